Background: an optimization exercise with open tools, aiming at small area. Do not read the settings as production practice. Where RTL was checked, it was by simulation tests only, not by an equivalence proof against the original. The runs stand in the order in which they began. Some may have run side by side, so a run need not build on the results above it, and the first need not be the original design. Some runs may be left out. An edit can pass the tests and still lose a function that they never use. Function not checked in runs 18 and 23: the RTL went through the layout flow alone. No driver is modelled on the clock port, so clocking that relies on it looks cheaper here than on a real chip. Power is estimated from default activity; no workload was simulated.

`flow/run.sh`:
```
#!/bin/bash
# synth_recipe.tcl (not shown) runs the flow's synth.tcl, then flattens the netlist and writes it again
# the make line also repeats each setting of config.mk as NAME=value (left out here)
make -C /OpenROAD-flow-scripts/flow DESIGN_CONFIG=/design/flow/config.mk WORK_HOME=/design/flow/orfs CLKGATE_MAP_FILE= SYNTH_SCRIPT=/design/flow/synth_recipe.tcl finish
```
`flow/config.mk`:
```
export PLATFORM = sky130hd
export DESIGN_NAME = irdata_core
export DESIGN_NICKNAME = irdata_core
export VERILOG_FILES = /design/flow/design.v
export SDC_FILE = /design/flow/constraint.sdc
export NUM_CORES = 4
export LEC_CHECK = 0
export CAP_MARGIN = 20
export CORE_MARGIN = 2
export CORE_UTILIZATION = 40
export SLEW_MARGIN = 20
```
`flow/constraint.sdc`:
```
create_clock -name core_clock -period 10.0 [get_ports {clk}]
set_input_delay 2.0000 -clock core_clock [delete_from_list [all_inputs] [get_ports {clk}]]
set_output_delay 2.0000 -clock core_clock [all_outputs]
set_load 0.01 [all_outputs]
```
`flow/design.v`:
```
module irdata_core (
    input  wire        clk,
    input  wire        rst,           
    input  wire        cmd_valid,
    input  wire [79:0] cmd_word,
    output reg         busy,
    input  wire [7:0]  cap_len,
    output reg  [7:0]  cap_addr,
    input  wire [15:0] cap_data,
    output reg         em_valid,
    output reg         em_mark,       
    output reg  [15:0] em_dur,        
    input  wire        em_ready,
    output reg  [2:0]  res_status,
    output reg         res_kind,
    output reg  [2:0]  res_ctype,
    output reg  [6:0]  res_bits,
    output reg  [63:0] res_value,
    output reg  [7:0]  res_proto
);
    localparam [15:0] T_HDR_MARK   = 16'd9000;
    localparam [15:0] T_HDR_SPACE  = 16'd4500;
    localparam [15:0] T_ONE_MARK   = 16'd560;
    localparam [15:0] T_ONE_SPACE  = 16'd1690;
    localparam [15:0] T_ZERO_MARK  = 16'd560;
    localparam [15:0] T_ZERO_SPACE = 16'd560;
    localparam [15:0] T_END_MARK   = 16'd560;
    localparam [15:0] T_END_SPACE  = 16'd0;
    localparam [4:0]  CTRL_PREFIX  = 5'b10100;
    localparam [7:0]  PROTOCOL_ID  = 8'h49;
    localparam [7:0]  MIN_CAPTURE_LEN = 8'd6;
    localparam [6:0]  CTRL_BITS     = 7'd8;
    localparam [6:0]  MAX_DATA_BITS = 7'd64;
    localparam [2:0] ST_NONE   = 3'd0;
    localparam [2:0] ST_OK     = 3'd1;
    localparam [2:0] ST_SHORT  = 3'd2;
    localparam [2:0] ST_HEADER = 3'd3;
    localparam [2:0] ST_PREFIX = 3'd4;
    localparam [2:0] ST_TYPE   = 3'd5;
    localparam [1:0] OP_SENDC  = 2'b01;
    localparam [1:0] OP_SENDD  = 2'b10;
    localparam [1:0] OP_DECODE = 2'b11;
    function automatic match;
        input [15:0] actual;
        input [15:0] expected;
        reg   [15:0] diff;
        begin
            diff  = (actual >= expected) ? (actual - expected) : (expected - actual);
            match = ({2'b00, diff} << 2) <= {2'b00, expected};
        end
    endfunction
    localparam [4:0] S_IDLE     = 5'd0;
    localparam [4:0] S_D_RESET  = 5'd1;
    localparam [4:0] S_D_LEN    = 5'd2;
    localparam [4:0] S_D_HDR_M  = 5'd3;    
    localparam [4:0] S_D_HDR_S  = 5'd4;    
    localparam [4:0] S_D_HDR_E  = 5'd5;    
    localparam [4:0] S_D_DIS_M  = 5'd6;
    localparam [4:0] S_D_DIS_S  = 5'd7;
    localparam [4:0] S_D_DIS_E  = 5'd8;
    localparam [4:0] S_D_BIT    = 5'd9;    
    localparam [4:0] S_D_BIT_S  = 5'd10;   
    localparam [4:0] S_D_BIT_E  = 5'd11;   
    localparam [4:0] S_D_CCHK   = 5'd12;
    localparam [4:0] S_D_DONE   = 5'd13;
    localparam [4:0] S_S_HM     = 5'd16;
    localparam [4:0] S_S_HS     = 5'd17;
    localparam [4:0] S_S_BM     = 5'd18;
    localparam [4:0] S_S_BS     = 5'd19;
    localparam [4:0] S_S_EM     = 5'd20;
    localparam [4:0] S_S_ES     = 5'd21;
    localparam [4:0] S_S_NOP    = 5'd22;
    reg [4:0]  state;
    reg [7:0]  cursor;
    reg [63:0] acc;
    reg [6:0]  nbits;
    reg        isctrl;
    reg [15:0] mark_q;            
    reg [63:0] tx_shift;          
    reg [6:0]  tx_left;           
    wire accept = cmd_valid && !busy;
    wire [1:0] cmd_op    = cmd_word[1:0];
    wire [2:0] cmd_ctype = cmd_word[4:2];
    wire [7:0] cmd_count = cmd_word[15:8];
    wire [63:0] cmd_value = cmd_word[79:16];
    wire ctype_ok = (cmd_ctype >= 3'd1) && (cmd_ctype <= 3'd4);
    wire is_header_pair = match(mark_q, T_HDR_MARK) && match(cap_data, T_HDR_SPACE);
    wire is_one_pair    = match(mark_q, T_ONE_MARK) && match(cap_data, T_ONE_SPACE);
    wire [8:0] cursor_p1 = {1'b0, cursor} + 9'd1;
    wire pair_in_range   = cursor_p1 < {1'b0, cap_len};
    wire [7:0] ctrl_byte = acc[7:0];
    always @(*) begin
        case (state)
            S_D_HDR_M: cap_addr = 8'd1;
            S_D_HDR_S: cap_addr = 8'd2;
            S_D_DIS_M: cap_addr = 8'd3;
            S_D_DIS_S: cap_addr = 8'd4;
            S_D_BIT:   cap_addr = cursor;
            S_D_BIT_S: cap_addr = cursor + 8'd1;
            default:   cap_addr = 8'd0;
        endcase
    end
    always @(*) begin
        em_valid = 1'b1;
        em_mark  = 1'b0;
        em_dur   = 16'd0;
        case (state)
            S_S_HM: begin em_mark = 1'b1; em_dur = T_HDR_MARK;  end
            S_S_HS: begin em_mark = 1'b0; em_dur = T_HDR_SPACE; end
            S_S_BM: begin em_mark = 1'b1; em_dur = tx_shift[63] ? T_ONE_MARK : T_ZERO_MARK; end
            S_S_BS: begin em_mark = 1'b0; em_dur = tx_shift[63] ? T_ONE_SPACE : T_ZERO_SPACE; end
            S_S_EM: begin em_mark = 1'b1; em_dur = T_END_MARK;  end
            S_S_ES: begin em_mark = 1'b0; em_dur = T_END_SPACE; end
            default: em_valid = 1'b0;
        endcase
    end
    always @(posedge clk) begin
        if (rst) begin
            state      <= S_IDLE;
            busy       <= 1'b0;
            cursor     <= 8'd0;
            acc        <= 64'd0;
            nbits      <= 7'd0;
            isctrl     <= 1'b0;
            mark_q     <= 16'd0;
            tx_shift   <= 64'd0;
            tx_left    <= 7'd0;
            res_status <= ST_NONE;
            res_kind   <= 1'b0;
            res_ctype  <= 3'd0;
            res_bits   <= 7'd0;
            res_value  <= 64'd0;
            res_proto  <= 8'd0;
        end else begin
            case (state)
                S_IDLE: begin
                    if (accept) begin
                        case (cmd_op)
                            OP_SENDC: if (ctype_ok) begin
                                busy     <= 1'b1;
                                tx_shift <= {CTRL_PREFIX, cmd_ctype, 56'd0};
                                tx_left  <= CTRL_BITS;
                                state    <= S_S_HM;
                            end
                            OP_SENDD: begin
                                busy <= 1'b1;
                                if (cmd_count > 8'd64) begin
                                    state <= S_S_NOP;
                                end else begin
                                    tx_shift <= cmd_value << (7'd64 - cmd_count[6:0]);
                                    tx_left  <= cmd_count[6:0];
                                    state    <= S_S_HM;
                                end
                            end
                            OP_DECODE: begin
                                busy  <= 1'b1;
                                state <= S_D_RESET;
                            end
                            default: ;
                        endcase
                    end
                end
                S_D_RESET: begin
                    cursor     <= 8'd0;
                    acc        <= 64'd0;
                    nbits      <= 7'd0;
                    isctrl     <= 1'b0;
                    res_status <= ST_NONE;
                    res_kind   <= 1'b0;
                    res_ctype  <= 3'd0;
                    res_bits   <= 7'd0;
                    res_value  <= 64'd0;
                    res_proto  <= 8'd0;
                    state      <= S_D_LEN;
                end
                S_D_LEN: begin
                    if (cap_len < MIN_CAPTURE_LEN) begin
                        res_status <= ST_SHORT;
                        state      <= S_IDLE;
                        busy       <= 1'b0;
                    end else begin
                        state <= S_D_HDR_M;
                    end
                end
                S_D_HDR_M: state <= S_D_HDR_S;
                S_D_HDR_S: begin
                    mark_q <= cap_data;
                    state  <= S_D_HDR_E;
                end
                S_D_HDR_E: begin
                    if (!is_header_pair) begin
                        res_status <= ST_HEADER;
                        state      <= S_IDLE;
                        busy       <= 1'b0;
                    end else begin
                        cursor <= 8'd3;
                        state  <= S_D_DIS_M;
                    end
                end
                S_D_DIS_M: state <= S_D_DIS_S;
                S_D_DIS_S: begin
                    mark_q <= cap_data;
                    state  <= S_D_DIS_E;
                end
                S_D_DIS_E: begin
                    isctrl <= is_one_pair;
                    state  <= S_D_BIT;
                end
                S_D_BIT: begin
                    if (isctrl) begin
                        if (nbits < CTRL_BITS) begin
                            if (pair_in_range) begin
                                state <= S_D_BIT_S;
                            end else begin
                                acc    <= {acc[62:0], 1'b0};
                                cursor <= cursor + 8'd2;
                                nbits  <= nbits + 7'd1;
                            end
                        end else begin
                            state <= S_D_CCHK;
                        end
                    end else begin
                        if (pair_in_range && nbits < MAX_DATA_BITS) begin
                            state <= S_D_BIT_S;
                        end else begin
                            res_kind  <= 1'b0;
                            res_bits  <= nbits;
                            res_value <= acc;
                            state     <= S_D_DONE;
                        end
                    end
                end
                S_D_BIT_S: begin
                    mark_q <= cap_data;
                    state  <= S_D_BIT_E;
                end
                S_D_BIT_E: begin
                    acc    <= {acc[62:0], is_one_pair};
                    cursor <= cursor + 8'd2;
                    nbits  <= nbits + 7'd1;
                    state  <= S_D_BIT;
                end
                S_D_CCHK: begin
                    if (ctrl_byte[7:3] != CTRL_PREFIX) begin
                        res_status <= ST_PREFIX;
                        state      <= S_IDLE;
                        busy       <= 1'b0;
                    end else if (ctrl_byte[2:0] < 3'd1 || ctrl_byte[2:0] > 3'd4) begin
                        res_status <= ST_TYPE;
                        state      <= S_IDLE;
                        busy       <= 1'b0;
                    end else begin
                        res_kind  <= 1'b1;
                        res_ctype <= ctrl_byte[2:0];
                        res_bits  <= nbits;
                        res_value <= {56'd0, ctrl_byte};
                        state     <= S_D_DONE;
                    end
                end
                S_D_DONE: begin
                    res_status <= ST_OK;
                    res_proto  <= PROTOCOL_ID;
                    state      <= S_IDLE;
                    busy       <= 1'b0;
                end
                S_S_HM: if (em_ready) state <= S_S_HS;
                S_S_HS: if (em_ready) state <= (tx_left != 7'd0) ? S_S_BM : S_S_EM;
                S_S_BM: if (em_ready) state <= S_S_BS;
                S_S_BS: if (em_ready) begin
                    tx_shift <= {tx_shift[62:0], 1'b0};
                    tx_left  <= tx_left - 7'd1;
                    state    <= (tx_left != 7'd1) ? S_S_BM : S_S_EM;
                end
                S_S_EM: if (em_ready) state <= S_S_ES;
                S_S_ES: if (em_ready) begin
                    state <= S_IDLE;
                    busy  <= 1'b0;
                end
                S_S_NOP: begin
                    state <= S_IDLE;
                    busy  <= 1'b0;
                end
                default: begin
                    state <= S_IDLE;
                    busy  <= 1'b0;
                end
            endcase
        end
    end
endmodule
```
==> results of run 1 <==
## power by group
group / switching (mW) / leakage [nW] / internal [mW]
logic: 0.922 / 4.59 / 0.580
registers: 0.140 / 2.04 / 1.15
clock network: 0.430 / 0.473 / 0.635
## final cells by class
type,count,share of cell area
well taps,585,0.0356
repair buffers,231,0.110
multi-input cells,1806,0.554
clock buffers,46,0.0433
clock inverters,8,0.00396
diodes,2,0.000244
flip-flops and latches,252,0.246
inverters,44,0.00804
## logic make-up after synthesis
| group | after synthesis | share of synthesized area |
|---|---|---|
| fa+ha+maj | 40 | 0.0287 |
| xor+xnor | 42 | 0.0212 |
| buf+inv | 265 | 0.0623 |
| compound gates | 640 | 0.236 |
| mux | 125 | 0.111 |
| other cells | 1 | 0.000216 |
| simple gates | 949 | 0.250 |
| flops | 252 | 0.291 |
## sequential cells by signal, summed over array words and instances (netlist names)
signal / flops
res_status: 3
busy: 1
res_ctype: 3
tx_left: 7
mark_q: 16
cursor: 8
res_kind: 1
tx_shift: 64
res_bits: 7
res_value: 64
isctrl: 1
acc: 64
res_proto: 1
state: 5
nbits: 7
## worst paths after layout
check,start,end,slack (ps),cells past startpoint
setup reg to reg,state[2],tx_shift[52],6000,11
setup / recovery,cap_data[2],isctrl,4010,12
hold / removal,acc[30],acc[31],440,2
hold reg to reg,acc[30],acc[31],440,2
## stage by stage
| stage | std cells | util | worst slack (ps) |
|---|---|---|---|
| CTS | 2972 | 0.479 | 4110 |
| global placement | 2918 | 0.456 | 3640 |
| floorplan | 2323 | - | 4690 |
| finish | 2974 | 0.479 | 4010 |
| detailed placement | 2918 | 0.456 | 3570 |
| global route | 2974 | 0.479 | 3650 |
## layout by cell type, fill, tap and decap left out, types with 14 or more instances in the layout
| master | n |
|---|---|
| nand2_1 | 345 |
| dfxtp_1 | 252 |
| a21oi_1 | 245 |
| nor2_1 | 217 |
| clkdlybuf4s50_1 | 205 |
| nand3_1 | 161 |
| o21ai_0 | 105 |
| nor3_1 | 82 |
| mux2i_1 | 59 |
| mux4_2 | 53 |
| inv_1 | 42 |
| o211ai_1 | 42 |
| a211oi_1 | 39 |
| ha_1 | 38 |
| a221oi_1 | 33 |
| clkbuf_16 | 29 |
| buf_4 | 25 |
| xnor2_1 | 24 |
| o21a_1 | 23 |
| nand3b_1 | 21 |
| a31oi_1 | 18 |
| nand2b_1 | 17 |
| nor2b_1 | 15 |
| or3_1 | 14 |
| o31ai_1 | 14 |
## critical path: cells and delay by family
| kind | cells | cell delay (ps) |
|---|---|---|
| AO/OA/AOI/OAI | 6 | 2470 |
| adder cells (fa/ha/maj) | 1 | 240 |
| AND/OR/NAND/NOR | 1 | 370 |
| multiplexers | 1 | 210 |
| buffers and inverters | 2 | 1030 |
| XOR/XNOR | 1 | 150 |
## layer usage
metal	global-route usage	vias up
met2	0.391	457
met4	0.0799	0
met5	0	-
met1	0.312	8248
met3	0.0239	76
li1	-	8467
==> flow_metrics.tcl, run 1 <==
set metrics [dict create \
    tritoncts "done" \
    slew_violations 0 \
    power_density_nw_per_um2 188 \
    finalHoldViolations 0 \
    crit_chain "clkdlybuf4s50_1, inv_1, ha_1, o21a_1, o21ai_0, a2111oi_2, nor2_1, mux2i_1, xnor2_1, a2111oi_0, o2111ai_1, o21ai_0" \
    drv_cap 0 \
    regArea_um2 5040 \
    n_fill_cell 4282 \
    synth_top_area_frac 0.291 \
    end_kind "flop" \
    cp_slowest_cell "a2111oi_2" \
    die_area_um2 45000 \
    hold_buffers 0 \
    clockRootBuffer "clkbuf_16" \
    place.gp.congestion 0.868 \
    hold_class "flop to flop" \
    route.met3.wl_mm 2.46 \
    crit_top_cell "o21ai_0" \
    coreArea_um2 42900 \
    final.setup.tns_ps 0 \
    syn_inst 2314 \
    viasPerCell 5.80 \
    cts_sinks 252 \
    ant_nets 0 \
    leakagePower_nw 7.10 \
    synth-edff-count 0 \
    yosysUniqueCellTypes 81 \
    period_share 0.599 \
    syn_avg_cell_area_um2 7.49 \
    post_cts_buffers 0 \
    die_h_um 212 \
    grt_overflow 0 \
    design_power_total_mw 3.85 \
    hold_slack_ps 439 \
    drt-total-wl_mm 53.6 \
    outcome "finished clean" \
    synth_top_cell_by_area "dfxtp_1" \
    worstSkewPairLatency_ps 570 \
    antenna_found_initial 2 \
    slew_headroom 0.321 \
    async_flop_share 0 \
    drc 0 \
    synthTopCellsByCount "nand2_1 (346), dfxtp_1 (252), a21oi_1 (246)" \
    synth-seq-cells 252 \
    worst_ep_required_time_ps 10480 \
    grt_util_all_layers 0.233 \
    top_layer_used "met4" \
    synth_ff_type "dfxtp_1" \
    yosysWarnings 1 \
    critPathLaunchType "input port" \
    netlist_area_um2 17300 \
    grt_max_degree 99 \
    cts.reportedPaths.clkPinSlew_ps 60 \
    cts_buffer_depth 3 \
    setup_viol 0 \
    tightestPinTransition_ps 1010 \
    yosysMostFrequentCell "nand2_1" \
    ios 221 \
    ir_worst_vdd_mv 0.141 \
    die_w_um 212 \
    critical_path_class "input port to flop" \
    grt_pass1_wl_mm 85.7 \
    cp.arrival_ps 6480 \
    first_pass_iters 5 \
    cts.repair.resized 0 \
    place_hpwl_mm 37.5 \
    drt_iter0_markers 1378 \
    h-tree-depth 1 \
    cp_max_fo 13 \
    drive_above_1_share 0.0754 \
    cts-buffers-inserted 29 \
    syn2layout_area_growth_pct 18.5 \
    finalNetCount 2511 \
    cp_slowest_stage_delay_ps 950 \
    start_util 0.404 \
    wire_per_inst_um 18.0 \
    placed_cell_area_um2 19600 \
    multi_input_area_um2 11400 \
    fin_skew_ps 43.4 \
    rsz0062_at_grt "no" \
    dr_wl_met2_mm 25.9 \
    synth_seq_area_share 0.291 \
    rows 76 \
    portBuffers 207 \
    final_area_um2 20500 \
    min_period_ps 5990 \
    grt_pass1_vias 15800 \
    vias 17200 \
    wl_met1_mm 23.6 \
    max_freq_ghz 0.167 \
    synth_area_leaders "dfxtp_1 (29%), nand2_1 (7.5%), a21oi_1 (7.1%)" \
]
==> inputs of run 2 (changes only) <==
==> flow/design.v (replaced) <==
module irdata_core (
    input  wire        clk,
    input  wire        rst,           
    input  wire        cmd_valid,
    input  wire [79:0] cmd_word,
    output reg         busy,
    input  wire [7:0]  cap_len,
    output wire [7:0]  cap_addr,
    input  wire [15:0] cap_data,
    output wire        em_valid,
    output wire        em_mark,       
    output reg  [15:0] em_dur,        
    input  wire        em_ready,
    output reg  [2:0]  res_status,
    output reg         res_kind,
    output wire [2:0]  res_ctype,
    output reg  [6:0]  res_bits,
    output reg  [63:0] res_value,
    output wire [7:0]  res_proto
);
    localparam [1:0] SEC_HDR   = 2'd0;
    localparam [1:0] SEC_BITS  = 2'd1;
    localparam [1:0] SEC_END   = 2'd2;    
    localparam [1:0] SEC_FIRST = 2'd2;    
    localparam [1:0] SEC_NOP   = 2'd3;    
    reg        mode;          
    reg [1:0]  sec;
    reg        ph;            
    reg [6:0]  tcnt;          
    reg        mflag;         
    reg [63:0] tx;            
    wire m9000 = (cap_data >= 16'd6750) && (cap_data <= 16'd11250);
    wire m4500 = (cap_data >= 16'd3375) && (cap_data <= 16'd5625);
    wire m560  = (cap_data >= 16'd420)  && (cap_data <= 16'd700);
    wire m1690 = (cap_data >= 16'd1268) && (cap_data <= 16'd2112);
    assign cap_addr  = {res_bits, ph} + 8'd3;
    assign res_ctype = res_kind ? res_value[2:0] : 3'd0;
    wire   st_ok     = (res_status == 3'd1);
    assign res_proto = {1'b0, st_ok, 2'b00, st_ok, 2'b00, st_ok};
    assign em_valid = busy && !mode && (sec != SEC_NOP);
    assign em_mark  = !ph;
    wire   tx_bit   = tx[tcnt[5:0]];
    always @(*) begin
        case (sec)
            SEC_HDR:  em_dur = ph ? 16'd4500 : 16'd9000;
            SEC_BITS: em_dur = (ph && tx_bit) ? 16'd1690 : 16'd560;
            default:  em_dur = ph ? 16'd0 : 16'd560;
        endcase
    end
    wire [1:0] cmd_op    = cmd_word[1:0];
    wire [2:0] cmd_ctype = cmd_word[4:2];
    wire [7:0] cmd_count = cmd_word[15:8];
    wire ctype_ok  = (cmd_ctype >= 3'd1) && (cmd_ctype <= 3'd4);
    wire cmd_ok    = cmd_op[1] || (cmd_op[0] && ctype_ok);
    wire op_dec    = cmd_op[1] && cmd_op[0];
    wire count_big = cmd_count > 8'd64;
    wire start_dec = cmd_valid && op_dec;       
    wire d_hspace = (sec == SEC_HDR) && !ph && !res_bits[6];
    wire in_range = cap_addr < cap_len;
    wire d_bit    = mflag && m1690;
    wire d_stop   = (sec == SEC_BITS) && ph &&
                    (res_kind ? res_bits[3] : (res_bits[6] || !in_range));
    wire short_c  = cap_len < 8'd6;
    wire hdr_bad  = !(mflag && m4500);
    wire [7:0] cb = res_value[7:0];
    wire pfx_bad  = cb[7:3] != 5'b10100;
    wire typ_bad  = !((cb[2:0] >= 3'd1) && (cb[2:0] <= 3'd4));
    wire d_fail   = (d_hspace && (short_c || hdr_bad)) ||
                    (d_stop && res_kind && (pfx_bad || typ_bad));
    wire [2:0] fail_code = d_hspace ? (short_c ? 3'd2 : 3'd3)
                                    : (pfx_bad ? 3'd4 : 3'd5);
    wire d_shift  = (sec != SEC_HDR) && !ph;
    wire hs       = em_valid && em_ready;
    always @(posedge clk) begin
        if (!busy) begin
            mode <= op_dec;
            sec  <= (cmd_op == 2'b10 && count_big) ? SEC_NOP : SEC_HDR;
            ph   <= 1'b0;
            tcnt <= cmd_op[1] ? cmd_count[6:0] : 7'd8;
            tx[63:8] <= cmd_word[79:24];
            tx[7:0]  <= cmd_op[1] ? cmd_word[23:16] : {5'b10100, cmd_ctype};
        end else if (mode) begin
            ph <= !ph;
            if (ph) mflag <= (sec == SEC_HDR) ? m9000 : (m560 && in_range);
            if (d_hspace) sec <= SEC_FIRST;
            else if ((sec == SEC_FIRST) && !ph) sec <= SEC_BITS;
        end else begin
            if (hs) begin
                ph <= !ph;
                if (sec == SEC_BITS && !ph) tcnt <= tcnt - 7'd1;
                if (ph && sec != SEC_END) sec <= (tcnt == 7'd0) ? SEC_END : SEC_BITS;
            end
        end
        if (rst) begin
            busy       <= 1'b0;
            res_status <= 3'd0;
            res_kind   <= 1'b0;
            res_bits   <= 7'd0;
            res_value  <= 64'd0;
        end else if (!busy) begin
            if (cmd_valid && cmd_ok) busy <= 1'b1;
            if (start_dec) begin
                res_bits  <= 7'h7f;
                res_value <= 64'd0;
            end
        end else if (mode) begin
            if (d_fail) begin
                busy       <= 1'b0;
                res_status <= fail_code;
                res_kind   <= 1'b0;
                res_bits   <= 7'd0;
                res_value  <= 64'd0;
            end else if (d_stop) begin
                busy       <= 1'b0;
                res_status <= 3'd1;
            end else begin
                if (ph) res_bits <= res_bits + 7'd1;
                if (d_shift) res_value <= {res_value[62:0], d_bit};
                if ((sec == SEC_FIRST) && !ph) res_kind <= d_bit;
            end
        end else begin
            if ((sec == SEC_NOP) || (hs && ph && sec == SEC_END)) busy <= 1'b0;
        end
    end
endmodule
==> flow_metrics.tcl, run 2 <==
set metrics [dict create \
    outcome "finished clean" \
    drive_above_1_share 0.0644 \
    grt_util_all_layers 0.192 \
    grt_max_degree 79 \
    cts.repair.resized 0 \
    tritoncts "done" \
    ios 221 \
    synthTopCellsByCount "nand2_1 (93), a21oi_1 (79), dfxtp_1 (77)" \
    hold_class "flop to flop" \
    slew_violations 0 \
    synth_area_leaders "edfxtp_1 (31%), dfxtp_1 (21%), a21oi_1 (5.5%)" \
    rsz0062_at_grt "no" \
    multi_input_area_um2 2990 \
    max_freq_ghz 0.172 \
    drt-total-wl_mm 18.4 \
    crit_top_cell "mux4_2" \
    synth_top_area_frac 0.313 \
    place.gp.congestion 0.871 \
    final_area_um2 9780 \
    slew_headroom 0.267 \
    post_cts_buffers 0 \
    fin_skew_ps 19.3 \
    place_hpwl_mm 13.2 \
    syn_inst 692 \
    min_period_ps 5800 \
    grt_pass1_vias 5729 \
    vias 5953 \
    cp_slowest_cell "edfxtp_1" \
    r2r_cells 13 \
    setup_viol 0 \
    ant_nets 0 \
    hold_buffers 0 \
    largestRegisters "res_value: 64 flops, tx: 64 flops" \
    grt_pass1_wl_mm 29.7 \
    whs_path_depth 2 \
    worstSkewPairLatency_ps 420 \
    critPathLaunchType "flop" \
    crit_chain "mux4_1, mux4_2, mux4_2, o21ai_1, clkdlybuf4s50_1" \
    n_fill_cell 1563 \
    drc 0 \
    start_util 0.404 \
    async_flop_share 0 \
    ir_worst_vdd_mv 0.138 \
    synth_seq_area_share 0.528 \
    antenna_found_initial 0 \
    wire_per_inst_um 16.5 \
    coreArea_um2 17800 \
    syn2layout_area_growth_pct 36.1 \
    cp.arrival_ps 3800 \
    synth-edff-count 75 \
    portBuffers 207 \
    drv_cap 0 \
    critical_path_class "flop to primary output" \
    hold_slack_ps 460 \
    cts_buffer_depth 2 \
    yosysWarnings 1 \
    synth_top_cell_by_area "edfxtp_1" \
    worst_ep_required_time_ps 8000 \
    cp.depth 5 \
    end_kind "primary output" \
    clockRootBuffer "clkbuf_16" \
    yosysUniqueCellTypes 64 \
    period_share 0.580 \
    die_w_um 138 \
    regArea_um2 3790 \
    netlist_area_um2 7180 \
    cpLargestDelayFamily "multiplexers" \
    viasPerCell 5.34 \
    antennaDiodeCount 0 \
    h-tree-depth 4 \
    synth-seq-cells 152 \
    worst-path-buf-inv 1 \
    cts-buffers-inserted 17 \
    syn_avg_cell_area_um2 10.4 \
    cts.reportedPaths.clkPinSlew_ps 70 \
    finalHoldViolations 0 \
    die_h_um 138 \
    yosysMostFrequentCell "nand2_1" \
    finalNetCount 991 \
    cp_max_fo 18 \
    die_area_um2 19000 \
    power_density_nw_per_um2 165 \
    cts_sinks 152 \
    final_common_cell "clkdlybuf4s50_1" \
    dp_slack_ps 4540 \
    cp_slowest_stage_delay_ps 970 \
    most-common-layout-cells "clkdlybuf4s50_1 (206), nand2_1 (93), a21oi_1 (79)" \
    placed_cell_area_um2 9240 \
    fin_cells 1114 \
    drt_iter0_markers 417 \
    first_pass_iters 5 \
    tightestPinTransition_ps 1090 \
    grt_overflow 0 \
    final.setup.tns_ps 0 \
    setup_slack_ps 4200 \
    dp_cells 1082 \
    synth_ff_type "dfxtp_1" \
    rows 49 \
    leakagePower_nw 3.41 \
]
==> run 2: changes by cell type after synthesis, sizes merged, moves of 86 or more <==
| cell | previous run | this run |
|---|---|---|
| a21oi | 247 | 79 |
| clkbuf | 167 | 26 |
| dfxtp | 252 | 77 |
| nand2 | 346 | 94 |
| nand3 | 161 | 75 |
| nor2 | 218 | 29 |
==> run 2: per-stage QoR <==
stage	util	power (mW)
after global routing	0.550	1.68
after floorplan	-	0.930
after CTS	0.550	1.63
after global placement	0.520	1.04
after detailed placement	0.520	1.04
final	0.550	1.61
==> run 2: logic make-up after synthesis <==
logic type	share of synthesized area
simple gates	0.176
flops	0.528
compound gates	0.119
buf+inv	0.0623
mux	0.0772
xor+xnor	0.0171
fa+ha+maj	0.0192
other cells	0.000522
==> run 2: worst min-delay path: cells and delay by family (launching register included) <==
kind | cells | cell delay (ps)
flops | 1 | 320
simple gates | 1 | 50
compound gates | 1 | 50
==> run 2: final timing paths <==
path,start,to,slack (ps)
worst max register to register,ph,res_bits[1],5940
worst min-delay path,res_value[63],res_value[63],460
worst min register to register,res_value[63],res_value[63],460
worst max-delay path,tcnt[0],em_dur[5],4200
==> run 2: layer usage <==
layer,share of wire,vias to the layer above,global-route usage,wire (µm)
li1,-,2870,-,-
met1,0.42,2830,0.246,7780
met2,0.49,225,0.310,8900
met3,0.070,28,0.0547,1290
met4,0.020,0,0.0714,376
met5,0,-,0,0
==> run 2: layout make-up <==
class / instances / area share
clock buffer: 19 / 0.0443
clock inverter: 13 / 0.00985
inverter: 20 / 0.00768
multi-input combinational: 469 / 0.306
sequential: 152 / 0.388
tap: 229 / 0.0293
timing repair buffer: 212 / 0.215
==> run 2: where the power goes <==
group	switching (mW)	internal, mW
combinational	0.145	0.144
sequential	0.0392	0.701
clock	0.260	0.321
==> inputs of run 3 (changes only) <==
==> flow/design.v (replaced) <==
module irdata_core (
    input  wire        clk,
    input  wire        rst,           
    input  wire        cmd_valid,
    input  wire [79:0] cmd_word,
    output reg         busy,
    input  wire [7:0]  cap_len,
    output wire [7:0]  cap_addr,
    input  wire [15:0] cap_data,
    output wire        em_valid,
    output wire        em_mark,       
    output reg  [15:0] em_dur,        
    input  wire        em_ready,
    output reg  [2:0]  res_status,
    output reg         res_kind,
    output wire [2:0]  res_ctype,
    output reg  [6:0]  res_bits,
    output reg  [63:0] res_value,
    output wire [7:0]  res_proto
);
    localparam [1:0] SEC_HM   = 2'd0;     
    localparam [1:0] SEC_HS   = 2'd1;     
    localparam [1:0] SEC_BODY = 2'd2;     
    localparam [1:0] SEC_NOP  = 2'd3;     
    reg        mode;          
    reg [1:0]  sec;
    reg [7:0]  pos;
    reg        mflag;         
    reg [63:0] tx;            
    wire m9000 = (cap_data >= 16'd6750) && (cap_data <= 16'd11250);
    wire m4500 = (cap_data >= 16'd3375) && (cap_data <= 16'd5625);
    wire m560  = (cap_data >= 16'd420)  && (cap_data <= 16'd700);
    wire m1690 = (cap_data >= 16'd1268) && (cap_data <= 16'd2112);
    assign cap_addr  = pos;
    assign res_ctype = res_kind ? res_value[2:0] : 3'd0;
    wire   st_ok     = (res_status == 3'd1);
    assign res_proto = {1'b0, st_ok, 2'b00, st_ok, 2'b00, st_ok};
    wire   s_end    = &pos[7:1];
    wire [5:0]  tx_j  = ~pos[6:1];                  
    wire [63:0] tx_r  = {tx[62:0], tx[63]};         
    wire   tx_bit   = tx_r[tx_j];
    assign em_valid = busy && !mode && (sec != SEC_NOP);
    assign em_mark  = sec[1] ? !pos[0] : !sec[0];
    always @(*) begin
        case (sec)
            SEC_HM:  em_dur = 16'd9000;
            SEC_HS:  em_dur = 16'd4500;
            default: em_dur = !pos[0] ? 16'd560 :
                              s_end   ? 16'd0   :
                              tx_bit  ? 16'd1690 : 16'd560;
        endcase
    end
    wire hs = em_valid && em_ready;
    wire [1:0] cmd_op    = cmd_word[1:0];
    wire [2:0] cmd_ctype = cmd_word[4:2];
    wire [7:0] cmd_count = cmd_word[15:8];
    wire ctype_ok  = (cmd_ctype >= 3'd1) && (cmd_ctype <= 3'd4);
    wire cmd_ok    = cmd_op[1] || (cmd_op[0] && ctype_ok);
    wire op_dec    = cmd_op[1] && cmd_op[0];
    wire count_big = cmd_count > 8'd64;
    wire start_dec = cmd_valid && op_dec;       
    wire [6:0] snd_n = cmd_op[1] ? cmd_count[6:0] : 7'd8;
    wire d_hdr    = (pos[7:2] == 6'd0);
    wire d_hspace = (pos == 8'd3);
    wire d_first  = (pos == 8'd5);
    wire in_range = pos < cap_len;
    wire d_bit    = mflag && m1690;
    wire d_mark   = !d_hdr && !pos[0];
    wire d_space  = !d_hdr && pos[0];
    wire d_stop   = d_mark && (res_kind ? (pos[4] && pos[2])
                                        : ((pos[7] && pos[2]) || !in_range));
    wire short_c  = cap_len < 8'd6;
    wire hdr_bad  = !(mflag && m4500);
    wire [7:0] cb = res_value[7:0];
    wire pfx_bad  = cb[7:3] != 5'b10100;
    wire typ_bad  = !((cb[2:0] >= 3'd1) && (cb[2:0] <= 3'd4));
    wire d_fail   = (d_hspace && (short_c || hdr_bad)) ||
                    (d_stop && res_kind && (pfx_bad || typ_bad));
    wire [2:0] fail_code = d_hspace ? (short_c ? 3'd2 : 3'd3)
                                    : (pfx_bad ? 3'd4 : 3'd5);
    wire dec      = busy && mode;
    wire v_clr   = rst || (!busy && start_dec) || (dec && d_fail);
    wire v_sh    = !rst && dec && d_space;
    wire v_hold  = !v_clr && !v_sh;
    wire [63:0] v_next = ({64{v_sh}} & {res_value[62:0], d_bit}) |
                         ({64{v_hold}} & res_value);
    always @(posedge clk) res_value <= v_next;
    wire [6:0] n_dec = {pos[7:2] - 6'd1, pos[1]};    
    wire b_ld   = !rst && dec && d_stop && !d_fail;
    wire b_hold = !rst && !(dec && (d_stop || d_fail));
    wire [6:0] b_next = ({7{b_ld}} & n_dec) | ({7{b_hold}} & res_bits);
    always @(posedge clk) res_bits <= b_next;
    wire [63:0] tx_in = {cmd_word[79:24],
                         cmd_op[1] ? cmd_word[23:16] : {5'b10100, cmd_ctype}};
    wire t_ld   = !busy && cmd_valid;
    wire [63:0] t_next = ({64{t_ld}} & tx_in) | ({64{busy}} & tx);
    always @(posedge clk) tx <= t_next;
    always @(posedge clk) begin
        mflag <= d_hdr ? m9000 : (m560 && in_range);
        if (!busy) begin
            mode <= op_dec;
            sec  <= (cmd_op == 2'b10 && count_big) ? SEC_NOP : SEC_HM;
            pos  <= op_dec ? 8'd1 : {~snd_n, 1'b0};
        end else if (mode) begin
            pos <= pos + 8'd1;
        end else if (hs) begin
            if (sec == SEC_BODY) pos <= pos + 8'd1;
            else sec <= sec + 2'd1;
        end
        if (rst) begin
            busy       <= 1'b0;
            res_status <= 3'd0;
            res_kind   <= 1'b0;
        end else if (!busy) begin
            if (cmd_valid && cmd_ok) busy <= 1'b1;
        end else if (mode) begin
            if (d_fail) begin
                busy       <= 1'b0;
                res_status <= fail_code;
                res_kind   <= 1'b0;
            end else if (d_stop) begin
                busy       <= 1'b0;
                res_status <= 3'd1;
            end else if (d_first) begin
                res_kind   <= d_bit;
            end
        end else begin
            if ((sec == SEC_NOP) || (hs && s_end && pos[0])) busy <= 1'b0;
        end
    end
endmodule
==> flow_metrics.tcl, run 3 <==
set metrics [dict create \
    outcome "finished clean" \
    crit_chain "buf_4, mux2_2, a222oi_1, or4b_2, nand4_1, or2_2, o22ai_1, clkdlybuf4s50_1" \
    leakagePower_nw 3.62 \
    finalNetCount 931 \
    cts.reportedPaths.clkPinSlew_ps 60 \
    end_kind "primary output" \
    cp_max_fo 16 \
    synth_ff_type "dfxtp_1" \
    vias 5691 \
    largestRegisters "res_value: 64 flops, tx: 64 flops, pos: 8 flops" \
    setup_viol 0 \
    antenna_found_initial 0 \
    r2r-start "pos[3]" \
    drt-total-wl_mm 18.2 \
    final_common_cell "clkdlybuf4s50_1" \
    ios 221 \
    synth_top_area_frac 0.421 \
    fin_skew_ps 7.95 \
    yosysMostFrequentCell "dfxtp_1" \
    place.gp.congestion 0.820 \
    slew_violations 0 \
    first_pass_iters 5 \
    synth_top_cell_by_area "dfxtp_1" \
    cts_sinks 152 \
    hold_class "flop to flop" \
    grt_pass1_wl_mm 28.7 \
    grt_overflow 0 \
    synth-edff-count 11 \
    viasPerCell 5.48 \
    async_flop_share 0 \
    synth-seq-cells 152 \
    cp_slowest_cell "edfxtp_1" \
    cpLargestDelayFamily "simple AND/OR/NAND/NOR gates" \
    drive_above_1_share 0.0855 \
    syn_inst 628 \
    cp_slowest_stage_delay_ps 770 \
    grt_util_all_layers 0.200 \
    hold_slack_ps 459 \
    r2r_cells 7 \
    ant_nets 0 \
    ir_worst_vdd_mv 0.116 \
    grt_max_degree 90 \
    die_w_um 133 \
    cts-buffers-inserted 17 \
    finalHoldViolations 0 \
    final_util 0.571 \
    cp.depth 8 \
    portBuffers 207 \
    cts_buffer_depth 2 \
    h-tree-depth 4 \
    power_density_nw_per_um2 179 \
    rr_endpoint "res_bits[0]" \
    period_share 0.587 \
    drt_iter0_markers 384 \
    n_fill_cell 1425 \
    start_util 0.407 \
    r2r_setup_slack_ps 7080 \
    most-common-layout-cells "clkdlybuf4s50_1 (207), dfxtp_1 (140), a22o_1 (124)" \
    wire_per_inst_um 17.5 \
    cp.arrival_ps 3870 \
    max_freq_ghz 0.170 \
    synth_seq_area_share 0.470 \
    critPathLaunchType "flop" \
    synth_area_leaders "dfxtp_1 (42%), a22o_1 (16%), edfxtp_1 (4.9%)" \
    rows 47 \
    yosysWarnings 1 \
    worst-path-buf-inv 2 \
    die_area_um2 17800 \
    syn2layout_area_growth_pct 40.2 \
    drv_cap 0 \
    cts.repair.resized 0 \
    place_hpwl_mm 13.2 \
    post_cts_buffers 0 \
    worstSetupEndpoint "em_dur[3]" \
    min_period_ps 5870 \
    netlist_area_um2 6710 \
    final.setup.tns_ps 0 \
    rsz0062_at_grt "no" \
    antennaDiodeCount 0 \
    clockRootBuffer "clkbuf_16" \
    critical_path_class "flop to primary output" \
    hold_buffers 0 \
    tightestPinTransition_ps 1050 \
    drc 0 \
    slew_headroom 0.281 \
    die_h_um 133 \
    yosysUniqueCellTypes 64 \
    critPathLaunch "pos[1]" \
    grt_pass1_vias 5476 \
    worst_ep_required_time_ps 8000 \
    worstSkewPairLatency_ps 420 \
    coreArea_um2 16500 \
    tritoncts "done" \
    synthTopCellsByCount "dfxtp_1 (141), a22o_1 (124), clkbuf_1 (34)" \
    syn_avg_cell_area_um2 10.7 \
]
## run 3: cell types whose count changed in the layout (fill, tap and decap cells not counted), sizes merged, moves of 58 or more
cell,previous run,this run
nand2,94,28
nand3,75,14
dfxtp,77,141
edfxtp,75,11
a21oi,79,21
a22o,0,124
## run 3: worst min-delay path by stage
| stage | cells after the start | slack (ps) | start | to |
|---|---|---|---|---|
| final | 2 | 460 | tx[5] | tx[5] |
| after global routing | 1 | 490 | res_bits[4] | res_bits[4] |
| after CTS | 2 | 460 | tx[5] | tx[5] |
| after detailed placement | 2 | 440 | tx[5] | tx[5] |
| after global placement | 2 | 440 | tx[5] | tx[5] |
| after floorplan | 2 | 420 | tx[7] | tx[7] |
## run 3: worst register-to-register path, cell delays in order, from the launching register on
cell	delay (ps)
edfxtp_1	950
inv_1	340
ha_1	320
a221oi_1	330
inv_1	100
a211oi_1	320
a211oi_2	160
a2bb2o_1	310
## run 3: cells by family (layout without fill, tap and decap cells)
kind of cell               Yosys count  in the layout  share of synthesized area
xor gates and xnor gates            11             11                     0.0144
muxes                               26             26                     0.0645
adders and majority gates           17             17                     0.0317
AOI/OAI and AO/OA                  218            218                      0.261
other                                1             10                   0.000559
and+or+nand+nor                    122            122                     0.0957
DFF                                152            152                      0.470
buffers and inverters               81            263                     0.0617
## run 3: layout make-up
type                            count  area (µm²)  share of cell area
Inverter                           19        71.3             0.00758
Sequential cell                   152        3150               0.335
Timing Repair Buffer              212        2110               0.224
Clock inverter                     15         183              0.0194
Tap cell                          220         275              0.0293
Multi-Input combinational cell    404        3190               0.339
Clock buffer                       17         425              0.0452
## run 3: layer usage
metal | GRT usage | wire length [µm] | vias to the layer above
met1 | 0.276 | 8860 | 2762
met5 | 0 | 0 | -
li1 | - | - | 2747
met3 | 0.0438 | 798 | 12
met2 | 0.325 | 8450 | 170
met4 | 0.0443 | 117 | 0
## run 3: stage by stage
| stage | total power, mW | instance area [µm²] | cells | setup slack, ps |
|---|---|---|---|---|
| global placement | 1.05 | 8790 | 1007 | 4550 |
| finish | 1.69 | 9410 | 1039 | 4130 |
| detailed placement | 1.06 | 8790 | 1007 | 4530 |
| global route | 1.76 | 9410 | 1039 | 3890 |
| CTS | 1.70 | 9400 | 1039 | 4060 |
| floorplan | 0.912 | 6740 | 637 | 5460 |
## run 3: report_power, final
part | switching, mW | internal, mW
Clock | 0.285 | 0.360
Combinational | 0.155 | 0.178
Sequential | 0.0526 | 0.656
==> inputs of run 4 (changes only) <==
==> flow/flow/run.sh (new file) <==
#!/bin/bash
# Layout with ORFS through standard.sh: standard synthesis, then the
# standard steps with smaller port buffers, no ABC buffers kept, and a clock
# tree of small buffers without dummy loads.
set -euo pipefail
bash standard.sh synth > synth.log 2>&1
bash standard.sh \
  REMOVE_ABC_BUFFERS=1 \
  "BUFFER_PORTS_ARGS=-buffer_cell sky130_fd_sc_hd__buf_1" \
  "CTS_ARGS=-sink_clustering_enable -repair_clock_nets -dont_use_dummy_load -buf_list {sky130_fd_sc_hd__clkbuf_4 sky130_fd_sc_hd__clkbuf_8}" \
  finish > layout.log 2>&1
==> flow/standard.sh (new file) <==
#!/bin/bash
# synth_recipe.tcl (not shown) runs the flow's synth.tcl, then flattens the netlist and writes it again
# the make line also repeats each setting of config.mk as NAME=value (left out here)
make -C /OpenROAD-flow-scripts/flow DESIGN_CONFIG=/design/flow/config.mk WORK_HOME=/design/flow/orfs CLKGATE_MAP_FILE= SYNTH_SCRIPT=/design/flow/synth_recipe.tcl "${@:-finish}"
removed: flow/run.sh
==> flow_metrics.tcl, run 4 <==
set metrics [dict create \
    r2r-start "pos[2]" \
    cts_sinks 152 \
    portBuffers 207 \
    syn2layout_area_growth_pct 15.2 \
    synth_area_leaders "dfxtp_1 (42%), a22o_1 (16%), edfxtp_1 (4.9%)" \
    yosysWarnings 1 \
    drv_cap 0 \
    die_h_um 133 \
    place_hpwl_mm 12.5 \
    period_share 0.524 \
    drive_above_1_share 0.0672 \
    synth_top_cell_by_area "dfxtp_1" \
    coreArea_um2 16500 \
    r2r_setup_slack_ps 6830 \
    h-tree-depth 4 \
    drc 0 \
    fin_skew_ps 32.1 \
    cp_slowest_stage_delay_ps 970 \
    antennaDiodeCount 0 \
    synth-seq-cells 152 \
    slew_headroom 0.371 \
    viasPerCell 5.54 \
    power_density_nw_per_um2 170 \
    antenna_found_initial 0 \
    finalNetCount 930 \
    critPathLaunch "pos[2]" \
    rsz0062_at_grt "no" \
    synth-edff-count 11 \
    tritoncts "done" \
    drt-total-wl_mm 17.4 \
    tightestPinTransition_ps 944 \
    syn_avg_cell_area_um2 10.7 \
    grt_pass1_vias 5484 \
    yosysUniqueCellTypes 64 \
    cts_buffer_depth 2 \
    n_fill_cell 1593 \
    worstSkewPairLatency_ps 440 \
    setup_viol 0 \
    outcome "finished clean" \
    grt_pass1_wl_mm 27.9 \
    die_area_um2 17800 \
    final.setup.tns_ps 0 \
    rr_endpoint "res_bits[0]" \
    grt_overflow 0 \
    cts-buffers-inserted 17 \
    start_util 0.407 \
    r2r_cells 7 \
    ant_nets 0 \
    largestRegisters "res_value: 64 flops, tx: 64 flops, pos: 8 flops" \
    end_kind "primary output" \
    synth_seq_area_share 0.470 \
    cpLargestDelayFamily "simple AND/OR/NAND/NOR gates" \
    synth_top_area_frac 0.421 \
    rows 47 \
    cp.arrival_ps 3240 \
    place.gp.congestion 0.838 \
    grt_util_all_layers 0.195 \
    slew_violations 0 \
    die_w_um 133 \
    syn_inst 628 \
    max_freq_ghz 0.191 \
    vias 5666 \
    cp_slowest_cell "edfxtp_1" \
    synthTopCellsByCount "dfxtp_1 (141), a22o_1 (124), clkbuf_1 (34)" \
    grt_max_degree 89 \
    cts.repair.resized 0 \
    ir_worst_vdd_mv 0.112 \
    critical_path_class "flop to primary output" \
    crit_chain "or3b_2, o221ai_1, a211o_1, nand4_1, or2_2, nor3b_1, buf_1" \
    hold_class "flop to flop" \
    most-common-layout-cells "buf_1 (207), dfxtp_1 (140), a22o_1 (124)" \
    cts.reportedPaths.clkPinSlew_ps 70 \
    post_cts_buffers 0 \
    async_flop_share 0 \
    cp_max_fo 23 \
    design_power_total_mw 1.31 \
    leakagePower_nw 2.92 \
    hold_buffers 0 \
    final_common_cell "buf_1" \
    ios 221 \
    synth_ff_type "dfxtp_1" \
    worst-path-buf-inv 1 \
    yosysMostFrequentCell "dfxtp_1" \
    finalHoldViolations 0 \
    wire_per_inst_um 17.0 \
    worst_ep_required_time_ps 8000 \
    drt_iter0_markers 384 \
    cp.depth 7 \
    first_pass_iters 6 \
    clockRootBuffer "clkbuf_8" \
    netlist_area_um2 6710 \
    min_period_ps 5240 \
    worstSetupEndpoint "em_dur[10]" \
    critPathLaunchType "flop" \
]
run 4: cell types whose count changed in the layout (fill, tap and decap cells not counted), sizes merged:
cell | previous run | this run
clkinvlp | 1 | 0
inv | 28 | 19
buf | 5 | 211
clkdlybuf4s50 | 207 | 0
bufinv | 1 | 0
clkinv | 4 | 0
run 4: where the power goes:
group,switching (mW),internal [mW]
Sequential,0.0539,0.656
Combinational,0.149,0.122
Clock,0.183,0.150
run 4: metal layers:
| layer | share of wire | global-route usage | vias up |
|---|---|---|---|
| li1 | - | - | 2721 |
| met5 | 0 | 0 | - |
| met1 | 0.46 | 0.259 | 2710 |
| met2 | 0.45 | 0.308 | 223 |
| met4 | 0.013 | 0.0496 | 0 |
| met3 | 0.072 | 0.0609 | 12 |
run 4: area by class of cell:
class / instances / area [µm²] / area share
Tap cell: 220 / 275 / 0.0356
Sequential cell: 152 / 3150 / 0.408
Clock buffer: 17 / 234 / 0.0303
Timing Repair Buffer: 211 / 807 / 0.104
Multi-Input combinational cell: 404 / 3190 / 0.412
Inverter: 19 / 71.3 / 0.00923
run 4: worst min path at each step:
stage	startpoint	end	slack [ps]	cells after the start
CTS	res_bits[6]	res_bits[6]	470	1
detailed placement	res_bits[6]	res_bits[6]	440	1
finish	res_bits[6]	res_bits[6]	470	1
floorplan	tx[7]	tx[7]	420	2
global placement	tx[5]	tx[5]	440	2
global route	res_bits[3]	res_bits[3]	490	1
run 4: logic make-up after synthesis:
| group | count (synthesis) | share of synthesized area |
|---|---|---|
| AOI/OAI and AO/OA | 218 | 0.261 |
| DFF | 152 | 0.470 |
| and+or+nand+nor | 122 | 0.0957 |
| buffers and inverters | 81 | 0.0617 |
| muxes | 26 | 0.0645 |
| adders and majority gates | 17 | 0.0317 |
| xor gates and xnor gates | 11 | 0.0144 |
| other | 1 | 0.000559 |
run 4: per-stage QoR:
| stage | cells | util | hold WS [ps] | cell area, µm² | worst slack [ps] |
|---|---|---|---|---|---|
| 3_5_place_dp | 1006 | 0.455 | 445 | 7490 | 5230 |
| 4_1_cts | 1023 | 0.469 | 466 | 7720 | 4720 |
| 2_1_floorplan | 575 | - | 423 | 6400 | 4770 |
| 6_report | 1023 | 0.469 | 465 | 7730 | 4760 |
| 3_3_place_gp | 1006 | 0.455 | 438 | 7490 | 5260 |
| 5_1_grt | 1023 | 0.469 | 490 | 7730 | 4530 |
run 4: worst register-to-register path: cells and delay by family (launching register included):
family	cells	cell delay, ps
flops	1	970
compound gates	6	1730
fa+ha+maj	1	400
==> inputs of run 5 (changes only) <==
--- a/flow/design.v
+++ b/flow/design.v
@@ -65,3 +65,15 @@
     wire d_first  = (pos == 8'd5);
-    wire in_range = pos < cap_len;
+    function automatic lt8;
+        input [7:0] a;
+        input [7:0] b;
+        integer i;
+        reg r;
+        begin
+            r = 1'b0;
+            for (i = 0; i < 8; i = i + 1)
+                r = (!a[i] && b[i]) || (!(a[i] && !b[i]) && r);
+            lt8 = r;
+        end
+    endfunction
+    wire in_range = lt8(pos, cap_len);
     wire d_bit    = mflag && m1690;
@@ -87,6 +99,5 @@
     always @(posedge clk) res_value <= v_next;
-    wire [6:0] n_dec = {pos[7:2] - 6'd1, pos[1]};    
-    wire b_ld   = !rst && dec && d_stop && !d_fail;
-    wire b_hold = !rst && !(dec && (d_stop || d_fail));
-    wire [6:0] b_next = ({7{b_ld}} & n_dec) | ({7{b_hold}} & res_bits);
+    wire b_inc  = !rst && dec && d_space;
+    wire b_hold = !rst && !(dec && (d_space || d_fail)) && !(!busy && start_dec);
+    wire [6:0] b_next = ({7{b_inc}} & (res_bits + 7'd1)) | ({7{b_hold}} & res_bits);
     always @(posedge clk) res_bits <= b_next;
==> flow_metrics.tcl, run 5 <==
set metrics [dict create \
    fin_cells 1040 \
    slew_violations 0 \
    async_flop_share 0 \
    hold_path_end "tx[7]" \
    rows 47 \
    portBuffers 207 \
    critPathLaunchType "flop" \
    whs_path_depth 2 \
    ant_nets 0 \
    final_area_um2 7680 \
    r2r_setup_slack_ps 6780 \
    netlist_area_um2 6660 \
    grt_util_all_layers 0.193 \
    finalHoldViolations 0 \
    min_period_ps 5250 \
    cts.reportedPaths.clkPinSlew_ps 60 \
    coreArea_um2 16400 \
    dp_slack_ps 5190 \
    hold_buffers 0 \
    syn2layout_area_growth_pct 15.3 \
    place.gp.congestion 0.840 \
    dp_cells 1023 \
    wire_per_inst_um 17.0 \
    worstSkewPairLatency_ps 450 \
    syn_inst 643 \
    start_util 0.406 \
    ios 221 \
    max_freq_ghz 0.191 \
    final_common_cell "buf_1" \
    cts_sinks 152 \
    power_density_nw_per_um2 171 \
    synth_top_area_frac 0.424 \
    cp.arrival_ps 3250 \
    die_h_um 133 \
    end_kind "primary output" \
    syn_avg_cell_area_um2 10.4 \
    period_share 0.525 \
    drc 0 \
    outcome "finished clean" \
    setup_slack_ps 4750 \
    multi_input_area_um2 3140 \
    synthTopCellsByCount "dfxtp_1 (141), a22o_1 (125), nand2_1 (41)" \
    post_cts_buffers 0 \
    drv_cap 0 \
    worstHoldStart "tx[7]" \
    most-common-layout-cells "buf_1 (207), dfxtp_1 (140), a22o_1 (125)" \
    first_pass_iters 5 \
    grt_overflow 0 \
    slew_headroom 0.392 \
    cp_slowest_stage_delay_ps 570 \
    antennaDiodeCount 0 \
    tritoncts "done" \
    viasPerCell 5.56 \
    hold_class "flop to flop" \
    placed_cell_area_um2 7440 \
    rsz0062_at_grt "no" \
    yosysUniqueCellTypes 66 \
    ir_worst_vdd_mv 0.0806 \
    place_hpwl_mm 12.5 \
    cts-buffers-inserted 17 \
    die_area_um2 17700 \
    synth-seq-cells 152 \
    h-tree-depth 4 \
    r2r-start "pos[2]" \
    vias 5781 \
    synth_seq_area_share 0.474 \
    grt_max_degree 91 \
    die_w_um 133 \
    rr_endpoint "res_bits[0]" \
    r2r_cells 8 \
    worst_ep_required_time_ps 8000 \
    crit_top_cell "mux2i_1" \
    n_fill_cell 1557 \
    cts_buffer_depth 2 \
    grt_pass1_vias 5445 \
    crit_chain "buf_4, mux4_2, mux2i_1, o22ai_1, nand3b_1, mux2i_1, o32ai_1, buf_1" \
    synth_top_cell_by_area "dfxtp_1" \
    setup_viol 0 \
    synth-edff-count 11 \
    cts.repair.resized 0 \
    design_power_total_mw 1.31 \
    drt-total-wl_mm 17.7 \
    yosysWarnings 1 \
    hold_slack_ps 457 \
    leakagePower_nw 2.98 \
    cp_slowest_cell "edfxtp_1" \
    drive_above_1_share 0.0573 \
    fin_skew_ps 22.9 \
    largestRegisters "res_value: 64 flops, tx: 64 flops, pos: 8 flops" \
    tightestPinTransition_ps 912 \
    synth_ff_type "dfxtp_1" \
    critical_path_class "flop to primary output" \
    clockRootBuffer "clkbuf_8" \
    final.setup.tns_ps 0 \
    cp_max_fo 26 \
    synth_area_leaders "dfxtp_1 (42%), a22o_1 (16%), edfxtp_1 (5.0%)" \
    final_util 0.468 \
    antenna_found_initial 0 \
    yosysMostFrequentCell "dfxtp_1" \
    regArea_um2 3150 \
    finalNetCount 937 \
    grt_pass1_wl_mm 27.4 \
    drt_iter0_markers 433 \
]
-- run 5: cell families after synthesis --
| group | Yosys count | synth area share |
|---|---|---|
| adder cells (fa/ha/maj) | 11 | 0.0197 |
| multiplexers | 35 | 0.0646 |
| buffers and inverters | 77 | 0.0611 |
| flip-flops | 152 | 0.474 |
| AND/OR/NAND/NOR | 143 | 0.111 |
| XOR/XNOR | 7 | 0.00921 |
| other | 1 | 0.000563 |
| AO/OA/AOI/OAI | 217 | 0.261 |
-- run 5: metal layers --
metal	share of wire	track usage
met5	0	0
met4	0.019	0.0681
met3	0.080	0.0552
met2	0.46	0.301
met1	0.44	0.256
-- run 5: how the worst max path moves through the flow --
stage                             end      start  cells after the start  slack, ps
after CTS                   em_dur[3]     pos[1]                      8       4710
after floorplan           res_bits[6]  cmd_valid                      3       4330
after detailed placement    em_dur[3]     pos[1]                      8       5190
after global routing        em_dur[1]     pos[1]                      9       4480
after global placement      em_dur[3]     pos[1]                      8       5240
final                       em_dur[3]     pos[1]                      8       4750
-- run 5: area by class of cell --
cell class / instances / share of cell area
inverter: 16 / 0.00782
timing repair buffer: 212 / 0.106
clock buffer: 17 / 0.0305
multi-input combinational: 423 / 0.409
sequential: 152 / 0.411
tap: 220 / 0.0358
-- run 5: power by group --
group	leakage, nW	switching, mW	internal (mW)
sequential	1.27	0.0463	0.655
clock	0.122	0.192	0.150
combinational	1.59	0.156	0.113
-- run 5: critical path, delay by kind of cell, from the launching register on --
kind,cells,cell delay (ps)
muxes,3,1080
and+or+nand+nor,1,250
buffers and inverters,2,650
DFF,1,570
AOI/OAI and AO/OA,2,260
==> inputs of run 6 (changes only) <==
--- a/flow/design.v
+++ b/flow/design.v
@@ -20,8 +20,4 @@
 );
-    localparam [1:0] SEC_HM   = 2'd0;     
-    localparam [1:0] SEC_HS   = 2'd1;     
-    localparam [1:0] SEC_BODY = 2'd2;     
-    localparam [1:0] SEC_NOP  = 2'd3;     
     reg        mode;          
-    reg [1:0]  sec;
+    reg        hdr;           
     reg [7:0]  pos;
@@ -33,34 +29,2 @@
     wire m1690 = (cap_data >= 16'd1268) && (cap_data <= 16'd2112);
-    assign cap_addr  = pos;
-    assign res_ctype = res_kind ? res_value[2:0] : 3'd0;
-    wire   st_ok     = (res_status == 3'd1);
-    assign res_proto = {1'b0, st_ok, 2'b00, st_ok, 2'b00, st_ok};
-    wire   s_end    = &pos[7:1];
-    wire [5:0]  tx_j  = ~pos[6:1];                  
-    wire [63:0] tx_r  = {tx[62:0], tx[63]};         
-    wire   tx_bit   = tx_r[tx_j];
-    assign em_valid = busy && !mode && (sec != SEC_NOP);
-    assign em_mark  = sec[1] ? !pos[0] : !sec[0];
-    always @(*) begin
-        case (sec)
-            SEC_HM:  em_dur = 16'd9000;
-            SEC_HS:  em_dur = 16'd4500;
-            default: em_dur = !pos[0] ? 16'd560 :
-                              s_end   ? 16'd0   :
-                              tx_bit  ? 16'd1690 : 16'd560;
-        endcase
-    end
-    wire hs = em_valid && em_ready;
-    wire [1:0] cmd_op    = cmd_word[1:0];
-    wire [2:0] cmd_ctype = cmd_word[4:2];
-    wire [7:0] cmd_count = cmd_word[15:8];
-    wire ctype_ok  = (cmd_ctype >= 3'd1) && (cmd_ctype <= 3'd4);
-    wire cmd_ok    = cmd_op[1] || (cmd_op[0] && ctype_ok);
-    wire op_dec    = cmd_op[1] && cmd_op[0];
-    wire count_big = cmd_count > 8'd64;
-    wire start_dec = cmd_valid && op_dec;       
-    wire [6:0] snd_n = cmd_op[1] ? cmd_count[6:0] : 7'd8;
-    wire d_hdr    = (pos[7:2] == 6'd0);
-    wire d_hspace = (pos == 8'd3);
-    wire d_first  = (pos == 8'd5);
     function automatic lt8;
@@ -77,3 +41,36 @@
     endfunction
-    wire in_range = lt8(pos, cap_len);
+    assign cap_addr  = pos;
+    assign res_ctype = res_kind ? res_value[2:0] : 3'd0;
+    wire   st_ok     = (res_status == 3'd1);
+    assign res_proto = {1'b0, st_ok, 2'b00, st_ok, 2'b00, st_ok};
+    wire   s_end    = &pos[7:1];
+    wire   s_nop    = !hdr && !pos[7] && !pos[6];
+    wire [5:0]  tx_j  = ~pos[6:1];                  
+    wire [63:0] tx_r  = {tx[62:0], tx[63]};         
+    wire   tx_bit   = tx_r[tx_j];
+    assign em_valid = busy && !mode && !s_nop;
+    assign em_mark  = !pos[0];
+    always @(*) begin
+        if (hdr)
+            em_dur = pos[0] ? 16'd4500 : 16'd9000;
+        else
+            em_dur = !pos[0] ? 16'd560 :
+                     s_end   ? 16'd0   :
+                     tx_bit  ? 16'd1690 : 16'd560;
+    end
+    wire hs = em_valid && em_ready;
+    wire [1:0] cmd_op    = cmd_word[1:0];
+    wire [2:0] cmd_ctype = cmd_word[4:2];
+    wire [7:0] cmd_count = cmd_word[15:8];
+    wire ctype_ok  = (cmd_ctype >= 3'd1) && (cmd_ctype <= 3'd4);
+    wire cmd_ok    = cmd_op[1] || (cmd_op[0] && ctype_ok);
+    wire op_dec    = cmd_op[1] && cmd_op[0];
+    wire count_big = cmd_count[7] || (cmd_count[6] && (cmd_count[5:0] != 6'd0));
+    wire start_dec = cmd_valid && op_dec;       
+    wire [6:0] snd_n = cmd_op[1] ? cmd_count[6:0] : 7'd8;
+    wire [7:0] pos_ld = (op_dec || (cmd_op[1] && count_big)) ? 8'd0 : {~snd_n, 1'b0};
+    wire d_hdr    = (pos[7:2] == 6'd0);
+    wire d_hspace = d_hdr && pos[1] && pos[0];              
+    wire d_first  = (pos[7:3] == 5'd0) && pos[2] && !pos[1] && pos[0];   
+    wire in_range = lt8({pos[7:1], 1'b0}, cap_len);
     wire d_bit    = mflag && m1690;
@@ -108,2 +105,4 @@
     always @(posedge clk) tx <= t_next;
+    wire pos_step = mode || hs;
+    wire [7:0] pos_inc = {pos[7:1] + {6'd0, pos[0] && !hdr}, !pos[0]};
     always @(posedge clk) begin
@@ -112,9 +111,7 @@
             mode <= op_dec;
-            sec  <= (cmd_op == 2'b10 && count_big) ? SEC_NOP : SEC_HM;
-            pos  <= op_dec ? 8'd1 : {~snd_n, 1'b0};
-        end else if (mode) begin
-            pos <= pos + 8'd1;
-        end else if (hs) begin
-            if (sec == SEC_BODY) pos <= pos + 8'd1;
-            else sec <= sec + 2'd1;
+            hdr  <= !op_dec && !(cmd_op[1] && count_big);
+            pos  <= pos_ld;
+        end else if (pos_step) begin
+            pos  <= pos_inc;
+            if (pos[0]) hdr <= 1'b0;
         end
@@ -138,3 +135,3 @@
         end else begin
-            if ((sec == SEC_NOP) || (hs && s_end && pos[0])) busy <= 1'b0;
+            if (s_nop || (hs && !hdr && s_end && pos[0])) busy <= 1'b0;
         end
==> flow/flow/run.sh (replaced) <==
#!/bin/bash
# Layout with ORFS through standard.sh: the standard synthesis, then
# the standard steps with
#  - buf_1 port buffers,
#  - combinational cells sized down to their smallest drive before the
#    post-placement repair (flow/downsize.tcl),
#  - a clock tree of a clkbuf_8 root and clkbuf_4 leaves without dummy loads,
#    where a leaf whose flip-flops would see a slow clock slew is upsized to
#    clkbuf_8 (flow/clkfix.tcl).
# Each make step writes its own log under orfs/logs/; the make output goes to
# synth.log and layout.log here.
set -euo pipefail
here=$PWD
export PRE_RESIZE_TCL=$here/flow/downsize.tcl
export POST_CTS_TCL=$here/flow/clkfix.tcl
export CLKFIX_LIMIT_PS=100
bash standard.sh synth > synth.log 2>&1
bash standard.sh \
  "BUFFER_PORTS_ARGS=-buffer_cell sky130_fd_sc_hd__buf_1" \
  "CTS_ARGS=-sink_clustering_enable -repair_clock_nets -dont_use_dummy_load -root_buf sky130_fd_sc_hd__clkbuf_8 -buf_list sky130_fd_sc_hd__clkbuf_4" \
  "PRE_RESIZE_TCL=$here/flow/downsize.tcl" \
  "POST_CTS_TCL=$here/flow/clkfix.tcl" \
  finish > layout.log 2>&1
==> flow/flow/clkfix.tcl (new file) <==
estimate_parasitics -placement
set n_up 0
foreach inst [[ord::get_db_block] getInsts] {
  set m [[$inst getMaster] getName]
  if {$m ne "sky130_fd_sc_hd__clkbuf_4"} { continue }
  set worst 0.0
  set out [get_pins [$inst getName]/X]
  set net [get_nets -of_objects $out]
  foreach p [get_pins -of_objects $net -filter "direction==input"] {
    set s [get_property $p slew_max]
    if {$s > $worst} { set worst $s }
  }
  puts "clkfix: [$inst getName] worst sink slew [format %.1f [expr {$worst*1e3}]] ps"
  if {$worst > $::env(CLKFIX_LIMIT_PS)*1e-3} {
    replace_cell [get_cells [$inst getName]] sky130_fd_sc_hd__clkbuf_8
    incr n_up
  }
}
puts "clkfix: upsized $n_up clock buffers"
if {$n_up > 0} {
  detailed_placement
  estimate_parasitics -placement
}
==> flow/flow/downsize.tcl (new file) <==
# Size every combinational cell down to the smallest cell of its family
# (same function and pins, e.g. nor2b_4 -> nor2b_1); repair_design, which
# runs next, fixes any slew or capacitance this breaks.
set n_swapped 0
set saved 0.0
foreach inst [[ord::get_db_block] getInsts] {
  set name [[$inst getMaster] getName]
  if {![regexp {^(sky130_fd_sc_hd__[a-z0-9]+)_([0-9]+)$} $name -> fam drive]} { continue }
  if {[regexp {df|dl|clkbuf|clkinv|conb|tap|fill|decap|diode|buf} $fam]} { continue }
  set cur [get_lib_cells $name]
  if {$cur eq ""} { continue }
  set cur_area [get_property $cur area]
  set best ""
  set best_area $cur_area
  foreach c [get_lib_cells ${fam}_*] {
    set cn [get_name $c]
    if {![regexp "^${fam}_\[0-9\]+\$" $cn]} { continue }
    set a [get_property $c area]
    if {$a < $best_area} { set best_area $a; set best $cn }
  }
  if {$best ne ""} {
    replace_cell [get_cells [$inst getName]] $best
    set saved [expr {$saved + $cur_area - $best_area}]
    incr n_swapped
  }
}
puts "downsize: swapped $n_swapped cells, [format %.1f $saved] um2"
==> flow_metrics.tcl, run 6 <==
set metrics [dict create \
    synth_ff_type "dfxtp_1" \
    rows 46 \
    synth_top_cell_by_area "dfxtp_1" \
    pwr-share-clk 0.240 \
    grt_pass1_vias 5342 \
    leakagePower_nw 2.78 \
    place_hpwl_mm 12.5 \
    final_area_um2 7520 \
    antennaDiodeCount 0 \
    most-common-layout-cells "buf_1 (207), dfxtp_1 (140), a22o_1 (127)" \
    cts.reportedPaths.clkPinSlew_ps 100 \
    drt_iter0_markers 304 \
    netlist_area_um2 6570 \
    wire_per_inst_um 17.2 \
    cp.arrival_ps 3060 \
    drt-total-wl_mm 17.5 \
    seqPwrFrac 0.557 \
    worst_ep_required_time_ps 8000 \
    yosysMostFrequentCell "dfxtp_1" \
    syn_inst 622 \
    hold_class "flop to flop" \
    end_kind "primary output" \
    synth-seq-cells 151 \
    synth_area_leaders "dfxtp_1 (43%), a22o_1 (17%), mux4_2 (5.1%)" \
    async_flop_share 0 \
    rsz0062_at_grt "no" \
    tritoncts "done" \
    slew_headroom 0.434 \
    max_freq_ghz 0.198 \
    synth_seq_area_share 0.475 \
    finalNetCount 910 \
    final_util 0.470 \
    cp_max_fo 23 \
    cts_sinks 151 \
    final_common_cell "buf_1" \
    coreArea_um2 16000 \
    syn_avg_cell_area_um2 10.6 \
    outcome "finished clean" \
    drive_above_1_share 0.0627 \
    placed_cell_area_um2 7340 \
    n_fill_cell 1578 \
    multi_input_area_um2 3040 \
    fin_skew_ps 32.2 \
    cellInternalPower_mw 0.871 \
    yosysWarnings 1 \
    grt_util_all_layers 0.198 \
    syn2layout_area_growth_pct 14.4 \
    swShare 0.291 \
    drv_cap 0 \
    critPathLaunchType "flop" \
    die_area_um2 17500 \
    vias 5684 \
    die_w_um 132 \
    drc 0 \
    gr-usage-met3 0.0581 \
    slew_violations 0 \
    tightestPinTransition_ps 849 \
    yosysUniqueCellTypes 67 \
    finalHoldViolations 0 \
    ir_worst_vdd_mv 0.0828 \
    first_pass_iters 5 \
    synthTopCellsByCount "dfxtp_1 (141), a22o_1 (127), clkbuf_1 (33)" \
    period_share 0.506 \
    antenna_found_initial 0 \
    grt_pass1_wl_mm 28.1 \
    grt.met2_usage 0.313 \
    use_met1 0.263 \
    switching_power_mw 0.357 \
    place.gp.congestion 0.924 \
    final.setup.tns_ps 0 \
    grt_overflow 0 \
    portBuffers 207 \
    synth-edff-count 10 \
    start_util 0.411 \
    largestRegisters "res_value: 64 flops, tx: 64 flops, pos: 8 flops" \
    regArea_um2 3120 \
    synth_top_area_frac 0.429 \
    worstSkewPairLatency_ps 430 \
    ant_nets 0 \
    power_density_nw_per_um2 163 \
    top_usage_layer "met2" \
    power_frac_comb 0.203 \
    grt_max_degree 84 \
    min_period_ps 5060 \
    die_h_um 132 \
    critical_path_class "flop to primary output" \
    viasPerCell 5.61 \
    design_power_total_mw 1.23 \
    setup_viol 0 \
    ios 221 \
]
## run 6: cell types whose count changed after synthesis, moves of 5 or more
cell | before | now
nor3_1 | 3 | 12
mux2i_1 | 25 | 2
nand2b_1 | 3 | 10
clkbuf_1 | 27 | 33
and3_1 | 8 | 3
nand2_1 | 41 | 30
mux4_2 | 6 | 15
o21ai_0 | 28 | 19
nor2_1 | 26 | 15
a22oi_1 | 10 | 2
## run 6: worst max-delay path: stages (launching register included)
cell and delay, ps:
edfxtp_1 360, buf_4 380, mux4_2 550, and2_1 160, o41ai_1 430, a21o_1 190
nor4_1 90, or2_2 310, buf_1 130
## run 6: layer usage
layer,wire [µm],share of wire
met3,1320,0.075
met1,7820,0.45
met2,8130,0.47
met4,190,0.011
met5,0,0
## run 6: cell families after synthesis
group,after synthesis,synth area share
other,1,0.000570
multiplexers,22,0.0630
AO/OA/AOI/OAI,223,0.271
XOR/XNOR,5,0.00666
buffers and inverters,81,0.0643
adder cells (fa/ha/maj),6,0.0103
flip-flops,151,0.475
AND/OR/NAND/NOR,133,0.109
## run 6: layout make-up
| cell class | count | area share |
|---|---|---|
| inverter | 16 | 0.00799 |
| timing repair buffer | 214 | 0.113 |
| sequential | 151 | 0.415 |
| tap | 216 | 0.0359 |
| clock buffer | 17 | 0.0236 |
| multi-input combinational | 399 | 0.404 |
## run 6: worst paths after layout
check	start	to	slack, ps	cells past startpoint
worst max-delay path	pos[1]	em_dur[3]	4940	8
worst min-delay path	tx[4]	tx[4]	470	2
worst max register to register	pos[5]	res_value[19]	6430	7
worst min register to register	tx[4]	tx[4]	470	2
## run 6: per-stage QoR
stage	worst slack, ps	hold WS [ps]	instances
floorplan	5560	420	631
global placement	5350	438	995
detailed placement	5360	446	996
global route	4690	484	1013
finish	4940	465	1013
## run 6: power groups by stage
| stage | clock network [mW] | registers [mW] | logic (mW) |
|---|---|---|---|
| global route | 0.332 | 0.690 | 0.275 |
| detailed placement | 0 | 0.697 | 0.252 |
| floorplan | 0 | 0.684 | 0.193 |
| global placement | 0 | 0.696 | 0.249 |
| finish | 0.295 | 0.684 | 0.250 |
==> inputs of run 7 (changes only) <==
--- a/flow/config.mk
+++ b/flow/config.mk
@@ -7,5 +7,5 @@
 export LEC_CHECK = 0
-export CAP_MARGIN = 20
+export CAP_MARGIN = 0
 export CORE_MARGIN = 2
 export CORE_UTILIZATION = 40
-export SLEW_MARGIN = 20
+export SLEW_MARGIN = 0
==> flow_metrics.tcl, run 7 <==
set metrics [dict create \
    finalHoldViolations 0 \
    fin_cells 1013 \
    synth_top_area_frac 0.429 \
    ir_worst_vdd_mv 0.0828 \
    critPathLaunchType "flop" \
    tightestPinTransition_ps 849 \
    min_period_ps 5060 \
    synth_area_leaders "dfxtp_1 (43%), a22o_1 (17%), mux4_2 (5.1%)" \
    cts_sinks 151 \
    synth-seq-cells 151 \
    power_density_nw_per_um2 163 \
    cp_slowest_stage_delay_ps 550 \
    end_kind "primary output" \
    drt-total-wl_mm 17.5 \
    setup_viol 0 \
    outcome "finished clean" \
    route.met3.wl_mm 1.32 \
    rsz0062_at_grt "no" \
    synth_ff_type "dfxtp_1" \
    synthMuxAreaShare 0.0630 \
    wl_met1_mm 7.82 \
    ios 221 \
    drive_above_1_share 0.0627 \
    synth-simple-area-share 0.109 \
    viasPerCell 5.61 \
    synthAdderAreaFrac 0.0103 \
    async_flop_share 0 \
    vias 5684 \
    tritoncts "done" \
    top_layer_used "met4" \
    drc 0 \
    slew_violations 0 \
    antenna_found_initial 0 \
    syn_avg_cell_area_um2 10.6 \
    finalNetCount 910 \
    die_h_um 132 \
    multi_input_area_um2 3040 \
    largestRegisters "res_value: 64 flops, tx: 64 flops, pos: 8 flops" \
    most-common-layout-cells "buf_1 (207), dfxtp_1 (140), a22o_1 (127)" \
    grt_pass1_vias 5342 \
    synthTopCellsByCount "dfxtp_1 (141), a22o_1 (127), clkbuf_1 (33)" \
    yosysMostFrequentCell "dfxtp_1" \
    n_fill_cell 1578 \
    synth_comb_area_leader "compound AO/OA/AOI/OAI gates" \
    grt_max_degree 84 \
    hold_class "flop to flop" \
    grt_util_all_layers 0.198 \
    leakagePower_nw 2.78 \
    synth_compound_area_frac 0.271 \
    grt_pass1_wl_mm 28.1 \
    ant_nets 0 \
    cp.arrival_ps 3060 \
    first_pass_iters 5 \
    place.gp.congestion 0.924 \
    drv_cap 0 \
    regArea_um2 3120 \
    syn_inst 622 \
    period_share 0.506 \
    r2r_setup_slack_ps 6430 \
    yosysUniqueCellTypes 67 \
    final.setup.tns_ps 0 \
    portBuffers 207 \
    crit_chain "buf_4, mux4_2, and2_1, o41ai_1, a21o_1, nor4_1, or2_2, buf_1" \
    die_area_um2 17500 \
    place_hpwl_mm 12.5 \
    worstSkewPairLatency_ps 430 \
    rows 46 \
    synthXorXnorAreaFrac 0.00666 \
    grt_overflow 0 \
    wire_per_inst_um 17.2 \
    yosysWarnings 1 \
    cp_slowest_cell "mux4_2" \
    die_w_um 132 \
    fin_skew_ps 32.2 \
    dp_cells 996 \
    netlist_area_um2 6570 \
    final_common_cell "buf_1" \
    syn2layout_area_growth_pct 14.4 \
    cp_max_fo 23 \
    drt_iter0_markers 304 \
    antennaDiodeCount 0 \
    worst_ep_required_time_ps 8000 \
    synth-edff-count 10 \
    synth_seq_area_share 0.475 \
    synth_top_cell_by_area "dfxtp_1" \
    critical_path_class "flop to primary output" \
    slew_headroom 0.434 \
    max_freq_ghz 0.198 \
    start_util 0.411 \
    coreArea_um2 16000 \
    cts.reportedPaths.clkPinSlew_ps 100 \
    dr_wl_met2_mm 8.13 \
]
==> run 7: cell counts after synthesis <==
Identical to the previous run, type by type.
==> run 7: kinds of logic after synthesis <==
group / count (synthesis)
AOI/OAI and AO/OA: 223
xor gates and xnor gates: 5
adders and majority gates: 6
buffers and inverters: 81
DFF: 151
muxes: 22
other: 1
and+or+nand+nor: 133
==> run 7: final cells by class <==
type                    instances  share of cell area
well taps                     216              0.0359
inverters                      16             0.00799
repair buffers                214               0.113
multi-input cells             399               0.404
flip-flops and latches        151               0.415
clock buffers                  17              0.0236
==> run 7: metrics by stage <==
step	util	power, mW	area, µm²	hold slack, ps	setup slack, ps
after floorplan	-	0.877	6610	420	5560
after global placement	0.459	0.944	7350	438	5350
after detailed placement	0.459	0.949	7340	446	5360
after global routing	0.470	1.30	7520	484	4690
final	0.470	1.23	7520	465	4940
==> run 7: final timing paths <==
check / from / endpoint / cells past startpoint
min reg2reg: tx[4] / tx[4] / 2
max reg2reg: pos[5] / res_value[19] / 7
min: tx[4] / tx[4] / 2
max: pos[1] / em_dur[3] / 8
==> run 7: layer usage <==
layer	track usage	vias up
met1	0.263	2717
li1	-	2722
met3	0.0581	17
met2	0.313	228
met5	0	-
met4	0.0609	0
==> run 7: worst max-delay path: cells and delay by family (launching register included) <==
family / cells / cell delay [ps]
and+or+nand+nor: 3 / 560
buffers and inverters: 2 / 510
DFF: 1 / 360
muxes: 1 / 550
AOI/OAI and AO/OA: 2 / 620
==> run 7: power breakdown <==
part           internal [mW]  leakage [nW]  switching (mW)  total, mW
registers              0.649          1.26          0.0349      0.684
clock network          0.113        0.0989           0.182      0.295
logic                  0.109          1.42           0.140      0.250
==> inputs of run 8 (changes only) <==
--- a/flow/flow/run.sh
+++ b/flow/flow/run.sh
@@ -19,3 +19,3 @@
   "BUFFER_PORTS_ARGS=-buffer_cell sky130_fd_sc_hd__buf_1" \
-  "CTS_ARGS=-sink_clustering_enable -repair_clock_nets -dont_use_dummy_load -root_buf sky130_fd_sc_hd__clkbuf_8 -buf_list sky130_fd_sc_hd__clkbuf_4" \
+  "CTS_ARGS=-sink_clustering_enable -repair_clock_nets -dont_use_dummy_load -sink_clustering_size 40 -root_buf sky130_fd_sc_hd__clkbuf_4 -buf_list sky130_fd_sc_hd__clkbuf_16" \
   "PRE_RESIZE_TCL=$here/flow/downsize.tcl" \
--- a/flow/config.mk
+++ b/flow/config.mk
@@ -7,5 +7,5 @@
 export LEC_CHECK = 0
-export CAP_MARGIN = 0
+export CAP_MARGIN = 20
 export CORE_MARGIN = 2
 export CORE_UTILIZATION = 40
-export SLEW_MARGIN = 0
+export SLEW_MARGIN = 20
==> flow_metrics.tcl, run 8 <==
set metrics [dict create \
    yosysMostFrequentCell "dfxtp_1" \
    grt_pass1_wl_mm 28.5 \
    min_period_ps 5130 \
    synth_ff_type "dfxtp_1" \
    drv_cap 0 \
    grt_max_degree 84 \
    top_usage_layer "met2" \
    outcome "finished clean" \
    wire_per_inst_um 17.4 \
    rr_endpoint "res_value[15]" \
    design_power_total_mw 1.43 \
    die_w_um 132 \
    rsz0062_at_grt "no" \
    grt_overflow 0 \
    period_share 0.513 \
    antenna_found_initial 0 \
    start_util 0.411 \
    slew_headroom 0.438 \
    cts_sinks 151 \
    viasPerCell 5.61 \
    grt_pass1_vias 5401 \
    netlist_area_um2 6570 \
    worstHoldStart "tx[4]" \
    synthAdderAreaFrac 0.0103 \
    syn_avg_cell_area_um2 10.6 \
    die_h_um 132 \
    drc 0 \
    worstSkewPairLatency_ps 520 \
    tightestPinTransition_ps 844 \
    yosysUniqueCellTypes 67 \
    critPathLaunchType "flop" \
    drt-total-wl_mm 17.7 \
    drive_above_1_share 0.0627 \
    die_area_um2 17500 \
    ir_worst_vdd_mv 0.0987 \
    cp.arrival_ps 3130 \
    tritoncts "done" \
    ant_nets 0 \
    whs_path_depth 2 \
    slew_violations 0 \
    ios 221 \
    hold_class "flop to flop" \
    first_pass_iters 5 \
    portBuffers 207 \
    use_met1 0.265 \
    setup_viol 0 \
    grt.met2_usage 0.319 \
    worst_ep_required_time_ps 8000 \
    synth_top_cell_by_area "dfxtp_1" \
    critical_path_class "flop to primary output" \
    synth-simple-area-share 0.109 \
    antennaDiodeCount 0 \
    drt_iter0_markers 316 \
    final.setup.tns_ps 0 \
    syn2layout_area_growth_pct 18.0 \
    synth_area_leaders "dfxtp_1 (43%), a22o_1 (17%), mux4_2 (5.1%)" \
    place.gp.congestion 0.924 \
    synth_compound_area_frac 0.271 \
    finalHoldViolations 0 \
    place_hpwl_mm 12.5 \
    vias 5678 \
    r2r-start "pos[5]" \
    r2r_setup_slack_ps 6470 \
    r2r_cells 7 \
    most-common-layout-cells "buf_1 (207), dfxtp_1 (140), a22o_1 (127)" \
    synth_seq_area_share 0.475 \
    leakagePower_nw 2.89 \
    finalNetCount 910 \
    rows 46 \
    cp_max_fo 23 \
    end_kind "primary output" \
    coreArea_um2 16000 \
    yosysWarnings 1 \
    hold_path_end "tx[4]" \
    synth-edff-count 10 \
    synth-seq-cells 151 \
    synth_top_area_frac 0.429 \
    max_freq_ghz 0.195 \
    synthXorXnorAreaFrac 0.00666 \
    largestRegisters "res_value: 64 flops, tx: 64 flops, pos: 8 flops" \
    fin_skew_ps 15.8 \
    synthTopCellsByCount "dfxtp_1 (141), a22o_1 (127), clkbuf_1 (33)" \
    gr-usage-met3 0.0611 \
    syn_inst 622 \
    synth_comb_area_leader "compound AO/OA/AOI/OAI gates" \
    final_common_cell "buf_1" \
    synthMuxAreaShare 0.0630 \
    async_flop_share 0 \
    cts.reportedPaths.clkPinSlew_ps 50 \
    power_density_nw_per_um2 184 \
    grt_util_all_layers 0.201 \
]
[run 8: layout make-up]
cell class | count | area [µm²]
repair buffers | 214 | 850
flip-flops and latches | 151 | 3120
clock buffers | 17 | 414
inverters | 16 | 60.1
well taps | 216 | 270
multi-input cells | 399 | 3040
fillers | 1560 | 8240
[run 8: per-layer routing]
metal,part of all wire,routed length (µm)
met2,0.46,8130
met4,0.015,267
met3,0.072,1270
met5,0,0
met1,0.45,7990
[run 8: logic make-up after synthesis]
family          Yosys count
compound gates          223
xor+xnor                  5
fa+ha+maj                 6
buf+inv                  81
flops                   151
mux                      22
other cells               1
simple gates            133
[run 8: through the flow]
step	hold WS (ps)	setup WS [ps]	util	instance area [µm²]	cells
floorplan	420	5560	-	6610	631
global placement	438	5350	0.459	7350	995
detailed placement	446	5360	0.459	7340	996
global route	475	4630	0.485	7760	1013
finish	466	4870	0.485	7760	1013
[run 8: worst max path at each step]
stage / slack (ps) / start / cells after the start / endpoint
floorplan: 5560 / pos[2] / 8 / em_dur[3]
global placement: 5350 / pos[1] / 8 / em_dur[5]
detailed placement: 5360 / pos[1] / 8 / em_dur[3]
global route: 4630 / pos[1] / 8 / em_dur[5]
finish: 4870 / pos[1] / 8 / em_dur[3]
[run 8: power breakdown]
group	switching, mW	internal, mW	total (mW)
clock network	0.212	0.282	0.494
logic	0.140	0.109	0.250
registers	0.0350	0.650	0.685
total	0.387	1.04	1.43
[run 8: worst max-delay path: stages, from the launching register on]
cell and delay [ps]:
edfxtp_1 340, buf_4 390, mux4_2 550, and2_1 160
o41ai_1 430, a21o_1 190, nor4_1 90, or2_2 310
buf_1 130
==> inputs of run 9 (changes only) <==
--- a/flow/flow/run.sh
+++ b/flow/flow/run.sh
@@ -19,3 +19,3 @@
   "BUFFER_PORTS_ARGS=-buffer_cell sky130_fd_sc_hd__buf_1" \
-  "CTS_ARGS=-sink_clustering_enable -repair_clock_nets -dont_use_dummy_load -sink_clustering_size 40 -root_buf sky130_fd_sc_hd__clkbuf_4 -buf_list sky130_fd_sc_hd__clkbuf_16" \
+  "CTS_ARGS=-sink_clustering_enable -repair_clock_nets -dont_use_dummy_load -sink_clustering_size 25 -root_buf sky130_fd_sc_hd__clkbuf_4 -buf_list sky130_fd_sc_hd__clkbuf_8" \
   "PRE_RESIZE_TCL=$here/flow/downsize.tcl" \
==> flow_metrics.tcl, run 9 <==
set metrics [dict create \
    power_density_nw_per_um2 168 \
    synth-seq-cells 151 \
    grt_pass1_wl_mm 28.3 \
    most-common-layout-cells "buf_1 (207), dfxtp_1 (140), a22o_1 (127)" \
    antenna_found_initial 0 \
    vias 5652 \
    finalNetCount 910 \
    rows 46 \
    ios 221 \
    hold_class "flop to flop" \
    synth_seq_area_share 0.475 \
    critical_path_class "flop to primary output" \
    viasPerCell 5.58 \
    drt-total-wl_mm 17.6 \
    n_fill_cell 1571 \
    finalHoldViolations 0 \
    r2r_setup_slack_ps 6470 \
    r2r_cells 7 \
    hold_slack_ps 464 \
    multi_input_area_um2 3040 \
    synth-edff-count 10 \
    syn_inst 622 \
    syn2layout_area_growth_pct 15.2 \
    antennaDiodeCount 0 \
    synth_top_cell_by_area "dfxtp_1" \
    cts_sinks 151 \
    crit_chain "buf_4, mux4_2, and2_1, o41ai_1, a21o_1, nor4_1, or2_2, buf_1" \
    min_period_ps 5030 \
    synth_ff_type "dfxtp_1" \
    drv_cap 0 \
    rsz0062_at_grt "no" \
    grt_overflow 0 \
    place.gp.congestion 0.924 \
    critPathLaunchType "flop" \
    yosysUniqueCellTypes 67 \
    ir_worst_vdd_mv 0.0863 \
    syn_avg_cell_area_um2 10.6 \
    drive_above_1_share 0.0627 \
    grt_max_degree 84 \
    setup_viol 0 \
    die_area_um2 17500 \
    cp_slowest_stage_delay_ps 550 \
    synth_top_area_frac 0.429 \
    coreArea_um2 16000 \
    slew_violations 0 \
    fin_skew_ps 19.8 \
    largestRegisters "res_value: 64 flops, tx: 64 flops, pos: 8 flops" \
    dp_slack_ps 5360 \
    start_util 0.411 \
    ant_nets 0 \
    async_flop_share 0 \
    end_kind "primary output" \
    dp_cells 996 \
    whs_path_depth 2 \
    place_hpwl_mm 12.5 \
    yosysMostFrequentCell "dfxtp_1" \
    period_share 0.503 \
    design_power_total_mw 1.27 \
    grt_pass1_vias 5362 \
    final_area_um2 7580 \
    netlist_area_um2 6570 \
    wire_per_inst_um 17.4 \
    fin_cells 1013 \
    setup_slack_ps 4970 \
    max_freq_ghz 0.199 \
    slew_headroom 0.430 \
    cts.reportedPaths.clkPinSlew_ps 70 \
    placed_cell_area_um2 7340 \
    tightestPinTransition_ps 856 \
    worstSkewPairLatency_ps 440 \
    first_pass_iters 5 \
    synth_area_leaders "dfxtp_1 (43%), a22o_1 (17%), mux4_2 (5.1%)" \
    die_h_um 132 \
    cp.arrival_ps 3030 \
    tritoncts "done" \
    drt_iter0_markers 322 \
    leakagePower_nw 2.81 \
    final_util 0.473 \
    cp_max_fo 23 \
    yosysWarnings 1 \
    regArea_um2 3120 \
    final.setup.tns_ps 0 \
    portBuffers 207 \
    worst_ep_required_time_ps 8000 \
    grt_util_all_layers 0.200 \
    outcome "finished clean" \
    die_w_um 132 \
    drc 0 \
    cp_slowest_cell "mux4_2" \
    synthTopCellsByCount "dfxtp_1 (141), a22o_1 (127), clkbuf_1 (33)" \
    final_common_cell "buf_1" \
]
## run 9: cell counts after synthesis
Identical to the previous run, type by type.
## run 9: cell families (layout without fill, tap and decap cells)
family,Yosys count,in the layout,share of synthesized area
AO/OA/AOI/OAI,223,223,0.271
flip-flops,151,151,0.475
AND/OR/NAND/NOR,133,133,0.109
buffers and inverters,81,247,0.0643
multiplexers,22,22,0.0630
adder cells (fa/ha/maj),6,6,0.0103
XOR/XNOR,5,5,0.00666
other,1,10,0.000570
## run 9: where the power goes
group | internal [mW] | total (mW) | switching [mW] | leakage [nW]
clock network | 0.150 | 0.340 | 0.190 | 0.122
registers | 0.650 | 0.684 | 0.0348 | 1.26
logic | 0.109 | 0.249 | 0.140 | 1.42
## run 9: metal layers
layer  wire (µm)  up-vias  part of all wire  GRT usage
li1            -     2710                 -          -
met1        8050     2715              0.46      0.264
met2        8140      210              0.46      0.318
met3        1220       17             0.070     0.0642
met4         197        0             0.011     0.0502
met5           0        -                 0          0
## run 9: path summary, 6_finish.rpt
path,start,endpoint
hold reg to reg,tx[5],tx[5]
hold / removal,tx[5],tx[5]
setup / recovery,pos[1],em_dur[3]
setup reg to reg,pos[5],res_value[15]
## run 9: final cells by class
type                            instances  area share
Multi-Input combinational cell        399       0.401
Inverter                               16     0.00793
Tap cell                              216      0.0357
Sequential cell                       151       0.412
Timing Repair Buffer                  214       0.112
Clock buffer                           17      0.0309
## run 9: critical path: cells and delay by family, from the launching register on
| family | cells | cell delay (ps) |
|---|---|---|
| AND/OR/NAND/NOR | 3 | 560 |
| buffers and inverters | 2 | 510 |
| AO/OA/AOI/OAI | 2 | 610 |
| multiplexers | 1 | 550 |
| flip-flops | 1 | 340 |
==> inputs of run 10 (changes only) <==
--- a/flow/flow/run.sh
+++ b/flow/flow/run.sh
@@ -15,3 +15,3 @@
 export POST_CTS_TCL=$here/flow/clkfix.tcl
-export CLKFIX_LIMIT_PS=100
+export CLKFIX_LIMIT_PS=118
 bash standard.sh synth > synth.log 2>&1
@@ -19,3 +19,3 @@
   "BUFFER_PORTS_ARGS=-buffer_cell sky130_fd_sc_hd__buf_1" \
-  "CTS_ARGS=-sink_clustering_enable -repair_clock_nets -dont_use_dummy_load -sink_clustering_size 25 -root_buf sky130_fd_sc_hd__clkbuf_4 -buf_list sky130_fd_sc_hd__clkbuf_8" \
+  "CTS_ARGS=-sink_clustering_enable -repair_clock_nets -dont_use_dummy_load -root_buf sky130_fd_sc_hd__clkbuf_8 -buf_list sky130_fd_sc_hd__clkbuf_4" \
   "PRE_RESIZE_TCL=$here/flow/downsize.tcl" \
==> flow_metrics.tcl, run 10 <==
set metrics [dict create \
    period_share 0.504 \
    die_area_um2 17500 \
    start_util 0.411 \
    coreArea_um2 16000 \
    critPathLaunchType "flop" \
    synth-edff-count 10 \
    viasPerCell 5.58 \
    vias 5650 \
    leakagePower_nw 2.77 \
    netlist_area_um2 6570 \
    antenna_found_initial 0 \
    yosysUniqueCellTypes 67 \
    min_period_ps 5040 \
    cts_sinks 151 \
    fin_skew_ps 34.8 \
    die_h_um 132 \
    die_w_um 132 \
    syn_inst 622 \
    drt_iter0_markers 313 \
    grt_pass1_wl_mm 28.1 \
    yosysWarnings 1 \
    synth_ff_type "dfxtp_1" \
    drive_above_1_share 0.0627 \
    ios 221 \
    critical_path_class "flop to primary output" \
    rsz0062_at_grt "no" \
    synth-seq-cells 151 \
    synthTopCellsByCount "dfxtp_1 (141), a22o_1 (127), clkbuf_1 (33)" \
    grt_max_degree 84 \
    n_fill_cell 1582 \
    grt_util_all_layers 0.199 \
    first_pass_iters 5 \
    dp_cells 996 \
    syn_avg_cell_area_um2 10.6 \
    synth_seq_area_share 0.475 \
    finalHoldViolations 0 \
    multi_input_area_um2 3040 \
    drc 0 \
    drt-total-wl_mm 17.5 \
    synth_top_cell_by_area "dfxtp_1" \
    place_hpwl_mm 12.5 \
    finalNetCount 910 \
    hold_class "flop to flop" \
    yosysMostFrequentCell "dfxtp_1" \
    worstSkewPairLatency_ps 430 \
    largestRegisters "res_value: 64 flops, tx: 64 flops, pos: 8 flops" \
    tritoncts "done" \
    drv_cap 0 \
    worst_ep_required_time_ps 8000 \
    slew_headroom 0.442 \
    fin_cells 1013 \
    synth_area_leaders "dfxtp_1 (43%), a22o_1 (17%), mux4_2 (5.1%)" \
    cp.arrival_ps 3040 \
    end_kind "primary output" \
    setup_viol 0 \
    final_common_cell "buf_1" \
    r2r_setup_slack_ps 6460 \
    final_util 0.468 \
    syn2layout_area_growth_pct 14.0 \
    slew_violations 0 \
    most-common-layout-cells "buf_1 (207), dfxtp_1 (140), a22o_1 (127)" \
    cp_max_fo 23 \
    cts.reportedPaths.clkPinSlew_ps 100 \
    ir_worst_vdd_mv 0.0785 \
    power_density_nw_per_um2 161 \
    grt_overflow 0 \
    outcome "finished clean" \
    portBuffers 207 \
    final.setup.tns_ps 0 \
    rows 46 \
    antennaDiodeCount 0 \
    tightestPinTransition_ps 837 \
    wire_per_inst_um 17.2 \
    synth_top_area_frac 0.429 \
    grt_pass1_vias 5348 \
    max_freq_ghz 0.198 \
    ant_nets 0 \
    async_flop_share 0 \
    regArea_um2 3120 \
    place.gp.congestion 0.924 \
]
[run 10: area by class of cell]
class,instances,area share
flip-flops and latches,151,0.417
multi-input cells,399,0.405
repair buffers,214,0.113
well taps,216,0.0361
clock buffers,17,0.0204
inverters,16,0.00801
[run 10: cell families (layout without fill, tap and decap cells)]
family	Yosys count	count (layout)	share of synthesized area
flops	151	151	0.475
other cells	1	10	0.000570
compound gates	223	223	0.271
buf+inv	81	247	0.0643
fa+ha+maj	6	6	0.0103
xor+xnor	5	5	0.00666
mux	22	22	0.0630
simple gates	133	133	0.109
[run 10: critical path, cell delays in order, from the launching register on]
cell	delay, ps
edfxtp_1	360
buf_4	390
mux4_2	550
and2_1	160
o41ai_1	430
a21o_1	190
nor4_1	90
or2_2	310
buf_1	130
[run 10: power by group]
group / switching (mW) / internal (mW) / leakage (nW)
clock: 0.181 / 0.0961 / 0.0886
combinational: 0.140 / 0.109 / 1.42
sequential: 0.0351 / 0.649 / 1.26
total: 0.356 / 0.855 / 2.77
[run 10: per-layer routing]
layer  track usage  part of all wire  routed length [µm]  up-vias
met5             0                 0                   0        -
met4        0.0609             0.012                 201        0
met1         0.263              0.45                7860     2690
met3        0.0596             0.075                1300       19
li1              -                 -                   -     2722
met2         0.313              0.46                8090      219
[run 10: metrics by stage]
stage,cell area (µm²),power (mW),setup slack [ps],hold WS [ps]
5_1_grt,7490,1.28,4700,484
6_report,7490,1.21,4960,470
2_1_floorplan,6610,0.877,5560,420
3_5_place_dp,7340,0.949,5360,446
3_3_place_gp,7350,0.944,5350,438
[run 10: worst paths after layout]
check                            start            end  cells after the start
worst min register to register   tx[5]          tx[5]                      2
worst min-delay path             tx[5]          tx[5]                      2
worst max-delay path            pos[1]      em_dur[3]                      8
worst max register to register  pos[5]  res_value[25]                      7
==> inputs of run 11 (changes only) <==
--- a/flow/config.mk
+++ b/flow/config.mk
@@ -10,2 +10,3 @@
 export CORE_UTILIZATION = 40
+export GPL_TIMING_DRIVEN = 0
 export SLEW_MARGIN = 20
==> flow_metrics.tcl, run 11 <==
set metrics [dict create \
    leakagePower_nw 2.92 \
    power_density_nw_per_um2 159 \
    design_power_total_mw 1.24 \
    hold_slack_ps 482 \
    synth_ff_type "dfxtp_1" \
    cp.arrival_ps 3460 \
    fin_skew_ps 28.2 \
    antenna_found_initial 0 \
    place_hpwl_mm 14.2 \
    synth-seq-cells 151 \
    start_util 0.411 \
    placed_cell_area_um2 7620 \
    drt-total-wl_mm 18.7 \
    grt_overflow 0 \
    setup_viol 0 \
    finalHoldViolations 0 \
    ir_worst_vdd_mv 0.0739 \
    die_area_um2 17500 \
    grt_util_all_layers 0.207 \
    syn2layout_area_growth_pct 18.2 \
    critical_path_class "flop to primary output" \
    syn_inst 622 \
    ant_nets 0 \
    yosysWarnings 1 \
    setup_slack_ps 4540 \
    drc 0 \
    grt_max_degree 17 \
    die_w_um 132 \
    final.setup.tns_ps 0 \
    worstSkewPairLatency_ps 430 \
    portBuffers 204 \
    tightestPinTransition_ps 875 \
    coreArea_um2 16000 \
    finalNetCount 965 \
    synth_top_area_frac 0.429 \
    largestRegisters "res_value: 64 flops, tx: 64 flops, pos: 8 flops" \
    die_h_um 132 \
    tritoncts "done" \
    max_freq_ghz 0.183 \
    synth-edff-count 10 \
    async_flop_share 0 \
    cts.reportedPaths.clkPinSlew_ps 90 \
    dp_slack_ps 4900 \
    viasPerCell 5.52 \
    yosysMostFrequentCell "dfxtp_1" \
    slew_violations 0 \
    min_period_ps 5460 \
    synth_area_leaders "dfxtp_1 (43%), a22o_1 (17%), mux4_2 (5.1%)" \
    syn_avg_cell_area_um2 10.6 \
    drt_iter0_markers 287 \
    rsz0062_at_grt "no" \
    netlist_area_um2 6570 \
    final_common_cell "buf_1" \
    most-common-layout-cells "buf_1 (207), dfxtp_1 (141), a22o_1 (127)" \
    outcome "finished clean" \
    cts_sinks 151 \
    place.gp.congestion 0.872 \
    fin_cells 1068 \
    period_share 0.546 \
    grt_pass1_vias 5655 \
    first_pass_iters 4 \
    r2r_setup_slack_ps 6560 \
    synth_top_cell_by_area "dfxtp_1" \
    ios 221 \
    yosysUniqueCellTypes 67 \
    cp_max_fo 10 \
    vias 5895 \
    drive_above_1_share 0.0822 \
    rows 46 \
    hold_class "flop to flop" \
    slew_headroom 0.412 \
    synthTopCellsByCount "dfxtp_1 (141), a22o_1 (127), clkbuf_1 (33)" \
    wire_per_inst_um 17.5 \
    worst_ep_required_time_ps 8000 \
    synth_seq_area_share 0.475 \
    final_util 0.486 \
    end_kind "primary output" \
    antennaDiodeCount 0 \
    critPathLaunchType "flop" \
    drv_cap 0 \
    final_area_um2 7770 \
    grt_pass1_wl_mm 29.2 \
    dp_cells 1051 \
]
[run 11: cell counts after synthesis]
Identical to the previous run, type by type.
[run 11: worst paths after layout]
check | to | depth (start not counted) | start
setup reg to reg | res_value[35] | 9 | pos[7]
setup / recovery | em_dur[7] | 9 | pos[2]
hold / removal | tx[5] | 2 | tx[5]
hold reg to reg | tx[5] | 2 | tx[5]
[run 11: worst max-delay path: stages (launching register included)]
cell	delay [ps]
edfxtp_1	400
buf_2	270
buf_2	330
buf_1	470
nor3b_1	250
o41ai_1	100
a21o_1	200
nor4_1	640
or2_2	230
buf_1	150
[run 11: where the power goes]
group,internal [mW],switching (mW)
clock network,0.0962,0.184
registers,0.649,0.0280
logic,0.123,0.158
total,0.868,0.370
[run 11: kinds of logic (layout without fill, tap and decap cells)]
group | after synthesis | count (layout) | synth area share
fa+ha+maj | 6 | 6 | 0.0103
other cells | 1 | 10 | 0.000570
simple gates | 133 | 133 | 0.109
compound gates | 223 | 223 | 0.271
mux | 22 | 22 | 0.0630
buf+inv | 81 | 302 | 0.0643
flops | 151 | 151 | 0.475
xor+xnor | 5 | 5 | 0.00666
[run 11: layout make-up]
type,instances,area [µm²]
Inverter,16,60.1
Timing Repair Buffer,204,766
Buffer,65,363
Clock buffer,17,153
Multi-Input combinational cell,399,3040
Tap cell,216,270
Fill cell,1584,8230
Sequential cell,151,3120
[run 11: metal layers]
layer,share of wire,global-route usage
met1,0.44,0.269
met2,0.47,0.342
met3,0.074,0.0515
met4,0.010,0.0603
met5,0,0
==> inputs of run 12 (changes only) <==
--- a/flow/flow/run.sh
+++ b/flow/flow/run.sh
@@ -8,3 +8,5 @@
 #    where a leaf whose flip-flops would see a slow clock slew is upsized to
-#    clkbuf_8 (flow/clkfix.tcl).
+#    clkbuf_8 (flow/clkfix.tcl),
+#  - the buffers that placement and CTS repair inserted sized down as far as
+#    slew and capacitance limits allow (flow/bufdown.tcl).
 # Each make step writes its own log under orfs/logs/; the make output goes to
@@ -14,3 +16,3 @@
 export PRE_RESIZE_TCL=$here/flow/downsize.tcl
-export POST_CTS_TCL=$here/flow/clkfix.tcl
+export POST_CTS_TCL=$here/flow/postcts.tcl
 export CLKFIX_LIMIT_PS=118
@@ -21,3 +23,3 @@
   "PRE_RESIZE_TCL=$here/flow/downsize.tcl" \
-  "POST_CTS_TCL=$here/flow/clkfix.tcl" \
+  "POST_CTS_TCL=$here/flow/postcts.tcl" \
   finish > layout.log 2>&1
==> flow/flow/bufdown.tcl (new file) <==
set_max_transition 1.2 [current_design]
estimate_parasitics -placement
set base_slew [sta::max_slew_violation_count]
set base_cap [sta::max_capacitance_violation_count]
set saved 0.0
foreach inst [[ord::get_db_block] getInsts] {
  set m [[$inst getMaster] getName]
  if {![regexp {^sky130_fd_sc_hd__buf_([0-9]+)$} $m -> drive]} { continue }
  if {$drive == 1} { continue }
  set cell [get_cells [$inst getName]]
  set orig_area [get_property [get_lib_cells $m] area]
  foreach d {1 2 4 6 8 12} {
    if {$d >= $drive} { break }
    replace_cell $cell sky130_fd_sc_hd__buf_$d
    estimate_parasitics -placement
    if {[sta::max_slew_violation_count] <= $base_slew && [sta::max_capacitance_violation_count] <= $base_cap} {
      set saved [expr {$saved + $orig_area - [get_property [get_lib_cells sky130_fd_sc_hd__buf_$d] area]}]
      puts "bufdown: [$inst getName] $m -> buf_$d"
      set m ""
      break
    }
  }
  if {$m ne ""} { replace_cell $cell $m }
}
set_max_transition 1.5 [current_design]
estimate_parasitics -placement
puts "bufdown: saved [format %.1f $saved] um2"
detailed_placement
estimate_parasitics -placement
==> flow/flow/postcts.tcl (new file) <==
# After CTS: upsize slow clock leaves, then size repair buffers down.
set here [file dirname [info script]]
source $here/clkfix.tcl
source $here/bufdown.tcl
--- a/flow/config.mk
+++ b/flow/config.mk
@@ -10,3 +10,2 @@
 export CORE_UTILIZATION = 40
-export GPL_TIMING_DRIVEN = 0
 export SLEW_MARGIN = 20
==> flow_metrics.tcl, run 12 <==
set metrics [dict create \
    outcome "finished clean" \
    cts_sinks 151 \
    grt_util_all_layers 0.199 \
    cts.reportedPaths.clkPinSlew_ps 100 \
    rsz0062_at_grt "no" \
    end_kind "primary output" \
    setup_viol 0 \
    swShare 0.293 \
    drv_cap 0 \
    syn_avg_cell_area_um2 10.6 \
    drt_iter0_markers 274 \
    cp_slowest_cell "buf_2" \
    rows 46 \
    hold_class "flop to flop" \
    dp_cells 996 \
    tritoncts "done" \
    synth_ff_type "dfxtp_1" \
    yosysMostFrequentCell "dfxtp_1" \
    worst_ep_required_time_ps 8000 \
    min_period_ps 5270 \
    synthTopCellsByCount "dfxtp_1 (141), a22o_1 (127), clkbuf_1 (33)" \
    crit_chain "buf_2, mux4_2, and2_1, o41ai_1, a21o_1, nor4_1, or2_2, buf_1" \
    grt_max_degree 84 \
    cp_max_fo 23 \
    cp_slowest_stage_delay_ps 600 \
    pwr-share-clk 0.228 \
    grt_pass1_wl_mm 28.2 \
    tightestPinTransition_ps 839 \
    async_flop_share 0 \
    netlist_area_um2 6570 \
    power_frac_comb 0.206 \
    synth_top_cell_by_area "dfxtp_1" \
    leakagePower_nw 2.77 \
    die_h_um 132 \
    finalNetCount 911 \
    r2r-start "pos[5]" \
    vias 5654 \
    place.gp.congestion 0.924 \
    wire_per_inst_um 17.2 \
    portBuffers 207 \
    antennaDiodeCount 0 \
    switching_power_mw 0.353 \
    syn_inst 622 \
    synth_seq_area_share 0.475 \
    drt-total-wl_mm 17.4 \
    grt_overflow 0 \
    design_power_total_mw 1.21 \
    first_pass_iters 4 \
    period_share 0.527 \
    cp.arrival_ps 3270 \
    syn2layout_area_growth_pct 13.8 \
    final_common_cell "buf_1" \
    worstHoldStart "tx[4]" \
    largestRegisters "res_value: 64 flops, tx: 64 flops, pos: 8 flops" \
    final_area_um2 7480 \
    place_hpwl_mm 12.5 \
    synth-seq-cells 151 \
    cellInternalPower_mw 0.853 \
    critical_path_class "flop to primary output" \
    coreArea_um2 16000 \
    synth_area_leaders "dfxtp_1 (43%), a22o_1 (17%), mux4_2 (5.1%)" \
    die_w_um 132 \
    viasPerCell 5.58 \
    fin_cells 1014 \
    n_fill_cell 1586 \
    power_density_nw_per_um2 161 \
    finalHoldViolations 0 \
    critPathLaunch "pos[1]" \
    critPathLaunchType "flop" \
    worstSkewPairLatency_ps 420 \
    seqPwrFrac 0.567 \
    drc 0 \
    drive_above_1_share 0.0639 \
    max_freq_ghz 0.190 \
    ir_worst_vdd_mv 0.0782 \
    yosysUniqueCellTypes 67 \
    final.setup.tns_ps 0 \
    slew_headroom 0.441 \
    placed_cell_area_um2 7340 \
    ios 221 \
    yosysWarnings 1 \
    synth_top_area_frac 0.429 \
    synth-edff-count 10 \
    slew_violations 0 \
    antenna_found_initial 0 \
    grt_pass1_vias 5353 \
    die_area_um2 17500 \
    most-common-layout-cells "buf_1 (207), dfxtp_1 (140), a22o_1 (127)" \
    ant_nets 0 \
    fin_skew_ps 33.0 \
    hold_slack_ps 468 \
    start_util 0.411 \
]
[run 12: cell counts after synthesis]
No cell type changed its count.
[run 12: cell type report]
| cell class | count | area (µm²) | share of cell area |
|---|---|---|---|
| repair buffers | 215 | 837 | 0.112 |
| multi-input cells | 399 | 3040 | 0.406 |
| clock buffers | 17 | 153 | 0.0204 |
| flip-flops and latches | 151 | 3120 | 0.418 |
| well taps | 216 | 270 | 0.0361 |
| inverters | 16 | 60.1 | 0.00803 |
[run 12: stage by stage]
step / util / setup WS (ps)
3_5_place_dp: 0.459 / 5360
6_report: 0.468 / 4730
2_1_floorplan: - / 5560
5_1_grt: 0.468 / 4420
3_3_place_gp: 0.459 / 5350
[run 12: power groups by stage]
stage / Combinational (mW) / Sequential, mW / Clock, mW
2_1_floorplan: 0.193 / 0.684 / 0
3_3_place_gp: 0.249 / 0.696 / 0
3_5_place_dp: 0.252 / 0.697 / 0
5_1_grt: 0.274 / 0.690 / 0.315
6_report: 0.248 / 0.684 / 0.275
[run 12: final timing paths]
kind         slack, ps             to  depth (start not counted)
max               4730      em_dur[3]                          8
min                470          tx[4]                          2
max reg2reg       6160  res_value[25]                          7
min reg2reg        470          tx[4]                          2
[run 12: logic make-up (layout without fill, tap and decap cells)]
group / Yosys count / after routing / synth area share
buf+inv: 81 / 248 / 0.0643
other cells: 1 / 10 / 0.000570
simple gates: 133 / 133 / 0.109
compound gates: 223 / 223 / 0.271
fa+ha+maj: 6 / 6 / 0.0103
xor+xnor: 5 / 5 / 0.00666
mux: 22 / 22 / 0.0630
flops: 151 / 151 / 0.475
[run 12: worst max-delay path, delay by kind of cell, from the launching register on]
kind	cells	cell delay [ps]
mux	1	580
simple gates	3	560
flops	1	350
compound gates	2	610
buf+inv	2	730
[run 12: routing by layer]
| metal | track usage | vias up | wire [µm] |
|---|---|---|---|
| met5 | 0 | - | 0 |
| met4 | 0.0609 | 0 | 207 |
| met3 | 0.0596 | 19 | 1240 |
| met2 | 0.313 | 206 | 8010 |
| met1 | 0.264 | 2703 | 7980 |
| li1 | - | 2726 | - |
==> inputs of run 13 (changes only) <==
--- a/flow/flow/bufdown.tcl
+++ b/flow/flow/bufdown.tcl
@@ -11,3 +11,3 @@
   set orig_area [get_property [get_lib_cells $m] area]
-  foreach d {1 2 4 6 8 12} {
+  foreach d {2 4 6 8 12} {
     if {$d >= $drive} { break }
--- a/flow/config.mk
+++ b/flow/config.mk
@@ -9,3 +9,3 @@
 export CORE_MARGIN = 2
-export CORE_UTILIZATION = 40
+export CORE_UTILIZATION = 55
 export SLEW_MARGIN = 20
==> flow_metrics.tcl, run 13 <==
set metrics [dict create \
    drc 0 \
    end_kind "primary output" \
    ir_worst_vdd_mv 0.0967 \
    leakagePower_nw 2.76 \
    yosysWarnings 1 \
    coreArea_um2 11600 \
    antennaDiodeCount 0 \
    synth-simple-area-share 0.109 \
    die_h_um 113 \
    slew_violations 0 \
    final_common_cell "buf_1" \
    yosysMostFrequentCell "dfxtp_1" \
    final_area_um2 7360 \
    critPathLaunchType "flop" \
    synth-edff-count 10 \
    wire_per_inst_um 17.1 \
    ant_nets 0 \
    slew_headroom 0.289 \
    synthAdderAreaFrac 0.0103 \
    power_density_nw_per_um2 162 \
    grt_overflow 0 \
    final.setup.tns_ps 0 \
    setup_viol 0 \
    netlist_area_um2 6570 \
    cts.reportedPaths.clkPinSlew_ps 80 \
    synth-seq-cells 151 \
    synth_compound_area_frac 0.271 \
    worstSetupEndpoint "em_dur[3]" \
    r2r_setup_slack_ps 6140 \
    gr-usage-met3 0.0637 \
    synth_comb_area_leader "compound AO/OA/AOI/OAI gates" \
    largestRegisters "res_value: 64 flops, tx: 64 flops, pos: 8 flops" \
    use_met1 0.324 \
    synthXorXnorAreaFrac 0.00666 \
    period_share 0.548 \
    grt_util_all_layers 0.252 \
    rows 39 \
    grt.met2_usage 0.417 \
    antenna_found_initial 0 \
    outcome "finished clean" \
    place.gp.congestion 0.896 \
    place_hpwl_mm 11.5 \
    fin_cells 940 \
    rsz0062_at_grt "no" \
    critPathLaunch "pos[1]" \
    cp_max_fo 19 \
    synthMuxAreaShare 0.0630 \
    drive_above_1_share 0.0627 \
    first_pass_iters 5 \
    synth_seq_area_share 0.475 \
    grt_pass1_wl_mm 26.1 \
    finalNetCount 910 \
    ios 221 \
    fin_skew_ps 34.5 \
    synth_area_leaders "dfxtp_1 (43%), a22o_1 (17%), mux4_2 (5.1%)" \
    tightestPinTransition_ps 1070 \
    cp.arrival_ps 3480 \
    critical_path_class "flop to primary output" \
    r2r-start "pos[5]" \
    most-common-layout-cells "buf_1 (207), dfxtp_1 (140), a22o_1 (127)" \
    async_flop_share 0 \
    placed_cell_area_um2 7250 \
    die_w_um 113 \
    grt_pass1_vias 5282 \
    start_util 0.568 \
    cts_sinks 151 \
    synthTopCellsByCount "dfxtp_1 (141), a22o_1 (127), clkbuf_1 (33)" \
    dp_cells 923 \
    synth_ff_type "dfxtp_1" \
    drv_cap 0 \
    die_area_um2 12800 \
    min_period_ps 5480 \
    top_usage_layer "met2" \
    vias 5659 \
    whs_path_depth 2 \
    hold_class "flop to flop" \
    r2r_cells 7 \
    max_freq_ghz 0.183 \
    finalHoldViolations 0 \
    drt-total-wl_mm 16.0 \
    viasPerCell 6.02 \
    drt_iter0_markers 455 \
    worst_ep_required_time_ps 8000 \
    rr_endpoint "res_value[34]" \
    design_power_total_mw 1.19 \
    syn_avg_cell_area_um2 10.6 \
    yosysUniqueCellTypes 67 \
    worstSkewPairLatency_ps 430 \
    syn2layout_area_growth_pct 12.0 \
    portBuffers 207 \
    synth_top_cell_by_area "dfxtp_1" \
    syn_inst 622 \
    grt_max_degree 83 \
    n_fill_cell 1027 \
    synth_top_area_frac 0.429 \
    tritoncts "done" \
]
run 13: area by class of cell:
cell class	count	area, µm²	share of cell area
Timing Repair Buffer	214	817	0.111
Clock buffer	17	146	0.0199
Inverter	16	60.1	0.00815
Tap cell	143	179	0.0243
Multi-Input combinational cell	399	3040	0.413
Sequential cell	151	3120	0.424
run 13: metal layers:
metal,wire length (µm),vias up
met5,0,-
met4,235,0
met3,980,23
met2,7820,218
met1,7000,2699
li1,-,2719
run 13: through the flow:
step	worst slack (ps)	util	hold slack [ps]
after floorplan	5560	-	420
after global placement	5180	0.628	434
after detailed placement	5150	0.627	439
after global routing	4260	0.637	489
final	4520	0.637	459
run 13: where the power goes:
group          internal, mW  leakage [nW]  switching, mW
combinational         0.107          1.41          0.131
clock                0.0918        0.0860          0.176
sequential            0.649          1.26         0.0404
total                 0.848          2.76          0.347
run 13: worst min path at each step:
stage,from,endpoint,slack (ps)
finish,tx[5],tx[5],460
floorplan,tx[4],tx[4],420
global route,tx[4],tx[4],490
global placement,tx[4],tx[4],430
detailed placement,tx[5],tx[5],440
run 13: cell families after synthesis:
| kind of cell | Yosys count |
|---|---|
| AO/OA/AOI/OAI | 223 |
| XOR/XNOR | 5 |
| adder cells (fa/ha/maj) | 6 |
| other | 1 |
| flip-flops | 151 |
| AND/OR/NAND/NOR | 133 |
| buffers and inverters | 81 |
| multiplexers | 22 |
run 13: critical path, stage by stage (launching register included):
cell	delay, ps
edfxtp_1	500
buf_2	560
mux4_2	570
and2_1	170
o41ai_1	380
a21o_1	190
nor4_1	70
buf_2	180
or2_2	300
buf_1	130
==> inputs of run 14 (changes only) <==
--- a/flow/config.mk
+++ b/flow/config.mk
@@ -9,3 +9,3 @@
 export CORE_MARGIN = 2
-export CORE_UTILIZATION = 55
+export CORE_UTILIZATION = 40
 export SLEW_MARGIN = 20
==> flow_metrics.tcl, run 14 <==
set metrics [dict create \
    outcome "finished clean" \
    slew_violations 0 \
    end_kind "primary output" \
    crit_chain "buf_2, mux4_2, and2_1, o41ai_1, a21o_1, nor4_1, or2_2, buf_1" \
    antenna_found_initial 0 \
    worst_ep_required_time_ps 8000 \
    netlist_area_um2 6570 \
    antennaDiodeCount 0 \
    slew_headroom 0.442 \
    place.gp.congestion 0.924 \
    synthTopCellsByCount "dfxtp_1 (141), a22o_1 (127), clkbuf_1 (33)" \
    rows 46 \
    worstSkewPairLatency_ps 420 \
    ios 221 \
    worst-path-buf-inv 2 \
    viasPerCell 5.58 \
    period_share 0.527 \
    yosysWarnings 1 \
    syn_avg_cell_area_um2 10.6 \
    start_util 0.411 \
    first_pass_iters 4 \
    portBuffers 207 \
    power_density_nw_per_um2 161 \
    syn2layout_area_growth_pct 13.8 \
    drv_cap 0 \
    cp_max_fo 23 \
    critical_path_class "flop to primary output" \
    die_h_um 132 \
    leakagePower_nw 2.77 \
    finalNetCount 911 \
    fin_cells 1014 \
    most-common-layout-cells "buf_1 (207), dfxtp_1 (140), a22o_1 (127)" \
    dp_cells 996 \
    synth_ff_type "dfxtp_1" \
    min_period_ps 5270 \
    synth_top_cell_by_area "dfxtp_1" \
    synth-seq-cells 151 \
    drc 0 \
    drive_above_1_share 0.0639 \
    ir_worst_vdd_mv 0.0777 \
    grt_overflow 0 \
    yosysMostFrequentCell "dfxtp_1" \
    setup_viol 0 \
    cts.reportedPaths.clkPinSlew_ps 90 \
    drt_iter0_markers 274 \
    grt_max_degree 84 \
    vias 5656 \
    grt_pass1_vias 5353 \
    cts_sinks 151 \
    die_area_um2 17500 \
    cp_slowest_cell "buf_2" \
    grt_util_all_layers 0.199 \
    synth_area_leaders "dfxtp_1 (43%), a22o_1 (17%), mux4_2 (5.1%)" \
    cp.arrival_ps 3270 \
    wire_per_inst_um 17.2 \
    max_freq_ghz 0.190 \
    tightestPinTransition_ps 836 \
    async_flop_share 0 \
    drt-total-wl_mm 17.4 \
    finalHoldViolations 0 \
    coreArea_um2 16000 \
    yosysUniqueCellTypes 67 \
    final_common_cell "buf_1" \
    critPathLaunchType "flop" \
    ant_nets 0 \
    rsz0062_at_grt "no" \
    largestRegisters "res_value: 64 flops, tx: 64 flops, pos: 8 flops" \
    die_w_um 132 \
    final.setup.tns_ps 0 \
    cp_slowest_stage_delay_ps 600 \
    synth_seq_area_share 0.475 \
    fin_skew_ps 33.0 \
    grt_pass1_wl_mm 28.2 \
    synth_top_area_frac 0.429 \
    place_hpwl_mm 12.5 \
    synth-edff-count 10 \
    final_util 0.468 \
    syn_inst 622 \
    cpLargestDelayFamily "buffers and inverters" \
    tritoncts "done" \
    hold_class "flop to flop" \
    n_fill_cell 1586 \
]
-- run 14: cell count changes in the layout (fill, tap and decap cells not counted), sizes merged --
cell / delta
buf: +1
-- run 14: cell type report --
| type | instances | area [µm²] | area share |
|---|---|---|---|
| inverter | 16 | 60.1 | 0.00803 |
| timing repair buffer | 215 | 837 | 0.112 |
| sequential | 151 | 3120 | 0.418 |
| clock buffer | 17 | 153 | 0.0204 |
| multi-input combinational | 399 | 3040 | 0.406 |
| tap | 216 | 270 | 0.0361 |
-- run 14: worst paths after layout --
path	start	depth (start not counted)	slack [ps]	endpoint
setup / recovery	pos[1]	8	4730	em_dur[3]
hold / removal	tx[4]	2	470	tx[4]
setup reg to reg	pos[5]	7	6160	res_value[25]
hold reg to reg	tx[4]	2	470	tx[4]
-- run 14: cells by family (layout without fill, tap and decap cells) --
family,after synthesis,after routing,synth area share
fa+ha+maj,6,6,0.0103
mux,22,22,0.0630
compound gates,223,223,0.271
other cells,1,10,0.000570
flops,151,151,0.475
xor+xnor,5,5,0.00666
buf+inv,81,248,0.0643
simple gates,133,133,0.109
-- run 14: worst min-delay path: stages, from the launching register on --
cell and delay (ps):
dfxtp_1 330, nand2_1 50, o21ai_0 60
-- run 14: per-stage QoR --
stage	total power, mW	worst slack [ps]	hold slack, ps	cell area, µm²
global placement	0.944	5350	438	7350
floorplan	0.877	5560	420	6610
detailed placement	0.949	5360	446	7340
global route	1.28	4420	484	7480
finish	1.21	4730	468	7480
-- run 14: layer usage --
metal  track usage  up-vias  share of wire
met5             0        -              0
met4        0.0609        0          0.012
met3        0.0596       19          0.070
met2         0.313      210           0.46
met1         0.264     2701           0.46
li1              -     2726              -
-- run 14: power by group --
| group | internal, mW | switching [mW] |
|---|---|---|
| sequential | 0.649 | 0.0347 |
| clock | 0.0961 | 0.179 |
| combinational | 0.108 | 0.140 |
==> inputs of run 15 (changes only) <==
--- a/flow/flow/bufdown.tcl
+++ b/flow/flow/bufdown.tcl
@@ -1,2 +1,2 @@
-set_max_transition 1.2 [current_design]
+set_max_transition 1.0 [current_design]
 estimate_parasitics -placement
==> flow_metrics.tcl, run 15 <==
set metrics [dict create \
    power_density_nw_per_um2 162 \
    syn2layout_area_growth_pct 13.6 \
    place_hpwl_mm 12.5 \
    worstSkewPairLatency_ps 420 \
    cts_sinks 151 \
    portBuffers 207 \
    hold_class "flop to flop" \
    rows 46 \
    cts.reportedPaths.clkPinSlew_ps 100 \
    finalNetCount 910 \
    async_flop_share 0 \
    grt_overflow 0 \
    drc 0 \
    wire_per_inst_um 17.2 \
    netlist_area_um2 6570 \
    coreArea_um2 16000 \
    largestRegisters "res_value: 64 flops, tx: 64 flops, pos: 8 flops" \
    synth_top_cell_by_area "dfxtp_1" \
    first_pass_iters 5 \
    grt_pass1_vias 5348 \
    start_util 0.411 \
    design_power_total_mw 1.21 \
    n_fill_cell 1588 \
    ant_nets 0 \
    die_area_um2 17500 \
    grt_max_degree 84 \
    die_h_um 132 \
    antenna_found_initial 0 \
    most-common-layout-cells "buf_1 (207), dfxtp_1 (140), a22o_1 (127)" \
    syn_avg_cell_area_um2 10.6 \
    period_share 0.528 \
    cp_slowest_stage_delay_ps 600 \
    leakagePower_nw 2.76 \
    rr_endpoint "res_value[25]" \
    yosysUniqueCellTypes 67 \
    cp.arrival_ps 3280 \
    crit_chain "buf_2, mux4_2, and2_1, o41ai_1, a21o_1, nor4_1, or2_2, buf_1" \
    fin_skew_ps 31.0 \
    critPathLaunch "pos[1]" \
    synth_area_leaders "dfxtp_1 (43%), a22o_1 (17%), mux4_2 (5.1%)" \
    cp_slowest_cell "buf_2" \
    multi_input_area_um2 3040 \
    tritoncts "done" \
    regArea_um2 3120 \
    max_freq_ghz 0.189 \
    setup_viol 0 \
    finalHoldViolations 0 \
    antennaDiodeCount 0 \
    yosysWarnings 1 \
    vias 5660 \
    r2r_setup_slack_ps 6150 \
    critical_path_class "flop to primary output" \
    ir_worst_vdd_mv 0.0782 \
    critPathLaunchType "flop" \
    final.setup.tns_ps 0 \
    synth_ff_type "dfxtp_1" \
    grt_util_all_layers 0.199 \
    ios 221 \
    rsz0062_at_grt "no" \
    outcome "finished clean" \
    viasPerCell 5.59 \
    r2r_cells 7 \
    min_period_ps 5280 \
    synthTopCellsByCount "dfxtp_1 (141), a22o_1 (127), clkbuf_1 (33)" \
    r2r-start "pos[5]" \
    end_kind "primary output" \
    drt-total-wl_mm 17.5 \
    final_common_cell "buf_1" \
    cp_max_fo 23 \
    worstSetupEndpoint "em_dur[3]" \
    slew_violations 0 \
    drt_iter0_markers 311 \
    synth_seq_area_share 0.475 \
    synth-edff-count 10 \
    drive_above_1_share 0.0627 \
    die_w_um 132 \
    tightestPinTransition_ps 839 \
    grt_pass1_wl_mm 28.1 \
    drv_cap 0 \
    synth_top_area_frac 0.429 \
    place.gp.congestion 0.924 \
    synth-seq-cells 151 \
    worst_ep_required_time_ps 8000 \
    syn_inst 622 \
    yosysMostFrequentCell "dfxtp_1" \
    slew_headroom 0.441 \
]
==> run 15: worst max-delay path, delay by kind of cell, from the launching register on <==
kind	cells	cell delay [ps]
and+or+nand+nor	3	560
muxes	1	580
buffers and inverters	2	730
AOI/OAI and AO/OA	2	620
DFF	1	350
==> run 15: cells by family (layout without fill, tap and decap cells) <==
kind of cell | Yosys count | in the layout | share of synthesized area
compound gates | 223 | 223 | 0.271
flops | 151 | 151 | 0.475
simple gates | 133 | 133 | 0.109
buf+inv | 81 | 247 | 0.0643
mux | 22 | 22 | 0.0630
fa+ha+maj | 6 | 6 | 0.0103
xor+xnor | 5 | 5 | 0.00666
other cells | 1 | 10 | 0.000570
==> run 15: report_power, final <==
part           switching [mW]  leakage, nW  internal, mW  total, mW
sequential             0.0350         1.26         0.649      0.684
combinational           0.139         1.41         0.107      0.246
clock                   0.180       0.0886        0.0961      0.276
==> run 15: area by class of cell <==
class,count,area share
Sequential cell,151,0.419
Multi-Input combinational cell,399,0.407
Clock buffer,17,0.0204
Inverter,16,0.00805
Tap cell,216,0.0362
Timing Repair Buffer,214,0.110
==> run 15: stage by stage <==
| step | instance area, µm² | util | worst slack, ps | cells | hold slack, ps |
|---|---|---|---|---|---|
| floorplan | 6610 | - | 5560 | 631 | 420 |
| global placement | 7350 | 0.459 | 5350 | 995 | 438 |
| detailed placement | 7340 | 0.459 | 5360 | 996 | 446 |
| global route | 7460 | 0.467 | 4420 | 1013 | 484 |
| finish | 7460 | 0.467 | 4720 | 1013 | 470 |
==> run 15: how the worst min path moves through the flow <==
| stage | startpoint | endpoint | slack [ps] | depth (start not counted) |
|---|---|---|---|---|
| 5_1_grt | tx[3] | tx[3] | 480 | 2 |
| 3_3_place_gp | tx[5] | tx[5] | 440 | 2 |
| 3_5_place_dp | tx[5] | tx[5] | 450 | 2 |
| 2_1_floorplan | tx[4] | tx[4] | 420 | 2 |
| 6_report | tx[4] | tx[4] | 470 | 2 |
==> run 15: layer usage <==
layer | routed length (µm) | vias to the layer above | track usage
met5 | 0 | - | 0
met2 | 8100 | 224 | 0.313
met4 | 201 | 0 | 0.0609
met1 | 7900 | 2696 | 0.263
met3 | 1270 | 19 | 0.0596
li1 | - | 2721 | -
==> inputs of run 16 (changes only) <==
--- a/flow/config.mk
+++ b/flow/config.mk
@@ -9,3 +9,3 @@
 export CORE_MARGIN = 2
-export CORE_UTILIZATION = 40
+export CORE_UTILIZATION = 65
 export SLEW_MARGIN = 20
==> flow_metrics.tcl, run 16 <==
set metrics [dict create \
    outcome "finished clean" \
    syn_avg_cell_area_um2 10.6 \
    synth_seq_area_share 0.475 \
    place.gp.congestion 0.867 \
    critical_path_class "flop to primary output" \
    yosysMostFrequentCell "dfxtp_1" \
    placed_cell_area_um2 7220 \
    critPathLaunchType "flop" \
    synthTopCellsByCount "dfxtp_1 (141), a22o_1 (127), clkbuf_1 (33)" \
    synth_ff_type "dfxtp_1" \
    cts_sinks 151 \
    syn_inst 622 \
    setup_viol 0 \
    rsz0062_at_grt "no" \
    final_area_um2 7360 \
    power_density_nw_per_um2 164 \
    die_h_um 105 \
    grt_pass1_vias 5256 \
    synth_top_area_frac 0.429 \
    hold_slack_ps 464 \
    die_w_um 105 \
    drt_iter0_markers 355 \
    drive_above_1_share 0.0616 \
    ir_worst_vdd_mv 0.102 \
    antenna_found_initial 0 \
    worstSkewPairLatency_ps 420 \
    drt-total-wl_mm 15.6 \
    seqPwrFrac 0.572 \
    finalHoldViolations 0 \
    worst_ep_required_time_ps 8000 \
    tritoncts "done" \
    start_util 0.673 \
    largestRegisters "res_value: 64 flops, tx: 64 flops, pos: 8 flops" \
    antennaDiodeCount 0 \
    power_frac_comb 0.195 \
    die_area_um2 10900 \
    swShare 0.289 \
    viasPerCell 6.12 \
    fin_skew_ps 26.2 \
    cp_max_fo 18 \
    grt_pass1_wl_mm 25.1 \
    vias 5686 \
    yosysUniqueCellTypes 67 \
    grt_util_all_layers 0.282 \
    portBuffers 207 \
    synth_top_cell_by_area "dfxtp_1" \
    drc 0 \
    cp.arrival_ps 3270 \
    cellInternalPower_mw 0.856 \
    slew_violations 0 \
    switching_power_mw 0.348 \
    cts.reportedPaths.clkPinSlew_ps 80 \
    ios 221 \
    place_hpwl_mm 11.1 \
    max_freq_ghz 0.190 \
    async_flop_share 0 \
    final.setup.tns_ps 0 \
    final_common_cell "buf_1" \
    end_kind "primary output" \
    leakagePower_nw 2.76 \
    r2r_setup_slack_ps 6300 \
    drv_cap 0 \
    first_pass_iters 7 \
    coreArea_um2 9770 \
    rows 36 \
    wire_per_inst_um 16.8 \
    grt_max_degree 84 \
    hold_class "flop to flop" \
    period_share 0.527 \
    pwr-share-clk 0.233 \
    tightestPinTransition_ps 894 \
    ant_nets 0 \
    slew_headroom 0.403 \
    synth_area_leaders "dfxtp_1 (43%), a22o_1 (17%), mux4_2 (5.1%)" \
    min_period_ps 5270 \
    synth-seq-cells 151 \
    finalNetCount 909 \
    yosysWarnings 1 \
    syn2layout_area_growth_pct 12.0 \
    synth-edff-count 10 \
    most-common-layout-cells "buf_1 (207), dfxtp_1 (140), a22o_1 (127)" \
    final_util 0.753 \
    netlist_area_um2 6570 \
    grt_overflow 0 \
]
==> run 16: cell counts after synthesis <==
No cell type changed its count.
==> run 16: worst paths after layout <==
check                            start       endpoint  depth (start not counted)
worst max register to register  pos[5]  res_value[21]                          7
worst max-delay path            pos[1]      em_dur[3]                          8
worst min register to register   tx[5]          tx[5]                          2
worst min-delay path             tx[5]          tx[5]                          2
==> run 16: cell families (layout without fill, tap and decap cells) <==
logic type / after synthesis / after routing / synth area share
XOR/XNOR: 5 / 5 / 0.00666
AO/OA/AOI/OAI: 223 / 223 / 0.271
AND/OR/NAND/NOR: 133 / 133 / 0.109
other: 1 / 10 / 0.000570
adder cells (fa/ha/maj): 6 / 6 / 0.0103
flip-flops: 151 / 151 / 0.475
buffers and inverters: 81 / 246 / 0.0643
multiplexers: 22 / 22 / 0.0630
==> run 16: through the flow <==
step	worst slack [ps]	cells	total power, mW
floorplan	5560	631	0.877
global placement	5350	911	0.932
detailed placement	5330	912	0.938
global route	4480	929	1.26
finish	4730	929	1.20
==> run 16: metal layers <==
layer	up-vias	wire [µm]	GRT usage
met4	0	182	0.0994
met2	240	7700	0.471
met3	21	1080	0.0661
met1	2706	6630	0.358
met5	-	0	0
li1	2719	-	-
==> run 16: cell type report <==
class                           instances  area [µm²]
Sequential cell                       151        3120
Inverter                               16        60.1
Tap cell                              133         166
Fill cell                             750        2410
Multi-Input combinational cell        399        3040
Clock buffer                           17         159
Timing Repair Buffer                  213         815
==> run 16: power by group through the flow <==
stage	Sequential (mW)	Clock [mW]	Combinational [mW]
detailed placement	0.702	0	0.236
global placement	0.701	0	0.231
floorplan	0.684	0	0.193
global route	0.695	0.310	0.257
finish	0.689	0.280	0.235
==> run 16: critical path, stage by stage (launching register included) <==
cell and delay [ps]:
edfxtp_1 510, buf_2 560, mux4_2 560, and2_1 160, o41ai_1 350, a21o_1 180
nor4_1 100, or2_2 310, buf_1 130
==> inputs of run 17 (changes only) <==
--- a/flow/config.mk
+++ b/flow/config.mk
@@ -9,3 +9,3 @@
 export CORE_MARGIN = 2
-export CORE_UTILIZATION = 65
+export CORE_UTILIZATION = 75
 export SLEW_MARGIN = 20
==> flow_metrics.tcl, run 17 <==
set metrics [dict create \
    synth_ff_type "dfxtp_1" \
    synth_seq_area_share 0.475 \
    tritoncts "done" \
    first_pass_iters 6 \
    syn_avg_cell_area_um2 10.6 \
    start_util 0.765 \
    setup_viol 0 \
    cts_sinks 151 \
    drt_iter0_markers 373 \
    synth_area_leaders "dfxtp_1 (43%), a22o_1 (17%), mux4_2 (5.1%)" \
    drt-total-wl_mm 15.8 \
    vias 5819 \
    tightestPinTransition_ps 849 \
    ir_worst_vdd_mv 0.111 \
    critical_path_class "flop to primary output" \
    fin_skew_ps 30.8 \
    power_density_nw_per_um2 163 \
    slew_violations 0 \
    largestRegisters "res_value: 64 flops, tx: 64 flops, pos: 8 flops" \
    die_w_um 97.6 \
    most-common-layout-cells "buf_1 (207), dfxtp_1 (140), a22o_1 (127)" \
    antennaDiodeCount 0 \
    final.setup.tns_ps 0 \
    place.gp.congestion 0.974 \
    finalNetCount 909 \
    syn_inst 622 \
    worst_ep_required_time_ps 8000 \
    coreArea_um2 8590 \
    die_h_um 97.6 \
    critPathLaunchType "flop" \
    end_kind "primary output" \
    rows 34 \
    finalHoldViolations 0 \
    grt_overflow 0 \
    yosysMostFrequentCell "dfxtp_1" \
    slew_headroom 0.434 \
    wire_per_inst_um 17.5 \
    yosysUniqueCellTypes 67 \
    leakagePower_nw 2.76 \
    place_hpwl_mm 11.2 \
    rsz0062_at_grt "no" \
    grt_max_degree 84 \
    period_share 0.537 \
    cts.reportedPaths.clkPinSlew_ps 90 \
    drv_cap 0 \
    syn2layout_area_growth_pct 11.3 \
    async_flop_share 0 \
    drc 0 \
    grt_pass1_vias 5257 \
    grt_util_all_layers 0.325 \
    synth-edff-count 10 \
    hold_class "flop to flop" \
    yosysWarnings 1 \
    outcome "finished clean" \
    worstSkewPairLatency_ps 420 \
    die_area_um2 9530 \
    portBuffers 207 \
    synth_top_cell_by_area "dfxtp_1" \
    max_freq_ghz 0.186 \
    final_util 0.852 \
    drive_above_1_share 0.0616 \
    cp.arrival_ps 3370 \
    ant_nets 0 \
    netlist_area_um2 6570 \
    min_period_ps 5370 \
    cp_max_fo 18 \
    final_common_cell "buf_1" \
    synth_top_area_frac 0.429 \
    synth-seq-cells 151 \
    synthTopCellsByCount "dfxtp_1 (141), a22o_1 (127), clkbuf_1 (33)" \
    viasPerCell 6.44 \
    antenna_found_initial 0 \
    ios 221 \
    grt_pass1_wl_mm 25.2 \
]
==> run 17: changes by cell type in the layout (fill, tap and decap cells not counted) <==
cell / delta
clkbuf_8: -2
clkbuf_4: +2
==> run 17: per-layer routing <==
layer	wire (µm)	track usage	share of wire
met5	0	0	0
met1	6390	0.422	0.40
met3	1280	0.0683	0.081
met2	7840	0.544	0.50
met4	274	0.113	0.017
==> run 17: kinds of logic (layout without fill, tap and decap cells) <==
group,Yosys count,after routing,synth area share
DFF,151,151,0.475
muxes,22,22,0.0630
adders and majority gates,6,6,0.0103
and+or+nand+nor,133,133,0.109
other,1,10,0.000570
buffers and inverters,81,246,0.0643
xor gates and xnor gates,5,5,0.00666
AOI/OAI and AO/OA,223,223,0.271
==> run 17: stage by stage <==
| stage | cell area, µm² | total power, mW | cells | hold slack (ps) | setup slack [ps] |
|---|---|---|---|---|---|
| 3_3_place_gp | 7210 | 0.928 | 886 | 432 | 5350 |
| 5_1_grt | 7320 | 1.24 | 904 | 494 | 4400 |
| 6_report | 7320 | 1.19 | 904 | 482 | 4630 |
| 3_5_place_dp | 7200 | 0.938 | 887 | 456 | 5300 |
| 2_1_floorplan | 6610 | 0.877 | 631 | 420 | 5560 |
==> run 17: area by class of cell <==
class / count / area (µm²)
sequential: 151 / 3120
timing repair buffer: 213 / 815
multi-input combinational: 399 / 3040
fill: 503 / 1270
tap: 108 / 135
clock buffer: 17 / 146
inverter: 16 / 60.1
==> run 17: final timing paths <==
check / start / to / slack, ps / cells after the start
worst min-delay path: tx[7] / tx[7] / 480 / 2
worst max-delay path: pos[1] / em_dur[5] / 4630 / 8
worst min register to register: tx[7] / tx[7] / 480 / 2
worst max register to register: pos[5] / res_value[6] / 6210 / 7
==> run 17: power by group <==
group / internal [mW] / switching, mW
registers: 0.649 / 0.0425
logic: 0.106 / 0.129
clock network: 0.0921 / 0.176
==> run 17: critical path, stage by stage (launching register included) <==
cell	delay [ps]
edfxtp_1	510
buf_2	570
mux4_2	580
and2_1	170
o41ai_1	350
a21o_1	190
nor3_1	60
o31ai_1	320
buf_1	190
==> inputs of run 18 (changes only) <==
--- a/flow/design.v
+++ b/flow/design.v
@@ -23,3 +23,2 @@
     reg [7:0]  pos;
-    reg        mflag;         
     reg [63:0] tx;            
@@ -75,3 +74,4 @@
     wire in_range = lt8({pos[7:1], 1'b0}, cap_len);
-    wire d_bit    = mflag && m1690;
+    wire d_bit    = res_value[0] && m1690;
+    wire d_mbit   = d_hdr ? m9000 : (m560 && in_range);
     wire d_mark   = !d_hdr && !pos[0];
@@ -81,3 +81,3 @@
     wire short_c  = cap_len < 8'd6;
-    wire hdr_bad  = !(mflag && m4500);
+    wire hdr_bad  = !(res_value[0] && m4500);
     wire [7:0] cb = res_value[7:0];
@@ -90,7 +90,9 @@
     wire dec      = busy && mode;
-    wire v_clr   = rst || (!busy && start_dec) || (dec && d_fail);
-    wire v_sh    = !rst && dec && d_space;
+    wire d_hmark = d_hdr && pos[1] && !pos[0];              
+    wire v_clr   = rst || (!busy && start_dec) || (dec && (d_fail || d_hspace));
+    wire v_sh    = !rst && dec && ((d_mark && !d_stop) || d_hmark);
     wire v_hold  = !v_clr && !v_sh;
-    wire [63:0] v_next = ({64{v_sh}} & {res_value[62:0], d_bit}) |
-                         ({64{v_hold}} & res_value);
+    wire v_upd   = !rst && dec && d_space;
+    wire [63:0] v_next = ({64{v_sh}} & {res_value[62:0], d_mbit}) |
+                         ({{63{v_hold}}, v_hold && (!v_upd || m1690)} & res_value);
     always @(posedge clk) res_value <= v_next;
@@ -108,3 +110,2 @@
     always @(posedge clk) begin
-        mflag <= d_hdr ? m9000 : (m560 && in_range);
         if (!busy) begin
--- a/flow/config.mk
+++ b/flow/config.mk
@@ -9,3 +9,3 @@
 export CORE_MARGIN = 2
-export CORE_UTILIZATION = 75
+export CORE_UTILIZATION = 40
 export SLEW_MARGIN = 20
==> flow_metrics.tcl, run 18 <==
set metrics [dict create \
    outcome "finished clean" \
    drive_above_1_share 0.0501 \
    r2r-start "pos[4]" \
    netlist_area_um2 6690 \
    r2r_setup_slack_ps 6040 \
    cts.reportedPaths.clkPinSlew_ps 110 \
    synth_top_area_frac 0.419 \
    switching_power_mw 0.355 \
    start_util 0.406 \
    cp_max_fo 25 \
    coreArea_um2 16500 \
    viasPerCell 5.54 \
    worstSkewPairLatency_ps 420 \
    design_power_total_mw 1.19 \
    antenna_found_initial 0 \
    grt_max_degree 85 \
    leakagePower_nw 2.79 \
    die_h_um 133 \
    tightestPinTransition_ps 889 \
    ant_nets 0 \
    cts_sinks 150 \
    rows 47 \
    vias 5760 \
    die_area_um2 17800 \
    tritoncts "done" \
    largestRegisters "res_value: 64 flops, tx: 64 flops, pos: 8 flops" \
    ir_worst_vdd_mv 0.0661 \
    antennaDiodeCount 0 \
    cp.arrival_ps 3450 \
    power_density_nw_per_um2 159 \
    power_frac_comb 0.191 \
    synth_ff_type "dfxtp_1" \
    critPathLaunchType "flop" \
    final_common_cell "buf_1" \
    yosysUniqueCellTypes 72 \
    r2r_cells 8 \
    cellInternalPower_mw 0.835 \
    swShare 0.298 \
    async_flop_share 0 \
    place.gp.congestion 0.857 \
    worstHoldStart "tx[3]" \
    yosysMostFrequentCell "dfxtp_1" \
    slew_violations 0 \
    rr_endpoint "res_value[16]" \
    seqPwrFrac 0.571 \
    worstSetupEndpoint "em_dur[5]" \
    whs_path_depth 2 \
    syn_avg_cell_area_um2 10.5 \
    drv_cap 0 \
    critical_path_class "flop to primary output" \
    die_w_um 133 \
    grt_pass1_wl_mm 28.3 \
    syn_inst 638 \
    synth-seq-cells 150 \
    most-common-layout-cells "buf_1 (207), dfxtp_1 (139), a22o_1 (124)" \
    syn2layout_area_growth_pct 12.2 \
    finalHoldViolations 0 \
    synth-edff-count 10 \
    portBuffers 207 \
    drc 0 \
    placed_cell_area_um2 7360 \
    synth_seq_area_share 0.464 \
    fin_skew_ps 27.8 \
    final_area_um2 7500 \
    wire_per_inst_um 17.3 \
    final.setup.tns_ps 0 \
    period_share 0.545 \
    end_kind "primary output" \
    drt-total-wl_mm 18.0 \
    synth_area_leaders "dfxtp_1 (42%), a22o_1 (16%), edfxtp_1 (4.5%)" \
    setup_viol 0 \
    hold_class "flop to flop" \
    synthTopCellsByCount "dfxtp_1 (140), a22o_1 (124), nand2_1 (42)" \
    first_pass_iters 4 \
    worst_ep_required_time_ps 8000 \
    drt_iter0_markers 361 \
    grt_overflow 0 \
    slew_headroom 0.402 \
    max_freq_ghz 0.183 \
    place_hpwl_mm 12.9 \
    grt_pass1_vias 5566 \
    ios 221 \
    pwr-share-clk 0.237 \
    synth_top_cell_by_area "dfxtp_1" \
    finalNetCount 932 \
    grt_util_all_layers 0.199 \
    rsz0062_at_grt "no" \
    min_period_ps 5450 \
    critPathLaunch "pos[1]" \
    yosysWarnings 1 \
]
[run 18: kinds of logic after synthesis]
group	after synthesis	share of synthesized area
adders and majority gates	4	0.00730
and+or+nand+nor	156	0.129
muxes	30	0.0606
DFF	150	0.464
AOI/OAI and AO/OA	217	0.263
buffers and inverters	75	0.0687
other	1	0.000561
xor gates and xnor gates	5	0.00655
[run 18: worst min path at each step]
stage                        to  slack, ps
final                     tx[3]        460
after detailed placement  tx[3]        440
after global routing      tx[6]        500
after global placement    tx[6]        440
after floorplan           tx[7]        420
[run 18: per-stage QoR]
step	hold slack, ps	instances	util	setup WS [ps]
global route	495	1039	0.456	4390
detailed placement	443	1022	0.447	5240
finish	465	1039	0.456	4550
floorplan	420	647	-	5950
global placement	439	1021	0.451	5310
[run 18: area by class of cell]
type                       instances  area (µm²)
multi-input combinational        422        3090
sequential                       150        3100
inverter                          17        63.8
clock buffer                      17         159
timing repair buffer             213         815
fill                            1625        8960
tap                              220         275
[run 18: worst max-delay path, cell delays in order (launching register included)]
cell and delay [ps]:
edfxtp_1 640, buf_2 720, mux4_2 600, mux2_2 290, nand3b_1 80, and4_1 300, a221o_1 180, buf_1 200
[run 18: per-layer routing]
layer  GRT usage  vias up  routed length, µm
met2       0.317      225               8250
met3      0.0597       26               1350
met5           0        -                  0
met1       0.256     2735               8050
li1            -     2774                  -
met4      0.0727        0                345
[run 18: power groups by stage]
stage          logic, mW  registers, mW  clock network (mW)
2_1_floorplan      0.182          0.678                   0
3_3_place_gp       0.231          0.692                   0
3_5_place_dp       0.232          0.693                   0
5_1_grt            0.250          0.686               0.318
6_report           0.228          0.680               0.282
==> inputs of run 19 (changes only) <==
--- a/flow/design.v
+++ b/flow/design.v
@@ -21,3 +21,5 @@
     reg        mode;          
-    reg        hdr;           
+    reg        flag;
+    wire       hdr   = flag;
+    wire       mflag = flag;
     reg [7:0]  pos;
@@ -74,4 +76,3 @@
     wire in_range = lt8({pos[7:1], 1'b0}, cap_len);
-    wire d_bit    = res_value[0] && m1690;
-    wire d_mbit   = d_hdr ? m9000 : (m560 && in_range);
+    wire d_bit    = mflag && m1690;
     wire d_mark   = !d_hdr && !pos[0];
@@ -81,3 +82,3 @@
     wire short_c  = cap_len < 8'd6;
-    wire hdr_bad  = !(res_value[0] && m4500);
+    wire hdr_bad  = !(mflag && m4500);
     wire [7:0] cb = res_value[7:0];
@@ -90,9 +91,7 @@
     wire dec      = busy && mode;
-    wire d_hmark = d_hdr && pos[1] && !pos[0];              
-    wire v_clr   = rst || (!busy && start_dec) || (dec && (d_fail || d_hspace));
-    wire v_sh    = !rst && dec && ((d_mark && !d_stop) || d_hmark);
+    wire v_clr   = rst || (!busy && start_dec) || (dec && d_fail);
+    wire v_sh    = !rst && dec && d_space;
     wire v_hold  = !v_clr && !v_sh;
-    wire v_upd   = !rst && dec && d_space;
-    wire [63:0] v_next = ({64{v_sh}} & {res_value[62:0], d_mbit}) |
-                         ({{63{v_hold}}, v_hold && (!v_upd || m1690)} & res_value);
+    wire [63:0] v_next = ({64{v_sh}} & {res_value[62:0], d_bit}) |
+                         ({64{v_hold}} & res_value);
     always @(posedge clk) res_value <= v_next;
@@ -107,4 +106,3 @@
     always @(posedge clk) tx <= t_next;
-    wire pos_step = mode || hs;
-    wire [7:0] pos_inc = {pos[7:1] + {6'd0, pos[0] && !hdr}, !pos[0]};
+    wire [7:0] pos_inc = {pos[7:1] + {6'd0, pos[0] && (mode || !hdr)}, !pos[0]};
     always @(posedge clk) begin
@@ -112,7 +110,10 @@
             mode <= op_dec;
-            hdr  <= !op_dec && !(cmd_op[1] && count_big);
+            flag <= !op_dec && !(cmd_op[1] && count_big);
             pos  <= pos_ld;
-        end else if (pos_step) begin
+        end else if (mode) begin
             pos  <= pos_inc;
-            if (pos[0]) hdr <= 1'b0;
+            flag <= d_hdr ? m9000 : (m560 && in_range);
+        end else if (hs) begin
+            pos  <= pos_inc;
+            if (pos[0]) flag <= 1'b0;
         end
==> flow_metrics.tcl, run 19 <==
set metrics [dict create \
    place.gp.congestion 0.879 \
    min_period_ps 5440 \
    drive_above_1_share 0.0442 \
    dp_slack_ps 5190 \
    cpLargestDelayFamily "flip-flops" \
    n_fill_cell 1590 \
    rows 46 \
    cp_slowest_cell "edfxtp_1" \
    antennaDiodeCount 0 \
    leakagePower_nw 2.76 \
    end_kind "primary output" \
    die_w_um 131 \
    grt_util_all_layers 0.199 \
    drc 0 \
    cp.arrival_ps 3440 \
    yosysUniqueCellTypes 62 \
    cp_max_fo 18 \
    ios 221 \
    worst_ep_required_time_ps 8000 \
    syn_avg_cell_area_um2 10.6 \
    period_share 0.544 \
    finalHoldViolations 0 \
    start_util 0.408 \
    tightestPinTransition_ps 899 \
    r2r_cells 6 \
    yosysMostFrequentCell "dfxtp_1" \
    setup_slack_ps 4560 \
    max_freq_ghz 0.184 \
    grt_overflow 0 \
    final.setup.tns_ps 0 \
    cts_sinks 150 \
    slew_violations 0 \
    syn2layout_area_growth_pct 13.4 \
    syn_inst 614 \
    grt_pass1_wl_mm 27.8 \
    power_density_nw_per_um2 159 \
    tritoncts "done" \
    antenna_found_initial 0 \
    die_h_um 131 \
    multi_input_area_um2 2970 \
    finalNetCount 904 \
    final_common_cell "buf_1" \
    cp.depth 8 \
    hold_class "flop to flop" \
    regArea_um2 3100 \
    synth_seq_area_share 0.479 \
    synth-seq-cells 150 \
    synth_area_leaders "dfxtp_1 (43%), a22o_1 (17%), edfxtp_1 (4.6%)" \
    yosysWarnings 1 \
    drt_iter0_markers 465 \
    outcome "finished clean" \
    setup_viol 0 \
    ant_nets 0 \
    most-common-layout-cells "buf_1 (207), dfxtp_1 (139), a22o_1 (128)" \
    grt_pass1_vias 5366 \
    critPathLaunchType "flop" \
    final_util 0.463 \
    dp_cells 990 \
    fin_cells 1007 \
    cp_slowest_stage_delay_ps 920 \
    synth_top_area_frac 0.433 \
    vias 5616 \
    fin_skew_ps 27.3 \
    synth-edff-count 10 \
    slew_headroom 0.401 \
    first_pass_iters 7 \
    portBuffers 207 \
    synth_ff_type "dfxtp_1" \
    design_power_total_mw 1.17 \
    cts.reportedPaths.clkPinSlew_ps 100 \
    crit_chain "buf_2, mux2i_1, a221oi_1, o21ai_0, a41oi_1, o21ai_0, nor2_1, buf_1" \
    crit_top_cell "o21ai_0" \
    whs_path_depth 2 \
    async_flop_share 0 \
    synthTopCellsByCount "dfxtp_1 (140), a22o_1 (128), clkbuf_1 (31)" \
    ir_worst_vdd_mv 0.107 \
    die_area_um2 17200 \
    wire_per_inst_um 17.6 \
    viasPerCell 5.58 \
    coreArea_um2 15900 \
    drt-total-wl_mm 17.7 \
    hold_slack_ps 460 \
    placed_cell_area_um2 7230 \
    rsz0062_at_grt "no" \
    place_hpwl_mm 12.7 \
    worstSkewPairLatency_ps 420 \
    final_area_um2 7350 \
    drv_cap 0 \
    synth_top_cell_by_area "dfxtp_1" \
    critical_path_class "flop to primary output" \
    largestRegisters "res_value: 64 flops, tx: 64 flops, pos: 8 flops" \
    grt_max_degree 81 \
    worst-path-buf-inv 2 \
    netlist_area_um2 6480 \
]
[run 19: area by class of cell]
| cell class | instances | area share |
|---|---|---|
| clock buffer | 17 | 0.0191 |
| inverter | 16 | 0.00817 |
| multi-input combinational | 396 | 0.403 |
| sequential | 150 | 0.422 |
| tap | 216 | 0.0368 |
| timing repair buffer | 212 | 0.110 |
[run 19: power breakdown]
group	internal [mW]	total, mW	switching [mW]
logic	0.0930	0.218	0.125
registers	0.641	0.687	0.0461
clock network	0.0879	0.265	0.177
total	0.822	1.17	0.349
[run 19: cell families (layout without fill, tap and decap cells)]
family	count (synthesis)	count (layout)	synth area share
other cells	1	10	0.000579
simple gates	125	125	0.105
xor+xnor	8	8	0.0108
buf+inv	77	245	0.0614
compound gates	217	217	0.272
flops	150	150	0.479
mux	33	33	0.0653
fa+ha+maj	3	3	0.00579
[run 19: worst min-delay path, cell delays in order (launching register included)]
cell and delay [ps]:
dfxtp_1 330, nand2_1 40, o21ai_0 60
[run 19: per-layer routing]
metal  vias up  global-route usage  routed length, µm
met5         -                   0                  0
met4         0              0.0604                326
met3        21              0.0687               1330
met2       222               0.318               8120
met1      2692               0.255               7950
li1       2681                   -                  -
[run 19: path summary, 6_finish.rpt]
path | start | endpoint | slack, ps
worst min register to register | tx[5] | tx[5] | 460
worst max-delay path | pos[1] | em_dur[10] | 4560
worst min-delay path | tx[5] | tx[5] | 460
worst max register to register | pos[2] | res_value[20] | 6460
==> inputs of run 20 (changes only) <==
--- a/flow/config.mk
+++ b/flow/config.mk
@@ -9,3 +9,3 @@
 export CORE_MARGIN = 2
-export CORE_UTILIZATION = 40
+export CORE_UTILIZATION = 55
 export SLEW_MARGIN = 20
==> flow_metrics.tcl, run 20 <==
set metrics [dict create \
    grt_max_degree 81 \
    coreArea_um2 11500 \
    grt_pass1_vias 5147 \
    slew_violations 0 \
    start_util 0.565 \
    drc 0 \
    end_kind "primary output" \
    cp_slowest_stage_delay_ps 730 \
    antenna_found_initial 0 \
    die_h_um 113 \
    die_area_um2 12700 \
    r2r-start "pos[2]" \
    ant_nets 0 \
    place.gp.congestion 0.853 \
    setup_slack_ps 4750 \
    die_w_um 113 \
    worst_ep_required_time_ps 8000 \
    design_power_total_mw 1.17 \
    synth_top_cell_by_area "dfxtp_1" \
    finalNetCount 904 \
    synth_top_area_frac 0.433 \
    power_density_nw_per_um2 161 \
    min_period_ps 5250 \
    cts_sinks 150 \
    antennaDiodeCount 0 \
    critPathLaunchType "flop" \
    finalHoldViolations 0 \
    place_hpwl_mm 11.4 \
    final.setup.tns_ps 0 \
    worstSkewPairLatency_ps 430 \
    placed_cell_area_um2 7130 \
    netlist_area_um2 6480 \
    largestRegisters "res_value: 64 flops, tx: 64 flops, pos: 8 flops" \
    syn2layout_area_growth_pct 12.2 \
    slew_headroom 0.320 \
    grt_overflow 0 \
    final_area_um2 7270 \
    synthTopCellsByCount "dfxtp_1 (140), a22o_1 (128), clkbuf_1 (31)" \
    ir_worst_vdd_mv 0.112 \
    cts.reportedPaths.clkPinSlew_ps 90 \
    hold_path_end "tx[5]" \
    leakagePower_nw 2.76 \
    worstHoldStart "tx[5]" \
    first_pass_iters 5 \
    syn_inst 614 \
    synth_ff_type "dfxtp_1" \
    outcome "finished clean" \
    async_flop_share 0 \
    tightestPinTransition_ps 995 \
    critical_path_class "flop to primary output" \
    r2r_setup_slack_ps 6450 \
    synth_area_leaders "dfxtp_1 (43%), a22o_1 (17%), edfxtp_1 (4.6%)" \
    drt_iter0_markers 471 \
    r2r_cells 6 \
    dp_slack_ps 5460 \
    cp.arrival_ps 3250 \
    synth_seq_area_share 0.479 \
    tritoncts "done" \
    period_share 0.525 \
    yosysUniqueCellTypes 62 \
    cpLargestDelayFamily "buffers and inverters" \
    portBuffers 207 \
    whs_path_depth 2 \
    setup_viol 0 \
    drt-total-wl_mm 15.9 \
    cp_max_fo 30 \
    fin_skew_ps 38.4 \
    rsz0062_at_grt "no" \
    rr_endpoint "res_value[33]" \
    drv_cap 0 \
    synth-seq-cells 150 \
    rows 39 \
    synth-edff-count 10 \
    cp_slowest_cell "buf_2" \
    ios 221 \
    hold_class "flop to flop" \
    yosysWarnings 1 \
    grt_util_all_layers 0.248 \
    wire_per_inst_um 17.0 \
    yosysMostFrequentCell "dfxtp_1" \
    syn_avg_cell_area_um2 10.6 \
    final_util 0.634 \
    worst-path-buf-inv 2 \
    final_common_cell "buf_1" \
    drive_above_1_share 0.0442 \
    grt_pass1_wl_mm 25.3 \
    crit_chain "buf_2, mux4_2, mux2i_1, or3_1, a41oi_1, o21ai_0, a21oi_1, buf_1" \
    max_freq_ghz 0.191 \
    viasPerCell 5.96 \
    vias 5565 \
    most-common-layout-cells "buf_1 (207), dfxtp_1 (139), a22o_1 (128)" \
]
==> run 20: cell counts after synthesis <==
No cell type changed its count.
==> run 20: metal layers <==
metal / routed length [µm] / track usage
met1: 6970 / 0.326
met2: 7440 / 0.390
met3: 1240 / 0.0761
met4: 234 / 0.0854
met5: 0 / 0
==> run 20: kinds of logic (layout without fill, tap and decap cells) <==
| group | count (synthesis) | in the layout | synth area share |
|---|---|---|---|
| AO/OA/AOI/OAI | 217 | 217 | 0.272 |
| XOR/XNOR | 8 | 8 | 0.0108 |
| adder cells (fa/ha/maj) | 3 | 3 | 0.00579 |
| buffers and inverters | 77 | 245 | 0.0614 |
| flip-flops | 150 | 150 | 0.479 |
| multiplexers | 33 | 33 | 0.0653 |
| other | 1 | 10 | 0.000579 |
| AND/OR/NAND/NOR | 125 | 125 | 0.105 |
==> run 20: worst reg2reg max path: stages (launching register included) <==
cell and delay (ps):
edfxtp_1 900, nand2_1 200, a2111oi_0 800, a21oi_1 340, and2_2 430, buf_2 420
a22o_1 360
==> run 20: power breakdown <==
part           internal (mW)  switching (mW)  leakage [nW]
sequential             0.641          0.0403          1.25
clock                 0.0961           0.176        0.0886
combinational         0.0933           0.123          1.42
==> run 20: how the worst max path moves through the flow <==
stage / to / depth (start not counted) / start / slack [ps]
after floorplan: em_dur[10] / 9 / pos[1] / 5870
after global placement: res_bits[0] / 7 / cap_data[14] / 5460
after detailed placement: em_dur[7] / 8 / pos[1] / 5460
after global routing: em_dur[3] / 8 / pos[1] / 4500
final: em_dur[7] / 8 / pos[1] / 4750
==> run 20: stage by stage <==
step	hold slack, ps	std cells
detailed placement	453	917
global placement	443	916
floorplan	420	623
global route	494	934
finish	467	934
==> run 20: layout make-up <==
class                      instances  area [µm²]
multi-input combinational        396        2960
timing repair buffer             212         810
inverter                          16        60.1
clock buffer                      17         153
sequential                       150        3100
tap                              143         179
fill                            1031        4200
==> inputs of run 21 (changes only) <==
--- a/flow/config.mk
+++ b/flow/config.mk
@@ -9,3 +9,4 @@
 export CORE_MARGIN = 2
-export CORE_UTILIZATION = 55
+export CORE_UTILIZATION = 40
+export GPL_ROUTABILITY_DRIVEN = 0
 export SLEW_MARGIN = 20
==> flow_metrics.tcl, run 21 <==
set metrics [dict create \
    synth-simple-area-share 0.105 \
    setup_viol 0 \
    portBuffers 207 \
    rows 46 \
    slew_violations 0 \
    most-common-layout-cells "buf_1 (207), dfxtp_1 (139), a22o_1 (128)" \
    grt_max_degree 81 \
    start_util 0.408 \
    coreArea_um2 15900 \
    regArea_um2 3100 \
    drv_cap 0 \
    synth_seq_area_share 0.479 \
    power_frac_comb 0.186 \
    dp_slack_ps 5190 \
    async_flop_share 0 \
    die_w_um 131 \
    synth_area_leaders "dfxtp_1 (43%), a22o_1 (17%), edfxtp_1 (4.6%)" \
    synthXorXnorAreaFrac 0.0108 \
    antennaDiodeCount 0 \
    hold_class "flop to flop" \
    leakagePower_nw 2.76 \
    final_area_um2 7350 \
    end_kind "primary output" \
    final.setup.tns_ps 0 \
    finalNetCount 904 \
    setup_slack_ps 4560 \
    synthMuxAreaShare 0.0653 \
    grt_pass1_wl_mm 27.8 \
    cp_max_fo 18 \
    drive_above_1_share 0.0442 \
    die_area_um2 17200 \
    yosysMostFrequentCell "dfxtp_1" \
    synth-seq-cells 150 \
    switching_power_mw 0.349 \
    period_share 0.544 \
    ios 221 \
    synthTopCellsByCount "dfxtp_1 (140), a22o_1 (128), clkbuf_1 (31)" \
    critical_path_class "flop to primary output" \
    tightestPinTransition_ps 899 \
    synth_ff_type "dfxtp_1" \
    synthAdderAreaFrac 0.00579 \
    placed_cell_area_um2 7230 \
    max_freq_ghz 0.184 \
    final_common_cell "buf_1" \
    pwr-share-clk 0.227 \
    antenna_found_initial 0 \
    synth_comb_area_leader "compound AO/OA/AOI/OAI gates" \
    cellInternalPower_mw 0.822 \
    tritoncts "done" \
    yosysWarnings 1 \
    cp.arrival_ps 3440 \
    vias 5616 \
    syn_avg_cell_area_um2 10.6 \
    largestRegisters "res_value: 64 flops, tx: 64 flops, pos: 8 flops" \
    grt_util_all_layers 0.199 \
    ant_nets 0 \
    finalHoldViolations 0 \
    syn_inst 614 \
    drt_iter0_markers 465 \
    ir_worst_vdd_mv 0.107 \
    power_density_nw_per_um2 159 \
    wire_per_inst_um 17.6 \
    netlist_area_um2 6480 \
    cts_sinks 150 \
    worst_ep_required_time_ps 8000 \
    slew_headroom 0.401 \
    synth-edff-count 10 \
    grt_overflow 0 \
    synth_compound_area_frac 0.272 \
    outcome "finished clean" \
    min_period_ps 5440 \
    multi_input_area_um2 2970 \
    drt-total-wl_mm 17.7 \
    viasPerCell 5.58 \
    swShare 0.298 \
    yosysUniqueCellTypes 62 \
    critPathLaunchType "flop" \
    first_pass_iters 7 \
    place_hpwl_mm 12.7 \
    synth_top_cell_by_area "dfxtp_1" \
    rsz0062_at_grt "no" \
    seqPwrFrac 0.587 \
    syn2layout_area_growth_pct 13.4 \
    n_fill_cell 1590 \
    cts.reportedPaths.clkPinSlew_ps 100 \
    synth_top_area_frac 0.433 \
    worstSkewPairLatency_ps 420 \
    die_h_um 131 \
    grt_pass1_vias 5366 \
    fin_skew_ps 27.3 \
    drc 0 \
]
[run 21: cell counts after synthesis]
No cell type changed its count.
[run 21: critical path, cell delays in order (launching register included)]
cell	delay, ps
edfxtp_1	920
buf_2	610
mux2i_1	220
a221oi_1	320
o21ai_0	180
a41oi_1	180
o21ai_0	140
nor2_1	260
buf_1	180
[run 21: per-layer routing]
metal / part of all wire / up-vias / wire, µm / GRT usage
met5: 0 / - / 0 / 0
met4: 0.018 / 0 / 326 / 0.0604
met3: 0.075 / 21 / 1330 / 0.0687
met2: 0.46 / 222 / 8120 / 0.318
met1: 0.45 / 2692 / 7950 / 0.255
li1: - / 2681 / - / -
[run 21: cell type report]
cell class,instances,share of cell area
clock buffer,17,0.0191
sequential,150,0.422
inverter,16,0.00817
timing repair buffer,212,0.110
multi-input combinational,396,0.403
tap,216,0.0368
[run 21: final timing paths]
| path | startpoint | endpoint | slack [ps] | cells after the start |
|---|---|---|---|---|
| worst max-delay path | pos[1] | em_dur[10] | 4560 | 8 |
| worst max register to register | pos[2] | res_value[20] | 6460 | 6 |
| worst min-delay path | tx[5] | tx[5] | 460 | 2 |
| worst min register to register | tx[5] | tx[5] | 460 | 2 |
[run 21: cell families (layout without fill, tap and decap cells)]
kind of cell	Yosys count	after routing
AO/OA/AOI/OAI	217	217
XOR/XNOR	8	8
adder cells (fa/ha/maj)	3	3
buffers and inverters	77	245
flip-flops	150	150
multiplexers	33	33
other	1	10
AND/OR/NAND/NOR	125	125
[run 21: metrics by stage]
step	instances	hold slack (ps)	power, mW	util
after floorplan	623	420	0.848	-
after global placement	989	439	0.917	0.457
after detailed placement	990	444	0.919	0.455
after global routing	1007	487	1.23	0.463
final	1007	460	1.17	0.463
[run 21: power groups by stage]
stage / Clock [mW] / Combinational (mW) / Sequential [mW]
after floorplan: 0 / 0.173 / 0.675
after global placement: 0 / 0.216 / 0.701
after detailed placement: 0 / 0.218 / 0.700
after global routing: 0.300 / 0.239 / 0.693
final: 0.265 / 0.218 / 0.687
==> inputs of run 22 (changes only) <==
--- a/flow/config.mk
+++ b/flow/config.mk
@@ -10,3 +10,3 @@
 export CORE_UTILIZATION = 40
-export GPL_ROUTABILITY_DRIVEN = 0
+export PLACE_DENSITY = 0.8
 export SLEW_MARGIN = 20
==> flow_metrics.tcl, run 22 <==
set metrics [dict create \
    outcome "finished clean" \
    hold_class "flop to flop" \
    most-common-layout-cells "buf_1 (207), dfxtp_1 (139), a22o_1 (128)" \
    ios 221 \
    syn2layout_area_growth_pct 13.7 \
    seqPwrFrac 0.574 \
    antenna_found_initial 0 \
    grt_pass1_vias 5228 \
    die_h_um 131 \
    critical_path_class "flop to primary output" \
    wire_per_inst_um 17.1 \
    antennaDiodeCount 0 \
    yosysMostFrequentCell "dfxtp_1" \
    switching_power_mw 0.347 \
    final_common_cell "buf_1" \
    drt_iter0_markers 253 \
    tritoncts "done" \
    finalHoldViolations 0 \
    rows 46 \
    place_hpwl_mm 12.4 \
    portBuffers 207 \
    synthTopCellsByCount "dfxtp_1 (140), a22o_1 (128), clkbuf_1 (31)" \
    cts.reportedPaths.clkPinSlew_ps 80 \
    die_w_um 131 \
    pwr-share-clk 0.232 \
    placed_cell_area_um2 7220 \
    period_share 0.522 \
    power_frac_comb 0.194 \
    ir_worst_vdd_mv 0.0977 \
    tightestPinTransition_ps 971 \
    grt_pass1_wl_mm 27.2 \
    synth_top_cell_by_area "dfxtp_1" \
    drt-total-wl_mm 17.2 \
    die_area_um2 17200 \
    slew_violations 0 \
    synth_top_area_frac 0.433 \
    slew_headroom 0.336 \
    synth-edff-count 10 \
    syn_avg_cell_area_um2 10.6 \
    hold_slack_ps 478 \
    min_period_ps 5220 \
    synth-seq-cells 150 \
    cellInternalPower_mw 0.831 \
    drive_above_1_share 0.0442 \
    worstSkewPairLatency_ps 430 \
    cts_sinks 150 \
    power_density_nw_per_um2 160 \
    async_flop_share 0 \
    viasPerCell 5.52 \
    swShare 0.294 \
    grt_overflow 0 \
    leakagePower_nw 2.77 \
    vias 5566 \
    place.gp.congestion 0.852 \
    yosysWarnings 1 \
    end_kind "primary output" \
    netlist_area_um2 6480 \
    setup_viol 0 \
    finalNetCount 905 \
    final.setup.tns_ps 0 \
    drv_cap 0 \
    coreArea_um2 15900 \
    drc 0 \
    start_util 0.408 \
    synth_area_leaders "dfxtp_1 (43%), a22o_1 (17%), edfxtp_1 (4.6%)" \
    syn_inst 614 \
    synth_seq_area_share 0.479 \
    cp_max_fo 33 \
    cp.arrival_ps 3220 \
    synth_ff_type "dfxtp_1" \
    worst_ep_required_time_ps 8000 \
    largestRegisters "res_value: 64 flops, tx: 64 flops, pos: 8 flops" \
    ant_nets 0 \
    setup_slack_ps 4780 \
    first_pass_iters 4 \
    critPathLaunchType "flop" \
    rsz0062_at_grt "no" \
    max_freq_ghz 0.192 \
    grt_util_all_layers 0.195 \
    fin_skew_ps 36.5 \
    yosysUniqueCellTypes 62 \
    final_area_um2 7370 \
    dp_slack_ps 5540 \
    grt_max_degree 81 \
]
## run 22: per-layer routing
| layer | global-route usage | vias up | share of wire |
|---|---|---|---|
| met5 | 0 | - | 0 |
| met4 | 0.0598 | 0 | 0.016 |
| met3 | 0.0613 | 25 | 0.072 |
| met2 | 0.306 | 223 | 0.45 |
| met1 | 0.256 | 2632 | 0.46 |
| li1 | - | 2686 | - |
## run 22: cell families after synthesis
logic type	after synthesis	synth area share
compound gates	217	0.272
mux	33	0.0653
flops	150	0.479
buf+inv	77	0.0614
simple gates	125	0.105
fa+ha+maj	3	0.00579
xor+xnor	8	0.0108
other cells	1	0.000579
## run 22: power groups by stage
stage / Sequential (mW) / Clock, mW / Combinational [mW]
3_3_place_gp: 0.689 / 0 / 0.227
2_1_floorplan: 0.675 / 0 / 0.173
3_5_place_dp: 0.689 / 0 / 0.228
6_report: 0.677 / 0.273 / 0.228
5_1_grt: 0.681 / 0.307 / 0.251
## run 22: path summary, 6_finish.rpt
check | endpoint | start | slack [ps] | cells past startpoint
hold reg to reg | tx[6] | tx[6] | 480 | 1
hold / removal | tx[6] | tx[6] | 480 | 1
setup reg to reg | res_value[41] | pos[2] | 6990 | 7
setup / recovery | em_dur[7] | pos[1] | 4780 | 8
## run 22: area by class of cell
cell class              count  area [µm²]
fillers                  1522        8520
inverters                  16        60.1
clock buffers              17         153
flip-flops and latches    150        3100
multi-input cells         396        2960
repair buffers            213         817
well taps                 216         270
## run 22: metrics by stage
stage	total power [mW]	std cells	utilization
floorplan	0.848	623	-
global placement	0.916	991	0.458
detailed placement	0.917	991	0.454
global route	1.24	1008	0.464
finish	1.18	1008	0.464
## run 22: worst max-delay path, cell delays in order (launching register included)
cell and delay [ps]:
edfxtp_1 320, buf_2 740, mux4_2 440, mux2i_1 80
or3_1 350, a41oi_1 210, o21ai_0 150, a21oi_1 290
buf_1 190
==> inputs of run 23 (changes only) <==
--- a/flow/design.v
+++ b/flow/design.v
@@ -13,4 +13,4 @@
     input  wire        em_ready,
-    output reg  [2:0]  res_status,
-    output reg         res_kind,
+    output wire [2:0]  res_status,
+    output wire        res_kind,
     output wire [2:0]  res_ctype,
@@ -26,2 +26,3 @@
     reg [63:0] tx;            
+    reg [2:0]  st;
     wire m9000 = (cap_data >= 16'd6750) && (cap_data <= 16'd11250);
@@ -43,4 +44,6 @@
     assign cap_addr  = pos;
-    assign res_ctype = res_kind ? res_value[2:0] : 3'd0;
-    wire   st_ok     = (res_status == 3'd1);
+    assign res_kind   = (st == 3'd6);
+    assign res_status = res_kind ? 3'd1 : st;
+    assign res_ctype  = res_kind ? res_value[2:0] : 3'd0;
+    wire   st_ok      = (res_status == 3'd1);
     assign res_proto = {1'b0, st_ok, 2'b00, st_ok, 2'b00, st_ok};
@@ -120,5 +123,4 @@
         if (rst) begin
-            busy       <= 1'b0;
-            res_status <= 3'd0;
-            res_kind   <= 1'b0;
+            busy <= 1'b0;
+            st   <= 3'd0;
         end else if (!busy) begin
@@ -127,10 +129,8 @@
             if (d_fail) begin
-                busy       <= 1'b0;
-                res_status <= fail_code;
-                res_kind   <= 1'b0;
+                busy <= 1'b0;
+                st   <= fail_code;
             end else if (d_stop) begin
-                busy       <= 1'b0;
-                res_status <= 3'd1;
+                busy <= 1'b0;
             end else if (d_first) begin
-                res_kind   <= d_bit;
+                st   <= d_bit ? 3'd6 : 3'd1;
             end
--- a/flow/config.mk
+++ b/flow/config.mk
@@ -10,3 +10,2 @@
 export CORE_UTILIZATION = 40
-export PLACE_DENSITY = 0.8
 export SLEW_MARGIN = 20
==> flow_metrics.tcl, run 23 <==
set metrics [dict create \
    outcome "finished clean" \
    grt_util_all_layers 0.201 \
    die_h_um 132 \
    synth_ff_type "dfxtp_1" \
    drt-total-wl_mm 17.7 \
    place.gp.congestion 0.950 \
    slew_violations 0 \
    r2r-start "pos[2]" \
    drive_above_1_share 0.0455 \
    worstSkewPairLatency_ps 420 \
    drv_cap 0 \
    drc 0 \
    synth_area_leaders "dfxtp_1 (43%), a22o_1 (17%), edfxtp_1 (4.6%)" \
    grt_pass1_vias 5368 \
    synth-seq-cells 149 \
    hold_path_end "tx[6]" \
    n_fill_cell 1624 \
    whs_path_depth 2 \
    cts.reportedPaths.clkPinSlew_ps 100 \
    portBuffers 207 \
    max_freq_ghz 0.174 \
    r2r_setup_slack_ps 6670 \
    ios 221 \
    wire_per_inst_um 17.2 \
    synth_top_area_frac 0.427 \
    setup_slack_ps 4260 \
    vias 5728 \
    leakagePower_nw 2.78 \
    die_w_um 132 \
    critical_path_class "flop to primary output" \
    first_pass_iters 5 \
    rsz0062_at_grt "no" \
    fin_skew_ps 28.1 \
    final_util 0.465 \
    tritoncts "done" \
    period_share 0.574 \
    yosysUniqueCellTypes 71 \
    syn_inst 636 \
    power_frac_comb 0.203 \
    hold_slack_ps 484 \
    synth-edff-count 10 \
    synthTopCellsByCount "dfxtp_1 (139), a22o_1 (126), nand2_1 (40)" \
    rr_endpoint "res_value[26]" \
    slew_headroom 0.465 \
    power_density_nw_per_um2 164 \
    wl_met1_mm 7.92 \
    start_util 0.410 \
    rows 46 \
    cts_sinks 149 \
    final_common_cell "buf_1" \
    yosysMostFrequentCell "dfxtp_1" \
    r2r_cells 7 \
    finalHoldViolations 0 \
    cellInternalPower_mw 0.841 \
    critPathLaunch "pos[1]" \
    top_layer_used "met4" \
    worstHoldStart "tx[6]" \
    cp.arrival_ps 3740 \
    yosysWarnings 1 \
    end_kind "primary output" \
    syn_avg_cell_area_um2 10.3 \
    synth_top_cell_by_area "dfxtp_1" \
    seqPwrFrac 0.569 \
    async_flop_share 0 \
    largestRegisters "res_value: 64 flops, tx: 64 flops, pos: 8 flops" \
    tightestPinTransition_ps 803 \
    ir_worst_vdd_mv 0.0888 \
    min_period_ps 5740 \
    swShare 0.306 \
    setup_viol 0 \
    hold_class "flop to flop" \
    switching_power_mw 0.371 \
    place_hpwl_mm 12.8 \
    grt_max_degree 81 \
    worst_ep_required_time_ps 8000 \
    netlist_area_um2 6520 \
    grt_overflow 0 \
    coreArea_um2 15900 \
    antenna_found_initial 1 \
    synth_seq_area_share 0.473 \
    route.met3.wl_um 972 \
    ant_nets 0 \
    cp_max_fo 21 \
    viasPerCell 5.56 \
    grt_pass1_wl_mm 28.1 \
    die_area_um2 17300 \
    syn2layout_area_growth_pct 13.3 \
    finalNetCount 926 \
    most-common-layout-cells "buf_1 (207), dfxtp_1 (138), a22o_1 (126)" \
    final.setup.tns_ps 0 \
    drt_iter0_markers 390 \
    critPathLaunchType "flop" \
    dr_wl_met2_mm 8.45 \
    dp_slack_ps 4840 \
    pwr-share-clk 0.228 \
]
==> run 23: final cells by class <==
| cell class | count | area (µm²) | share of cell area |
|---|---|---|---|
| Antenna cell | 1 | 2.50 | 0.000339 |
| Inverter | 16 | 60.1 | 0.00813 |
| Tap cell | 216 | 270 | 0.0366 |
| Multi-Input combinational cell | 419 | 3010 | 0.407 |
| Timing Repair Buffer | 212 | 812 | 0.110 |
| Sequential cell | 149 | 3080 | 0.417 |
| Clock buffer | 17 | 153 | 0.0207 |
==> run 23: worst max path at each step <==
stage	depth (start not counted)	end
finish	8	em_dur[5]
floorplan	10	em_dur[10]
global route	8	em_dur[5]
detailed placement	8	em_dur[5]
global placement	8	em_dur[5]
==> run 23: cells by family (layout without fill, tap and decap cells) <==
family / count (synthesis) / count (layout) / share of synthesized area
AO/OA/AOI/OAI: 228 / 228 / 0.276
XOR/XNOR: 6 / 6 / 0.00806
adder cells (fa/ha/maj): 4 / 4 / 0.00729
buffers and inverters: 77 / 245 / 0.0666
flip-flops: 149 / 149 / 0.473
multiplexers: 34 / 34 / 0.0606
other: 1 / 11 / 0.000575
AND/OR/NAND/NOR: 137 / 137 / 0.108
==> run 23: power by group through the flow <==
stage	clock (mW)	combinational, mW	sequential [mW]
6_report	0.277	0.246	0.689
5_1_grt	0.310	0.271	0.696
3_5_place_dp	0	0.245	0.702
3_3_place_gp	0	0.243	0.700
2_1_floorplan	0	0.196	0.678
==> run 23: through the flow <==
step / std cells / cell area, µm² / power [mW]
floorplan: 645 / 6550 / 0.874
global placement: 1012 / 7280 / 0.943
detailed placement: 1012 / 7240 / 0.947
global route: 1030 / 7390 / 1.28
finish: 1030 / 7390 / 1.21
==> run 23: layer usage <==
metal,up-vias,GRT usage
met5,-,0
met4,0,0.0749
met3,30,0.0490
met2,169,0.323
met1,2785,0.261
li1,2744,-
==> run 23: critical path: stages, from the launching register on <==
cell      delay, ps
edfxtp_1        780
buf_2           660
mux4_2          600
mux2i_1         210
o22ai_1         100
o31ai_1         450
o21ai_0         150
a21boi_0        210
buf_1           180

==> separate check: timing with driven ports <==
No port has a modelled driver above. Below, the same layouts with a new extraction and two added sets of constraints. Step 1 (the two cells are an assumption about what drives the block):
set clk [get_ports {clk}]
set_driving_cell -lib_cell sky130_fd_sc_hd__clkbuf_16 $clk
set_driving_cell -lib_cell sky130_fd_sc_hd__buf_2 [delete_from_list [all_inputs] $clk]
Step 2 adds t to the input delays and takes it off the output delays; t is the mean of the earliest and latest rising clock arrival at the registers after step 1. Input paths then give back, and output paths get back, about the clock's delay inside the block. Slacks: ideal ports / drivers / drivers and shift; pairs: ideal ports / drivers.
run	shift t [ns]	setup slack, ns	clock arrival spread, ns	worst register clock-pin slew, ns
run 1	0.605	4.005 / 4.036 / 3.431	0.043 / 0.044	0.06 / 0.06
run 2	0.456	4.202 / 4.159 / 4.615	0.020 / 0.020	0.07 / 0.07
run 3	0.453	4.131 / 4.093 / 4.546	0.012 / 0.011	0.07 / 0.07
run 4	0.453	4.759 / 4.724 / 5.177	0.032 / 0.032	0.09 / 0.09
run 5	0.470	4.753 / 4.717 / 5.187	0.024 / 0.023	0.08 / 0.08
run 6	0.450	4.941 / 4.906 / 5.356	0.032 / 0.032	0.10 / 0.10
run 7	0.450	4.941 / 4.906 / 5.356	0.032 / 0.032	0.10 / 0.10
run 8	0.547	4.873 / 4.838 / 5.385	0.016 / 0.016	0.06 / 0.06
run 9	0.460	4.975 / 4.941 / 5.401	0.020 / 0.020	0.08 / 0.08
run 10	0.446	4.957 / 4.922 / 5.368	0.036 / 0.036	0.11 / 0.11
run 11	0.451	4.539 / 4.504 / 4.955	0.036 / 0.036	0.11 / 0.11
run 12	0.443	4.730 / 4.695 / 5.097	0.036 / 0.035	0.11 / 0.11
run 13	0.455	4.524 / 4.487 / 4.942	0.035 / 0.035	0.11 / 0.11
run 14	0.443	4.733 / 4.699 / 5.097	0.036 / 0.035	0.11 / 0.11
run 15	0.446	4.718 / 4.682 / 5.075	0.036 / 0.036	0.11 / 0.11
run 16	0.436	4.735 / 4.701 / 5.097	0.027 / 0.027	0.10 / 0.10
run 17	0.436	4.627 / 4.593 / 5.030	0.031 / 0.031	0.11 / 0.11
run 18	0.450	4.548 / 4.511 / 4.837	0.037 / 0.036	0.11 / 0.11
run 19	0.432	4.558 / 4.524 / 4.956	0.035 / 0.036	0.11 / 0.11
run 20	0.447	4.755 / 4.719 / 5.077	0.042 / 0.042	0.12 / 0.12
run 21	0.432	4.558 / 4.524 / 4.956	0.035 / 0.036	0.11 / 0.11
run 22	0.444	4.781 / 4.746 / 5.190	0.036 / 0.037	0.11 / 0.11
run 23	0.441	4.258 / 4.223 / 4.664	0.028 / 0.028	0.10 / 0.10
After both steps every run listed still meets setup and hold. For run 1, which loses most, drivers alone change the setup slack by +0.031 ns; drivers and shift together by -0.574 ns.
